Background: an optimization exercise with open tools, aiming at small area, a short achievable clock period and few clock cycles. Do not read the settings as production practice.
The RTL was checked by simulation tests, not by an equivalence proof against the original design.
Order is by start time. A run may have started before the one above it ended, and the first run may already hold edits.
Not every run is shown, and edits may drop behaviour that the tests do not exercise.

==> flow/design.v <==
module aes_sbox (input wire [7:0] x, output wire [7:0] y);
    wire T13, T6, T23, T8, T14, T19, D, T3, T16, T22, T9, T26, T20, T17, T1, T15, T4, T27, T2, T10, T24, T25;
    wire M1, M2, M3, M4, M5, M6, M7, M8, M9, M10, M11, M12, M13, M14, M15, M16, M17, M18, M19, M20, M21, M22, M23, M24, M25, M26, M27, M28, M29, M30, M31, M32, M33, M34, M35, M36, M37, M38, M39, M40, M41, M42, M43, M44, M45, M46, M47, M48, M49, M50, M51, M52, M53, M54, M55, M56, M57, M58, M59, M60, M61, M62, M63;
    assign T13 = x[7] ^ x[4] ^ x[2] ^ x[1];
    assign T6 = x[7] ^ x[4] ^ x[3] ^ x[1];
    assign T23 = x[7] ^ x[6] ^ x[5] ^ x[2] ^ x[1] ^ x[0];
    assign T8 = x[7] ^ x[4] ^ x[3] ^ x[1] ^ x[0];
    assign T14 = x[7] ^ x[6] ^ x[4] ^ x[3] ^ x[2] ^ x[1];
    assign T19 = x[6] ^ x[5] ^ x[4] ^ x[0];
    assign D = x[0];
    assign T3 = x[7] ^ x[1];
    assign T16 = x[5] ^ x[3] ^ x[2] ^ x[1];
    assign T22 = x[6] ^ x[5] ^ x[1] ^ x[0];
    assign T9 = x[6] ^ x[5] ^ x[0];
    assign T26 = x[7] ^ x[5] ^ x[3] ^ x[2];
    assign T20 = x[7] ^ x[6] ^ x[5] ^ x[0];
    assign T17 = x[6] ^ x[3] ^ x[2] ^ x[1] ^ x[0];
    assign T1 = x[7] ^ x[4];
    assign T15 = x[6] ^ x[3] ^ x[2] ^ x[1];
    assign T4 = x[4] ^ x[2];
    assign T27 = x[7] ^ x[5] ^ x[4] ^ x[2];
    assign T2 = x[7] ^ x[2];
    assign T10 = x[7] ^ x[6] ^ x[5] ^ x[4] ^ x[3] ^ x[1];
    assign T24 = x[6] ^ x[5] ^ x[4] ^ x[3] ^ x[2] ^ x[1];
    assign T25 = x[7] ^ x[5] ^ x[3] ^ x[2] ^ x[1];
    assign M1 = T13 & T6;
    assign M2 = T23 & T8;
    assign M3 = T14 ^ M1;
    assign M4 = T19 & D;
    assign M5 = M4 ^ M1;
    assign M6 = T3 & T16;
    assign M7 = T22 & T9;
    assign M8 = T26 ^ M6;
    assign M9 = T20 & T17;
    assign M10 = M9 ^ M6;
    assign M11 = T1 & T15;
    assign M12 = T4 & T27;
    assign M13 = M12 ^ M11;
    assign M14 = T2 & T10;
    assign M15 = M14 ^ M11;
    assign M16 = M3 ^ M2;
    assign M17 = M5 ^ T24;
    assign M18 = M8 ^ M7;
    assign M19 = M10 ^ M15;
    assign M20 = M16 ^ M13;
    assign M21 = M17 ^ M15;
    assign M22 = M18 ^ M13;
    assign M23 = M19 ^ T25;
    assign M24 = M22 ^ M23;
    assign M25 = M22 & M20;
    assign M26 = M21 ^ M25;
    assign M27 = M20 ^ M21;
    assign M28 = M23 ^ M25;
    assign M29 = M28 & M27;
    assign M30 = M26 & M24;
    assign M31 = M20 & M23;
    assign M32 = M27 & M31;
    assign M33 = M27 ^ M25;
    assign M34 = M21 & M22;
    assign M35 = M24 & M34;
    assign M36 = M24 ^ M25;
    assign M37 = M21 ^ M29;
    assign M38 = M32 ^ M33;
    assign M39 = M23 ^ M30;
    assign M40 = M35 ^ M36;
    assign M41 = M38 ^ M40;
    assign M42 = M37 ^ M39;
    assign M43 = M37 ^ M38;
    assign M44 = M39 ^ M40;
    assign M45 = M42 ^ M41;
    assign M46 = M44 & T6;
    assign M47 = M40 & T8;
    assign M48 = M39 & D;
    assign M49 = M43 & T16;
    assign M50 = M38 & T9;
    assign M51 = M37 & T17;
    assign M52 = M42 & T15;
    assign M53 = M45 & T27;
    assign M54 = M41 & T10;
    assign M55 = M44 & T13;
    assign M56 = M40 & T23;
    assign M57 = M39 & T19;
    assign M58 = M43 & T3;
    assign M59 = M38 & T22;
    assign M60 = M37 & T20;
    assign M61 = M42 & T1;
    assign M62 = M45 & T4;
    assign M63 = M41 & T2;
    assign y[7] = M49 ^ M50 ^ M52 ^ M53 ^ M55 ^ M56 ^ M61 ^ M62;
    assign y[6] = ~(M46 ^ M47 ^ M52 ^ M53 ^ M55 ^ M56 ^ M61 ^ M62);
    assign y[5] = ~(M46 ^ M48 ^ M52 ^ M54 ^ M58 ^ M60 ^ M61 ^ M63);
    assign y[4] = M46 ^ M47 ^ M49 ^ M50 ^ M55 ^ M56 ^ M61 ^ M62;
    assign y[3] = M47 ^ M48 ^ M50 ^ M51 ^ M55 ^ M56 ^ M61 ^ M62;
    assign y[2] = M46 ^ M48 ^ M49 ^ M50 ^ M53 ^ M54 ^ M56 ^ M57 ^ M58 ^ M60 ^ M61 ^ M62;
    assign y[1] = ~(M50 ^ M51 ^ M53 ^ M54 ^ M58 ^ M59 ^ M61 ^ M62);
    assign y[0] = ~(M46 ^ M48 ^ M49 ^ M51 ^ M58 ^ M59 ^ M61 ^ M62);
endmodule
module aes_sbox_ed (input wire [7:0] x, input wire dec, output wire [7:0] y);
    wire T13, T6, T23, T8, T14, T19, D, T3, T16, T22, T9, T26, T20, T17, T1, T15, T4, T27, T2, T10, T24, T25;
    wire M1, M2, M3, M4, M5, M6, M7, M8, M9, M10, M11, M12, M13, M14, M15, M16, M17, M18, M19, M20, M21, M22, M23, M24, M25, M26, M27, M28, M29, M30, M31, M32, M33, M34, M35, M36, M37, M38, M39, M40, M41, M42, M43, M44, M45, M46, M47, M48, M49, M50, M51, M52, M53, M54, M55, M56, M57, M58, M59, M60, M61, M62, M63;
    assign T13 = dec ? (~(x[7] ^ x[6] ^ x[1] ^ x[0])) : (x[7] ^ x[4] ^ x[2] ^ x[1]);
    assign T6 = dec ? (x[6] ^ x[5] ^ x[4] ^ x[2]) : (x[7] ^ x[4] ^ x[3] ^ x[1]);
    assign T23 = dec ? (x[7] ^ x[4]) : (x[7] ^ x[6] ^ x[5] ^ x[2] ^ x[1] ^ x[0]);
    assign T8 = dec ? (~(x[7] ^ x[6] ^ x[4])) : (x[7] ^ x[4] ^ x[3] ^ x[1] ^ x[0]);
    assign T14 = dec ? (~(x[7] ^ x[6] ^ x[3] ^ x[2] ^ x[1] ^ x[0])) : (x[7] ^ x[6] ^ x[4] ^ x[3] ^ x[2] ^ x[1]);
    assign T19 = dec ? (~(x[6] ^ x[4] ^ x[1] ^ x[0])) : (x[6] ^ x[5] ^ x[4] ^ x[0]);
    assign D = dec ? (~(x[7] ^ x[5] ^ x[2])) : (x[0]);
    assign T3 = dec ? (x[4] ^ x[3] ^ x[1] ^ x[0]) : (x[7] ^ x[1]);
    assign T16 = dec ? (~(x[6] ^ x[5] ^ x[3] ^ x[1])) : (x[5] ^ x[3] ^ x[2] ^ x[1]);
    assign T22 = dec ? (~(x[6] ^ x[4])) : (x[6] ^ x[5] ^ x[1] ^ x[0]);
    assign T9 = dec ? (~(x[4] ^ x[3] ^ x[0])) : (x[6] ^ x[5] ^ x[0]);
    assign T26 = dec ? (~(x[6] ^ x[5] ^ x[4] ^ x[0])) : (x[7] ^ x[5] ^ x[3] ^ x[2]);
    assign T20 = dec ? (~(x[6] ^ x[3] ^ x[1] ^ x[0])) : (x[7] ^ x[6] ^ x[5] ^ x[0]);
    assign T17 = dec ? (x[6] ^ x[5] ^ x[4] ^ x[1] ^ x[0]) : (x[6] ^ x[3] ^ x[2] ^ x[1] ^ x[0]);
    assign T1 = dec ? (x[4] ^ x[3]) : (x[7] ^ x[4]);
    assign T15 = dec ? (~(x[7] ^ x[6] ^ x[4] ^ x[2] ^ x[1] ^ x[0])) : (x[6] ^ x[3] ^ x[2] ^ x[1]);
    assign T4 = dec ? (~(x[7] ^ x[6] ^ x[4] ^ x[3])) : (x[4] ^ x[2]);
    assign T27 = dec ? (~(x[4] ^ x[3] ^ x[2] ^ x[1])) : (x[7] ^ x[5] ^ x[4] ^ x[2]);
    assign T2 = dec ? (~(x[7] ^ x[6])) : (x[7] ^ x[2]);
    assign T10 = dec ? (x[7] ^ x[6] ^ x[3] ^ x[0]) : (x[7] ^ x[6] ^ x[5] ^ x[4] ^ x[3] ^ x[1]);
    assign T24 = dec ? (~(x[3] ^ x[0])) : (x[6] ^ x[5] ^ x[4] ^ x[3] ^ x[2] ^ x[1]);
    assign T25 = dec ? (~(x[5] ^ x[4] ^ x[3])) : (x[7] ^ x[5] ^ x[3] ^ x[2] ^ x[1]);
    assign M1 = T13 & T6;
    assign M2 = T23 & T8;
    assign M3 = T14 ^ M1;
    assign M4 = T19 & D;
    assign M5 = M4 ^ M1;
    assign M6 = T3 & T16;
    assign M7 = T22 & T9;
    assign M8 = T26 ^ M6;
    assign M9 = T20 & T17;
    assign M10 = M9 ^ M6;
    assign M11 = T1 & T15;
    assign M12 = T4 & T27;
    assign M13 = M12 ^ M11;
    assign M14 = T2 & T10;
    assign M15 = M14 ^ M11;
    assign M16 = M3 ^ M2;
    assign M17 = M5 ^ T24;
    assign M18 = M8 ^ M7;
    assign M19 = M10 ^ M15;
    assign M20 = M16 ^ M13;
    assign M21 = M17 ^ M15;
    assign M22 = M18 ^ M13;
    assign M23 = M19 ^ T25;
    assign M24 = M22 ^ M23;
    assign M25 = M22 & M20;
    assign M26 = M21 ^ M25;
    assign M27 = M20 ^ M21;
    assign M28 = M23 ^ M25;
    assign M29 = M28 & M27;
    assign M30 = M26 & M24;
    assign M31 = M20 & M23;
    assign M32 = M27 & M31;
    assign M33 = M27 ^ M25;
    assign M34 = M21 & M22;
    assign M35 = M24 & M34;
    assign M36 = M24 ^ M25;
    assign M37 = M21 ^ M29;
    assign M38 = M32 ^ M33;
    assign M39 = M23 ^ M30;
    assign M40 = M35 ^ M36;
    assign M41 = M38 ^ M40;
    assign M42 = M37 ^ M39;
    assign M43 = M37 ^ M38;
    assign M44 = M39 ^ M40;
    assign M45 = M42 ^ M41;
    assign M46 = M44 & T6;
    assign M47 = M40 & T8;
    assign M48 = M39 & D;
    assign M49 = M43 & T16;
    assign M50 = M38 & T9;
    assign M51 = M37 & T17;
    assign M52 = M42 & T15;
    assign M53 = M45 & T27;
    assign M54 = M41 & T10;
    assign M55 = M44 & T13;
    assign M56 = M40 & T23;
    assign M57 = M39 & T19;
    assign M58 = M43 & T3;
    assign M59 = M38 & T22;
    assign M60 = M37 & T20;
    assign M61 = M42 & T1;
    assign M62 = M45 & T4;
    assign M63 = M41 & T2;
    assign y[7] = dec ? (M49 ^ M51 ^ M52 ^ M54 ^ M58 ^ M59 ^ M61 ^ M62) : (M49 ^ M50 ^ M52 ^ M53 ^ M55 ^ M56 ^ M61 ^ M62);
    assign y[6] = dec ? (M47 ^ M48 ^ M49 ^ M50 ^ M52 ^ M54 ^ M55 ^ M56 ^ M59 ^ M60 ^ M61 ^ M63) : (~(M46 ^ M47 ^ M52 ^ M53 ^ M55 ^ M56 ^ M61 ^ M62));
    assign y[5] = dec ? (M47 ^ M48 ^ M49 ^ M50 ^ M52 ^ M54 ^ M56 ^ M57 ^ M58 ^ M60 ^ M61 ^ M62) : (~(M46 ^ M48 ^ M52 ^ M54 ^ M58 ^ M60 ^ M61 ^ M63));
    assign y[4] = dec ? (M46 ^ M48 ^ M52 ^ M54 ^ M58 ^ M59 ^ M61 ^ M62) : (M46 ^ M47 ^ M49 ^ M50 ^ M55 ^ M56 ^ M61 ^ M62);
    assign y[3] = dec ? (M46 ^ M48 ^ M50 ^ M51 ^ M52 ^ M53 ^ M56 ^ M57 ^ M58 ^ M59 ^ M61 ^ M63) : (M47 ^ M48 ^ M50 ^ M51 ^ M55 ^ M56 ^ M61 ^ M62);
    assign y[2] = dec ? (M46 ^ M47 ^ M50 ^ M51 ^ M52 ^ M54 ^ M58 ^ M59 ^ M61 ^ M62) : (M46 ^ M48 ^ M49 ^ M50 ^ M53 ^ M54 ^ M56 ^ M57 ^ M58 ^ M60 ^ M61 ^ M62);
    assign y[1] = dec ? (M49 ^ M50 ^ M52 ^ M53 ^ M58 ^ M59 ^ M61 ^ M62) : (~(M50 ^ M51 ^ M53 ^ M54 ^ M58 ^ M59 ^ M61 ^ M62));
    assign y[0] = dec ? (M55 ^ M57 ^ M61 ^ M63) : (~(M46 ^ M48 ^ M49 ^ M51 ^ M58 ^ M59 ^ M61 ^ M62));
endmodule
module aes256_cbc (
    input  wire         clk,
    input  wire         rst,           
    input  wire         init,          
    input  wire         init_decrypt,  
    input  wire [255:0] init_key,
    input  wire [127:0] init_iv,
    input  wire         start,         
    input  wire [127:0] din,
    output wire         ready,
    output reg          done,
    output wire [127:0] dout
);
    localparam [1:0] S_IDLE = 2'd0,
                     S_KEXP = 2'd1,
                     S_RUN  = 2'd2;
    reg [1:0]   fsm;
    reg [3:0]   rnd;
    reg         dec;
    reg [127:0] st;
    reg [255:0] w;
    reg [255:0] base;
    reg [127:0] r1;
    reg [127:0] r2;
    wire running = (fsm == S_RUN);
    wire last    = running & (rnd == 4'd14);
    assign ready = (fsm == S_IDLE) | last;
    assign dout  = r1;
    wire take_init  = ready & init & ~rst;
    wire take_start = ready & start & ~init & ~rst;
    function [7:0] xtime;
        input [7:0] a;
        xtime = {a[6:0], 1'b0} ^ (a[7] ? 8'h1b : 8'h00);
    endfunction
    wire        kinv = dec & running;
    wire [31:0] hi0 = w[255:224], hi1 = w[223:192], hi2 = w[191:160], hi3 = w[159:128];
    wire [31:0] ksub;
    genvar gi, gr, gc;
    generate
        for (gi = 0; gi < 4; gi = gi + 1) begin : g_ksbox
            aes_sbox u_ksbox (.x(w[31 - 8*gi -: 8]), .y(ksub[31 - 8*gi -: 8]));
        end
    endgenerate
    reg [7:0] rcon;
    always @(*) begin
        case ({kinv, rnd[3:1]})
            4'b0_000: rcon = 8'h01;
            4'b0_001: rcon = 8'h02;
            4'b0_010: rcon = 8'h04;
            4'b0_011: rcon = 8'h08;
            4'b0_100: rcon = 8'h10;
            4'b0_101: rcon = 8'h20;
            4'b0_110: rcon = 8'h40;
            4'b1_000: rcon = 8'h40;
            4'b1_001: rcon = 8'h20;
            4'b1_010: rcon = 8'h10;
            4'b1_011: rcon = 8'h08;
            4'b1_100: rcon = 8'h04;
            4'b1_101: rcon = 8'h02;
            4'b1_110: rcon = 8'h01;
            default:  rcon = 8'h00;
        endcase
    end
    wire [31:0] kt  = rnd[0] ? ({ksub[23:0], ksub[31:24]} ^ {rcon, 24'h000000}) : ksub;
    wire [31:0] kn0 = hi0 ^ kt;
    wire [31:0] kn1 = kinv ? (hi1 ^ hi0) : (hi1 ^ kn0);
    wire [31:0] kn2 = kinv ? (hi2 ^ hi1) : (hi2 ^ hi1 ^ kn0);
    wire [31:0] kn3 = kinv ? (hi3 ^ hi2) : (hi3 ^ hi2 ^ hi1 ^ kn0);
    wire [255:0] wstep = {w[127:0], kn0, kn1, kn2, kn3};
    wire [127:0] rk = w[127:0];
    wire [127:0] sin, y, a, b, mc;
    generate
        for (gr = 0; gr < 4; gr = gr + 1) begin : g_sr_r
            for (gc = 0; gc < 4; gc = gc + 1) begin : g_sr_c
                assign sin[127 - 8*(gr + 4*gc) -: 8] = dec ?
                    st[127 - 8*(gr + 4*((gc - gr + 4) % 4)) -: 8] :
                    st[127 - 8*(gr + 4*((gc + gr) % 4)) -: 8];
            end
        end
        for (gi = 0; gi < 16; gi = gi + 1) begin : g_sbox
            aes_sbox_ed u_sbox (.x(sin[127 - 8*gi -: 8]), .dec(dec), .y(y[127 - 8*gi -: 8]));
        end
    endgenerate
    assign a = y ^ rk;
    generate
        for (gc = 0; gc < 4; gc = gc + 1) begin : g_col
            wire [7:0] a0 = a[127 - 32*gc -: 8];
            wire [7:0] a1 = a[119 - 32*gc -: 8];
            wire [7:0] a2 = a[111 - 32*gc -: 8];
            wire [7:0] a3 = a[103 - 32*gc -: 8];
            wire [7:0] u  = xtime(xtime(a0 ^ a2));
            wire [7:0] v  = xtime(xtime(a1 ^ a3));
            wire [7:0] b0 = dec ? (a0 ^ u) : y[127 - 32*gc -: 8];
            wire [7:0] b1 = dec ? (a1 ^ v) : y[119 - 32*gc -: 8];
            wire [7:0] b2 = dec ? (a2 ^ u) : y[111 - 32*gc -: 8];
            wire [7:0] b3 = dec ? (a3 ^ v) : y[103 - 32*gc -: 8];
            wire [7:0] t  = b0 ^ b1 ^ b2 ^ b3;
            assign mc[127 - 32*gc -: 8] = b0 ^ t ^ xtime(b0 ^ b1);
            assign mc[119 - 32*gc -: 8] = b1 ^ t ^ xtime(b1 ^ b2);
            assign mc[111 - 32*gc -: 8] = b2 ^ t ^ xtime(b2 ^ b3);
            assign mc[103 - 32*gc -: 8] = b3 ^ t ^ xtime(b3 ^ b0);
        end
    endgenerate
    wire [127:0] round_out = dec ? mc : (mc ^ rk);
    wire [127:0] wx     = dec ? 128'd0 : (last ? a : r2);
    wire [127:0] whiten = din ^ base[255:128] ^ wx;
    always @(posedge clk) begin
        if (rst) begin
            fsm  <= S_IDLE;
            done <= 1'b0;
        end else begin
            done <= last;
            if (take_init) begin
                fsm <= init_decrypt ? S_KEXP : S_IDLE;
                rnd <= 4'd0;
            end else if (take_start) begin
                fsm <= S_RUN;
                rnd <= 4'd1;
            end else begin
                rnd <= rnd + 4'd1;
                if (last || (fsm == S_KEXP && rnd == 4'd13))
                    fsm <= S_IDLE;
            end
        end
    end
    always @(posedge clk) begin
        st <= take_start ? whiten : round_out;
        if ((running && !last) || (fsm == S_KEXP && rnd != 4'd0))
            w <= wstep;
        else
            w <= base;
        if (take_init) begin
            dec  <= init_decrypt;
            base <= init_key;
        end else if (fsm == S_KEXP && rnd == 4'd13) begin
            base <= {kn0, kn1, kn2, kn3, w[127:0]};
        end
        if (last)
            r1 <= dec ? (a ^ r2) : a;
        else if (running && dec && rnd == 4'd1)
            r1 <= st ^ base[255:128];
        if (take_init)
            r2 <= init_iv;
        else if (last)
            r2 <= dec ? r1 : a;
    end
endmodule
==> flow/run.sh <==
#!/bin/bash
# synth_recipe.tcl (not shown) runs the flow's synth.tcl, then flattens the netlist and writes it again
# the make line also repeats each setting of config.mk as NAME=value (left out here)
make -C /OpenROAD-flow-scripts/flow DESIGN_CONFIG=/design/flow/config.mk WORK_HOME=/design/flow/orfs CLKGATE_MAP_FILE= SYNTH_SCRIPT=/design/flow/synth_recipe.tcl finish
==> flow/config.mk <==
export PLATFORM = sky130hd
export DESIGN_NAME = aes256_cbc
export DESIGN_NICKNAME = aes256_cbc
export VERILOG_FILES = /design/flow/design.v
export SDC_FILE = /design/flow/constraint.sdc
export NUM_CORES = 8
export LEC_CHECK = 0
export CAP_MARGIN = 20
export CORE_MARGIN = 2
export CORE_UTILIZATION = 40
export SLEW_MARGIN = 20
==> flow/constraint.sdc <==
create_clock -name core_clock -period 13.0 [get_ports {clk}]
set_input_delay 2.6000 -clock core_clock [delete_from_list [all_inputs] [get_ports {clk}]]
set_output_delay 2.6000 -clock core_clock [all_outputs]
set_load 0.01 [all_outputs]
==> out/summary.json, run 1 <==
{
  "clk-insertion-delay-late_ps": 840,
  "worst-path-max-fanout": 165,
  "vias": 120000,
  "area_growth_pct": 11.37,
  "cell_chain_critical_path": "buf_12 -> buf_12 -> nor2_1 -> mux2i_1 -> nand3b_1 -> mux2i_1 -> a21oi_1 -> o32ai_1 -> a211oi_1 -> xnor2_1 -> xnor3_1 -> xnor2_1 -> mux2i_1 -> xnor2_2 -> xnor2_2 -> xnor2_1 -> mux2i_1 -> xnor2_2 -> xor2_1 -> xor2_1 -> xnor2_1 -> a21oi_1",
  "tns_ps": 0,
  "totalWireLength_mm": 597.8,
  "timing.final.hold_violations": 0,
  "cts_hold_repair.buffers": 0,
  "ys_async_sr_fraction": 0,
  "drt_first_iter_violations": 16990,
  "cts_inserted_buffers": 111,
  "clk_pin_slew_ps": 70,
  "portBuffers": 646,
  "cts_max_path_buffers": 3,
  "synth_compound_area_frac": 0.2059,
  "final_core_util": 0.4478,
  "maxCapViolations": 0,
  "final_max_slew_violation_count": 0,
  "layout.nets": 15990,
  "worst_setup_path_start_kind": "flip-flop",
  "synthesis.yosys.warnings": 1,
  "post_synth_instance_area_um2": 123000,
  "global_route.overflow_total": 0,
  "grt_usage": 0.3681,
  "path_class": "reg2reg",
  "max_clock_freq_mhz": 101.4,
  "layout_commonest_cell": "sky130_fd_sc_hd__nand2_1",
  "timing.hold.worst.class": "reg2reg",
  "fin_crit_sh": 0.7586,
  "adder_cell_share_of_the_synthesized_area": 0.002605,
  "postSynthNetCount": 15950,
  "multi_input_comb_area_um2": 94320,
  "critPathRequiredTime_ps": 13610,
  "floorplan.die_area_um2": 311800,
  "drive_above_1_share": 0.07754,
  "dp_hpwl_mm": 473.2,
  "setup-violations-final": 0,
  "wl_per_cell_um": 30.38,
  "routed_via_density": 6.098,
  "final_cell_count_no_fill": 19680,
  "cts_tree": "done",
  "global_route_wire_length_before_repair_mm": 829.8,
  "gp_congestion": 1.044,
  "worst_slew_pin_slew_ps": 1275,
  "number_of_enable_flip_flop_cells_after_synthesis": 517,
  "instance_count_after_placement_with_tap_cells_included": 19460,
  "synth_simple_gate_area_share": 0.1704,
  "cp_data_arrival_time_ps": 10470,
  "cts.sink_count": 904,
  "run_status": "complete, no violations",
  "most-common-layout-cells": "2299 x sky130_fd_sc_hd__nand2_1, 2274 x sky130_fd_sc_hd__xnor2_1, 1321 x sky130_fd_sc_hd__nor2_1",
  "storage_element_area_um2": 23270,
  "rsz0062_at_grt": "false",
  "synth_comb_area_leader": "XOR/XNOR gates",
  "mux_contribution_to_synthesized_area": 0.03897,
  "antenna_violating_nets_post_route": 0,
  "worstSetupEndpointType": "flip-flop",
  "clock_skews_ps": 108.0,
  "synthesized_netlist_cell_count": 15420,
  "die_w_um": 558.4,
  "die_h_um": 558.4,
  "drtPass1Iterations": 9,
  "grt_start_max_net_pins": 188,
  "ctsRootBufferMaster": "sky130_fd_sc_hd__clkbuf_16",
  "antenna_found_initial": 36,
  "initial_utilization": 0.4021,
  "ys_ff_latch": 904,
  "ys_types": 151,
  "critical_path.max_stage_delay_ps": 1070,
  "num-fill-cells": 30870,
  "core_um2": 305800,
  "syn_avg_cell_area_um2": 7.972,
  "vias_in_the_first_global_route": 108900,
  "critical_path.slowest_cell": "sky130_fd_sc_hd__mux2i_1",
  "drc_errors": 0,
  "htree_num_levels": 3,
  "placementRows": 203,
  "min_clock_period_post_route_ps": 9861,
  "post-cts-setup-buffers": 0,
  "synth.yosys.seq_area_share": 0.1893,
  "io_pins": 647,
  "synth_xor_xnor_area_share": 0.3451,
  "ctsResizeCount": 0,
  "slew_headroom": 0.1409,
  "synth_ff_type": "sky130_fd_sc_hd__edfxtp_1"
}
-- cells by family after synthesis --
group,Yosys count
and+or+nand+nor,4845
buffers and inverters,1250
AOI/OAI and AO/OA,3949
muxes,453
DFF,904
xor gates and xnor gates,3992
adders and majority gates,30
-- path summary, 6_finish.rpt --
check | from | end | slack (ps) | cells past startpoint
setup / recovery | dec$_DFFE_PP_ | st[24]$_DFF_P_ | 3140 | 22
hold / removal | base[64]$_DFFE_PP_ | w[64]$_DFF_P_ | 420 | 2
setup reg to reg | dec$_DFFE_PP_ | st[24]$_DFF_P_ | 3140 | 22
hold reg to reg | base[64]$_DFFE_PP_ | w[64]$_DFF_P_ | 420 | 2
-- synthesized netlist by cell type (66+ instances only) --
library cell | count | area [um2]
sky130_fd_sc_hd__xor3_1 | 76 | 1807
sky130_fd_sc_hd__a221oi_1 | 72 | 630.6
sky130_fd_sc_hd__nand2_1 | 2301 | 8637
sky130_fd_sc_hd__xnor3_1 | 330 | 7432
sky130_fd_sc_hd__xnor2_2 | 111 | 1805
sky130_fd_sc_hd__a21o_1 | 67 | 503.0
sky130_fd_sc_hd__xnor2_1 | 2302 | 20160
sky130_fd_sc_hd__a21oi_1 | 1073 | 5370
sky130_fd_sc_hd__dfxtp_1 | 387 | 7747
sky130_fd_sc_hd__o21ai_0 | 1146 | 5736
sky130_fd_sc_hd__xor2_1 | 1094 | 9582
sky130_fd_sc_hd__inv_1 | 82 | 307.8
sky130_fd_sc_hd__a22oi_1 | 66 | 495.5
sky130_fd_sc_hd__nand3_1 | 262 | 1311
sky130_fd_sc_hd__nor3_1 | 287 | 1436
sky130_fd_sc_hd__o22ai_1 | 147 | 919.6
sky130_fd_sc_hd__mux2_2 | 74 | 833.3
sky130_fd_sc_hd__nand2b_1 | 73 | 456.7
sky130_fd_sc_hd__o221ai_1 | 78 | 683.2
sky130_fd_sc_hd__clkbuf_1 | 568 | 2132
sky130_fd_sc_hd__buf_4 | 81 | 608.1
sky130_fd_sc_hd__or3_1 | 102 | 638.1
sky130_fd_sc_hd__a31oi_1 | 131 | 819.5
sky130_fd_sc_hd__buf_1 | 100 | 375.4
sky130_fd_sc_hd__o211ai_1 | 127 | 953.4
sky130_fd_sc_hd__buf_2 | 354 | 1772
sky130_fd_sc_hd__mux2i_1 | 358 | 3583
sky130_fd_sc_hd__edfxtp_1 | 517 | 15520
sky130_fd_sc_hd__nor2_1 | 1321 | 4959
sky130_fd_sc_hd__a211oi_1 | 212 | 1592
sky130_fd_sc_hd__o21ai_1 | 85 | 425.4
sky130_fd_sc_hd__and3_1 | 70 | 437.9
-- cell type report --
class | instances | area share
Inverter | 90 | 0.002577
Tap cell | 4100 | 0.03746
Clock inverter | 60 | 0.005373
Antenna cell | 11 | 0.0002010
Multi-Input combinational cell | 13270 | 0.6888
Timing Repair Buffer | 1093 | 0.07277
Clock buffer | 151 | 0.02280
Sequential cell | 904 | 0.1700
-- sequential cells by signal (all words and copies together), names as in the netlist --
name	count
base	256
dec	1
done	1
fsm	2
r1	128
r2	128
rnd	4
st	128
w	256
-- worst max-delay path: cells and delay by family, from the launching register on --
| family | cells | cell delay (ps) |
|---|---|---|
| XOR/XNOR | 10 | 3170 |
| multiplexers | 4 | 2520 |
| buffers and inverters | 2 | 1060 |
| flip-flops | 1 | 970 |
| AO/OA/AOI/OAI | 4 | 920 |
| AND/OR/NAND/NOR | 2 | 870 |
-- through the flow --
stage / worst slack, ps / instance area [um2] / hold slack (ps)
global placement: 3421 / 133000 / 411.3
floorplan: 1535 / 123000 / 408.1
detailed placement: 3371 / 133000 / 422.0
CTS: 3414 / 136900 / 424.8
global route: 2648 / 136900 / 447.5
finish: 3139 / 136900 / 422.3
-- metal layers --
metal	vias to the layer above	global-route usage	routed length, um
li1	54100	-	-
met1	58030	0.4856	238600
met2	6822	0.5339	246800
met3	1019	0.1068	72030
met4	26	0.2080	40200
met5	-	0	190
Testbench counts, summed over its fixed seeds: cycles 14,600.
Power of run 1 is not shown: default switching activity piles up to over one toggle a cycle in this logic, so the estimate is an artifact.
==> run 2, diff against run 1 <==
--- a/flow/design.v
+++ b/flow/design.v
@@ -212,4 +212,6 @@
     reg [3:0]   rnd;
     reg         dec;
+    reg         dsa, dsb, dsc, dsd;      
+    reg         dna, dnb, dnc, dnd;      
     reg [127:0] st;
     reg [255:0] w;
@@ -227,4 +229,8 @@
         xtime = {a[6:0], 1'b0} ^ (a[7] ? 8'h1b : 8'h00);
     endfunction
+    function [127:0] swp;
+        input [127:0] x;
+        swp = {x[127:96], x[31:0], x[63:32], x[95:64]};
+    endfunction
     wire        kinv = dec & running;
     wire [31:0] hi0 = w[255:224], hi1 = w[223:192], hi2 = w[191:160], hi3 = w[159:128];
@@ -262,16 +268,18 @@
     wire [31:0] kn3 = kinv ? (hi3 ^ hi2) : (hi3 ^ hi2 ^ hi1 ^ kn0);
     wire [255:0] wstep = {w[127:0], kn0, kn1, kn2, kn3};
-    wire [127:0] rk = w[127:0];
+    wire [127:0] rk = dec ? swp(w[127:0]) : w[127:0];
     wire [127:0] sin, y, a, b, mc;
     generate
         for (gr = 0; gr < 4; gr = gr + 1) begin : g_sr_r
             for (gc = 0; gc < 4; gc = gc + 1) begin : g_sr_c
-                assign sin[127 - 8*(gr + 4*gc) -: 8] = dec ?
-                    st[127 - 8*(gr + 4*((gc - gr + 4) % 4)) -: 8] :
-                    st[127 - 8*(gr + 4*((gc + gr) % 4)) -: 8];
+                assign sin[127 - 8*(gr + 4*gc) -: 8] = st[127 - 8*(gr + 4*((gc + gr) % 4)) -: 8];
             end
         end
         for (gi = 0; gi < 16; gi = gi + 1) begin : g_sbox
-            aes_sbox_ed u_sbox (.x(sin[127 - 8*gi -: 8]), .dec(dec), .y(y[127 - 8*gi -: 8]));
+            wire sdec = (gi / 2 == 0) ?  dsa : (gi / 2 == 1) ? ~dna :
+                        (gi / 2 == 2) ?  dsb : (gi / 2 == 3) ? ~dnb :
+                        (gi / 2 == 4) ?  dsc : (gi / 2 == 5) ? ~dnc :
+                        (gi / 2 == 6) ?  dsd : ~dnd;
+            aes_sbox_ed u_sbox (.x(sin[127 - 8*gi -: 8]), .dec(sdec), .y(y[127 - 8*gi -: 8]));
         end
     endgenerate
@@ -298,5 +306,6 @@
     wire [127:0] round_out = dec ? mc : (mc ^ rk);
     wire [127:0] wx     = dec ? 128'd0 : (last ? a : r2);
-    wire [127:0] whiten = din ^ base[255:128] ^ wx;
+    wire [127:0] wk     = din ^ base[255:128];
+    wire [127:0] whiten = (dec ? swp(wk) : wk) ^ wx;
     always @(posedge clk) begin
         if (rst) begin
@@ -324,4 +333,18 @@
         else
             w <= base;
+        if (fsm == S_IDLE) dsa <= dec;
+        if (take_init) dna <= ~init_decrypt;
+        if (take_start) begin
+            dsb <= dec;
+            dnb <= ~dec;
+        end
+        if (!running) begin
+            dsc <= dec;
+            dnc <= ~dec;
+        end
+        if (ready) begin
+            dsd <= dec;
+            dnd <= ~dec;
+        end
         if (take_init) begin
             dec  <= init_decrypt;
@@ -331,7 +354,7 @@
         end
         if (last)
-            r1 <= dec ? (a ^ r2) : a;
+            r1 <= dec ? (swp(a) ^ r2) : a;
         else if (running && dec && rnd == 4'd1)
-            r1 <= st ^ base[255:128];
+            r1 <= swp(st) ^ base[255:128];
         if (take_init)
             r2 <= init_iv;
==> flow/flow/run.sh (new file) <==
#!/bin/bash
# The standard layout (standard.sh), with the standard synthesis script run
# with another ABC script (flow/my.abc) for the technology mapping.
set -uo pipefail
here=$(pwd)
bash standard.sh SYNTH_SCRIPT="$here/flow/my_synth.tcl" finish > "$here/standard_flow.log" 2>&1
==> flow/flow/my.abc (new file) <==
strash
dch -f
map -D 5000
topo
stime -c
buffer -c
upsize -c
dnsize -c
==> flow/flow/my_synth.tcl (new file) <==
# ORFS synthesis as synth_recipe.tcl runs it, with the ABC script flow/my.abc.
proc synth {args} { yosys synth -nofsm -noshare {*}$args }
set my_abc [file join [file dirname [file normalize [info script]]] my.abc]
set fh [open $::env(SCRIPTS_DIR)/synth.tcl]
set txt [read $fh]
close $fh
set old {log_cmd abc {*}$abc_args}
if {[string first $old $txt] < 0} { error "abc call not found in synth.tcl" }
set txt [string map [list $old "log_cmd abc {*}\[lreplace \$abc_args 1 1 $my_abc\]"] $txt]
eval $txt
# left out here: clear keep_hierarchy, flatten, clean up, hide names made inside functions, write 1_2_yosys.v
==> flow/standard.sh (new file) <==
#!/bin/bash
# synth_recipe.tcl (not shown) runs the flow's synth.tcl, then flattens the netlist and writes it again
# the make line also repeats each setting of config.mk as NAME=value (left out here)
make -C /OpenROAD-flow-scripts/flow DESIGN_CONFIG=/design/flow/config.mk WORK_HOME=/design/flow/orfs CLKGATE_MAP_FILE= SYNTH_SCRIPT=/design/flow/synth_recipe.tcl "${@:-finish}"
--- a/flow/config.mk
+++ b/flow/config.mk
@@ -9,3 +9,4 @@
 export CORE_MARGIN = 2
 export CORE_UTILIZATION = 40
+export SETUP_SLACK_MARGIN = 5
 export SLEW_MARGIN = 20
removed: flow/run.sh
==> run 2 against run 1 <==
Register-to-register slack better by 2200 ps. Die area decreased by 20%. Wire length is 18% lower. Via count fell by 18%. Clock-buffer cell count down 1. Core utilization increased by 0.65 points. Sequential cell count is 8 higher. Cell count is 11% lower. Worst setup slack improved by 2200 ps. Non-clock buffer count is 325 lower. Global-route usage is 0.67 points higher. Clock skew fell by 27 ps.
==> out/summary.json, run 2 <==
{
  "timing.rr.start": {"value": "st[6]$_DFF_P_", "change": "was dec$_DFFE_PP_"},
  "synthTopCellsByArea": {"value": "sky130_fd_sc_hd__xor2_1 19%, sky130_fd_sc_hd__edfxtp_1 16%, sky130_fd_sc_hd__nand2_1 13%, sky130_fd_sc_hd__xnor2_1 8.2%, sky130_fd_sc_hd__dfxtp_1 7.9%", "change": "was sky130_fd_sc_hd__xnor2_1 16%, sky130_fd_sc_hd__edfxtp_1 13%, sky130_fd_sc_hd__xor2_1 7.8%, sky130_fd_sc_hd__nand2_1 7.0%, sky130_fd_sc_hd__dfxtp_1 6.3%"},
  "yosysMostFrequentCell": {"value": "sky130_fd_sc_hd__nand2_1", "change": "was sky130_fd_sc_hd__xnor2_1"},
  "multi_input_comb_area": {"value": 68550, "unit": "um2", "change": "was 94320 um2"},
  "timing.final.hold_violations": {"value": 0, "change": "unchanged"},
  "rsz0062_at_grt": {"value": "true", "change": "was false"},
  "grt_usage": {"value": 0.3748, "change": "was 0.3681"},
  "synthesis.yosys.warnings": {"value": 1, "change": "unchanged"},
  "slew_headroom": {"value": 0.08990, "change": "was 0.1409"},
  "cp_data_arrival_time": {"value": 8370, "unit": "ps", "change": "was 10470 ps"},
  "post_synth_instance_area": {"value": 98410, "unit": "um2", "change": "was 123000 um2"},
  "placement.setup.worst_slack": {"value": 4774, "unit": "ps", "change": "was 3371 ps"},
  "antenna_violating_nets_post_route": {"value": 0, "change": "unchanged"},
  "synth_top_area_cell": {"value": "sky130_fd_sc_hd__xor2_1", "change": "was sky130_fd_sc_hd__xnor2_1"},
  "finish.instance_area": {"value": 111400, "unit": "um2", "change": "was 136900 um2"},
  "ys_types": {"value": 94, "change": "was 151"},
  "path_class": {"value": "reg2reg", "change": "unchanged"},
  "ys_async_sr_fraction": {"value": 0, "change": "unchanged"},
  "synthesized_netlist_cell_count": {"value": 13940, "change": "was 15420"},
  "setup-violations-final": {"value": 0, "change": "unchanged"},
  "r2r_end": {"value": "st[124]$_DFF_P_", "change": "was st[24]$_DFF_P_"},
  "run_status": {"value": "complete, no violations", "change": "unchanged"},
  "path_common_cell": "sky130_fd_sc_hd__xor2_1",
  "postSynthNetCount": {"value": 14470, "change": "was 15950"},
  "synth_ff_type": {"value": "sky130_fd_sc_hd__edfxtp_1", "change": "unchanged"},
  "critical_path.max_stage_delay": {"value": 640, "unit": "ps", "change": "was 1070 ps"},
  "cts_max_path_buffers": {"value": 3, "change": "unchanged"},
  "clock_skews": {"value": 80.58, "unit": "ps", "change": "was 108.0 ps"},
  "drt_first_iter_violations": {"value": 14360, "change": "was 16990"},
  "die_h": {"value": 500, "unit": "um", "change": "was 558.4 um"},
  "drtPass1Iterations": {"value": 7, "change": "was 9"},
  "drive_above_1_share": {"value": 0.07606, "change": "was 0.07754"},
  "ys_ff_latch": {"value": 912, "change": "was 904"},
  "gp_congestion": {"value": 1.084, "change": "was 1.044"},
  "area_growth": {"value": 13.21, "unit": "%", "change": "was 11.37%"},
  "vias_in_the_first_global_route": {"value": 87380, "change": "was 108900"},
  "routed_via_density": {"value": 5.626, "change": "was 6.098"},
  "critPathRequiredTime": {"value": 13680, "unit": "ps", "change": "was 13610 ps"},
  "drc_errors": {"value": 0, "change": "unchanged"},
  "clk_pin_slew": {"value": 70, "unit": "ps", "change": "about the same"},
  "worst_hold_path_cells": {"value": 2, "change": "unchanged"},
  "timing.hold.worst.class": {"value": "reg2reg", "change": "unchanged"},
  "die_w": {"value": 500, "unit": "um", "change": "was 558.4 um"},
  "cts_tree": {"value": "done", "change": "unchanged"},
  "biggestRegsByFlops": {"value": "base: 256 flops, w: 256 flops", "change": "unchanged"},
  "worstSetupEndpointType": {"value": "flip-flop", "change": "unchanged"},
  "layout_commonest_cell": {"value": "sky130_fd_sc_hd__nand2_1", "change": "unchanged"},
  "vias": {"value": 98570, "change": "was 120000"},
  "yosys-top-cells-count": {"value": "3318 x sky130_fd_sc_hd__nand2_1, 2146 x sky130_fd_sc_hd__xor2_1, 1092 x sky130_fd_sc_hd__o21ai_0", "change": "was 2302 x sky130_fd_sc_hd__xnor2_1, 2301 x sky130_fd_sc_hd__nand2_1, 1321 x sky130_fd_sc_hd__nor2_1"},
  "initial_utilization": {"value": 0.4012, "change": "was 0.4021"},
  "syn_avg_cell_area": {"value": 7.059, "unit": "um2", "change": "was 7.972 um2"},
  "floorplan.die_area": {"value": 250000, "unit": "um2", "change": "was 311800 um2"},
  "worst_setup_path_start_kind": {"value": "flip-flop", "change": "unchanged"},
  "min_clock_period_post_route": {"value": 7694, "unit": "ps", "change": "was 9861 ps"},
  "setup.reg_to_reg.worst_slack": {"value": 5310, "unit": "ps", "change": "was 3140 ps"},
  "worst_slew_pin_slew": {"value": 1361, "unit": "ps", "change": "was 1275 ps"},
  "storage_element_area": {"value": 23620, "unit": "um2", "change": "was 23270 um2"},
  "critical_path.slowest_cell": {"value": "sky130_fd_sc_hd__dfxtp_2", "change": "was sky130_fd_sc_hd__mux2i_1"},
  "hold_end": {"value": "w[23]$_DFF_P_", "change": "was w[64]$_DFF_P_"},
  "core": {"value": 245300, "unit": "um2", "change": "was 305800 um2"},
  "cts.sink_count": {"value": 912, "change": "was 904"},
  "antenna_found_initial": {"value": 26, "change": "was 36"},
  "worstHoldStart": {"value": "base[23]$_DFFE_PP_", "change": "was base[64]$_DFFE_PP_"},
  "worst_r2r_path_depth": {"value": 32, "change": "was 22"},
  "clk-insertion-delay-late": {"value": 850, "unit": "ps", "change": "was 840 ps"},
  "num-fill-cells": {"value": 25170, "change": "was 30870"},
  "wl_per_cell": {"value": 27.85, "unit": "um", "change": "was 30.38 um"},
  "final_max_slew_violation_count": {"value": 0, "change": "unchanged"},
  "final_core_util": {"value": 0.4542, "change": "was 0.4478"},
  "placementRows": {"value": 182, "change": "was 203"},
  "htree_num_levels": {"value": 3, "change": "unchanged"},
  "worst-path-max-fanout": {"value": 7, "change": "was 165"},
  "io_pins": {"value": 647, "change": "unchanged"},
  "post_dp_cell_area": {"value": 106400, "unit": "um2", "change": "was 133000 um2"},
  "cts_inserted_buffers": {"value": 112, "change": "was 111"},
  "most-common-layout-cells": {"value": "3303 x sky130_fd_sc_hd__nand2_1, 2099 x sky130_fd_sc_hd__xor2_1, 1084 x sky130_fd_sc_hd__o21ai_0", "change": "was 2299 x sky130_fd_sc_hd__nand2_1, 2274 x sky130_fd_sc_hd__xnor2_1, 1321 x sky130_fd_sc_hd__nor2_1"},
  "global_route.overflow_total": {"value": 0, "change": "unchanged"},
  "totalWireLength": {"value": 488.0, "unit": "mm", "change": "was 597.8 mm"},
  "portBuffers": {"value": 646, "change": "unchanged"},
  "number_of_enable_flip_flop_cells_after_synthesis": {"value": 525, "change": "was 517"},
  "timing.final.ws_setup": {"value": 5306, "unit": "ps", "change": "was 3139 ps"},
  "grt_start_max_net_pins": {"value": 216, "change": "was 188"},
  "netlist.area_leader.share": {"value": 0.1910, "change": "was 0.1640"},
  "tns": {"value": 0, "unit": "ps", "change": "unchanged"},
  "dp_hpwl": {"value": 402.0, "unit": "mm", "change": "was 473.2 mm"},
  "global_route_wire_length_before_repair": {"value": 668.5, "unit": "mm", "change": "was 829.8 mm"},
  "ctsRootBufferMaster": {"value": "sky130_fd_sc_hd__clkbuf_16", "change": "unchanged"},
  "cts_hold_repair.buffers": {"value": 0, "change": "unchanged"},
  "layout.nets": {"value": 14720, "change": "was 15990"},
  "max_clock_freq": {"value": 130.0, "unit": "MHz", "change": "was 101.4 MHz"},
  "fin_crit_sh": {"value": 0.5919, "change": "was 0.7586"},
  "synth.yosys.seq_area_share": {"value": 0.2389, "change": "was 0.1893"},
  "maxCapViolations": {"value": 0, "change": "unchanged"}
}
## run 2: cell count changes after synthesis, sizes merged, moves of 226 or more
| cell | change |
|---|---|
| xnor3 | -334 |
| nor2 | -374 |
| xor2 | +1100 |
| nand3 | +327 |
| inv | +910 |
| buf | -352 |
| a211oi | -226 |
| mux2i | -356 |
| nor3 | -281 |
| nand2 | +1118 |
| xnor2 | -1467 |
## run 2: kinds of logic (layout without fill, tap and decap cells)
kind of cell             after synthesis  count (layout)  synth area share
AO/OA/AOI/OAI                       2799            2799            0.1579
AND/OR/NAND/NOR                     5357            5357            0.2278
XOR/XNOR                            3210            3210            0.2981
adder cells (fa/ha/maj)                8               8          0.001017
buffers and inverters               1634            1984           0.07406
multiplexers                          21              21          0.002174
flip-flops                           912             912            0.2389
other                                  0               9                 0
## run 2: worst max path at each step
stage	start	to	slack [ps]	depth (start not counted)
3_3_place_gp	dna$_DFFE_PP_	st[98]$_DFF_P_	4630	35
3_5_place_dp	dna$_DFFE_PP_	st[98]$_DFF_P_	4770	37
6_report	st[6]$_DFF_P_	st[124]$_DFF_P_	5310	32
2_1_floorplan	dec$_DFFE_PP_	r1[0]$_DFFE_PP_	5020	8
4_1_cts	dsa$_DFFE_PN_	st[98]$_DFF_P_	5020	36
5_1_grt	st[72]$_DFF_P_	st[31]$_DFF_P_	4960	39
## run 2: final cells by class
type	count	share of cell area
Sequential cell	912	0.2120
Tap cell	3220	0.03616
Timing Repair Buffer	768	0.06757
Clock buffer	150	0.02789
Multi-Input combinational cell	11400	0.6153
Timing Repair inverter	1	0.00006739
Antenna cell	9	0.0002022
Clock inverter	62	0.006346
Inverter	1003	0.03446
## run 2: critical path: cells and delay by family (launching register included)
kind | cells | cell delay (ps)
AOI/OAI and AO/OA | 5 | 1120
xor gates and xnor gates | 11 | 3730
buffers and inverters | 2 | 310
DFF | 1 | 640
and+or+nand+nor | 14 | 1750
## run 2: what timing repair did
item | CTS | global route
pin swaps | 0 | 5
setup buffers | 0 | 11
resized for setup | 8 | 236
cloned | 1 | 0
setup endpoints to repair | 19 | 127
## run 2: layer usage
layer	track usage	part of all wire	vias up
li1	-	-	45570
met1	0.5485	0.43	46630
met2	0.4987	0.38	5720
met3	0.1109	0.13	645
met4	0.1624	0.052	12
met5	0	0.00016	-
## run 2: per-stage QoR
step	hold slack, ps	cells
finish	418.0	17520
global route	437.5	17510
CTS	424.7	17500
detailed placement	428.0	17290
global placement	423.8	17290
floorplan	419.2	13940
Testbench counts for the RTL of run 2, summed over its fixed seeds: cycles 14,600.
Power of run 2 is left out for the same reason.
==> run 3, diff against run 2 <==
--- a/flow/design.v
+++ b/flow/design.v
@@ -212,6 +212,6 @@
     reg [3:0]   rnd;
     reg         dec;
-    reg         dsa, dsb, dsc, dsd;      
-    reg         dna, dnb, dnc, dnd;      
+    reg [7:0]   dp;          
+    reg [7:0]   dn;          
     reg [127:0] st;
     reg [255:0] w;
@@ -269,5 +269,6 @@
     wire [255:0] wstep = {w[127:0], kn0, kn1, kn2, kn3};
     wire [127:0] rk = dec ? swp(w[127:0]) : w[127:0];
-    wire [127:0] sin, y, a, b, mc;
+    wire [127:0] sin, y, a, mc, pc;
+    wire [127:0] m = y ^ (dec ? rk : 128'd0);
     generate
         for (gr = 0; gr < 4; gr = gr + 1) begin : g_sr_r
@@ -277,8 +278,5 @@
         end
         for (gi = 0; gi < 16; gi = gi + 1) begin : g_sbox
-            wire sdec = (gi / 2 == 0) ?  dsa : (gi / 2 == 1) ? ~dna :
-                        (gi / 2 == 2) ?  dsb : (gi / 2 == 3) ? ~dnb :
-                        (gi / 2 == 4) ?  dsc : (gi / 2 == 5) ? ~dnc :
-                        (gi / 2 == 6) ?  dsd : ~dnd;
+            wire sdec = (gi % 2) ? ~dn[gi / 2] : dp[gi / 2];
             aes_sbox_ed u_sbox (.x(sin[127 - 8*gi -: 8]), .dec(sdec), .y(y[127 - 8*gi -: 8]));
         end
@@ -287,22 +285,26 @@
     generate
         for (gc = 0; gc < 4; gc = gc + 1) begin : g_col
-            wire [7:0] a0 = a[127 - 32*gc -: 8];
-            wire [7:0] a1 = a[119 - 32*gc -: 8];
-            wire [7:0] a2 = a[111 - 32*gc -: 8];
-            wire [7:0] a3 = a[103 - 32*gc -: 8];
-            wire [7:0] u  = xtime(xtime(a0 ^ a2));
-            wire [7:0] v  = xtime(xtime(a1 ^ a3));
-            wire [7:0] b0 = dec ? (a0 ^ u) : y[127 - 32*gc -: 8];
-            wire [7:0] b1 = dec ? (a1 ^ v) : y[119 - 32*gc -: 8];
-            wire [7:0] b2 = dec ? (a2 ^ u) : y[111 - 32*gc -: 8];
-            wire [7:0] b3 = dec ? (a3 ^ v) : y[103 - 32*gc -: 8];
+            wire [7:0] b0 = m[127 - 32*gc -: 8];
+            wire [7:0] b1 = m[119 - 32*gc -: 8];
+            wire [7:0] b2 = m[111 - 32*gc -: 8];
+            wire [7:0] b3 = m[103 - 32*gc -: 8];
             wire [7:0] t  = b0 ^ b1 ^ b2 ^ b3;
-            assign mc[127 - 32*gc -: 8] = b0 ^ t ^ xtime(b0 ^ b1);
-            assign mc[119 - 32*gc -: 8] = b1 ^ t ^ xtime(b1 ^ b2);
-            assign mc[111 - 32*gc -: 8] = b2 ^ t ^ xtime(b2 ^ b3);
-            assign mc[103 - 32*gc -: 8] = b3 ^ t ^ xtime(b3 ^ b0);
+            wire [7:0] c0 = b0 ^ t ^ xtime(b0 ^ b1);
+            wire [7:0] c1 = b1 ^ t ^ xtime(b1 ^ b2);
+            wire [7:0] c2 = b2 ^ t ^ xtime(b2 ^ b3);
+            wire [7:0] c3 = b3 ^ t ^ xtime(b3 ^ b0);
+            wire [7:0] u  = xtime(xtime(c0 ^ c2));
+            wire [7:0] v  = xtime(xtime(c1 ^ c3));
+            assign mc[127 - 32*gc -: 8] = c0;
+            assign mc[119 - 32*gc -: 8] = c1;
+            assign mc[111 - 32*gc -: 8] = c2;
+            assign mc[103 - 32*gc -: 8] = c3;
+            assign pc[127 - 32*gc -: 8] = c0 ^ u;
+            assign pc[119 - 32*gc -: 8] = c1 ^ v;
+            assign pc[111 - 32*gc -: 8] = c2 ^ u;
+            assign pc[103 - 32*gc -: 8] = c3 ^ v;
         end
     endgenerate
-    wire [127:0] round_out = dec ? mc : (mc ^ rk);
+    wire [127:0] round_out = dec ? pc : (mc ^ rk);
     wire [127:0] wx     = dec ? 128'd0 : (last ? a : r2);
     wire [127:0] wk     = din ^ base[255:128];
@@ -333,18 +335,20 @@
         else
             w <= base;
-        if (fsm == S_IDLE) dsa <= dec;
-        if (take_init) dna <= ~init_decrypt;
-        if (take_start) begin
-            dsb <= dec;
-            dnb <= ~dec;
-        end
-        if (!running) begin
-            dsc <= dec;
-            dnc <= ~dec;
-        end
-        if (ready) begin
-            dsd <= dec;
-            dnd <= ~dec;
-        end
+        if (take_start)                 dp[0] <= dec;
+        if (ready)                      dp[1] <= dec;
+        if (fsm == S_IDLE)              dp[2] <= dec;
+        if (!running)                   dp[3] <= dec;
+        if (fsm != S_KEXP)              dp[4] <= dec;
+        if (!take_init)                 dp[5] <= dec;
+                                        dp[6] <= dec;
+        if (running || take_start)      dp[7] <= dec;
+        if (take_init)                  dn[0] <= ~init_decrypt;
+        if (take_start)                 dn[1] <= ~dec;
+        if (ready)                      dn[2] <= ~dec;
+        if (fsm == S_IDLE)              dn[3] <= ~dec;
+        if (!running)                   dn[4] <= ~dec;
+        if (fsm != S_KEXP)              dn[5] <= ~dec;
+        if (!take_init)                 dn[6] <= ~dec;
+                                        dn[7] <= ~dec;
         if (take_init) begin
             dec  <= init_decrypt;
==> flow/flow/run.sh (replaced) <==
#!/bin/bash
# The standard layout (standard.sh), with two changes:
#  - the standard synthesis script runs another ABC script (flow/my.abc) for
#    the technology mapping;
#  - the ports are buffered with the smallest buffer, sky130_fd_sc_hd__buf_1.
set -uo pipefail
here=$(pwd)
bash standard.sh SYNTH_SCRIPT="$here/flow/my_synth.tcl" \
    "BUFFER_PORTS_ARGS=-buffer_cell sky130_fd_sc_hd__buf_1" \
    finish > "$here/standard_flow.log" 2>&1
==> flow/flow/my.abc (replaced) <==
strash
dch -f
map -D 7000
topo
stime -c
buffer -c
upsize -c
dnsize -c
--- a/flow/config.mk
+++ b/flow/config.mk
@@ -8,5 +8,5 @@
 export CAP_MARGIN = 20
 export CORE_MARGIN = 2
-export CORE_UTILIZATION = 40
+export CORE_UTILIZATION = 60
 export SETUP_SLACK_MARGIN = 5
 export SLEW_MARGIN = 20
==> run 3 against run 2 <==
Still clean on timing, DRC and antenna. Synthesized cell count decreased by 6.2%. Core utilization increased by 21 points. Sequential cell count increased by 8. Maximum frequency decreased by 2.2%. Sequential share of layout area increased by 2.0 points. Hold slack got worse by 23 ps. Worst setup slack got worse by 180 ps. Non-clock buffer count decreased by 11. Design area decreased by 7.5%. Critical path depth increased by 6. Wire length decreased by 19%. Cell count decreased by 11%. Critical endpoint is now st[18]$_DFF_P_. Highest routed layer unchanged.
==> out/summary.json, run 3 <==
{
  "slew_headroom": {"value": 0.2063, "change": "was 0.08990"},
  "die_w": {"value": 400.6, "unit": "um", "change": "was 500 um"},
  "synthesis.yosys.warnings": {"value": 1, "change": "unchanged"},
  "postSynthNetCount": {"value": 13600, "change": "was 14470"},
  "layout.nets": {"value": 13870, "change": "was 14720"},
  "synth_top_area_cell": {"value": "sky130_fd_sc_hd__xor2_1", "change": "unchanged"},
  "totalWireLength": {"value": 396.5, "unit": "mm", "change": "was 488.0 mm"},
  "timing.final.hold_violations": {"value": 0, "change": "unchanged"},
  "global_route_wire_length_before_repair": {"value": 566.3, "unit": "mm", "change": "was 668.5 mm"},
  "die_h": {"value": 400.6, "unit": "um", "change": "was 500 um"},
  "number_of_enable_flip_flop_cells_after_synthesis": {"value": 531, "change": "was 525"},
  "routed_via_density": {"value": 6.050, "change": "was 5.626"},
  "worstSetupEndpointType": {"value": "flip-flop", "change": "unchanged"},
  "min_clock_period_post_route": {"value": 7870, "unit": "ps", "change": "was 7694 ps"},
  "worst_setup_path_start_kind": {"value": "flip-flop", "change": "unchanged"},
  "cts_inserted_buffers": {"value": 107, "change": "was 112"},
  "rsz0062_at_grt": {"value": "true", "change": "unchanged"},
  "instance_count_after_placement_with_tap_cells_included": {"value": 15250, "change": "was 17290"},
  "grt_start_max_net_pins": {"value": 186, "change": "was 216"},
  "clk_pin_slew": {"value": 60, "unit": "ps", "change": "was 70 ps"},
  "path_class": {"value": "reg2reg", "change": "unchanged"},
  "placementRows": {"value": 145, "change": "was 182"},
  "final_max_slew_violation_count": {"value": 0, "change": "unchanged"},
  "yosys-top-cells-count": {"value": "2615 x sky130_fd_sc_hd__nand2_1, 2355 x sky130_fd_sc_hd__xor2_1, 1160 x sky130_fd_sc_hd__nor2_1", "change": "was 3318 x sky130_fd_sc_hd__nand2_1, 2146 x sky130_fd_sc_hd__xor2_1, 1092 x sky130_fd_sc_hd__o21ai_0"},
  "initial_utilization": {"value": 0.6041, "change": "was 0.4012"},
  "syn_avg_cell_area": {"value": 7.219, "unit": "um2", "change": "was 7.059 um2"},
  "netlist.area_leader.share": {"value": 0.2186, "change": "was 0.1910"},
  "critPathRequiredTime": {"value": 13580, "unit": "ps", "change": "was 13680 ps"},
  "cts_max_path_buffers": {"value": 3, "change": "unchanged"},
  "ys_async_sr_fraction": {"value": 0, "change": "unchanged"},
  "critical_path.max_stage_delay": {"value": 600, "unit": "ps", "change": "was 640 ps"},
  "worst_slew_pin_slew": {"value": 1186, "unit": "ps", "change": "was 1361 ps"},
  "drtPass1Iterations": {"value": 12, "change": "was 7"},
  "drive_above_1_share": {"value": 0.07841, "change": "was 0.07606"},
  "core": {"value": 156200, "unit": "um2", "change": "was 245300 um2"},
  "biggestRegsByFlops": {"value": "base: 256 flops, w: 256 flops", "change": "unchanged"},
  "synthTopCellsByArea": {"value": "sky130_fd_sc_hd__xor2_1 22%, sky130_fd_sc_hd__edfxtp_1 17%, sky130_fd_sc_hd__nand2_1 10%, sky130_fd_sc_hd__xnor2_1 10%, sky130_fd_sc_hd__dfxtp_1 8.3%", "change": "was sky130_fd_sc_hd__xor2_1 19%, sky130_fd_sc_hd__edfxtp_1 16%, sky130_fd_sc_hd__nand2_1 13%, sky130_fd_sc_hd__xnor2_1 8.2%, sky130_fd_sc_hd__dfxtp_1 7.9%"},
  "dp_hpwl": {"value": 311.8, "unit": "mm", "change": "was 402.0 mm"},
  "htree_num_levels": {"value": 3, "change": "unchanged"},
  "synth_ff_type": {"value": "sky130_fd_sc_hd__edfxtp_1", "change": "unchanged"},
  "maxCapViolations": {"value": 0, "change": "unchanged"},
  "critical_path.slowest_cell": {"value": "sky130_fd_sc_hd__dfxtp_1", "change": "was sky130_fd_sc_hd__dfxtp_2"},
  "cp_data_arrival_time": {"value": 8450, "unit": "ps", "change": "was 8370 ps"},
  "clock_skews": {"value": 95.16, "unit": "ps", "change": "was 80.58 ps"},
  "portBuffers": {"value": 646, "change": "unchanged"},
  "crit_buf_inv": {"value": 5, "change": "was 2"},
  "cts_tree": {"value": "done", "change": "unchanged"},
  "vias_in_the_first_global_route": {"value": 86370, "change": "was 87380"},
  "post_synth_instance_area": {"value": 94370, "unit": "um2", "change": "was 98410 um2"},
  "ctsRootBufferMaster": {"value": "sky130_fd_sc_hd__clkbuf_16", "change": "unchanged"},
  "drt_first_iter_violations": {"value": 14510, "change": "was 14360"},
  "gp_congestion": {"value": 1.115, "change": "was 1.084"},
  "vias": {"value": 93860, "change": "was 98570"},
  "io_pins": {"value": 647, "change": "unchanged"},
  "global_route.overflow_total": {"value": 0, "change": "unchanged"},
  "synthesized_netlist_cell_count": {"value": 13070, "change": "was 13940"},
  "cts_hold_repair.buffers": {"value": 0, "change": "unchanged"},
  "synth.yosys.seq_area_share": {"value": 0.2515, "change": "was 0.2389"},
  "path_common_cell": {"value": "sky130_fd_sc_hd__xor2_2", "change": "was sky130_fd_sc_hd__xor2_1"},
  "most-common-layout-cells": {"value": "2605 x sky130_fd_sc_hd__nand2_1, 2264 x sky130_fd_sc_hd__xor2_1, 1151 x sky130_fd_sc_hd__nor2_1", "change": "was 3303 x sky130_fd_sc_hd__nand2_1, 2099 x sky130_fd_sc_hd__xor2_1, 1084 x sky130_fd_sc_hd__o21ai_0"},
  "wl_per_cell": {"value": 25.56, "unit": "um", "change": "was 27.85 um"},
  "ys_ff_latch": {"value": 920, "change": "was 912"},
  "worst-path-max-fanout": {"value": 6, "change": "was 7"},
  "antenna_violating_nets_post_route": {"value": 0, "change": "unchanged"},
  "run_status": {"value": "complete, no violations", "change": "unchanged"},
  "drc_errors": {"value": 0, "change": "unchanged"},
  "antenna_found_initial": {"value": 35, "change": "was 26"},
  "layout_commonest_cell": {"value": "sky130_fd_sc_hd__nand2_1", "change": "unchanged"},
  "setup-violations-final": {"value": 0, "change": "unchanged"},
  "cts.sink_count": {"value": 920, "change": "was 912"},
  "max_clock_freq": {"value": 127.1, "unit": "MHz", "change": "was 130.0 MHz"},
  "final_cell_count_no_fill": {"value": 15510, "change": "was 17520"},
  "grt_usage": {"value": 0.4711, "change": "was 0.3748"},
  "timing.hold.worst.class": {"value": "reg2reg", "change": "unchanged"},
  "tns": {"value": 0, "unit": "ps", "change": "unchanged"},
  "cp_top_family": {"value": "XOR/XNOR gates", "change": "unchanged"},
  "area_growth": {"value": 9.202, "unit": "%", "change": "was 13.21%"},
  "fin_crit_sh": {"value": 0.6054, "change": "was 0.5919"},
  "clk-insertion-delay-late": {"value": 820, "unit": "ps", "change": "was 850 ps"},
  "floorplan.die_area": {"value": 160500, "unit": "um2", "change": "was 250000 um2"},
  "ys_types": {"value": 76, "change": "was 94"},
  "yosysMostFrequentCell": {"value": "sky130_fd_sc_hd__nand2_1", "change": "unchanged"}
}
## run 3: repair_timing
| item | in CTS | in global routing |
|---|---|---|
| pin swaps | 0 | 10 |
| endpoints found under the hold margin | 0 | 0 |
| endpoints found under the setup margin | 99 | 146 |
| gates cloned | 6 | 1 |
| resized for setup | 37 | 281 |
| setup buffers | 6 | 38 |
## run 3: cells by family (layout without fill, tap and decap cells)
family | count (synthesis) | after routing | synth area share
AOI/OAI and AO/OA | 2638 | 2638 | 0.1499
buffers and inverters | 1654 | 2025 | 0.07060
other | 0 | 13 | 0
and+or+nand+nor | 4271 | 4271 | 0.1828
muxes | 8 | 8 | 0.0008486
xor gates and xnor gates | 3573 | 3573 | 0.3433
DFF | 920 | 920 | 0.2515
adders and majority gates | 8 | 8 | 0.001061
## run 3: layout make-up
type	instances	area [um2]
inverter	1057	4059
clock buffer	131	2910
fill	13630	53160
timing repair buffer	757	3393
clock inverter	73	848.3
timing repair inverter	7	42.54
sequential	920	23880
tap	2058	2575
antenna	13	32.53
multi-input combinational	10500	65310
## run 3: worst paths after layout
path / from / endpoint / slack, ps / depth (start not counted)
setup / recovery: st[117]$_DFF_P_ / st[18]$_DFF_P_ / 5130 / 38
hold reg to reg: base[77]$_DFFE_PP_ / w[77]$_DFF_P_ / 390 / 2
hold / removal: base[77]$_DFFE_PP_ / w[77]$_DFF_P_ / 390 / 2
setup reg to reg: st[117]$_DFF_P_ / st[18]$_DFF_P_ / 5130 / 38
## run 3: metal layers
layer	GRT usage	vias up	share of wire
met5	0	-	0.00038
met4	0.3097	24	0.080
met3	0.1385	1270	0.14
met2	0.6703	6885	0.40
met1	0.6181	43480	0.37
li1	-	42190	-
## run 3: per-stage QoR
step | hold WS [ps] | area [um2] | setup slack [ps] | util
floorplan | 419.2 | 94380 | 5644 | -
global route | 443.1 | 103000 | 4822 | 0.6595
CTS | 406.1 | 101300 | 4967 | 0.6488
global placement | 422.9 | 97370 | 4506 | 0.6234
detailed placement | 430.1 | 97380 | 4327 | 0.6234
finish | 394.8 | 103100 | 5130 | 0.6597
## run 3: worst min-delay path, stage by stage, from the launching register on
cell and delay (ps):
sky130_fd_sc_hd__edfxtp_1 320, sky130_fd_sc_hd__nand2_1 50, sky130_fd_sc_hd__o21ai_0 50
Testbench counts for the RTL of run 3, summed over its fixed seeds: cycles 14,600.
Power of run 3 is left out for the same reason.
==> run 4, diff against run 3 <==
--- a/flow/design.v
+++ b/flow/design.v
@@ -1,31 +1,35 @@
 module aes_sbox (input wire [7:0] x, output wire [7:0] y);
-    wire T13, T6, T23, T8, T14, T19, D, T3, T16, T22, T9, T26, T20, T17, T1, T15, T4, T27, T2, T10, T24, T25;
-    wire M1, M2, M3, M4, M5, M6, M7, M8, M9, M10, M11, M12, M13, M14, M15, M16, M17, M18, M19, M20, M21, M22, M23, M24, M25, M26, M27, M28, M29, M30, M31, M32, M33, M34, M35, M36, M37, M38, M39, M40, M41, M42, M43, M44, M45, M46, M47, M48, M49, M50, M51, M52, M53, M54, M55, M56, M57, M58, M59, M60, M61, M62, M63;
-    assign T13 = x[7] ^ x[4] ^ x[2] ^ x[1];
-    assign T6 = x[7] ^ x[4] ^ x[3] ^ x[1];
-    assign T23 = x[7] ^ x[6] ^ x[5] ^ x[2] ^ x[1] ^ x[0];
-    assign T8 = x[7] ^ x[4] ^ x[3] ^ x[1] ^ x[0];
-    assign T14 = x[7] ^ x[6] ^ x[4] ^ x[3] ^ x[2] ^ x[1];
-    assign T19 = x[6] ^ x[5] ^ x[4] ^ x[0];
-    assign D = x[0];
-    assign T3 = x[7] ^ x[1];
-    assign T16 = x[5] ^ x[3] ^ x[2] ^ x[1];
-    assign T22 = x[6] ^ x[5] ^ x[1] ^ x[0];
-    assign T9 = x[6] ^ x[5] ^ x[0];
-    assign T26 = x[7] ^ x[5] ^ x[3] ^ x[2];
-    assign T20 = x[7] ^ x[6] ^ x[5] ^ x[0];
-    assign T17 = x[6] ^ x[3] ^ x[2] ^ x[1] ^ x[0];
+    wire T1, T2, T3, T4, T5, T6, T7, T8, T9, T10, T11, T12, T13, T14, T15, T16, T17, T18, T19, T20, T21, T22, T23, T24, T25, T26, T27, M1, M2, M3, M4, M5, M6, M7, M8, M9, M10, M11, M12, M13, M14, M15, M16, M17, M18, M19, M20, M21, M22, M23, M24, M25, M26, M27, M28, M29, M30, M31, M32, M33, M34, M35, M36, M37, M38, M39, M40, M41, M42, M43, M44, M45, M46, M47, M48, M49, M50, M51, M52, M53, M54, M55, M56, M57, M58, M59, M60, M61, M62, M63, L0, L1, L2, L3, L4, L5, L6, L7, L8, L9, L10, L11, L12, L13, L14, L15, L16, L17, L18, L19, L20, L21, L22, L23, L24, L25, L26, L27, L28, L29;
     assign T1 = x[7] ^ x[4];
-    assign T15 = x[6] ^ x[3] ^ x[2] ^ x[1];
-    assign T4 = x[4] ^ x[2];
-    assign T27 = x[7] ^ x[5] ^ x[4] ^ x[2];
     assign T2 = x[7] ^ x[2];
-    assign T10 = x[7] ^ x[6] ^ x[5] ^ x[4] ^ x[3] ^ x[1];
-    assign T24 = x[6] ^ x[5] ^ x[4] ^ x[3] ^ x[2] ^ x[1];
-    assign T25 = x[7] ^ x[5] ^ x[3] ^ x[2] ^ x[1];
+    assign T3 = x[7] ^ x[1];
+    assign T4 = x[4] ^ x[2];
+    assign T5 = x[3] ^ x[1];
+    assign T6 = T1 ^ T5;
+    assign T7 = x[6] ^ x[5];
+    assign T8 = x[0] ^ T6;
+    assign T9 = x[0] ^ T7;
+    assign T10 = T6 ^ T7;
+    assign T11 = x[6] ^ x[2];
+    assign T12 = x[5] ^ x[2];
+    assign T13 = T3 ^ T4;
+    assign T14 = T6 ^ T11;
+    assign T15 = T5 ^ T11;
+    assign T16 = T5 ^ T12;
+    assign T17 = T9 ^ T16;
+    assign T18 = x[4] ^ x[0];
+    assign T19 = T7 ^ T18;
+    assign T20 = T1 ^ T19;
+    assign T21 = x[1] ^ x[0];
+    assign T22 = T7 ^ T21;
+    assign T23 = T2 ^ T22;
+    assign T24 = T2 ^ T10;
+    assign T25 = T20 ^ T17;
+    assign T26 = T3 ^ T16;
+    assign T27 = T1 ^ T12;
     assign M1 = T13 & T6;
     assign M2 = T23 & T8;
     assign M3 = T14 ^ M1;
-    assign M4 = T19 & D;
+    assign M4 = T19 & x[0];
     assign M5 = M4 ^ M1;
     assign M6 = T3 & T16;
@@ -71,5 +75,5 @@
     assign M46 = M44 & T6;
     assign M47 = M40 & T8;
-    assign M48 = M39 & D;
+    assign M48 = M39 & x[0];
     assign M49 = M43 & T16;
     assign M50 = M38 & T9;
@@ -87,38 +91,160 @@
     assign M62 = M45 & T4;
     assign M63 = M41 & T2;
-    assign y[7] = M49 ^ M50 ^ M52 ^ M53 ^ M55 ^ M56 ^ M61 ^ M62;
-    assign y[6] = ~(M46 ^ M47 ^ M52 ^ M53 ^ M55 ^ M56 ^ M61 ^ M62);
-    assign y[5] = ~(M46 ^ M48 ^ M52 ^ M54 ^ M58 ^ M60 ^ M61 ^ M63);
-    assign y[4] = M46 ^ M47 ^ M49 ^ M50 ^ M55 ^ M56 ^ M61 ^ M62;
-    assign y[3] = M47 ^ M48 ^ M50 ^ M51 ^ M55 ^ M56 ^ M61 ^ M62;
-    assign y[2] = M46 ^ M48 ^ M49 ^ M50 ^ M53 ^ M54 ^ M56 ^ M57 ^ M58 ^ M60 ^ M61 ^ M62;
-    assign y[1] = ~(M50 ^ M51 ^ M53 ^ M54 ^ M58 ^ M59 ^ M61 ^ M62);
-    assign y[0] = ~(M46 ^ M48 ^ M49 ^ M51 ^ M58 ^ M59 ^ M61 ^ M62);
+    assign L0 = M61 ^ M62;
+    assign L1 = M50 ^ M56;
+    assign L2 = M46 ^ M48;
+    assign L3 = M47 ^ M55;
+    assign L4 = M54 ^ M58;
+    assign L5 = M49 ^ M61;
+    assign L6 = M62 ^ L5;
+    assign L7 = M46 ^ L3;
+    assign L8 = M51 ^ M59;
+    assign L9 = M52 ^ M53;
+    assign L10 = M53 ^ L4;
+    assign L11 = M60 ^ L2;
+    assign L12 = M48 ^ M51;
+    assign L13 = M50 ^ L0;
+    assign L14 = M52 ^ M61;
+    assign L15 = M55 ^ L1;
+    assign L16 = M56 ^ L0;
+    assign L17 = M57 ^ L1;
+    assign L18 = M58 ^ L8;
+    assign L19 = M63 ^ L4;
+    assign L20 = L0 ^ L1;
+    assign L21 = L1 ^ L7;
+    assign L22 = L3 ^ L12;
+    assign L23 = L18 ^ L2;
+    assign L24 = L15 ^ L9;
+    assign L25 = L6 ^ L10;
+    assign L26 = L7 ^ L9;
+    assign L27 = L8 ^ L10;
+    assign L28 = L11 ^ L14;
+    assign L29 = L11 ^ L17;
+    assign y[7] = L6 ^ L24;
+    assign y[6] = ~(L16 ^ L26);
+    assign y[5] = ~(L19 ^ L28);
+    assign y[4] = L6 ^ L21;
+    assign y[3] = L20 ^ L22;
+    assign y[2] = L25 ^ L29;
+    assign y[1] = ~(L13 ^ L27);
+    assign y[0] = ~(L6 ^ L23);
 endmodule
 module aes_sbox_ed (input wire [7:0] x, input wire dec, output wire [7:0] y);
-    wire T13, T6, T23, T8, T14, T19, D, T3, T16, T22, T9, T26, T20, T17, T1, T15, T4, T27, T2, T10, T24, T25;
+    wire [7:0] xi;
+    wire f_T1, f_T2, f_T3, f_T4, f_T5, f_T6, f_T7, f_T8, f_T9, f_T10, f_T11, f_T12, f_T13, f_T14, f_T15, f_T16, f_T17, f_T18, f_T19, f_T20, f_T21, f_T22, f_T23, f_T24, f_T25, f_T26, f_T27;
+    wire p0, p1, p2, p3, p4, p5, p6, p7, p8, p9, p10, p11, p12, p13, p14, p15, p16, p17, p18, p19, p20, p21, p22, p23, p24, p25, p26, p27, p28;
+    wire i_T13, i_T6, i_T23, i_T8, i_T14, i_T19, i_D, i_T3, i_T16, i_T22, i_T9, i_T26, i_T20, i_T17, i_T1, i_T15, i_T4, i_T27, i_T2, i_T10, i_T24, i_T25, T13, T6, T23, T8, T14, T19, D, T3, T16, T22, T9, T26, T20, T17, T1, T15, T4, T27, T2, T10, T24, T25;
     wire M1, M2, M3, M4, M5, M6, M7, M8, M9, M10, M11, M12, M13, M14, M15, M16, M17, M18, M19, M20, M21, M22, M23, M24, M25, M26, M27, M28, M29, M30, M31, M32, M33, M34, M35, M36, M37, M38, M39, M40, M41, M42, M43, M44, M45, M46, M47, M48, M49, M50, M51, M52, M53, M54, M55, M56, M57, M58, M59, M60, M61, M62, M63;
-    assign T13 = dec ? (~(x[7] ^ x[6] ^ x[1] ^ x[0])) : (x[7] ^ x[4] ^ x[2] ^ x[1]);
-    assign T6 = dec ? (x[6] ^ x[5] ^ x[4] ^ x[2]) : (x[7] ^ x[4] ^ x[3] ^ x[1]);
-    assign T23 = dec ? (x[7] ^ x[4]) : (x[7] ^ x[6] ^ x[5] ^ x[2] ^ x[1] ^ x[0]);
-    assign T8 = dec ? (~(x[7] ^ x[6] ^ x[4])) : (x[7] ^ x[4] ^ x[3] ^ x[1] ^ x[0]);
-    assign T14 = dec ? (~(x[7] ^ x[6] ^ x[3] ^ x[2] ^ x[1] ^ x[0])) : (x[7] ^ x[6] ^ x[4] ^ x[3] ^ x[2] ^ x[1]);
-    assign T19 = dec ? (~(x[6] ^ x[4] ^ x[1] ^ x[0])) : (x[6] ^ x[5] ^ x[4] ^ x[0]);
-    assign D = dec ? (~(x[7] ^ x[5] ^ x[2])) : (x[0]);
-    assign T3 = dec ? (x[4] ^ x[3] ^ x[1] ^ x[0]) : (x[7] ^ x[1]);
-    assign T16 = dec ? (~(x[6] ^ x[5] ^ x[3] ^ x[1])) : (x[5] ^ x[3] ^ x[2] ^ x[1]);
-    assign T22 = dec ? (~(x[6] ^ x[4])) : (x[6] ^ x[5] ^ x[1] ^ x[0]);
-    assign T9 = dec ? (~(x[4] ^ x[3] ^ x[0])) : (x[6] ^ x[5] ^ x[0]);
-    assign T26 = dec ? (~(x[6] ^ x[5] ^ x[4] ^ x[0])) : (x[7] ^ x[5] ^ x[3] ^ x[2]);
-    assign T20 = dec ? (~(x[6] ^ x[3] ^ x[1] ^ x[0])) : (x[7] ^ x[6] ^ x[5] ^ x[0]);
-    assign T17 = dec ? (x[6] ^ x[5] ^ x[4] ^ x[1] ^ x[0]) : (x[6] ^ x[3] ^ x[2] ^ x[1] ^ x[0]);
-    assign T1 = dec ? (x[4] ^ x[3]) : (x[7] ^ x[4]);
-    assign T15 = dec ? (~(x[7] ^ x[6] ^ x[4] ^ x[2] ^ x[1] ^ x[0])) : (x[6] ^ x[3] ^ x[2] ^ x[1]);
-    assign T4 = dec ? (~(x[7] ^ x[6] ^ x[4] ^ x[3])) : (x[4] ^ x[2]);
-    assign T27 = dec ? (~(x[4] ^ x[3] ^ x[2] ^ x[1])) : (x[7] ^ x[5] ^ x[4] ^ x[2]);
-    assign T2 = dec ? (~(x[7] ^ x[6])) : (x[7] ^ x[2]);
-    assign T10 = dec ? (x[7] ^ x[6] ^ x[3] ^ x[0]) : (x[7] ^ x[6] ^ x[5] ^ x[4] ^ x[3] ^ x[1]);
-    assign T24 = dec ? (~(x[3] ^ x[0])) : (x[6] ^ x[5] ^ x[4] ^ x[3] ^ x[2] ^ x[1]);
-    assign T25 = dec ? (~(x[5] ^ x[4] ^ x[3])) : (x[7] ^ x[5] ^ x[3] ^ x[2] ^ x[1]);
+    wire [7:0] sf, si;
+    wire L0, L1, L2, L3, L4, L5, L6, L7, L8, L9, L10, L11, L12, L13, L14, L15, L16, L17, L18, L19, L20, L21, L22, L23, L24, L25, L26, L27, L28, L29;
+    wire q0, q1, q2, q3, q4, q5, q6, q7, q8, q9, q10, q11, q12, q13, q14, q15, q16, q17, q18, q19, q20, q21, q22, q23, q24, q25, q26, q27, q28, q29, q30, q31, q32, q33, q34;
+    assign xi[7] = x[6] ^ x[4] ^ x[1];
+    assign xi[6] = x[5] ^ x[3] ^ x[0];
+    assign xi[5] = x[7] ^ x[4] ^ x[2];
+    assign xi[4] = x[6] ^ x[3] ^ x[1];
+    assign xi[3] = x[5] ^ x[2] ^ x[0];
+    assign xi[2] = ~(x[7] ^ x[4] ^ x[1]);
+    assign xi[1] = x[6] ^ x[3] ^ x[0];
+    assign xi[0] = ~(x[7] ^ x[5] ^ x[2]);
+    assign f_T1 = x[7] ^ x[4];
+    assign f_T2 = x[7] ^ x[2];
+    assign f_T3 = x[7] ^ x[1];
+    assign f_T4 = x[4] ^ x[2];
+    assign f_T5 = x[3] ^ x[1];
+    assign f_T6 = f_T1 ^ f_T5;
+    assign f_T7 = x[6] ^ x[5];
+    assign f_T8 = x[0] ^ f_T6;
+    assign f_T9 = x[0] ^ f_T7;
+    assign f_T10 = f_T6 ^ f_T7;
+    assign f_T11 = x[6] ^ x[2];
+    assign f_T12 = x[5] ^ x[2];
+    assign f_T13 = f_T3 ^ f_T4;
+    assign f_T14 = f_T6 ^ f_T11;
+    assign f_T15 = f_T5 ^ f_T11;
+    assign f_T16 = f_T5 ^ f_T12;
+    assign f_T17 = f_T9 ^ f_T16;
+    assign f_T18 = x[4] ^ x[0];
+    assign f_T19 = f_T7 ^ f_T18;
+    assign f_T20 = f_T1 ^ f_T19;
+    assign f_T21 = x[1] ^ x[0];
+    assign f_T22 = f_T7 ^ f_T21;
+    assign f_T23 = f_T2 ^ f_T22;
+    assign f_T24 = f_T2 ^ f_T10;
+    assign f_T25 = f_T20 ^ f_T17;
+    assign f_T26 = f_T3 ^ f_T16;
+    assign f_T27 = f_T1 ^ f_T12;
+    assign p0 = x[6] ^ x[4];
+    assign p1 = x[1] ^ x[0];
+    assign p2 = x[4] ^ x[3];
+    assign p3 = x[6] ^ x[3];
+    assign p4 = p0 ^ p1;
+    assign p5 = x[7] ^ x[2];
+    assign p6 = p1 ^ p3;
+    assign p7 = x[5] ^ p0;
+    assign p8 = x[7] ^ p0;
+    assign p9 = x[7] ^ x[6];
+    assign p10 = x[7] ^ p3;
+    assign p11 = x[5] ^ x[1];
+    assign p12 = x[3] ^ x[0];
+    assign p13 = x[5] ^ p5;
+    assign p14 = p4 ^ p5;
+    assign p15 = x[7] ^ x[4];
+    assign p16 = x[0] ^ p10;
+    assign p17 = x[2] ^ p7;
+    assign p18 = x[2] ^ p2;
+    assign p19 = x[0] ^ p2;
+    assign p20 = x[5] ^ p2;
+    assign p21 = p1 ^ p2;
+    assign p22 = p3 ^ p11;
+    assign p23 = p1 ^ p9;
+    assign p24 = p5 ^ p6;
+    assign p25 = x[3] ^ p8;
+    assign p26 = x[5] ^ p4;
+    assign p27 = x[0] ^ p7;
+    assign p28 = x[1] ^ p18;
+    assign i_T13 = ~(p23);
+    assign T13 = dec ? i_T13 : f_T13;
+    assign i_T6 = p17;
+    assign T6 = dec ? i_T6 : f_T6;
+    assign i_T23 = p15;
+    assign T23 = dec ? i_T23 : f_T23;
+    assign i_T8 = ~(p8);
+    assign T8 = dec ? i_T8 : f_T8;
+    assign i_T14 = ~(p24);
+    assign T14 = dec ? i_T14 : f_T14;
+    assign i_T19 = ~(p4);
+    assign T19 = dec ? i_T19 : f_T19;
+    assign i_D = ~(p13);
+    assign D = dec ? i_D : x[0];
+    assign i_T3 = p21;
+    assign T3 = dec ? i_T3 : f_T3;
+    assign i_T16 = ~(p22);
+    assign T16 = dec ? i_T16 : f_T16;
+    assign i_T22 = ~(p0);
+    assign T22 = dec ? i_T22 : f_T22;
+    assign i_T9 = ~(p19);
+    assign T9 = dec ? i_T9 : f_T9;
+    assign i_T26 = ~(p27);
+    assign T26 = dec ? i_T26 : f_T26;
+    assign i_T20 = ~(p6);
+    assign T20 = dec ? i_T20 : f_T20;
+    assign i_T17 = p26;
+    assign T17 = dec ? i_T17 : f_T17;
+    assign i_T1 = p2;
+    assign T1 = dec ? i_T1 : f_T1;
+    assign i_T15 = ~(p14);
+    assign T15 = dec ? i_T15 : f_T15;
+    assign i_T4 = ~(p25);
+    assign T4 = dec ? i_T4 : f_T4;
+    assign i_T27 = ~(p28);
+    assign T27 = dec ? i_T27 : f_T27;
+    assign i_T2 = ~(p9);
+    assign T2 = dec ? i_T2 : f_T2;
+    assign i_T10 = p16;
+    assign T10 = dec ? i_T10 : f_T10;
+    assign i_T24 = ~(p12);
+    assign T24 = dec ? i_T24 : f_T24;
+    assign i_T25 = ~(p20);
+    assign T25 = dec ? i_T25 : f_T25;
     assign M1 = T13 & T6;
     assign M2 = T23 & T8;
@@ -184,12 +310,86 @@
     assign M62 = M45 & T4;
     assign M63 = M41 & T2;
-    assign y[7] = dec ? (M49 ^ M51 ^ M52 ^ M54 ^ M58 ^ M59 ^ M61 ^ M62) : (M49 ^ M50 ^ M52 ^ M53 ^ M55 ^ M56 ^ M61 ^ M62);
-    assign y[6] = dec ? (M47 ^ M48 ^ M49 ^ M50 ^ M52 ^ M54 ^ M55 ^ M56 ^ M59 ^ M60 ^ M61 ^ M63) : (~(M46 ^ M47 ^ M52 ^ M53 ^ M55 ^ M56 ^ M61 ^ M62));
-    assign y[5] = dec ? (M47 ^ M48 ^ M49 ^ M50 ^ M52 ^ M54 ^ M56 ^ M57 ^ M58 ^ M60 ^ M61 ^ M62) : (~(M46 ^ M48 ^ M52 ^ M54 ^ M58 ^ M60 ^ M61 ^ M63));
-    assign y[4] = dec ? (M46 ^ M48 ^ M52 ^ M54 ^ M58 ^ M59 ^ M61 ^ M62) : (M46 ^ M47 ^ M49 ^ M50 ^ M55 ^ M56 ^ M61 ^ M62);
-    assign y[3] = dec ? (M46 ^ M48 ^ M50 ^ M51 ^ M52 ^ M53 ^ M56 ^ M57 ^ M58 ^ M59 ^ M61 ^ M63) : (M47 ^ M48 ^ M50 ^ M51 ^ M55 ^ M56 ^ M61 ^ M62);
-    assign y[2] = dec ? (M46 ^ M47 ^ M50 ^ M51 ^ M52 ^ M54 ^ M58 ^ M59 ^ M61 ^ M62) : (M46 ^ M48 ^ M49 ^ M50 ^ M53 ^ M54 ^ M56 ^ M57 ^ M58 ^ M60 ^ M61 ^ M62);
-    assign y[1] = dec ? (M49 ^ M50 ^ M52 ^ M53 ^ M58 ^ M59 ^ M61 ^ M62) : (~(M50 ^ M51 ^ M53 ^ M54 ^ M58 ^ M59 ^ M61 ^ M62));
-    assign y[0] = dec ? (M55 ^ M57 ^ M61 ^ M63) : (~(M46 ^ M48 ^ M49 ^ M51 ^ M58 ^ M59 ^ M61 ^ M62));
+    assign L0 = M61 ^ M62;
+    assign L1 = M50 ^ M56;
+    assign L2 = M46 ^ M48;
+    assign L3 = M47 ^ M55;
+    assign L4 = M54 ^ M58;
+    assign L5 = M49 ^ M61;
+    assign L6 = M62 ^ L5;
+    assign L7 = M46 ^ L3;
+    assign L8 = M51 ^ M59;
+    assign L9 = M52 ^ M53;
+    assign L10 = M53 ^ L4;
+    assign L11 = M60 ^ L2;
+    assign L12 = M48 ^ M51;
+    assign L13 = M50 ^ L0;
+    assign L14 = M52 ^ M61;
+    assign L15 = M55 ^ L1;
+    assign L16 = M56 ^ L0;
+    assign L17 = M57 ^ L1;
+    assign L18 = M58 ^ L8;
+    assign L19 = M63 ^ L4;
+    assign L20 = L0 ^ L1;
+    assign L21 = L1 ^ L7;
+    assign L22 = L3 ^ L12;
+    assign L23 = L18 ^ L2;
+    assign L24 = L15 ^ L9;
+    assign L25 = L6 ^ L10;
+    assign L26 = L7 ^ L9;
+    assign L27 = L8 ^ L10;
+    assign L28 = L11 ^ L14;
+    assign L29 = L11 ^ L17;
+    assign sf[7] = L6 ^ L24;
+    assign sf[6] = ~(L16 ^ L26);
+    assign sf[5] = ~(L19 ^ L28);
+    assign sf[4] = L6 ^ L21;
+    assign sf[3] = L20 ^ L22;
+    assign sf[2] = L25 ^ L29;
+    assign sf[1] = ~(L13 ^ L27);
+    assign sf[0] = ~(L6 ^ L23);
+    assign q0 = M52 ^ M61;
+    assign q1 = M59 ^ q0;
+    assign q2 = M58 ^ M62;
+    assign q3 = q1 ^ q2;
+    assign q4 = M50 ^ M54;
+    assign q5 = M48 ^ M56;
+    assign q6 = M47 ^ q4;
+    assign q7 = M63 ^ q1;
+    assign q8 = M60 ^ q6;
+    assign q9 = q5 ^ q7;
+    assign q10 = M46 ^ q3;
+    assign q11 = M49 ^ q3;
+    assign q12 = M49 ^ q8;
+    assign q13 = M50 ^ M53;
+    assign q14 = M57 ^ q5;
+    assign q15 = q0 ^ q2;
+    assign q16 = M46 ^ q13;
+    assign q17 = M48 ^ M54;
+    assign q18 = q10 ^ q17;
+    assign q19 = M55 ^ q9;
+    assign q20 = M55 ^ M63;
+    assign q21 = M54 ^ q11;
+    assign q22 = M61 ^ q20;
+    assign q23 = M57 ^ q9;
+    assign q24 = M57 ^ q22;
+    assign q25 = M58 ^ q16;
+    assign q26 = q12 ^ q19;
+    assign q27 = M51 ^ q25;
+    assign q28 = M51 ^ q10;
+    assign q29 = q12 ^ q15;
+    assign q30 = q11 ^ q13;
+    assign q31 = q14 ^ q29;
+    assign q32 = q6 ^ q28;
+    assign q33 = q23 ^ q27;
+    assign q34 = M51 ^ q21;
+    assign si[7] = q34;
+    assign si[6] = q26;
+    assign si[5] = q31;
+    assign si[4] = q18;
+    assign si[3] = q33;
+    assign si[2] = q32;
+    assign si[1] = q30;
+    assign si[0] = q24;
+    assign y = dec ? si : sf;
 endmodule
 module aes256_cbc (
==> run 4 against run 3 <==
Now fails the layout checks on max-slew violations. Critical path depth down 12. Cell count down 1.7%. Clock skew down 40 ps. Design area down 3.3%. Via count down 0.69%. Wire length down 0.75%. Die area down 4.1%. Sequential share of layout area up 0.80 points. Largest cell class unchanged. Area after synthesis down 4.1%.
==> out/summary.json, run 4 <==
{
  "worstSetupEndpointType": {"value": "flip-flop", "change": "unchanged"},
  "portBuffers": {"value": 646, "change": "unchanged"},
  "critical_path.slowest_cell": {"value": "sky130_fd_sc_hd__xor2_1", "change": "was sky130_fd_sc_hd__dfxtp_1"},
  "timing.rr.start": {"value": "w[9]$_DFF_P_", "change": "was st[117]$_DFF_P_"},
  "max_clock_freq": {"value": 124.1, "unit": "MHz", "change": "was 127.1 MHz"},
  "layout.nets": {"value": 13670, "change": "was 13870"},
  "totalWireLength": {"value": 393.5, "unit": "mm", "change": "was 396.5 mm"},
  "synthTopCellsByArea": {"value": "sky130_fd_sc_hd__xor2_1 20%, sky130_fd_sc_hd__edfxtp_1 18%, sky130_fd_sc_hd__nand2_1 12%, sky130_fd_sc_hd__xnor2_1 10%, sky130_fd_sc_hd__dfxtp_1 8.6%", "change": "was sky130_fd_sc_hd__xor2_1 22%, sky130_fd_sc_hd__edfxtp_1 17%, sky130_fd_sc_hd__nand2_1 10%, sky130_fd_sc_hd__xnor2_1 10%, sky130_fd_sc_hd__dfxtp_1 8.3%"},
  "ys_ff_latch": {"value": 920, "change": "unchanged"},
  "yosys-top-cells-count": {"value": "2883 x sky130_fd_sc_hd__nand2_1, 2015 x sky130_fd_sc_hd__xor2_1, 1103 x sky130_fd_sc_hd__o21ai_0", "change": "was 2615 x sky130_fd_sc_hd__nand2_1, 2355 x sky130_fd_sc_hd__xor2_1, 1160 x sky130_fd_sc_hd__nor2_1"},
  "detailroute.wirelength.met3": {"value": 60.24, "unit": "mm", "change": "was 57.08 mm"},
  "fin_crit_sh": {"value": 0.6197, "change": "was 0.6054"},
  "so_faults": "max-slew violations",
  "io_pins": {"value": 647, "change": "unchanged"},
  "path_class": {"value": "reg2reg", "change": "unchanged"},
  "synth_comb_area_leader": {"value": "XOR/XNOR gates", "change": "unchanged"},
  "final_max_slew_violation_count": {"value": 53, "change": "was 0"},
  "floorplan.die_area": {"value": 153900, "unit": "um2", "change": "was 160500 um2"},
  "min_clock_period_post_route": {"value": 8056, "unit": "ps", "change": "was 7870 ps"},
  "vias_in_the_first_global_route": {"value": 84500, "change": "was 86370"},
  "tns": {"value": 0, "unit": "ps", "change": "unchanged"},
  "grt_usage": {"value": 0.4858, "change": "was 0.4711"},
  "synth_top_area_cell": {"value": "sky130_fd_sc_hd__xor2_1", "change": "unchanged"},
  "number_of_enable_flip_flop_cells_after_synthesis": {"value": 531, "change": "unchanged"},
  "area_growth": {"value": 10.11, "unit": "%", "change": "was 9.202%"},
  "adder_cell_share_of_the_synthesized_area": {"value": 0.001659, "change": "was 0.001061"},
  "clock_skews": {"value": 54.71, "unit": "ps", "change": "was 95.16 ps"},
  "synth_simple_gate_area_share": {"value": 0.1909, "change": "was 0.1828"},
  "core": {"value": 149800, "unit": "um2", "change": "was 156200 um2"},
  "synthesized_netlist_cell_count": {"value": 12820, "change": "was 13070"},
  "slew_headroom": {"value": -0.02941, "change": "was 0.2063"},
  "initial_utilization": {"value": 0.6041, "change": "about the same"},
  "placementRows": {"value": 142, "change": "was 145"},
  "setup-violations-final": {"value": 0, "change": "unchanged"},
  "most-common-layout-cells": {"value": "2874 x sky130_fd_sc_hd__nand2_1, 1926 x sky130_fd_sc_hd__xor2_1, 1086 x sky130_fd_sc_hd__a21oi_1", "change": "was 2605 x sky130_fd_sc_hd__nand2_1, 2264 x sky130_fd_sc_hd__xor2_1, 1151 x sky130_fd_sc_hd__nor2_1"},
  "htree_num_levels": {"value": 3, "change": "unchanged"},
  "worst_slew_pin_slew": {"value": 1544, "unit": "ps", "change": "was 1186 ps"},
  "drive_above_1_share": {"value": 0.07273, "change": "was 0.07841"},
  "worst_r2r_path_depth": {"value": 26, "change": "was 38"},
  "maxCapViolations": {"value": 0, "change": "unchanged"},
  "dp_hpwl": {"value": 308.3, "unit": "mm", "change": "was 311.8 mm"},
  "wl_per_cell": {"value": 25.80, "unit": "um", "change": "was 25.56 um"},
  "global_route_wire_length_before_repair": {"value": 551.7, "unit": "mm", "change": "was 566.3 mm"},
  "gp_congestion": {"value": 1.120, "change": "was 1.115"},
  "die_w": {"value": 392.3, "unit": "um", "change": "was 400.6 um"},
  "run_status": {"value": "failed layout checks", "change": "was complete, no violations"},
  "instance_count_after_placement_with_tap_cells_included": {"value": 14970, "change": "was 15250"},
  "timing.final.hold_violations": {"value": 0, "change": "unchanged"},
  "global_route.overflow_total": {"value": 0, "change": "unchanged"},
  "grt_start_max_net_pins": {"value": 168, "change": "was 186"},
  "clk_pin_slew": {"value": 70, "unit": "ps", "change": "was 60 ps"},
  "drt_first_iter_violations": {"value": 14470, "change": "was 14510"},
  "r2r_end": {"value": "base[182]$_DFFE_PP_", "change": "was st[18]$_DFF_P_"},
  "setup.reg_to_reg.worst_slack": {"value": 4940, "unit": "ps", "change": "was 5130 ps"},
  "critPathRequiredTime": {"value": 13640, "unit": "ps", "change": "was 13580 ps"},
  "syn_avg_cell_area": {"value": 7.059, "unit": "um2", "change": "was 7.219 um2"},
  "detail_route.wirelength.met1": {"value": 139.3, "unit": "mm", "change": "was 147.7 mm"},
  "cts.sink_count": {"value": 920, "change": "unchanged"},
  "met2_length": {"value": 158.3, "unit": "mm", "change": "was 160.0 mm"},
  "worst-path-max-fanout": {"value": 6, "change": "unchanged"},
  "cts_max_path_buffers": {"value": 3, "change": "unchanged"},
  "postSynthNetCount": {"value": 13350, "change": "was 13600"},
  "yosysMostFrequentCell": {"value": "sky130_fd_sc_hd__nand2_1", "change": "unchanged"},
  "post_synth_instance_area": {"value": 90480, "unit": "um2", "change": "was 94370 um2"},
  "critical_path.max_stage_delay": {"value": 970, "unit": "ps", "change": "was 600 ps"},
  "ys_types": {"value": 69, "change": "was 76"},
  "biggestRegsByFlops": {"value": "base: 256 flops, w: 256 flops", "change": "unchanged"},
  "worst_setup_path_start_kind": {"value": "flip-flop", "change": "unchanged"},
  "synthesis.yosys.warnings": {"value": 1, "change": "unchanged"},
  "synth_xor_xnor_area_share": {"value": 0.3133, "change": "was 0.3433"},
  "synth.yosys.seq_area_share": {"value": 0.2623, "change": "was 0.2515"},
  "ys_async_sr_fraction": {"value": 0, "change": "unchanged"},
  "layout_commonest_cell": {"value": "sky130_fd_sc_hd__nand2_1", "change": "unchanged"},
  "timing.hold.worst.class": {"value": "reg2reg", "change": "unchanged"},
  "critPathCapture": {"value": "base[182]$_DFFE_PP_", "change": "was st[18]$_DFF_P_"},
  "clk-insertion-delay-late": {"value": 790, "unit": "ps", "change": "was 820 ps"},
  "drc_errors": {"value": 0, "change": "unchanged"},
  "netlist.area_leader.share": {"value": 0.1951, "change": "was 0.2186"},
  "cp_data_arrival_time": {"value": 8700, "unit": "ps", "change": "was 8450 ps"},
  "cts_inserted_buffers": {"value": 104, "change": "was 107"},
  "synth_compound_area_frac": {"value": 0.1585, "change": "was 0.1499"},
  "rsz0062_at_grt": {"value": "true", "change": "unchanged"},
  "routed.top_layer": {"value": "met5", "change": "unchanged"},
  "mux_contribution_to_synthesized_area": {"value": 0.002531, "change": "was 0.0008486"},
  "ctsRootBufferMaster": {"value": "sky130_fd_sc_hd__clkbuf_16", "change": "unchanged"},
  "antenna_violating_nets_post_route": {"value": 0, "change": "unchanged"},
  "drtPass1Iterations": {"value": 9, "change": "was 12"},
  "die_h": {"value": 392.3, "unit": "um", "change": "was 400.6 um"},
  "cts_tree": {"value": "done", "change": "unchanged"},
  "worstSetupStartpoint": {"value": "w[9]$_DFF_P_", "change": "was st[117]$_DFF_P_"},
  "antenna_found_initial": {"value": 33, "change": "was 35"},
  "final_cell_count_no_fill": {"value": 15260, "change": "was 15510"},
  "routed_via_density": {"value": 6.110, "change": "was 6.050"},
  "vias": {"value": 93200, "change": "was 93860"},
  "synth_ff_type": {"value": "sky130_fd_sc_hd__edfxtp_1", "change": "unchanged"}
}
## run 4: changes by cell type after synthesis, sizes merged, moves of 21 or more
cell / change
xor2: -383
o21ai: -55
a21oi: +111
xnor2: -31
buf: -21
nor2: -133
nand2: +258
## run 4: cells by family (layout without fill, tap and decap cells)
| kind of cell | Yosys count | count (layout) |
|---|---|---|
| AOI/OAI and AO/OA | 2691 | 2691 |
| other | 0 | 12 |
| adders and majority gates | 12 | 12 |
| xor gates and xnor gates | 3159 | 3159 |
| and+or+nand+nor | 4367 | 4367 |
| DFF | 920 | 920 |
| muxes | 21 | 21 |
| buffers and inverters | 1647 | 2057 |
## run 4: layout make-up
cell class                 count  area, um2
multi-input combinational  10250      61920
fill                       13060      50150
sequential                   920      23890
inverter                    1059       4055
timing repair buffer         789       3578
clock buffer                 136       2915
tap                         2016       2522
clock inverter                61      633.1
timing repair inverter        12      77.57
antenna                       12      30.03
## run 4: layer usage
metal | track usage | vias up
li1 | - | 41590
met1 | 0.6055 | 42920
met2 | 0.6890 | 7197
met3 | 0.1700 | 1479
met4 | 0.3593 | 22
met5 | 0 | -
## run 4: through the flow
step	cell area, um2	utilization	worst slack [ps]	hold WS [ps]
2_1_floorplan	90500	-	5237	419.2
3_3_place_gp	93750	0.6259	4462	421.7
3_5_place_dp	93750	0.6259	4355	429.8
4_1_cts	97510	0.6511	5013	416.0
5_1_grt	99600	0.6650	4710	443.2
6_report	99620	0.6651	4944	420.8
## run 4: critical path, delay by kind of cell, from the launching register on
family                   cells  cell delay [ps]
AND/OR/NAND/NOR             11             2160
XOR/XNOR                    10             3860
adder cells (fa/ha/maj)      1              290
buffers and inverters        1              390
AO/OA/AOI/OAI                3              370
flip-flops                   1              790
## run 4: timing repair
action,CTS,global route
pin swaps,0,25
hold endpoints to repair,0,0
hold buffers,0,0
setup endpoints to repair,92,122
setup buffers,11,49
gates resized for setup,35,344
cloned,5,7
## run 4: worst min path at each step
stage                                   from  cells after the start  slack, ps       endpoint
after floorplan           base[32]$_DFFE_PP_                      2        420  w[32]$_DFF_P_
after global placement    base[51]$_DFFE_PP_                      2        420  w[51]$_DFF_P_
after detailed placement  base[37]$_DFFE_PP_                      2        430  w[37]$_DFF_P_
after CTS                 base[96]$_DFFE_PP_                      2        420  w[96]$_DFF_P_
after global routing      base[96]$_DFFE_PP_                      2        440  w[96]$_DFF_P_
final                     base[96]$_DFFE_PP_                      2        420  w[96]$_DFF_P_
Testbench counts for the RTL of run 4, summed over its fixed seeds: cycles 14,600.
Power of run 4 is left out for the same reason.
==> run 5, diff against run 4 <==
--- a/flow/design.v
+++ b/flow/design.v
@@ -462,9 +462,11 @@
         endcase
     end
-    wire [31:0] kt  = rnd[0] ? ({ksub[23:0], ksub[31:24]} ^ {rcon, 24'h000000}) : ksub;
-    wire [31:0] kn0 = hi0 ^ kt;
-    wire [31:0] kn1 = kinv ? (hi1 ^ hi0) : (hi1 ^ kn0);
-    wire [31:0] kn2 = kinv ? (hi2 ^ hi1) : (hi2 ^ hi1 ^ kn0);
-    wire [31:0] kn3 = kinv ? (hi3 ^ hi2) : (hi3 ^ hi2 ^ hi1 ^ kn0);
+    wire [31:0] kt  = rnd[0] ? {ksub[23:0], ksub[31:24]} : ksub;
+    wire [31:0] hr0 = hi0 ^ (rnd[0] ? {rcon, 24'h000000} : 32'h0);
+    wire [31:0] hr1 = hr0 ^ hi1, hr2 = hr1 ^ hi2, hr3 = hr2 ^ hi3;
+    wire [31:0] kn0 = hr0 ^ kt;
+    wire [31:0] kn1 = kinv ? (hi1 ^ hi0) : (hr1 ^ kt);
+    wire [31:0] kn2 = kinv ? (hi2 ^ hi1) : (hr2 ^ kt);
+    wire [31:0] kn3 = kinv ? (hi3 ^ hi2) : (hr3 ^ kt);
     wire [255:0] wstep = {w[127:0], kn0, kn1, kn2, kn3};
     wire [127:0] rk = dec ? swp(w[127:0]) : w[127:0];
@@ -494,6 +496,7 @@
             wire [7:0] c2 = b2 ^ t ^ xtime(b2 ^ b3);
             wire [7:0] c3 = b3 ^ t ^ xtime(b3 ^ b0);
-            wire [7:0] u  = xtime(xtime(c0 ^ c2));
-            wire [7:0] v  = xtime(xtime(c1 ^ c3));
+            wire [7:0] t2 = xtime(t);
+            wire [7:0] u  = xtime(xtime(b0 ^ b2 ^ t2));
+            wire [7:0] v  = xtime(xtime(b1 ^ b3 ^ t2));
             assign mc[127 - 32*gc -: 8] = c0;
             assign mc[119 - 32*gc -: 8] = c1;
==> run 5 against run 4 <==
The run now finishes clean. Non-clock buffer count is 33 lower. Core utilization is 1.3 points lower. Clock skew is 45 ps higher. Sequential cell count stayed put. Register-to-register slack better by 170 ps. Design area is 0.60% higher. Sequential share of layout area is 0.25 points lower. Worst setup slack better by 170 ps. Synthesized cell count is 0.90% higher. Global-route usage is 1.4 points higher. Critical path type unchanged. Critical endpoint is now base[148]$_DFFE_PP_.
==> out/summary.json, run 5 <==
{
  "run_status": {"value": "complete, no violations", "change": "was failed layout checks"},
  "die_h": {"value": 396.9, "unit": "um", "change": "was 392.3 um"},
  "ys_ff_latch": {"value": 920, "change": "unchanged"},
  "slew_headroom": {"value": 0.1551, "change": "was -0.02941"},
  "synth_ff_type": {"value": "sky130_fd_sc_hd__edfxtp_1", "change": "unchanged"},
  "cp_data_arrival_time": {"value": 8400, "unit": "ps", "change": "was 8700 ps"},
  "clock_skews": {"value": 99.58, "unit": "ps", "change": "was 54.71 ps"},
  "number_of_enable_flip_flop_cells_after_synthesis": {"value": 531, "change": "unchanged"},
  "vias_in_the_first_global_route": {"value": 87070, "change": "was 84500"},
  "path_common_cell": "sky130_fd_sc_hd__nand2_1",
  "maxCapViolations": {"value": 0, "change": "unchanged"},
  "max_clock_freq": {"value": 126.9, "unit": "MHz", "change": "was 124.1 MHz"},
  "drc_errors": {"value": 0, "change": "unchanged"},
  "htree_num_levels": {"value": 3, "change": "unchanged"},
  "crit_buf_inv": {"value": 4, "change": "was 1"},
  "synthesized_netlist_cell_count": {"value": 12930, "change": "was 12820"},
  "worstSetupEndpointType": {"value": "flip-flop", "change": "unchanged"},
  "timing.rr.start": {"value": "w[14]$_DFF_P_", "change": "was w[9]$_DFF_P_"},
  "critical_path.max_stage_delay": {"value": 750, "unit": "ps", "change": "was 970 ps"},
  "path_class": {"value": "reg2reg", "change": "unchanged"},
  "portBuffers": {"value": 646, "change": "unchanged"},
  "cts.sink_count": {"value": 920, "change": "unchanged"},
  "floorplan.die_area": {"value": 157500, "unit": "um2", "change": "was 153900 um2"},
  "yosysMostFrequentCell": {"value": "sky130_fd_sc_hd__nand2_1", "change": "unchanged"},
  "area_growth": {"value": 8.219, "unit": "%", "change": "was 10.11%"},
  "num-fill-cells": {"value": 13230, "change": "was 13060"},
  "cts_hold_repair.buffers": {"value": 0, "change": "unchanged"},
  "worst_slew_pin_slew": {"value": 1267, "unit": "ps", "change": "was 1544 ps"},
  "core": {"value": 153700, "unit": "um2", "change": "was 149800 um2"},
  "worstHoldStart": {"value": "base[127]$_DFFE_PP_", "change": "was base[96]$_DFFE_PP_"},
  "worstSetupStartpoint": {"value": "w[14]$_DFF_P_", "change": "was w[9]$_DFF_P_"},
  "ys_types": {"value": 77, "change": "was 69"},
  "grt_start_max_net_pins": {"value": 184, "change": "was 168"},
  "clk-insertion-delay-late": {"value": 840, "unit": "ps", "change": "was 790 ps"},
  "setup-violations-final": {"value": 0, "change": "unchanged"},
  "clk_pin_slew": {"value": 60, "unit": "ps", "change": "was 70 ps"},
  "dp_hpwl": {"value": 323.8, "unit": "mm", "change": "was 308.3 mm"},
  "worst-path-max-fanout": {"value": 5, "change": "was 6"},
  "cts_inserted_buffers": {"value": 105, "change": "was 104"},
  "antenna_violating_nets_post_route": {"value": 0, "change": "unchanged"},
  "drt_first_iter_violations": {"value": 16710, "change": "was 14470"},
  "placement.setup.worst_slack": {"value": 4524, "unit": "ps", "change": "was 4355 ps"},
  "critPathRequiredTime": {"value": 13510, "unit": "ps", "change": "was 13640 ps"},
  "wl_per_cell": {"value": 26.80, "unit": "um", "change": "was 25.80 um"},
  "synth_top_area_cell": {"value": "sky130_fd_sc_hd__xor2_1", "change": "unchanged"},
  "synth.yosys.seq_area_share": {"value": 0.2563, "change": "was 0.2623"},
  "syn_avg_cell_area": {"value": 7.161, "unit": "um2", "change": "was 7.059 um2"},
  "global_route.overflow_total": {"value": 0, "change": "unchanged"},
  "drtPass1Iterations": {"value": 10, "change": "was 9"},
  "routed_via_density": {"value": 6.221, "change": "was 6.110"},
  "post_synth_instance_area": {"value": 92610, "unit": "um2", "change": "was 90480 um2"},
  "antenna_found_initial": {"value": 37, "change": "was 33"},
  "tns": {"value": 0, "unit": "ps", "change": "unchanged"},
  "synthesis.yosys.warnings": {"value": 1, "change": "unchanged"},
  "netlist.area_leader.share": {"value": 0.1849, "change": "was 0.1951"},
  "timing.final.hold_violations": {"value": 0, "change": "unchanged"},
  "vias": {"value": 95640, "change": "was 93200"},
  "most-common-layout-cells": {"value": "2820 x sky130_fd_sc_hd__nand2_1, 1921 x sky130_fd_sc_hd__xor2_1, 1137 x sky130_fd_sc_hd__nor2_1", "change": "was 2874 x sky130_fd_sc_hd__nand2_1, 1926 x sky130_fd_sc_hd__xor2_1, 1086 x sky130_fd_sc_hd__a21oi_1"},
  "biggestRegsByFlops": {"value": "base: 256 flops, w: 256 flops", "change": "unchanged"},
  "cts_max_path_buffers": {"value": 3, "change": "unchanged"},
  "multi_input_comb_area": {"value": 63010, "unit": "um2", "change": "was 61920 um2"},
  "cp_top_family": {"value": "XOR/XNOR gates", "change": "unchanged"},
  "timing.hold.worst.class": {"value": "reg2reg", "change": "unchanged"},
  "hold_ws": {"value": 427.4, "unit": "ps", "change": "was 420.8 ps"},
  "initial_utilization": {"value": 0.6026, "change": "was 0.6041"},
  "timing.final.ws_setup": {"value": 5117, "unit": "ps", "change": "was 4944 ps"},
  "worst_setup_path_start_kind": {"value": "flip-flop", "change": "unchanged"},
  "global_route_wire_length_before_repair": {"value": 580.3, "unit": "mm", "change": "was 551.7 mm"},
  "storage_element_area": {"value": 23780, "unit": "um2", "change": "was 23890 um2"},
  "rsz0062_at_grt": {"value": "true", "change": "unchanged"},
  "gp_congestion": {"value": 1.138, "change": "was 1.120"},
  "die_w": {"value": 396.9, "unit": "um", "change": "was 392.3 um"},
  "ys_async_sr_fraction": {"value": 0, "change": "unchanged"},
  "final_core_util": {"value": 0.6521, "change": "was 0.6651"},
  "yosys-top-cells-count": {"value": "2827 x sky130_fd_sc_hd__nand2_1, 1955 x sky130_fd_sc_hd__xor2_1, 1144 x sky130_fd_sc_hd__nor2_1", "change": "was 2883 x sky130_fd_sc_hd__nand2_1, 2015 x sky130_fd_sc_hd__xor2_1, 1103 x sky130_fd_sc_hd__o21ai_0"},
  "layout.nets": {"value": 13740, "change": "was 13670"},
  "critical_path.slowest_cell": {"value": "sky130_fd_sc_hd__xor2_2", "change": "was sky130_fd_sc_hd__xor2_1"},
  "placementRows": {"value": 144, "change": "was 142"},
  "postSynthNetCount": {"value": 13460, "change": "was 13350"},
  "io_pins": {"value": 647, "change": "unchanged"},
  "synthTopCellsByArea": {"value": "sky130_fd_sc_hd__xor2_1 18%, sky130_fd_sc_hd__edfxtp_1 17%, sky130_fd_sc_hd__nand2_1 11%, sky130_fd_sc_hd__xnor2_1 11%, sky130_fd_sc_hd__dfxtp_1 8.4%", "change": "was sky130_fd_sc_hd__xor2_1 20%, sky130_fd_sc_hd__edfxtp_1 18%, sky130_fd_sc_hd__nand2_1 12%, sky130_fd_sc_hd__xnor2_1 10%, sky130_fd_sc_hd__dfxtp_1 8.6%"},
  "grt_usage": {"value": 0.4995, "change": "was 0.4858"},
  "layout_commonest_cell": {"value": "sky130_fd_sc_hd__nand2_1", "change": "unchanged"},
  "min_clock_period_post_route": {"value": 7883, "unit": "ps", "change": "was 8056 ps"},
  "fin_crit_sh": {"value": 0.6064, "change": "was 0.6197"},
  "totalWireLength": {"value": 412.0, "unit": "mm", "change": "was 393.5 mm"},
  "drive_above_1_share": {"value": 0.07066, "change": "was 0.07273"},
  "ctsRootBufferMaster": {"value": "sky130_fd_sc_hd__clkbuf_16", "change": "unchanged"},
  "final_max_slew_violation_count": {"value": 0, "change": "was 53"},
  "cts_tree": {"value": "done", "change": "unchanged"}
}
run 5: cell types whose count changed in the layout (fill, tap and decap cells not counted), sizes merged, moves of 13 or more:
| cell | before | now |
|---|---|---|
| xnor2 | 1104 | 1164 |
| or2 | 112 | 99 |
| o22ai | 125 | 106 |
| buf | 788 | 756 |
| inv | 1053 | 982 |
| o21a | 28 | 48 |
| diode | 12 | 25 |
| nor2 | 1083 | 1179 |
| nand4 | 17 | 41 |
run 5: tightest hold or removal path: cells and delay by family, from the launching register on:
kind / cells / cell delay, ps
DFF: 1 / 330
AOI/OAI and AO/OA: 1 / 60
and+or+nand+nor: 1 / 50
run 5: layout make-up:
type	instances	share of cell area
Clock buffer	143	0.02946
Antenna cell	25	0.0006242
Tap cell	2044	0.02552
Multi-Input combinational cell	10430	0.6287
Inverter	993	0.03808
Timing Repair inverter	11	0.0006242
Sequential cell	920	0.2372
Clock inverter	55	0.006529
Timing Repair Buffer	756	0.03323
run 5: path summary, 6_finish.rpt:
| check | depth (start not counted) | to | slack (ps) |
|---|---|---|---|
| worst min register to register | 2 | w[127]$_DFF_P_ | 430 |
| worst max-delay path | 30 | base[148]$_DFFE_PP_ | 5120 |
| worst max register to register | 30 | base[148]$_DFFE_PP_ | 5120 |
| worst min-delay path | 2 | w[127]$_DFF_P_ | 430 |
run 5: cells by family (layout without fill, tap and decap cells):
logic type | count (synthesis) | in the layout | share of synthesized area
mux | 17 | 17 | 0.002054
other cells | 0 | 25 | 0
compound gates | 2717 | 2717 | 0.1588
fa+ha+maj | 12 | 12 | 0.001621
flops | 920 | 920 | 0.2563
xor+xnor | 3213 | 3213 | 0.3178
simple gates | 4467 | 4467 | 0.1935
buf+inv | 1586 | 1958 | 0.06999
run 5: per-stage QoR:
stage | instance area [um2] | instances
6_report | 100200 | 15370
5_1_grt | 100200 | 15350
4_1_cts | 99300 | 15320
3_5_place_dp | 95630 | 15110
3_3_place_gp | 95610 | 15110
2_1_floorplan | 92620 | 12930
run 5: layer usage:
metal  up-vias  global-route usage  part of all wire
li1      42010                   -                 -
met1     44140              0.6349              0.36
met2      7789              0.7054              0.40
met3      1676              0.1830              0.16
met4        28              0.3301             0.081
met5         -                   0           0.00094
run 5: what timing repair did:
action                                  4_1_cts  5_1_grt
setup buffers                                 3       22
gates resized for setup                      11      130
gates cloned                                  3        8
endpoints found under the setup margin       69      139
pin swaps                                     0        7
Testbench counts for the RTL of run 5, summed over its fixed seeds: cycles 14,600.
Power of run 5 is left out for the same reason.
==> run 6, diff against run 5 <==
--- a/flow/design.v
+++ b/flow/design.v
@@ -130,13 +130,13 @@
     assign y[0] = ~(L6 ^ L23);
 endmodule
-module aes_sbox_ed (input wire [7:0] x, input wire dec, output wire [7:0] y);
+module aes_sbox_ed #(parameter DSN = 0) (input wire [7:0] x, input wire dec, input wire ds, output wire [7:0] y);
     wire [7:0] xi;
     wire f_T1, f_T2, f_T3, f_T4, f_T5, f_T6, f_T7, f_T8, f_T9, f_T10, f_T11, f_T12, f_T13, f_T14, f_T15, f_T16, f_T17, f_T18, f_T19, f_T20, f_T21, f_T22, f_T23, f_T24, f_T25, f_T26, f_T27;
-    wire p0, p1, p2, p3, p4, p5, p6, p7, p8, p9, p10, p11, p12, p13, p14, p15, p16, p17, p18, p19, p20, p21, p22, p23, p24, p25, p26, p27, p28;
+    wire p0, p1, p2, p3, p4, p5, p6, p7, p8, p9, p10, p11, p12, p13, p14, p15, p16, p17, p18, p19, p20, p21, p22, p23, p24, p25, p26, p27, p28, p29, p30;
     wire i_T13, i_T6, i_T23, i_T8, i_T14, i_T19, i_D, i_T3, i_T16, i_T22, i_T9, i_T26, i_T20, i_T17, i_T1, i_T15, i_T4, i_T27, i_T2, i_T10, i_T24, i_T25, T13, T6, T23, T8, T14, T19, D, T3, T16, T22, T9, T26, T20, T17, T1, T15, T4, T27, T2, T10, T24, T25;
     wire M1, M2, M3, M4, M5, M6, M7, M8, M9, M10, M11, M12, M13, M14, M15, M16, M17, M18, M19, M20, M21, M22, M23, M24, M25, M26, M27, M28, M29, M30, M31, M32, M33, M34, M35, M36, M37, M38, M39, M40, M41, M42, M43, M44, M45, M46, M47, M48, M49, M50, M51, M52, M53, M54, M55, M56, M57, M58, M59, M60, M61, M62, M63;
     wire [7:0] sf, si;
     wire L0, L1, L2, L3, L4, L5, L6, L7, L8, L9, L10, L11, L12, L13, L14, L15, L16, L17, L18, L19, L20, L21, L22, L23, L24, L25, L26, L27, L28, L29;
-    wire q0, q1, q2, q3, q4, q5, q6, q7, q8, q9, q10, q11, q12, q13, q14, q15, q16, q17, q18, q19, q20, q21, q22, q23, q24, q25, q26, q27, q28, q29, q30, q31, q32, q33, q34;
+    wire q0, q1, q2, q3, q4, q5, q6, q7, q8, q9, q10, q11, q12, q13, q14, q15, q16, q17, q18, q19, q20, q21, q22, q23, q24, q25, q26, q27, q28, q29, q30, q31, q32, q33, q34, q35, q36;
     assign xi[7] = x[6] ^ x[4] ^ x[1];
     assign xi[6] = x[5] ^ x[3] ^ x[0];
@@ -178,73 +178,75 @@
     assign p2 = x[4] ^ x[3];
     assign p3 = x[6] ^ x[3];
-    assign p4 = p0 ^ p1;
-    assign p5 = x[7] ^ x[2];
-    assign p6 = p1 ^ p3;
-    assign p7 = x[5] ^ p0;
-    assign p8 = x[7] ^ p0;
-    assign p9 = x[7] ^ x[6];
-    assign p10 = x[7] ^ p3;
-    assign p11 = x[5] ^ x[1];
-    assign p12 = x[3] ^ x[0];
-    assign p13 = x[5] ^ p5;
-    assign p14 = p4 ^ p5;
-    assign p15 = x[7] ^ x[4];
-    assign p16 = x[0] ^ p10;
-    assign p17 = x[2] ^ p7;
-    assign p18 = x[2] ^ p2;
-    assign p19 = x[0] ^ p2;
-    assign p20 = x[5] ^ p2;
-    assign p21 = p1 ^ p2;
-    assign p22 = p3 ^ p11;
-    assign p23 = p1 ^ p9;
-    assign p24 = p5 ^ p6;
-    assign p25 = x[3] ^ p8;
+    assign p4 = x[7] ^ x[2];
+    assign p5 = p0 ^ p1;
+    assign p6 = x[7] ^ x[6];
+    assign p7 = p1 ^ p3;
+    assign p8 = x[2] ^ x[1];
+    assign p9 = x[7] ^ x[3];
+    assign p10 = x[7] ^ x[4];
+    assign p11 = x[3] ^ x[0];
+    assign p12 = x[5] ^ x[1];
+    assign p13 = x[5] ^ x[0];
+    assign p14 = x[5] ^ x[2];
+    assign p15 = x[7] ^ x[0];
+    assign p16 = p2 ^ p8;
+    assign p17 = p1 ^ p2;
+    assign p18 = p3 ^ p15;
+    assign p19 = x[7] ^ p0;
+    assign p20 = x[0] ^ p2;
+    assign p21 = p1 ^ p6;
+    assign p22 = x[5] ^ p2;
+    assign p23 = p0 ^ p14;
+    assign p24 = p0 ^ p13;
+    assign p25 = p3 ^ p12;
     assign p26 = x[5] ^ p4;
-    assign p27 = x[0] ^ p7;
-    assign p28 = x[1] ^ p18;
-    assign i_T13 = ~(p23);
-    assign T13 = dec ? i_T13 : f_T13;
-    assign i_T6 = p17;
-    assign T6 = dec ? i_T6 : f_T6;
-    assign i_T23 = p15;
-    assign T23 = dec ? i_T23 : f_T23;
-    assign i_T8 = ~(p8);
-    assign T8 = dec ? i_T8 : f_T8;
-    assign i_T14 = ~(p24);
-    assign T14 = dec ? i_T14 : f_T14;
-    assign i_T19 = ~(p4);
-    assign T19 = dec ? i_T19 : f_T19;
-    assign i_D = ~(p13);
-    assign D = dec ? i_D : x[0];
-    assign i_T3 = p21;
-    assign T3 = dec ? i_T3 : f_T3;
-    assign i_T16 = ~(p22);
-    assign T16 = dec ? i_T16 : f_T16;
+    assign p27 = p0 ^ p9;
+    assign p28 = x[5] ^ p5;
+    assign p29 = p4 ^ p5;
+    assign p30 = p4 ^ p7;
+    assign i_T13 = ~(p21);
+    assign T13 = (ds ^ DSN) ? i_T13 : f_T13;
+    assign i_T6 = p23;
+    assign T6 = (ds ^ DSN) ? i_T6 : f_T6;
+    assign i_T23 = p10;
+    assign T23 = (ds ^ DSN) ? i_T23 : f_T23;
+    assign i_T8 = ~(p19);
+    assign T8 = (ds ^ DSN) ? i_T8 : f_T8;
+    assign i_T14 = ~(p30);
+    assign T14 = (ds ^ DSN) ? i_T14 : f_T14;
+    assign i_T19 = ~(p5);
+    assign T19 = (ds ^ DSN) ? i_T19 : f_T19;
+    assign i_D = ~(p26);
+    assign D = (ds ^ DSN) ? i_D : x[0];
+    assign i_T3 = p17;
+    assign T3 = (ds ^ DSN) ? i_T3 : f_T3;
+    assign i_T16 = ~(p25);
+    assign T16 = (ds ^ DSN) ? i_T16 : f_T16;
     assign i_T22 = ~(p0);
-    assign T22 = dec ? i_T22 : f_T22;
-    assign i_T9 = ~(p19);
-    assign T9 = dec ? i_T9 : f_T9;
-    assign i_T26 = ~(p27);
-    assign T26 = dec ? i_T26 : f_T26;
-    assign i_T20 = ~(p6);
-    assign T20 = dec ? i_T20 : f_T20;
-    assign i_T17 = p26;
-    assign T17 = dec ? i_T17 : f_T17;
+    assign T22 = (ds ^ DSN) ? i_T22 : f_T22;
+    assign i_T9 = ~(p20);
+    assign T9 = (ds ^ DSN) ? i_T9 : f_T9;
+    assign i_T26 = ~(p24);
+    assign T26 = (ds ^ DSN) ? i_T26 : f_T26;
+    assign i_T20 = ~(p7);
+    assign T20 = (ds ^ DSN) ? i_T20 : f_T20;
+    assign i_T17 = p28;
+    assign T17 = (ds ^ DSN) ? i_T17 : f_T17;
     assign i_T1 = p2;
-    assign T1 = dec ? i_T1 : f_T1;
-    assign i_T15 = ~(p14);
-    assign T15 = dec ? i_T15 : f_T15;
-    assign i_T4 = ~(p25);
-    assign T4 = dec ? i_T4 : f_T4;
-    assign i_T27 = ~(p28);
-    assign T27 = dec ? i_T27 : f_T27;
-    assign i_T2 = ~(p9);
-    assign T2 = dec ? i_T2 : f_T2;
-    assign i_T10 = p16;
-    assign T10 = dec ? i_T10 : f_T10;
-    assign i_T24 = ~(p12);
-    assign T24 = dec ? i_T24 : f_T24;
-    assign i_T25 = ~(p20);
-    assign T25 = dec ? i_T25 : f_T25;
+    assign T1 = (ds ^ DSN) ? i_T1 : f_T1;
+    assign i_T15 = ~(p29);
+    assign T15 = (ds ^ DSN) ? i_T15 : f_T15;
+    assign i_T4 = ~(p27);
+    assign T4 = (ds ^ DSN) ? i_T4 : f_T4;
+    assign i_T27 = ~(p16);
+    assign T27 = (ds ^ DSN) ? i_T27 : f_T27;
+    assign i_T2 = ~(p6);
+    assign T2 = (ds ^ DSN) ? i_T2 : f_T2;
+    assign i_T10 = p18;
+    assign T10 = (ds ^ DSN) ? i_T10 : f_T10;
+    assign i_T24 = ~(p11);
+    assign T24 = (ds ^ DSN) ? i_T24 : f_T24;
+    assign i_T25 = ~(p22);
+    assign T25 = (ds ^ DSN) ? i_T25 : f_T25;
     assign M1 = T13 & T6;
     assign M2 = T23 & T8;
@@ -349,46 +351,48 @@
     assign sf[0] = ~(L6 ^ L23);
     assign q0 = M52 ^ M61;
-    assign q1 = M59 ^ q0;
-    assign q2 = M58 ^ M62;
-    assign q3 = q1 ^ q2;
-    assign q4 = M50 ^ M54;
+    assign q1 = M58 ^ q0;
+    assign q2 = M62 ^ q1;
+    assign q3 = M54 ^ M59;
+    assign q4 = M47 ^ M50;
     assign q5 = M48 ^ M56;
-    assign q6 = M47 ^ q4;
-    assign q7 = M63 ^ q1;
-    assign q8 = M60 ^ q6;
-    assign q9 = q5 ^ q7;
-    assign q10 = M46 ^ q3;
-    assign q11 = M49 ^ q3;
-    assign q12 = M49 ^ q8;
-    assign q13 = M50 ^ M53;
-    assign q14 = M57 ^ q5;
-    assign q15 = q0 ^ q2;
-    assign q16 = M46 ^ q13;
-    assign q17 = M48 ^ M54;
-    assign q18 = q10 ^ q17;
-    assign q19 = M55 ^ q9;
-    assign q20 = M55 ^ M63;
-    assign q21 = M54 ^ q11;
-    assign q22 = M61 ^ q20;
-    assign q23 = M57 ^ q9;
-    assign q24 = M57 ^ q22;
-    assign q25 = M58 ^ q16;
-    assign q26 = q12 ^ q19;
-    assign q27 = M51 ^ q25;
-    assign q28 = M51 ^ q10;
-    assign q29 = q12 ^ q15;
-    assign q30 = q11 ^ q13;
-    assign q31 = q14 ^ q29;
-    assign q32 = q6 ^ q28;
-    assign q33 = q23 ^ q27;
-    assign q34 = M51 ^ q21;
+    assign q6 = M46 ^ M51;
+    assign q7 = M53 ^ M59;
+    assign q8 = M49 ^ M60;
+    assign q9 = M55 ^ M63;
+    assign q10 = q3 ^ q4;
+    assign q11 = q5 ^ q8;
+    assign q12 = M50 ^ q7;
+    assign q13 = M57 ^ M63;
+    assign q14 = M49 ^ M51;
+    assign q15 = M54 ^ M57;
+    assign q16 = M46 ^ M48;
+    assign q17 = M57 ^ M61;
+    assign q18 = q3 ^ q14;
+    assign q19 = q9 ^ q17;
+    assign q20 = q5 ^ q13;
+    assign q21 = q0 ^ q9;
+    assign q22 = q4 ^ q15;
+    assign q23 = q3 ^ q16;
+    assign q24 = q12 ^ q20;
+    assign q25 = q1 ^ q6;
+    assign q26 = q11 ^ q22;
+    assign q27 = q10 ^ q11;
+    assign q28 = q6 ^ q10;
+    assign q29 = M49 ^ q12;
+    assign q30 = q24 ^ q25;
+    assign q31 = q21 ^ q27;
+    assign q32 = q2 ^ q23;
+    assign q33 = q2 ^ q29;
+    assign q34 = q2 ^ q18;
+    assign q35 = q2 ^ q26;
+    assign q36 = q2 ^ q28;
     assign si[7] = q34;
-    assign si[6] = q26;
-    assign si[5] = q31;
-    assign si[4] = q18;
-    assign si[3] = q33;
-    assign si[2] = q32;
-    assign si[1] = q30;
-    assign si[0] = q24;
+    assign si[6] = q31;
+    assign si[5] = q35;
+    assign si[4] = q32;
+    assign si[3] = q30;
+    assign si[2] = q36;
+    assign si[1] = q33;
+    assign si[0] = q19;
     assign y = dec ? si : sf;
 endmodule
@@ -480,6 +484,6 @@
         end
         for (gi = 0; gi < 16; gi = gi + 1) begin : g_sbox
-            wire sdec = (gi % 2) ? ~dn[gi / 2] : dp[gi / 2];
-            aes_sbox_ed u_sbox (.x(sin[127 - 8*gi -: 8]), .dec(sdec), .y(y[127 - 8*gi -: 8]));
+            aes_sbox_ed #(.DSN(gi % 2)) u_sbox (.x(sin[127 - 8*gi -: 8]), .dec(dec),
+                .ds((gi % 2) ? dn[gi / 2] : dp[gi / 2]), .y(y[127 - 8*gi -: 8]));
         end
     endgenerate
==> flow/flow/run.sh (replaced) <==
#!/bin/bash
# The standard layout (standard.sh), with these changes:
#  - the standard synthesis script runs another ABC script (flow/my.abc) for
#    the technology mapping;
#  - the ports are buffered with the smallest buffer, sky130_fd_sc_hd__buf_1;
set -uo pipefail
here=$(pwd)
bash standard.sh SYNTH_SCRIPT="$here/flow/my_synth.tcl" \
    "BUFFER_PORTS_ARGS=-buffer_cell sky130_fd_sc_hd__buf_1" \
    SETUP_SLACK_MARGIN=6 \
    finish > "$here/standard_flow.log" 2>&1
--- a/flow/config.mk
+++ b/flow/config.mk
@@ -10,3 +10,3 @@
 export CORE_UTILIZATION = 60
 export SETUP_SLACK_MARGIN = 5
-export SLEW_MARGIN = 20
+export SLEW_MARGIN = 40
==> run 6 against run 5 <==
Hold slack lost 33 ps. Synthesized cell count increased by 0.90%. Clock-buffer cell count shrank 1. Clock skew is 9.5 ps lower. Sequential share of layout area down 1.4 points. Global-route usage down 2.9 points. Critical path type unchanged.
==> out/summary.json, run 6 <==
{
  "number_of_enable_flip_flop_cells_after_synthesis": {"value": 531, "change": "unchanged"},
  "wl_per_cell": {"value": 25.49, "unit": "um", "change": "was 26.80 um"},
  "post_synth_instance_area": {"value": 93230, "unit": "um2", "change": "was 92610 um2"},
  "grt_usage": {"value": 0.4700, "change": "was 0.4995"},
  "timing.hold.worst.class": {"value": "reg2reg", "change": "unchanged"},
  "path_common_cell": {"value": "sky130_fd_sc_hd__nand2_1", "change": "unchanged"},
  "min_clock_period_post_route": {"value": 7074, "unit": "ps", "change": "was 7883 ps"},
  "floorplan.die_area": {"value": 158500, "unit": "um2", "change": "was 157500 um2"},
  "gp_congestion": {"value": 1.113, "change": "was 1.138"},
  "synth_ff_type": {"value": "sky130_fd_sc_hd__edfxtp_1", "change": "unchanged"},
  "path_class": {"value": "reg2reg", "change": "unchanged"},
  "tns": {"value": 0, "unit": "ps", "change": "unchanged"},
  "placementRows": {"value": 144, "change": "unchanged"},
  "htree_num_levels": {"value": 3, "change": "unchanged"},
  "run_status": {"value": "complete, no violations", "change": "unchanged"},
  "ys_async_sr_fraction": {"value": 0, "change": "unchanged"},
  "postSynthNetCount": {"value": 13580, "change": "was 13460"},
  "grt_start_max_net_pins": {"value": 179, "change": "was 184"},
  "synthesized_netlist_cell_count": {"value": 13050, "change": "was 12930"},
  "worst-path-max-fanout": {"value": 7, "change": "was 5"},
  "cts_inserted_buffers": {"value": 106, "change": "was 105"},
  "ctsRootBufferMaster": {"value": "sky130_fd_sc_hd__clkbuf_16", "change": "unchanged"},
  "cts.sink_count": {"value": 920, "change": "unchanged"},
  "drt_first_iter_violations": {"value": 14940, "change": "was 16710"},
  "worst_setup_path_start_kind": {"value": "flip-flop", "change": "unchanged"},
  "drc_errors": {"value": 0, "change": "unchanged"},
  "antenna_found_initial": {"value": 29, "change": "was 37"},
  "synthesis.yosys.warnings": {"value": 1, "change": "unchanged"},
  "totalWireLength": {"value": 402.1, "unit": "mm", "change": "was 412.0 mm"},
  "final_max_slew_violation_count": {"value": 0, "change": "unchanged"},
  "rsz0062_at_grt": {"value": "true", "change": "unchanged"},
  "maxCapViolations": {"value": 0, "change": "unchanged"},
  "drtPass1Iterations": {"value": 10, "change": "unchanged"},
  "die_h": {"value": 398.2, "unit": "um", "change": "was 396.9 um"},
  "antenna_violating_nets_post_route": {"value": 0, "change": "unchanged"},
  "most-common-layout-cells": {"value": "2695 x sky130_fd_sc_hd__nand2_1, 1800 x sky130_fd_sc_hd__xor2_1, 1211 x sky130_fd_sc_hd__nor2_1", "change": "was 2820 x sky130_fd_sc_hd__nand2_1, 1921 x sky130_fd_sc_hd__xor2_1, 1137 x sky130_fd_sc_hd__nor2_1"},
  "clock_skews": {"value": 90.04, "unit": "ps", "change": "was 99.58 ps"},
  "cts_tree": {"value": "done", "change": "unchanged"},
  "critPathRequiredTime": {"value": 13570, "unit": "ps", "change": "was 13510 ps"},
  "storage_element_area": {"value": 24060, "unit": "um2", "change": "was 23780 um2"},
  "yosysMostFrequentCell": {"value": "sky130_fd_sc_hd__nand2_1", "change": "unchanged"},
  "vias": {"value": 97150, "change": "was 95640"},
  "timing.final.hold_violations": {"value": 0, "change": "unchanged"},
  "worst_slew_pin_slew": {"value": 1037, "unit": "ps", "change": "was 1267 ps"},
  "cp_data_arrival_time": {"value": 7650, "unit": "ps", "change": "was 8400 ps"},
  "synthTopCellsByArea": {"value": "sky130_fd_sc_hd__xor2_1 19%, sky130_fd_sc_hd__edfxtp_1 17%, sky130_fd_sc_hd__nand2_1 11%, sky130_fd_sc_hd__xnor2_1 9.7%, sky130_fd_sc_hd__dfxtp_1 8.4%", "change": "was sky130_fd_sc_hd__xor2_1 18%, sky130_fd_sc_hd__edfxtp_1 17%, sky130_fd_sc_hd__nand2_1 11%, sky130_fd_sc_hd__xnor2_1 11%, sky130_fd_sc_hd__dfxtp_1 8.4%"},
  "max_clock_freq": {"value": 141.4, "unit": "MHz", "change": "was 126.9 MHz"},
  "fin_crit_sh": {"value": 0.5441, "change": "was 0.6064"},
  "vias_in_the_first_global_route": {"value": 86910, "change": "was 87070"},
  "slew_headroom": {"value": 0.3035, "change": "was 0.1551"},
  "syn_avg_cell_area": {"value": 7.144, "unit": "um2", "change": "was 7.161 um2"},
  "critical_path.max_stage_delay": {"value": 530, "unit": "ps", "change": "was 750 ps"},
  "num-fill-cells": {"value": 12390, "change": "was 13230"},
  "worst_r2r_path_depth": {"value": 32, "change": "was 30"},
  "cts_max_path_buffers": {"value": 3, "change": "unchanged"},
  "global_route.overflow_total": {"value": 0, "change": "unchanged"},
  "clk-insertion-delay-late": {"value": 830, "unit": "ps", "change": "was 840 ps"},
  "dp_hpwl": {"value": 305.2, "unit": "mm", "change": "was 323.8 mm"},
  "critical_path.slowest_cell": {"value": "sky130_fd_sc_hd__o21ai_0", "change": "was sky130_fd_sc_hd__xor2_2"},
  "ys_ff_latch": {"value": 920, "change": "unchanged"},
  "biggestRegsByFlops": {"value": "base: 256 flops, w: 256 flops", "change": "unchanged"},
  "worstSetupEndpointType": {"value": "flip-flop", "change": "unchanged"},
  "ys_types": {"value": 75, "change": "was 77"},
  "global_route_wire_length_before_repair": {"value": 555.9, "unit": "mm", "change": "was 580.3 mm"},
  "netlist.area_leader.share": {"value": 0.1881, "change": "was 0.1849"},
  "setup-violations-final": {"value": 0, "change": "unchanged"},
  "initial_utilization": {"value": 0.6045, "change": "was 0.6026"},
  "routed_via_density": {"value": 6.159, "change": "was 6.221"},
  "drive_above_1_share": {"value": 0.1366, "change": "was 0.07066"},
  "layout.nets": {"value": 14140, "change": "was 13740"},
  "worst_hold_path_cells": {"value": 2, "change": "unchanged"},
  "synth.yosys.seq_area_share": {"value": 0.2546, "change": "was 0.2563"},
  "core": {"value": 154200, "unit": "um2", "change": "was 153700 um2"},
  "yosys-top-cells-count": {"value": "2823 x sky130_fd_sc_hd__nand2_1, 2002 x sky130_fd_sc_hd__xor2_1, 1244 x sky130_fd_sc_hd__nor2_1", "change": "was 2827 x sky130_fd_sc_hd__nand2_1, 1955 x sky130_fd_sc_hd__xor2_1, 1144 x sky130_fd_sc_hd__nor2_1"},
  "multi_input_comb_area": {"value": 67790, "unit": "um2", "change": "was 63010 um2"},
  "die_w": {"value": 398.2, "unit": "um", "change": "was 396.9 um"},
  "clk_pin_slew": {"value": 60, "unit": "ps", "change": "about the same"},
  "area_growth": {"value": 15.37, "unit": "%", "change": "was 8.219%"},
  "io_pins": {"value": 647, "change": "unchanged"},
  "portBuffers": {"value": 646, "change": "unchanged"},
  "layout_commonest_cell": {"value": "sky130_fd_sc_hd__nand2_1", "change": "unchanged"},
  "synth_top_area_cell": {"value": "sky130_fd_sc_hd__xor2_1", "change": "unchanged"}
}
-- run 6: through the flow --
stage / std cells / hold WS (ps) / util / setup slack (ps) / area [um2]
3_5_place_dp: 15230 / 432.8 / 0.6251 / 4976 / 96410
6_report: 15770 / 393.9 / 0.6974 / 5926 / 107600
4_1_cts: 15470 / 402.7 / 0.6563 / 5828 / 101200
2_1_floorplan: 13050 / 419.1 / - / 6615 / 93240
3_3_place_gp: 15230 / 424.4 / 0.6240 / 5055 / 96240
5_1_grt: 15760 / 423.2 / 0.6972 / 5706 / 107500
-- run 6: layout make-up --
cell class                 count  share of cell area
clock inverter                57            0.005724
timing repair buffer        1029             0.05269
tap                         2044             0.02378
multi-input combinational  10540              0.6303
clock buffer                 142             0.02704
antenna                       28           0.0006515
timing repair inverter         5           0.0002559
sequential                   920              0.2237
inverter                    1004             0.03589
-- run 6: metal layers --
layer,routed length [um],vias up,global-route usage
met5,43,-,0
met4,37760,6,0.3399
met3,58230,1714,0.1279
met2,163200,7814,0.6771
met1,142800,44810,0.6038
li1,-,42810,-
-- run 6: final timing paths --
check / startpoint / to / slack [ps]
hold / removal: base[29]$_DFFE_PP_ / w[29]$_DFF_P_ / 390
setup reg to reg: st[61]$_DFF_P_ / st[48]$_DFF_P_ / 5930
hold reg to reg: base[29]$_DFFE_PP_ / w[29]$_DFF_P_ / 390
setup / recovery: st[61]$_DFF_P_ / st[48]$_DFF_P_ / 5930
-- run 6: logic make-up after synthesis --
| logic type | count (synthesis) | synth area share |
|---|---|---|
| AND/OR/NAND/NOR | 4600 | 0.1980 |
| XOR/XNOR | 3205 | 0.3170 |
| flip-flops | 920 | 0.2546 |
| buffers and inverters | 1585 | 0.06854 |
| multiplexers | 36 | 0.004013 |
| adder cells (fa/ha/maj) | 12 | 0.001610 |
| AO/OA/AOI/OAI | 2691 | 0.1562 |
-- run 6: timing repair --
item                       4_1_cts  5_1_grt
hold buffers                     0        0
setup endpoints to repair      134      240
pin swaps                       18      168
cloned                           4        1
setup buffers                   41      268
gates resized for setup        232      754
-- run 6: critical path: cells and delay by family (launching register included) --
family          cells  cell delay (ps)
compound gates      9             2160
xor+xnor            8             1820
flops               1              470
buf+inv             3              390
simple gates       12             1990
Testbench counts for the RTL of run 6, summed over its fixed seeds: cycles 14,600.
Power of run 6 is left out for the same reason.
==> run 7, diff against run 6 <==
==> flow/flow/my.abc (replaced) <==
strash
dch -f
map -D 5000
topo
stime -c
buffer -c
upsize -c
dnsize -c
==> run 7 against run 6 <==
Still clean. Sequential share of layout area grew 0.37 points. Non-clock buffer count shrank 149. Area after synthesis grew 1.7%. Critical path type unchanged. Critical endpoint is now st[1]$_DFF_P_.
==> out/summary.json, run 7 <==
{
  "run_status": {"value": "complete, no violations", "change": "unchanged"},
  "cts_max_path_buffers": {"value": 3, "change": "unchanged"},
  "antenna_found_initial": {"value": 58, "change": "was 29"},
  "drt_first_iter_violations": {"value": 16680, "change": "was 14940"},
  "slew_headroom": {"value": 0.3227, "change": "was 0.3035"},
  "clk_pin_slew": {"value": 70, "unit": "ps", "change": "was 60 ps"},
  "most-common-layout-cells": {"value": "2731 x sky130_fd_sc_hd__nand2_1, 1855 x sky130_fd_sc_hd__xor2_1, 1108 x sky130_fd_sc_hd__nor2_1", "change": "was 2695 x sky130_fd_sc_hd__nand2_1, 1800 x sky130_fd_sc_hd__xor2_1, 1211 x sky130_fd_sc_hd__nor2_1"},
  "drive_above_1_share": {"value": 0.1211, "change": "was 0.1366"},
  "clk-insertion-delay-late": {"value": 830, "unit": "ps", "change": "about the same"},
  "placementRows": {"value": 145, "change": "was 144"},
  "synth_top_area_cell": {"value": "sky130_fd_sc_hd__xor2_1", "change": "unchanged"},
  "timing.rr.start": {"value": "st[78]$_DFF_P_", "change": "was st[61]$_DFF_P_"},
  "grt_usage": {"value": 0.5065, "change": "was 0.4700"},
  "cts.sink_count": {"value": 920, "change": "unchanged"},
  "critical_path.slowest_cell": {"value": "sky130_fd_sc_hd__dfxtp_2", "change": "was sky130_fd_sc_hd__o21ai_0"},
  "area_growth": {"value": 11.77, "unit": "%", "change": "was 15.37%"},
  "cp_data_arrival_time": {"value": 7670, "unit": "ps", "change": "was 7650 ps"},
  "routed_via_density": {"value": 6.254, "change": "was 6.159"},
  "cts_tree": {"value": "done", "change": "unchanged"},
  "layout.nets": {"value": 13970, "change": "was 14140"},
  "final_max_slew_violation_count": {"value": 0, "change": "unchanged"},
  "totalWireLength": {"value": 431.2, "unit": "mm", "change": "was 402.1 mm"},
  "vias": {"value": 97730, "change": "was 97150"},
  "timing.final.hold_violations": {"value": 0, "change": "unchanged"},
  "r2r_end": {"value": "st[1]$_DFF_P_", "change": "was st[48]$_DFF_P_"},
  "critPathRequiredTime": {"value": 13620, "unit": "ps", "change": "was 13570 ps"},
  "yosys-top-cells-count": {"value": "2780 x sky130_fd_sc_hd__nand2_1, 1990 x sky130_fd_sc_hd__xor2_1, 1120 x sky130_fd_sc_hd__nor2_1", "change": "was 2823 x sky130_fd_sc_hd__nand2_1, 2002 x sky130_fd_sc_hd__xor2_1, 1244 x sky130_fd_sc_hd__nor2_1"},
  "synth_ff_type": {"value": "sky130_fd_sc_hd__edfxtp_1", "change": "unchanged"},
  "cts_inserted_buffers": {"value": 104, "change": "was 106"},
  "postSynthNetCount": {"value": 13580, "change": "about the same"},
  "final_core_util": {"value": 0.6767, "change": "was 0.6974"},
  "worst-path-max-fanout": {"value": 7, "change": "unchanged"},
  "ys_types": {"value": 94, "change": "was 75"},
  "synth.yosys.seq_area_share": {"value": 0.2504, "change": "was 0.2546"},
  "worst_slew_pin_slew": {"value": 1009, "unit": "ps", "change": "was 1037 ps"},
  "vias_in_the_first_global_route": {"value": 87850, "change": "was 86910"},
  "worst_setup_path_start_kind": {"value": "flip-flop", "change": "unchanged"},
  "syn_avg_cell_area": {"value": 7.265, "unit": "um2", "change": "was 7.144 um2"},
  "critPathCapture": {"value": "st[1]$_DFF_P_", "change": "was st[48]$_DFF_P_"},
  "path_class": {"value": "reg2reg", "change": "unchanged"},
  "rsz0062_at_grt": {"value": "true", "change": "unchanged"},
  "floorplan.die_area": {"value": 161200, "unit": "um2", "change": "was 158500 um2"},
  "ys_async_sr_fraction": {"value": 0, "change": "unchanged"},
  "global_route_wire_length_before_repair": {"value": 599.7, "unit": "mm", "change": "was 555.9 mm"},
  "fin_crit_sh": {"value": 0.5430, "change": "was 0.5441"},
  "setup.reg_to_reg.worst_slack": {"value": 5940, "unit": "ps", "change": "was 5930 ps"},
  "initial_utilization": {"value": 0.6054, "change": "was 0.6045"},
  "dp_hpwl": {"value": 340.7, "unit": "mm", "change": "was 305.2 mm"},
  "finish.instance_area": {"value": 106000, "unit": "um2", "change": "was 107600 um2"},
  "path_common_cell": {"value": "sky130_fd_sc_hd__nand2_1", "change": "unchanged"},
  "ys_ff_latch": {"value": 920, "change": "unchanged"},
  "biggestRegsByFlops": {"value": "base: 256 flops, w: 256 flops", "change": "unchanged"},
  "number_of_enable_flip_flop_cells_after_synthesis": {"value": 531, "change": "unchanged"},
  "antenna_violating_nets_post_route": {"value": 0, "change": "unchanged"},
  "worst_hold_path_cells": {"value": 2, "change": "unchanged"},
  "die_w": {"value": 401.5, "unit": "um", "change": "was 398.2 um"},
  "io_pins": {"value": 647, "change": "unchanged"},
  "post_synth_instance_area": {"value": 94790, "unit": "um2", "change": "was 93230 um2"},
  "timing.hold.worst.class": {"value": "reg2reg", "change": "unchanged"},
  "grt_start_max_net_pins": {"value": 160, "change": "was 179"},
  "tns": {"value": 0, "unit": "ps", "change": "unchanged"},
  "post_dp_cell_area": {"value": 97660, "unit": "um2", "change": "was 96410 um2"},
  "ctsRootBufferMaster": {"value": "sky130_fd_sc_hd__clkbuf_16", "change": "unchanged"},
  "synthesis.yosys.warnings": {"value": 1, "change": "unchanged"},
  "die_h": {"value": 401.5, "unit": "um", "change": "was 398.2 um"},
  "synthesized_netlist_cell_count": {"value": 13050, "change": "about the same"},
  "max_clock_freq": {"value": 141.7, "unit": "MHz", "change": "was 141.4 MHz"},
  "maxCapViolations": {"value": 0, "change": "unchanged"},
  "yosysMostFrequentCell": {"value": "sky130_fd_sc_hd__nand2_1", "change": "unchanged"},
  "setup-violations-final": {"value": 0, "change": "unchanged"},
  "worst_r2r_path_depth": {"value": 36, "change": "was 32"},
  "global_route.overflow_total": {"value": 0, "change": "unchanged"},
  "min_clock_period_post_route": {"value": 7058, "unit": "ps", "change": "was 7074 ps"},
  "clock_skews": {"value": 68.77, "unit": "ps", "change": "was 90.04 ps"},
  "worstSetupStartpoint": {"value": "st[78]$_DFF_P_", "change": "was st[61]$_DFF_P_"},
  "gp_congestion": {"value": 1.137, "change": "was 1.113"},
  "wl_per_cell": {"value": 27.59, "unit": "um", "change": "was 25.49 um"},
  "drtPass1Iterations": {"value": 9, "change": "was 10"},
  "portBuffers": {"value": 646, "change": "unchanged"},
  "netlist.area_leader.share": {"value": 0.1839, "change": "was 0.1881"},
  "critical_path.max_stage_delay": {"value": 550, "unit": "ps", "change": "was 530 ps"},
  "layout_commonest_cell": {"value": "sky130_fd_sc_hd__nand2_1", "change": "unchanged"},
  "core": {"value": 156600, "unit": "um2", "change": "was 154200 um2"},
  "synthTopCellsByArea": {"value": "sky130_fd_sc_hd__xor2_1 18%, sky130_fd_sc_hd__edfxtp_1 17%, sky130_fd_sc_hd__nand2_1 11%, sky130_fd_sc_hd__xnor2_1 9.4%, sky130_fd_sc_hd__dfxtp_1 8.2%", "change": "was sky130_fd_sc_hd__xor2_1 19%, sky130_fd_sc_hd__edfxtp_1 17%, sky130_fd_sc_hd__nand2_1 11%, sky130_fd_sc_hd__xnor2_1 9.7%, sky130_fd_sc_hd__dfxtp_1 8.4%"},
  "htree_num_levels": {"value": 3, "change": "unchanged"},
  "drc_errors": {"value": 0, "change": "unchanged"},
  "worstSetupEndpointType": {"value": "flip-flop", "change": "unchanged"}
}
==> run 7: worst min-delay path by stage <==
stage | start | to
after CTS | base[7]$_DFFE_PP_ | w[7]$_DFF_P_
after global routing | base[7]$_DFFE_PP_ | w[7]$_DFF_P_
after global placement | base[81]$_DFFE_PP_ | w[81]$_DFF_P_
after floorplan | base[50]$_DFFE_PP_ | w[50]$_DFF_P_
after detailed placement | base[18]$_DFFE_PP_ | w[18]$_DFF_P_
final | base[7]$_DFFE_PP_ | w[7]$_DFF_P_
==> run 7: per-layer routing <==
metal  vias up  share of wire  global-route usage
li1      42750              -                   -
met1     45480           0.36              0.6638
met2      7916           0.39              0.6871
met3      1556           0.17              0.2029
met4        28          0.080              0.3172
met5         -        0.00042                   0
==> run 7: logic make-up after synthesis <==
logic type	Yosys count	share of synthesized area
multiplexers	35	0.003881
adder cells (fa/ha/maj)	12	0.001584
AO/OA/AOI/OAI	2760	0.1606
XOR/XNOR	3231	0.3195
AND/OR/NAND/NOR	4564	0.1973
flip-flops	920	0.2504
buffers and inverters	1526	0.06679
==> run 7: area by class of cell <==
type / count / area, um2
tap: 2058 / 2575
antenna: 38 / 95.09
timing repair buffer: 880 / 4390
timing repair inverter: 6 / 35.03
multi-input combinational: 10600 / 67470
clock inverter: 62 / 814.5
clock buffer: 136 / 2914
fill: 13320 / 50610
inverter: 925 / 3573
sequential: 920 / 24090
==> run 7: critical path, delay by kind of cell, from the launching register on <==
kind	cells	cell delay, ps
DFF	1	550
AOI/OAI and AO/OA	6	1050
buffers and inverters	6	610
and+or+nand+nor	12	1710
xor gates and xnor gates	12	2950
==> run 7: repair_timing <==
item                       4_1_cts  5_1_grt
gates cloned                     5        1
setup buffers                   25      138
hold buffers                     0        0
resized for setup              145      511
pin swaps                        3       60
setup endpoints to repair      121      243
==> run 7: stage by stage <==
step                instances  setup WS (ps)  hold slack, ps
CTS                     15450           6000           431.5
detailed placement      15220           5446           432.6
floorplan               13050           6615           419.1
global route            15610           5758           441.7
finish                  15630           5942           430.7
global placement        15220           5462           426.0
Power of run 7 is left out for the same reason.
==> run 8, diff against run 7 <==
--- a/flow/config.mk
+++ b/flow/config.mk
@@ -11,2 +11,3 @@
 export SETUP_SLACK_MARGIN = 5
 export SLEW_MARGIN = 40
+export TNS_END_PERCENT = 20
==> run 8 against run 7 <==
Still clean. Clock-buffer cell count rose by 2. Die area did not move. Worst setup slack better by 19 ps. Maximum frequency up 0.27%. Clock skew is 13 ps higher. Sequential share of layout area hardly changed. Critical path depth fell by 8.
==> out/summary.json, run 8 <==
{
  "cts_hold_repair.buffers": {"value": 0, "change": "unchanged"},
  "grt-busiest-layer": {"value": "met2", "change": "unchanged"},
  "placementRows": {"value": 145, "change": "unchanged"},
  "grt_start_max_net_pins": {"value": 181, "change": "was 160"},
  "critical_path.max_stage_delay": {"value": 600, "unit": "ps", "change": "was 550 ps"},
  "io_pins": {"value": 647, "change": "unchanged"},
  "worstSetupStartpoint": {"value": "w[1]$_DFF_P_", "change": "was st[78]$_DFF_P_"},
  "storage_element_area": {"value": 24050, "unit": "um2", "change": "was 24090 um2"},
  "grt_usage": {"value": 0.5063, "change": "was 0.5065"},
  "dp_hpwl": {"value": 343.0, "unit": "mm", "change": "was 340.7 mm"},
  "timing.hold.worst.class": {"value": "reg2reg", "change": "unchanged"},
  "netlist.area_leader.share": {"value": 0.1839, "change": "unchanged"},
  "routed_via_density": {"value": 6.271, "change": "was 6.254"},
  "floorplan.die_area": {"value": 161200, "unit": "um2", "change": "unchanged"},
  "globalRouteMet2Util": {"value": 0.6912, "change": "was 0.6871"},
  "worst_setup_path_start_kind": {"value": "flip-flop", "change": "unchanged"},
  "min_clock_period_post_route": {"value": 7039, "unit": "ps", "change": "was 7058 ps"},
  "die_w": {"value": 401.5, "unit": "um", "change": "unchanged"},
  "critical_path.slowest_cell": {"value": "sky130_fd_sc_hd__dfxtp_1", "change": "was sky130_fd_sc_hd__dfxtp_2"},
  "yosysMostFrequentCell": {"value": "sky130_fd_sc_hd__nand2_1", "change": "unchanged"},
  "layout.nets": {"value": 13950, "change": "was 13970"},
  "initial_utilization": {"value": 0.6054, "change": "unchanged"},
  "die_h": {"value": 401.5, "unit": "um", "change": "unchanged"},
  "ys_types": {"value": 94, "change": "unchanged"},
  "global_route.overflow_total": {"value": 0, "change": "unchanged"},
  "drt_first_iter_violations": {"value": 16960, "change": "was 16680"},
  "rsz0062_at_grt": {"value": "true", "change": "unchanged"},
  "antenna_violating_nets_post_route": {"value": 0, "change": "unchanged"},
  "synth.yosys.seq_area_share": {"value": 0.2504, "change": "unchanged"},
  "cts_inserted_buffers": {"value": 106, "change": "was 104"},
  "critPathRequiredTime": {"value": 13520, "unit": "ps", "change": "was 13620 ps"},
  "antenna_found_initial": {"value": 48, "change": "was 58"},
  "cts_max_path_buffers": {"value": 3, "change": "unchanged"},
  "setup-violations-final": {"value": 0, "change": "unchanged"},
  "portBuffers": {"value": 646, "change": "unchanged"},
  "ys_ff_latch": {"value": 920, "change": "unchanged"},
  "path_common_cell": {"value": "sky130_fd_sc_hd__nand2_1", "change": "unchanged"},
  "synthesis.yosys.warnings": {"value": 1, "change": "unchanged"},
  "htree_num_levels": {"value": 3, "change": "unchanged"},
  "number_of_enable_flip_flop_cells_after_synthesis": {"value": 531, "change": "unchanged"},
  "multi_input_comb_area": {"value": 67340, "unit": "um2", "change": "was 67470 um2"},
  "tns": {"value": 0, "unit": "ps", "change": "unchanged"},
  "worstSetupEndpointType": {"value": "flip-flop", "change": "unchanged"},
  "synthesized_netlist_cell_count": {"value": 13050, "change": "unchanged"},
  "wl_per_cell": {"value": 27.73, "unit": "um", "change": "was 27.59 um"},
  "ctsRootBufferMaster": {"value": "sky130_fd_sc_hd__clkbuf_16", "change": "unchanged"},
  "finish.instance_area": {"value": 105700, "unit": "um2", "change": "was 106000 um2"},
  "worst_slew_pin_slew": {"value": 1059, "unit": "ps", "change": "was 1009 ps"},
  "ys_async_sr_fraction": {"value": 0, "change": "unchanged"},
  "num-fill-cells": {"value": 13340, "change": "was 13320"},
  "clk-insertion-delay-late": {"value": 820, "unit": "ps", "change": "was 830 ps"},
  "totalWireLength": {"value": 433.0, "unit": "mm", "change": "was 431.2 mm"},
  "drc_errors": {"value": 0, "change": "unchanged"},
  "grt_use_met3": {"value": 0.2207, "change": "was 0.2029"},
  "path_class": {"value": "reg2reg", "change": "unchanged"},
  "biggestRegsByFlops": {"value": "base: 256 flops, w: 256 flops", "change": "unchanged"},
  "cp_data_arrival_time": {"value": 7560, "unit": "ps", "change": "was 7670 ps"},
  "final_max_slew_violation_count": {"value": 0, "change": "unchanged"},
  "slew_headroom": {"value": 0.2938, "change": "was 0.3227"},
  "post_dp_cell_area": {"value": 97730, "unit": "um2", "change": "was 97660 um2"},
  "run_status": {"value": "complete, no violations", "change": "unchanged"},
  "syn_avg_cell_area": {"value": 7.265, "unit": "um2", "change": "unchanged"},
  "synth_ff_type": {"value": "sky130_fd_sc_hd__edfxtp_1", "change": "unchanged"},
  "core": {"value": 156600, "unit": "um2", "change": "unchanged"},
  "max_clock_freq": {"value": 142.1, "unit": "MHz", "change": "was 141.7 MHz"},
  "fin_crit_sh": {"value": 0.5415, "change": "was 0.5430"},
  "drive_above_1_share": {"value": 0.1180, "change": "was 0.1211"},
  "global_route_wire_length_before_repair": {"value": 598.5, "unit": "mm", "change": "was 599.7 mm"},
  "clock_skews": {"value": 81.73, "unit": "ps", "change": "was 68.77 ps"},
  "grt_use_met1": {"value": 0.6417, "change": "was 0.6638"},
  "worstHoldStart": {"value": "base[118]$_DFFE_PP_", "change": "was base[7]$_DFFE_PP_"},
  "vias_in_the_first_global_route": {"value": 88030, "change": "was 87850"},
  "most-common-layout-cells": {"value": "2740 x sky130_fd_sc_hd__nand2_1, 1856 x sky130_fd_sc_hd__xor2_1, 1113 x sky130_fd_sc_hd__nor2_1", "change": "was 2731 x sky130_fd_sc_hd__nand2_1, 1855 x sky130_fd_sc_hd__xor2_1, 1108 x sky130_fd_sc_hd__nor2_1"},
  "maxCapViolations": {"value": 0, "change": "unchanged"},
  "vias": {"value": 97920, "change": "was 97730"},
  "yosys-top-cells-count": {"value": "2780 x sky130_fd_sc_hd__nand2_1, 1990 x sky130_fd_sc_hd__xor2_1, 1120 x sky130_fd_sc_hd__nor2_1", "change": "unchanged"},
  "cts_tree": {"value": "done", "change": "unchanged"},
  "timing.rr.start": {"value": "w[1]$_DFF_P_", "change": "was st[78]$_DFF_P_"},
  "gp_congestion": {"value": 1.157, "change": "was 1.137"},
  "worst-path-max-fanout": {"value": 7, "change": "unchanged"},
  "setup.reg_to_reg.worst_slack": {"value": 5960, "unit": "ps", "change": "was 5940 ps"},
  "area_growth": {"value": 11.46, "unit": "%", "change": "was 11.77%"},
  "synthTopCellsByArea": {"value": "sky130_fd_sc_hd__xor2_1 18%, sky130_fd_sc_hd__edfxtp_1 17%, sky130_fd_sc_hd__nand2_1 11%, sky130_fd_sc_hd__xnor2_1 9.4%, sky130_fd_sc_hd__dfxtp_1 8.2%", "change": "unchanged"},
  "cts.sink_count": {"value": 920, "change": "unchanged"},
  "post_synth_instance_area": {"value": 94790, "unit": "um2", "change": "unchanged"},
  "synth_top_area_cell": {"value": "sky130_fd_sc_hd__xor2_1", "change": "unchanged"},
  "layout_commonest_cell": {"value": "sky130_fd_sc_hd__nand2_1", "change": "unchanged"},
  "timing.final.hold_violations": {"value": 0, "change": "unchanged"},
  "drtPass1Iterations": {"value": 12, "change": "was 9"},
  "postSynthNetCount": {"value": 13580, "change": "unchanged"},
  "clk_pin_slew": {"value": 70, "unit": "ps", "change": "about the same"}
}
run 8: worst paths after layout:
path | cells past startpoint | endpoint
hold reg to reg | 2 | w[118]$_DFF_P_
hold / removal | 2 | w[118]$_DFF_P_
setup / recovery | 28 | base[135]$_DFFE_PP_
setup reg to reg | 28 | base[135]$_DFFE_PP_
run 8: cell type report:
class,count,share of cell area
Clock buffer,138,0.02799
Antenna cell,39,0.0009237
Clock inverter,63,0.007721
Timing Repair Buffer,864,0.03992
Sequential cell,920,0.2276
Tap cell,2058,0.02437
Multi-Input combinational cell,10600,0.6374
Timing Repair inverter,5,0.0003079
Inverter,925,0.03375
run 8: critical path, delay by kind of cell (launching register included):
family / cells / cell delay, ps
flip-flops: 1 / 600
AO/OA/AOI/OAI: 5 / 760
AND/OR/NAND/NOR: 8 / 1170
adder cells (fa/ha/maj): 1 / 330
buffers and inverters: 4 / 720
XOR/XNOR: 10 / 3170
run 8: cells by family (layout without fill, tap and decap cells):
kind of cell               Yosys count  in the layout  share of synthesized area
and+or+nand+nor                   4564           4564                     0.1973
xor gates and xnor gates          3231           3231                     0.3195
AOI/OAI and AO/OA                 2760           2760                     0.1606
buffers and inverters             1526           1995                    0.06679
DFF                                920            920                     0.2504
muxes                               35             35                   0.003881
adders and majority gates           12             12                   0.001584
other                                0             39                          0
run 8: per-layer routing:
metal / share of wire / vias up
li1: - / 42740
met1: 0.36 / 45350
met2: 0.39 / 8077
met3: 0.17 / 1720
met4: 0.083 / 34
met5: 0.0016 / -
run 8: per-stage QoR:
stage | std cells | setup WS [ps] | hold WS, ps | util
global route | 15580 | 5808 | 469.1 | 0.6743
floorplan | 13050 | 5598 | 419.1 | -
CTS | 15440 | 5822 | 448.3 | 0.6501
global placement | 15230 | 5497 | 423.3 | 0.6238
detailed placement | 15230 | 5434 | 432.7 | 0.6242
finish | 15610 | 5961 | 445.1 | 0.6748
run 8: what timing repair did:
| action | 4_1_cts | 5_1_grt |
|---|---|---|
| gates cloned | 3 | 2 |
| setup endpoints to repair | 128 | 251 |
| resized for setup | 68 | 540 |
| pin swaps | 0 | 57 |
| setup buffers | 10 | 128 |
Power of run 8 is left out for the same reason.
==> run 9, diff against run 8 <==
--- a/flow/config.mk
+++ b/flow/config.mk
@@ -11,3 +11,3 @@
 export SETUP_SLACK_MARGIN = 5
 export SLEW_MARGIN = 40
-export TNS_END_PERCENT = 20
+export TNS_END_PERCENT = 0
==> run 9 against run 8 <==
Clock-buffer cell count unchanged. Non-clock buffer count fell by 11. Area after synthesis is the same. Cell count fell by 0.10%. Core utilization shrank 0.13 points. Sequential cell count did not move. Global-route usage hardly changed. Worst setup slack improved by 93 ps. Wire length fell by 0.11%. Hold slack got worse by 1.6 ps. Die area unchanged. Critical path type unchanged. Largest cell class unchanged.
==> out/summary.json, run 9 <==
{
  "grt_start_max_net_pins": {"value": 181, "change": "unchanged"},
  "drc_errors": {"value": 0, "change": "unchanged"},
  "cp_data_arrival_time": {"value": 7470, "unit": "ps", "change": "was 7560 ps"},
  "portBuffers": {"value": 646, "change": "unchanged"},
  "critical_path.slowest_cell": {"value": "sky130_fd_sc_hd__dfxtp_1", "change": "unchanged"},
  "placementRows": {"value": 145, "change": "unchanged"},
  "cp_top_family": {"value": "XOR/XNOR gates", "change": "unchanged"},
  "clk_pin_slew": {"value": 70, "unit": "ps", "change": "about the same"},
  "clock_skews": {"value": 79.24, "unit": "ps", "change": "was 81.73 ps"},
  "synth_top_area_cell": {"value": "sky130_fd_sc_hd__xor2_1", "change": "unchanged"},
  "clk-insertion-delay-late": {"value": 820, "unit": "ps", "change": "about the same"},
  "antenna_found_initial": {"value": 49, "change": "was 48"},
  "slew_headroom": {"value": 0.3147, "change": "was 0.2938"},
  "synthTopCellsByArea": {"value": "sky130_fd_sc_hd__xor2_1 18%, sky130_fd_sc_hd__edfxtp_1 17%, sky130_fd_sc_hd__nand2_1 11%, sky130_fd_sc_hd__xnor2_1 9.4%, sky130_fd_sc_hd__dfxtp_1 8.2%", "change": "unchanged"},
  "vias_in_the_first_global_route": {"value": 88000, "change": "was 88030"},
  "ctsRootBufferMaster": {"value": "sky130_fd_sc_hd__clkbuf_16", "change": "unchanged"},
  "worst_setup_path_start_kind": {"value": "flip-flop", "change": "unchanged"},
  "dp_hpwl": {"value": 343.0, "unit": "mm", "change": "unchanged"},
  "max_clock_freq": {"value": 144.0, "unit": "MHz", "change": "was 142.1 MHz"},
  "worst_slew_pin_slew": {"value": 1017, "unit": "ps", "change": "was 1059 ps"},
  "final_max_slew_violation_count": {"value": 0, "change": "unchanged"},
  "cts_max_path_buffers": {"value": 3, "change": "unchanged"},
  "synth_ff_type": {"value": "sky130_fd_sc_hd__edfxtp_1", "change": "unchanged"},
  "ys_ff_latch": {"value": 920, "change": "unchanged"},
  "timing.hold.worst.class": {"value": "reg2reg", "change": "unchanged"},
  "path_class": {"value": "reg2reg", "change": "unchanged"},
  "grt_usage": {"value": 0.5061, "change": "was 0.5063"},
  "cts.sink_count": {"value": 920, "change": "unchanged"},
  "timing.rr.start": {"value": "w[1]$_DFF_P_", "change": "unchanged"},
  "ys_types": {"value": 94, "change": "unchanged"},
  "routed_via_density": {"value": 6.269, "change": "was 6.271"},
  "num-fill-cells": {"value": 13350, "change": "was 13340"},
  "worst-path-max-fanout": {"value": 7, "change": "unchanged"},
  "synthesis.yosys.warnings": {"value": 1, "change": "unchanged"},
  "tns": {"value": 0, "unit": "ps", "change": "unchanged"},
  "area_growth": {"value": 11.24, "unit": "%", "change": "was 11.46%"},
  "die_w": {"value": 401.5, "unit": "um", "change": "unchanged"},
  "maxCapViolations": {"value": 0, "change": "unchanged"},
  "path_common_cell": {"value": "sky130_fd_sc_hd__nand2_1", "change": "unchanged"},
  "worstSetupStartpoint": {"value": "w[1]$_DFF_P_", "change": "unchanged"},
  "antenna_violating_nets_post_route": {"value": 0, "change": "unchanged"},
  "grt_use_met3": {"value": 0.2193, "change": "was 0.2207"},
  "grt-busiest-layer": {"value": "met2", "change": "unchanged"},
  "drtPass1Iterations": {"value": 11, "change": "was 12"},
  "crit_buf_inv": {"value": 3, "change": "was 4"},
  "postSynthNetCount": {"value": 13580, "change": "unchanged"},
  "totalWireLength": {"value": 432.6, "unit": "mm", "change": "was 433.0 mm"},
  "most-common-layout-cells": {"value": "2743 x sky130_fd_sc_hd__nand2_1, 1865 x sky130_fd_sc_hd__xor2_1, 1113 x sky130_fd_sc_hd__nor2_1", "change": "was 2740 x sky130_fd_sc_hd__nand2_1, 1856 x sky130_fd_sc_hd__xor2_1, 1113 x sky130_fd_sc_hd__nor2_1"},
  "biggestRegsByFlops": {"value": "base: 256 flops, w: 256 flops", "change": "unchanged"},
  "timing.final.hold_violations": {"value": 0, "change": "unchanged"},
  "fin_crit_sh": {"value": 0.5343, "change": "was 0.5415"},
  "setup-violations-final": {"value": 0, "change": "unchanged"},
  "critical_path.max_stage_delay": {"value": 600, "unit": "ps", "change": "about the same"},
  "netlist.area_leader.share": {"value": 0.1839, "change": "unchanged"},
  "globalRouteMet2Util": {"value": 0.6879, "change": "was 0.6912"},
  "wl_per_cell": {"value": 27.73, "unit": "um", "change": "about the same"},
  "synthesized_netlist_cell_count": {"value": 13050, "change": "unchanged"},
  "synth.yosys.seq_area_share": {"value": 0.2504, "change": "unchanged"},
  "layout_commonest_cell": {"value": "sky130_fd_sc_hd__nand2_1", "change": "unchanged"},
  "global_route_wire_length_before_repair": {"value": 598.1, "unit": "mm", "change": "was 598.5 mm"},
  "core": {"value": 156600, "unit": "um2", "change": "unchanged"},
  "yosysMostFrequentCell": {"value": "sky130_fd_sc_hd__nand2_1", "change": "unchanged"},
  "cts_tree": {"value": "done", "change": "unchanged"},
  "run_status": {"value": "complete, no violations", "change": "unchanged"},
  "floorplan.die_area": {"value": 161200, "unit": "um2", "change": "unchanged"},
  "ys_async_sr_fraction": {"value": 0, "change": "unchanged"},
  "post_synth_instance_area": {"value": 94790, "unit": "um2", "change": "unchanged"},
  "yosys-top-cells-count": {"value": "2780 x sky130_fd_sc_hd__nand2_1, 1990 x sky130_fd_sc_hd__xor2_1, 1120 x sky130_fd_sc_hd__nor2_1", "change": "unchanged"},
  "rsz0062_at_grt": {"value": "true", "change": "unchanged"},
  "htree_num_levels": {"value": 3, "change": "unchanged"},
  "drt_first_iter_violations": {"value": 17290, "change": "was 16960"},
  "drive_above_1_share": {"value": 0.1161, "change": "was 0.1180"},
  "syn_avg_cell_area": {"value": 7.265, "unit": "um2", "change": "unchanged"},
  "io_pins": {"value": 647, "change": "unchanged"},
  "worstSetupEndpointType": {"value": "flip-flop", "change": "unchanged"},
  "global_route.overflow_total": {"value": 0, "change": "unchanged"},
  "cts_hold_repair.buffers": {"value": 0, "change": "unchanged"},
  "vias": {"value": 97780, "change": "was 97920"},
  "die_h": {"value": 401.5, "unit": "um", "change": "unchanged"},
  "cts_inserted_buffers": {"value": 106, "change": "unchanged"},
  "gp_congestion": {"value": 1.157, "change": "unchanged"},
  "number_of_enable_flip_flop_cells_after_synthesis": {"value": 531, "change": "unchanged"},
  "min_clock_period_post_route": {"value": 6946, "unit": "ps", "change": "was 7039 ps"},
  "grt_use_met1": {"value": 0.6424, "change": "was 0.6417"},
  "initial_utilization": {"value": 0.6054, "change": "unchanged"},
  "critPathRequiredTime": {"value": 13520, "unit": "ps", "change": "about the same"},
  "layout.nets": {"value": 13940, "change": "was 13950"},
  "worstHoldStart": {"value": "base[118]$_DFFE_PP_", "change": "unchanged"}
}
-- run 9: cell counts after synthesis --
Identical to the previous run, type by type.
-- run 9: what timing repair did --
action	4_1_cts	5_1_grt
endpoints found under the setup margin	128	252
pin swaps	0	47
cloned	3	2
setup buffers	8	119
gates resized for setup	30	552
endpoints found under the hold margin	0	0
-- run 9: final timing paths --
check / endpoint / slack [ps] / cells past startpoint
setup reg to reg: base[133]$_DFFE_PP_ / 6050 / 29
setup / recovery: base[133]$_DFFE_PP_ / 6050 / 29
hold / removal: w[118]$_DFF_P_ / 440 / 2
hold reg to reg: w[118]$_DFF_P_ / 440 / 2
-- run 9: per-layer routing --
metal	wire [um]	share of wire
met1	154100	0.36
met2	167600	0.39
met3	73710	0.17
met4	36840	0.085
met5	255	0.00059
-- run 9: final cells by class --
| type | count | area (um2) | share of cell area |
|---|---|---|---|
| diodes | 34 | 85.08 | 0.0008068 |
| clock buffers | 138 | 2958 | 0.02805 |
| clock inverters | 63 | 815.8 | 0.007736 |
| inverters | 925 | 3576 | 0.03391 |
| multi-input cells | 10600 | 67200 | 0.6373 |
| flip-flops and latches | 920 | 24050 | 0.2280 |
| well taps | 2058 | 2575 | 0.02442 |
| repair buffers | 853 | 4160 | 0.03945 |
| repair inverters | 5 | 30.03 | 0.0002848 |
-- run 9: worst register-to-register path, delay by kind of cell, from the launching register on --
family                     cells  cell delay (ps)
AOI/OAI and AO/OA              5              680
xor gates and xnor gates      10             2820
adders and majority gates      1              330
buffers and inverters          3              570
DFF                            1              600
and+or+nand+nor               10             1670
-- run 9: through the flow --
step / cell area (um2) / std cells / setup WS, ps / hold slack, ps / util
2_1_floorplan: 94810 / 13050 / 5598 / 419.1 / -
3_3_place_gp: 97670 / 15230 / 5497 / 423.3 / 0.6238
3_5_place_dp: 97730 / 15230 / 5434 / 432.7 / 0.6242
4_1_cts: 101600 / 15440 / 5811 / 448.3 / 0.6492
5_1_grt: 105400 / 15570 / 5771 / 469.1 / 0.6731
6_report: 105500 / 15600 / 6054 / 443.6 / 0.6735
-- run 9: kinds of logic after synthesis --
family	count (synthesis)	synth area share
AND/OR/NAND/NOR	4564	0.1973
XOR/XNOR	3231	0.3195
flip-flops	920	0.2504
adder cells (fa/ha/maj)	12	0.001584
buffers and inverters	1526	0.06679
multiplexers	35	0.003881
AO/OA/AOI/OAI	2760	0.1606
Power of run 9 is left out for the same reason.

-- afterwards: timing with drivers on the ports --
No port has a modelled driver above. Below, the same layouts with a new extraction and two added sets of constraints.
Step 1 sets driving cells, clkbuf_16 on the clock port and buf_2 on the other inputs (assumed; they add their load-dependent delay and slew).
Step 2, shift: input delay + t, output delay - t, t = (earliest + latest rising clock arrival at the registers) / 2. This alone moves slack from input paths to output paths.
Slacks: ideal / step 1 / step 2; pairs: ideal / step 1.
| run | t (ns) | slack for setup (ns) | worst register clock-pin slew, ns |
|---|---|---|---|
| run 1 | 0.903 | 3.139 / 3.139 / 3.139 | 0.08 / 0.08 |
| run 2 | 0.909 | 5.306 / 5.306 / 5.306 | 0.08 / 0.08 |
| run 3 | 0.866 | 5.130 / 5.130 / 5.130 | 0.08 / 0.08 |
| run 4 | 0.863 | 4.944 / 4.944 / 4.944 | 0.08 / 0.08 |
| run 5 | 0.873 | 5.117 / 5.117 / 5.117 | 0.07 / 0.07 |
| run 6 | 0.873 | 5.926 / 5.926 / 5.926 | 0.08 / 0.08 |
| run 7 | 0.903 | 5.942 / 5.942 / 5.942 | 0.07 / 0.07 |
| run 8 | 0.877 | 5.961 / 5.961 / 5.961 | 0.07 / 0.07 |
| run 9 | 0.875 | 6.054 / 6.054 / 6.054 | 0.07 / 0.07 |
